This design comes from an exercise in tuning for small area, a short achievable clock period and few clock cycles on the open sky130 flow, not from production work.
At most, simulation tests tie the RTL to the original design; equivalence was not proved.
Runs are listed by start time; runs that overlapped did not see each other's results, and the first one shown may already differ from the original design.
Some runs may be left out. An edit can pass the tests and still lose a function that they never use.
Only the layout flow was run in run 6; the RTL was not checked for function there.

===== config.mk =====
export PLATFORM = sky130hd
export DESIGN_NAME = fpl
export DESIGN_NICKNAME = fpl
export VERILOG_FILES = /design/flow/design.v
export SDC_FILE = /design/flow/constraint.sdc
export NUM_CORES = 4
export LEC_CHECK = 0
export CAP_MARGIN = 20
export CORE_MARGIN = 2
export CORE_UTILIZATION = 40
export PLACE_DENSITY = 0.6
export SLEW_MARGIN = 20

===== constraint.sdc =====
create_clock -name core_clock -period 10.0 [get_ports {clk}]
set_input_delay 2.0000 -clock core_clock [delete_from_list [all_inputs] [get_ports {clk}]]
set_output_delay 2.0000 -clock core_clock [all_outputs]
set_load 0.01 [all_outputs]

===== design.v =====
module fpl (
    input  wire         clk,
    input  wire         rst,             
    input  wire         row_we,
    input  wire [6:0]   row_addr,
    input  wire [7:0]   row_wdata,
    input  wire         bitcnt_we,
    input  wire [15:0]  bitcnt_wdata,
    input  wire         cmd_we,
    input  wire [2:0]   cmd_entry,
    output reg  [1:0]   phase,           
    output reg  [2:0]   outcome,
    output reg  [3:0]   variant,
    output reg          mic_ok,
    output reg  [15:0]  bitoff,
    output reg  [4:0]   flen,
    output reg  [135:0] frame,           
    output reg  [19:0]  present,
    output reg  [23:0]  f_id,
    output reg  [15:0]  f_batt,
    output reg  [11:0]  f_batt_mv,
    output reg  [15:0]  f_temp,
    output reg  [7:0]   f_hum,
    output reg  [15:0]  f_press,
    output reg  [8:0]   f_wdir,
    output reg  [23:0]  f_wavg,
    output reg  [23:0]  f_wmax,
    output reg  [24:0]  f_rain,
    output reg  [15:0]  f_uv,
    output reg  [3:0]   f_uvi,
    output reg  [23:0]  f_light,
    output reg  [13:0]  f_pm25,
    output reg  [13:0]  f_pm10,
    output reg  [7:0]   f_moist,
    output reg  [2:0]   f_boost,
    output reg  [8:0]   f_adraw,
    output reg  [47:0]  f_rclk
);
    localparam [1:0] PH_IDLE = 2'd0, PH_BUSY = 2'd1, PH_DONE = 2'd2;
    localparam [2:0] OC_OK = 3'd0, OC_ABORT_LENGTH = 3'd1, OC_ABORT_EARLY = 3'd2,
                     OC_FAIL_SANITY = 3'd3, OC_FAIL_INTEGRITY = 3'd4,
                     OC_CMD_ILLEGAL = 3'd5;
    localparam [3:0] V_WH2 = 4'd0, V_WH2A = 4'd1, V_WH5 = 4'd2, V_TELLDUS = 4'd3,
                     V_WH0530 = 4'd4, V_WH24 = 4'd5, V_WH65B = 4'd6, V_WH25 = 4'd7,
                     V_WH32 = 4'd8, V_WH32B = 4'd9, V_WH0290 = 4'd10, V_WH51 = 4'd11,
                     V_ALV1 = 4'd12, V_ALV2 = 4'd13, V_ALDCF = 4'd14, V_NONE = 4'd15;
    localparam [1:0] K_24 = 2'd0, K_25 = 2'd1, K_0290 = 2'd2, K_51 = 2'd3;
    localparam [2:0] S_IDLE = 3'd0, S_START = 3'd1, S_SEARCH = 3'd2,
                     S_EXTRACT = 3'd3, S_CLASS = 3'd4, S_CHECK = 3'd5,
                     S_FINISH = 3'd6;
    localparam [23:0] PREAMBLE = 24'hAA2DD4;
    reg [7:0]  row_mem [0:127];
    reg [15:0] bitcnt;
    reg [2:0]  state;
    wire       busy = (state != S_IDLE);
    always @(posedge clk) begin
        if (row_we && !busy)
            row_mem[row_addr] <= row_wdata;
    end
    always @(posedge clk) begin
        if (rst)
            bitcnt <= 16'd0;
        else if (bitcnt_we && !busy)
            bitcnt <= bitcnt_wdata;
    end
    reg [2:0]   entry;
    reg [10:0]  ptr;             
    reg [23:0]  win;             
    reg [7:0]   cnt;             
    reg [10:0]  off;             
    reg [4:0]   len;             
    reg [3:0]   var_r;           
    reg [1:0]   kind;            
    reg         fsk;             
    reg [135:0] fr;              
    reg [4:0]   k;               
    reg [7:0]   crc, sum, xr;
    reg         crc_ok, sum_ok, xsw_ok;
    wire [10:0] bc = bitcnt[10:0];    
    wire [7:0]  rd_byte = row_mem[ptr[9:3]];
    wire        rd_bit  = rd_byte[3'd7 - ptr[2:0]];
    wire [7:0]  row0 = row_mem[0];
    wire [7:0]  row1 = row_mem[1];
    wire        hdr_ff  = (row0 == 8'hFF);
    wire        hdr_fe  = (row0 == 8'hFE);
    wire        hdr_ff9 = (row0 == 8'hFF) && row1[7];
    wire        ones7   = (row0[7:1] == 7'h7F);
    wire        type3   = ({row0[0], row1[7:5]} == 4'h3);
    wire        type52  = ({row0[0], row1[7:1]} == 8'h52);
    wire [7:0] f0  = fr[135:128];
    wire [7:0] f1  = fr[127:120];
    wire [7:0] f2  = fr[119:112];
    wire [7:0] f3  = fr[111:104];
    wire [7:0] f4  = fr[103:96];
    wire [7:0] f5  = fr[95:88];
    wire [7:0] f6  = fr[87:80];
    wire [7:0] f7  = fr[79:72];
    wire [7:0] f8  = fr[71:64];
    wire [7:0] f9  = fr[63:56];
    wire [7:0] f10 = fr[55:48];
    wire [7:0] f11 = fr[47:40];
    wire [7:0] f12 = fr[39:32];
    wire [7:0] f13 = fr[31:24];
    wire [7:0] f14 = fr[23:16];
    wire [7:0] fk  = fr[135 - {k, 3'b000} -: 8];
    function [7:0] crc8_byte;
        input [7:0] c;
        input [7:0] d;
        integer i;
        reg [7:0] r;
        begin
            r = c ^ d;
            for (i = 0; i < 8; i = i + 1)
                r = r[7] ? ((r << 1) ^ 8'h31) : (r << 1);
            crc8_byte = r;
        end
    endfunction
    reg [4:0] crc_pos, sum_pos;
    reg       has_xsw;
    always @* begin
        crc_pos = 5'd0;
        sum_pos = 5'd0;
        has_xsw = 1'b0;
        case (var_r)
            V_WH2, V_WH2A, V_WH5, V_TELLDUS: crc_pos = 5'd4;
            V_ALV1:                          crc_pos = 5'd6;
            V_WH0530, V_WH0290:              begin crc_pos = 5'd6;  sum_pos = 5'd7;  end
            V_ALV2, V_ALDCF, V_WH51:         begin crc_pos = 5'd9;  sum_pos = 5'd10; end
            V_WH24, V_WH65B:                 begin crc_pos = 5'd15; sum_pos = 5'd16; end
            V_WH25:                          begin sum_pos = 5'd6;  has_xsw = 1'b1; end
            V_WH32, V_WH32B:                 sum_pos = 5'd6;
            default: ;
        endcase
    end
    reg [19:0]  d_present;
    reg [23:0]  d_id;
    reg [15:0]  d_batt;
    reg [11:0]  d_batt_mv;
    reg [15:0]  d_temp;
    reg [7:0]   d_hum;
    reg [15:0]  d_press;
    reg [8:0]   d_wdir;
    reg [23:0]  d_wavg;
    reg [23:0]  d_wmax;
    reg [24:0]  d_rain;
    reg [15:0]  d_uv;
    reg [3:0]   d_uvi;
    reg [23:0]  d_light;
    reg [13:0]  d_pm25;
    reg [13:0]  d_pm10;
    reg [7:0]   d_moist;
    reg [2:0]   d_boost;
    reg [8:0]   d_adraw;
    reg [47:0]  d_rclk;
    reg [11:0]  temp12;
    reg [10:0]  temp11;
    reg [9:0]   temp10;
    reg [8:0]   wdir9, wspd9;
    reg [15:0]  rain16, uv16, press16;
    reg [23:0]  light24;
    reg [13:0]  wind_k;
    reg [8:0]   rain_k;
    reg [11:0]  mv;
    function [3:0] uvi_of;
        input [15:0] raw;
        begin
            uvi_of = 4'd0;
            if (raw > 16'd432) uvi_of = uvi_of + 4'd1;
            if (raw > 16'd851) uvi_of = uvi_of + 4'd1;
            if (raw > 16'd1210) uvi_of = uvi_of + 4'd1;
            if (raw > 16'd1570) uvi_of = uvi_of + 4'd1;
            if (raw > 16'd2017) uvi_of = uvi_of + 4'd1;
            if (raw > 16'd2450) uvi_of = uvi_of + 4'd1;
            if (raw > 16'd2761) uvi_of = uvi_of + 4'd1;
            if (raw > 16'd3100) uvi_of = uvi_of + 4'd1;
            if (raw > 16'd3512) uvi_of = uvi_of + 4'd1;
            if (raw > 16'd3918) uvi_of = uvi_of + 4'd1;
            if (raw > 16'd4277) uvi_of = uvi_of + 4'd1;
            if (raw > 16'd4650) uvi_of = uvi_of + 4'd1;
            if (raw > 16'd5029) uvi_of = uvi_of + 4'd1;
        end
    endfunction
    always @* begin
        d_present = 20'd0;
        d_id = 24'd0;   d_batt = 16'd0;  d_batt_mv = 12'd0; d_temp = 16'd0;
        d_hum = 8'd0;   d_press = 16'd0; d_wdir = 9'd0;     d_wavg = 24'd0;
        d_wmax = 24'd0; d_rain = 25'd0;  d_uv = 16'd0;      d_uvi = 4'd0;
        d_light = 24'd0; d_pm25 = 14'd0; d_pm10 = 14'd0;    d_moist = 8'd0;
        d_boost = 3'd0; d_adraw = 9'd0;  d_rclk = 48'd0;
        rain16  = 16'd0; uv16 = 16'd0; press16 = 16'd0; light24 = 24'd0;
        wdir9   = 9'd0;  wspd9 = 9'd0;  wind_k = 14'd0;  rain_k = 9'd0;
        temp12  = {f1[3:0], f2};
        temp11  = {f1[2:0], f2};
        temp10  = {f1[1:0], f2};
        mv      = {7'd0, f4[4:0]} * 12'd100;
        case (var_r)
            V_WH2, V_WH2A, V_TELLDUS, V_WH5: begin
                d_id = {16'd0, f0[3:0], f1[7:4]};
                if (var_r == V_WH5)
                    d_temp = {4'd0, temp12} - 16'd400;
                else if (temp12[11])
                    d_temp = 16'd0 - {5'd0, temp12[10:0]};
                else
                    d_temp = {5'd0, temp12[10:0]};
                d_present[0] = 1'b1;
                d_present[3] = 1'b1;
                if (f3 != 8'hFF) begin d_hum = f3; d_present[4] = 1'b1; end
            end
            V_WH0530, V_ALV1, V_ALV2: begin
                rain16 = {f4, f3};
                d_id   = {16'd0, f0[3:0], f1[7:4]};
                d_batt = {15'd0, ~f1[3]};
                d_temp = {5'd0, temp11} - 16'd400;
                d_rain = rain16 * 25'd300;
                d_present[0] = 1'b1; d_present[1] = 1'b1;
                d_present[3] = 1'b1; d_present[9] = 1'b1;
            end
            V_ALDCF: begin
                d_id   = {16'd0, f1};
                d_batt = {15'd0, ~f2[7]};
                d_rclk = fr[111:64];             
                d_present[0] = 1'b1; d_present[1] = 1'b1; d_present[18] = 1'b1;
            end
            V_WH24, V_WH65B: begin
                wind_k  = (var_r == V_WH24) ? 14'd14000 : 14'd6375;
                rain_k  = (var_r == V_WH24) ? 9'd300 : 9'd254;
                wdir9   = {f3[7], f2};
                wspd9   = {f3[4], f6};
                rain16  = {f9, f8};
                uv16    = {f10, f11};
                light24 = {f12, f13, f14};
                d_id    = {16'd0, f1};
                d_batt  = {15'd0, ~f3[3]};
                d_present[0] = 1'b1; d_present[1] = 1'b1;
                if ({f3[2:0], f4} != 11'h7FF) begin
                    d_temp = {5'd0, f3[2:0], f4} - 16'd400; d_present[3] = 1'b1;
                end
                if (f5 != 8'hFF) begin d_hum = f5; d_present[4] = 1'b1; end
                if (wdir9 != 9'h1FF) begin d_wdir = wdir9; d_present[6] = 1'b1; end
                if (wspd9 != 9'h1FF) begin d_wavg = wspd9 * wind_k; d_present[7] = 1'b1; end
                if (f7 != 8'hFF) begin d_wmax = f7 * wind_k; d_present[8] = 1'b1; end
                d_rain = rain16 * rain_k; d_present[9] = 1'b1;
                if (uv16 != 16'hFFFF) begin
                    d_uv = uv16; d_uvi = uvi_of(uv16);
                    d_present[10] = 1'b1; d_present[11] = 1'b1;
                end
                if (light24 != 24'hFFFFFF) begin d_light = light24; d_present[12] = 1'b1; end
            end
            V_WH25, V_WH32B, V_WH32: begin
                press16 = {f4, f5};
                d_id   = {16'd0, f0[3:0], f1[7:4]};
                d_batt = {15'd0, ~f1[3]};
                d_temp = {6'd0, temp10} - 16'd400;
                d_present[0] = 1'b1; d_present[1] = 1'b1; d_present[3] = 1'b1;
                if (f3 != 8'hFF) begin d_hum = f3; d_present[4] = 1'b1; end
                if (var_r != V_WH32 && press16 != 16'hFFFF) begin
                    d_press = press16; d_present[5] = 1'b1;
                end
            end
            V_WH0290: begin
                d_id   = {16'd0, f1};
                d_batt = {14'd0, f4[7:6]};
                d_pm25 = {f2[5:0], f3};
                d_pm10 = {f4[5:0], f5};
                d_present[0] = 1'b1; d_present[1] = 1'b1;
                d_present[13] = 1'b1; d_present[14] = 1'b1;
            end
            V_WH51: begin
                d_id      = {f1, f2, f3};
                d_batt_mv = mv;
                d_batt    = {4'd0, mv} - 16'd700;
                d_boost   = f4[7:5];
                d_moist   = f6;
                d_adraw   = {f7[0], f8};
                d_present[0]  = 1'b1; d_present[1]  = 1'b1; d_present[2]  = 1'b1;
                d_present[15] = 1'b1; d_present[16] = 1'b1; d_present[17] = 1'b1;
            end
            default: ;
        endcase
        d_present[19] = 1'b1;
    end
    task end_fail;
        input [2:0] oc;
        begin
            phase     <= PH_DONE;
            outcome   <= oc;
            variant   <= V_NONE;
            mic_ok    <= 1'b0;
            bitoff    <= 16'd0;
            flen      <= 5'd0;
            frame     <= 136'd0;
            present   <= 20'd0;
            f_id <= 24'd0;  f_batt <= 16'd0; f_batt_mv <= 12'd0; f_temp <= 16'd0;
            f_hum <= 8'd0;  f_press <= 16'd0; f_wdir <= 9'd0;    f_wavg <= 24'd0;
            f_wmax <= 24'd0; f_rain <= 25'd0; f_uv <= 16'd0;     f_uvi <= 4'd0;
            f_light <= 24'd0; f_pm25 <= 14'd0; f_pm10 <= 14'd0;  f_moist <= 8'd0;
            f_boost <= 3'd0; f_adraw <= 9'd0; f_rclk <= 48'd0;
            state     <= S_IDLE;
        end
    endtask
    integer j;
    wire [10:0] off_n = ptr + 11'd1;                  
    wire [10:0] need  = {3'd0, len, 3'b000};          
    always @(posedge clk) begin
        if (rst) begin
            state     <= S_IDLE;
            phase     <= PH_IDLE;
            outcome   <= 3'd0;
            variant   <= V_NONE;
            mic_ok    <= 1'b0;
            bitoff    <= 16'd0;
            flen      <= 5'd0;
            frame     <= 136'd0;
            present   <= 20'd0;
            f_id <= 24'd0;  f_batt <= 16'd0; f_batt_mv <= 12'd0; f_temp <= 16'd0;
            f_hum <= 8'd0;  f_press <= 16'd0; f_wdir <= 9'd0;    f_wavg <= 24'd0;
            f_wmax <= 24'd0; f_rain <= 25'd0; f_uv <= 16'd0;     f_uvi <= 4'd0;
            f_light <= 24'd0; f_pm25 <= 14'd0; f_pm10 <= 14'd0;  f_moist <= 8'd0;
            f_boost <= 3'd0; f_adraw <= 9'd0; f_rclk <= 48'd0;
        end else begin
            case (state)
            S_IDLE: begin
                if (cmd_we) begin
                    entry <= cmd_entry;
                    phase <= PH_BUSY;
                    state <= S_START;
                end
            end
            S_START: begin
                fr    <= 136'd0;
                cnt   <= 8'd0;
                win   <= 24'd0;
                ptr   <= 11'd0;
                fsk   <= (entry >= 3'd2);
                if (entry > 3'd4 || bitcnt > 16'd1024) begin
                    end_fail(OC_CMD_ILLEGAL);
                end else begin
                    case (entry)
                    3'd0: begin  
                        if (bc == 11'd48) begin
                            if (!hdr_ff) end_fail(OC_ABORT_EARLY);
                            else begin var_r <= V_WH2; off <= 11'd8; ptr <= 11'd8; len <= 5'd5; state <= S_EXTRACT; end
                        end else if (bc == 11'd55) begin
                            if (!hdr_fe) end_fail(OC_ABORT_EARLY);
                            else begin var_r <= V_WH2A; off <= 11'd7; ptr <= 11'd7; len <= 5'd6; state <= S_EXTRACT; end
                        end else if (bc == 11'd47) begin
                            if (!hdr_fe) end_fail(OC_ABORT_EARLY);
                            else begin var_r <= V_WH5; off <= 11'd7; ptr <= 11'd7; len <= 5'd5; state <= S_EXTRACT; end
                        end else if (bc == 11'd49) begin
                            if (!hdr_ff9) end_fail(OC_ABORT_EARLY);
                            else begin var_r <= V_TELLDUS; off <= 11'd9; ptr <= 11'd9; len <= 5'd5; state <= S_EXTRACT; end
                        end else
                            end_fail(OC_ABORT_LENGTH);
                    end
                    3'd1: begin  
                        if (bc == 11'd63) begin
                            if (!ones7 || !type3) end_fail(OC_ABORT_EARLY);
                            else begin var_r <= V_ALV1; off <= 11'd7; ptr <= 11'd7; len <= 5'd7; state <= S_EXTRACT; end
                        end else if (bc == 11'd95) begin
                            if (!ones7) end_fail(OC_ABORT_EARLY);
                            else if (type52) begin var_r <= V_ALDCF; off <= 11'd7; ptr <= 11'd7; len <= 5'd11; state <= S_EXTRACT; end
                            else if (type3)  begin var_r <= V_ALV2;  off <= 11'd7; ptr <= 11'd7; len <= 5'd11; state <= S_EXTRACT; end
                            else end_fail(OC_ABORT_EARLY);
                        end else if (bc == 11'd71) begin
                            if (!ones7 || !type3) end_fail(OC_ABORT_EARLY);
                            else begin var_r <= V_WH0530; off <= 11'd7; ptr <= 11'd7; len <= 5'd8; state <= S_EXTRACT; end
                        end else
                            end_fail(OC_ABORT_LENGTH);
                    end
                    3'd2: begin  
                        if (bc < 11'd190 || bc > 11'd215) end_fail(OC_ABORT_LENGTH);
                        else begin kind <= K_24; len <= 5'd17; state <= S_SEARCH; end
                    end
                    3'd3: begin  
                        if (bc < 11'd160) begin
                            kind <= K_0290; len <= 5'd8; state <= S_SEARCH;
                        end else if (bc < 11'd190) begin
                            kind <= K_25; var_r <= V_WH32B; len <= 5'd8; state <= S_SEARCH;
                        end else if (bc < 11'd440) begin
                            if (bc > 11'd215) end_fail(OC_ABORT_LENGTH);
                            else begin kind <= K_24; len <= 5'd17; state <= S_SEARCH; end
                        end else if (bc <= 11'd510) begin
                            kind <= K_25; var_r <= V_WH25; len <= 5'd8; state <= S_SEARCH;
                        end else begin
                            kind <= K_25; var_r <= V_WH32B; len <= 5'd8; state <= S_SEARCH;
                        end
                    end
                    default: begin  
                        kind <= K_51; len <= 5'd11; state <= S_SEARCH;
                    end
                    endcase
                end
            end
            S_SEARCH: begin
                if (ptr >= bc) begin
                    end_fail(OC_ABORT_LENGTH);
                end else begin
                    win <= {win[22:0], rd_bit};
                    if (ptr >= 11'd23 && {win[22:0], rd_bit} == PREAMBLE) begin
                        if (bc - off_n < need)
                            end_fail(OC_ABORT_LENGTH);
                        else begin
                            off   <= off_n;
                            ptr   <= off_n;
                            state <= S_EXTRACT;
                        end
                    end else
                        ptr <= ptr + 11'd1;
                end
            end
            S_EXTRACT: begin
                fr[8'd135 - cnt] <= rd_bit;
                ptr <= ptr + 11'd1;
                cnt <= cnt + 8'd1;
                if (cnt == {len, 3'b000} - 8'd1)
                    state <= S_CLASS;
            end
            S_CLASS: begin
                k      <= 5'd0;
                crc    <= 8'd0;
                sum    <= 8'd0;
                xr     <= 8'd0;
                crc_ok <= 1'b1;
                sum_ok <= 1'b1;
                xsw_ok <= 1'b1;
                state  <= S_CHECK;
                if (fsk) begin
                    case (kind)
                    K_24: begin
                        if ((bc - off - 11'd136) < 11'd8 && off < 11'd61) var_r <= V_WH24;
                        else var_r <= V_WH65B;
                    end
                    K_25: begin
                        if (var_r == V_WH32B && f0[7:4] == 4'hD) var_r <= V_WH32;
                        else if (f0[7:4] == 4'hE) var_r <= var_r;
                        else if (f0 == 8'h41) var_r <= V_WH0290;
                        else end_fail(OC_ABORT_EARLY);
                    end
                    K_0290: var_r <= V_WH0290;
                    default: begin
                        if (f0 != 8'h51) end_fail(OC_ABORT_EARLY);
                        else var_r <= V_WH51;
                    end
                    endcase
                end
            end
            S_CHECK: begin
                if (crc_pos != 5'd0 && k == crc_pos) crc_ok <= (crc == fk);
                if (sum_pos != 5'd0 && k == sum_pos) sum_ok <= (sum == fk);
                if (has_xsw && k == 5'd6) xsw_ok <= ({xr[3:0], xr[7:4]} == f7);
                crc <= crc8_byte(crc, fk);
                sum <= sum + fk;
                xr  <= xr ^ fk;
                k   <= k + 5'd1;
                if (k == len - 5'd1)
                    state <= S_FINISH;
            end
            S_FINISH: begin
                if (!(crc_ok && sum_ok && xsw_ok))
                    end_fail(OC_FAIL_INTEGRITY);
                else if (((var_r == V_WH2 || var_r == V_WH2A || var_r == V_WH5 || var_r == V_TELLDUS) &&
                          f0[7:4] != 4'h4) ||
                         ((var_r == V_WH24 || var_r == V_WH65B) && f0 != 8'h24))
                    end_fail(OC_FAIL_SANITY);
                else begin
                    phase   <= PH_DONE;
                    outcome <= OC_OK;
                    variant <= var_r;
                    mic_ok  <= 1'b1;
                    bitoff  <= {5'd0, off};
                    flen    <= len;
                    for (j = 0; j < 17; j = j + 1)
                        frame[8*j +: 8] <= fr[135 - 8*j -: 8];
                    present   <= d_present;
                    f_id      <= d_id;
                    f_batt    <= d_batt;
                    f_batt_mv <= d_batt_mv;
                    f_temp    <= d_temp;
                    f_hum     <= d_hum;
                    f_press   <= d_press;
                    f_wdir    <= d_wdir;
                    f_wavg    <= d_wavg;
                    f_wmax    <= d_wmax;
                    f_rain    <= d_rain;
                    f_uv      <= d_uv;
                    f_uvi     <= d_uvi;
                    f_light   <= d_light;
                    f_pm25    <= d_pm25;
                    f_pm10    <= d_pm10;
                    f_moist   <= d_moist;
                    f_boost   <= d_boost;
                    f_adraw   <= d_adraw;
                    f_rclk    <= d_rclk;
                    state     <= S_IDLE;
                end
            end
            default: state <= S_IDLE;
            endcase
        end
    end
endmodule

===== run.sh =====
#!/bin/bash
# synth_recipe.tcl (not shown) runs the flow's synth.tcl, then flattens the netlist and writes it again
# the make line also repeats each setting of config.mk as NAME=value (left out here)
make -C /OpenROAD-flow-scripts/flow DESIGN_CONFIG=/design/flow/config.mk WORK_HOME=/design/flow/orfs CLKGATE_MAP_FILE= SYNTH_SCRIPT=/design/flow/synth_recipe.tcl finish

==> impl_metrics.csv, run 1 <==
group,metric,value,unit
outcome,status,"timing/DRC/antenna clean",
route,wl,278000,um
route,ant_nets,0,
route,routedWlPerCell,26.5,um
synth,yosys.area_share.simple,8.79,%
setup_path,cp.required,10.70,ns
grt,gr-total-overflow,0,
route,drtIter0Drc,6475,
clock_tree,clock_path_buffers,3,
finish,drive_above_1_share,11.1,%
grt,grt_pass1_vias,59300,
min_path,min_path_type,"reg2reg",
die,die_area,223000,um^2
setup_path,cpLargestDelayFamily,"adder cells",
placed_design,dpl.hpwl,192000,um
grt,grt_pass1_wl,404000,um
sta,maxSlewHeadroom,18.6,%
sta,period_share,80.2,%
clock_tree,holdBufCountCts,0,
placed_design,gp_congestion,0.918,
die,num_io_pins,540,
clock_tree,ctsHtreeMaxLevel,4,
synth,synthArstFlopShare,0,%
route,first_pass_iters,9,
setup_path,reg2reg_depth,30,
setup_path,critPathArrivalTime,8.72,ns
setup_path,worst-path-stages,30,
setup_path,start_kind,"register",
synth,synth_cells,7005,
die,die_h,473,um
synth,synthFlopType,"edfxtp_1",
die,start_util,40.1,%
clock_tree,numCtsBuffers,188,
placed_design,place.port_buffers,539,
sta,period_needed,8.02,ns
die,dieWidth,473,um
synth,yosys_warnings,1,
synth,postSynthRegisterBits,1796,
synth,synth_area,87900,um^2
sta,fmax,0.125,GHz
synth,synth_xor_area_share,2.23,%
route,vias,60600,
finish,num-nets-final,8068,
setup_path,cpMaxStageDelayCell,"or4_1",
clock_tree,cts_resized,0,
setup_path,crit_start,"fr[54]",
finish,multi_input_area,35900,um^2
synth,syn_avg_cell_area,12.5,um^2
setup_path,critPathKind,"reg2reg",
synth,synthMuxAreaShare,9.73,%
grt,grt_antenna_before_repair,8,
clock_tree,clock-root-buffer,"clkbuf_16",
die,rows,172,
sta,max_slew.worst_pin.slew,1.22,ns
sta,final.setup.tns,0,ns
clock_tree,cts_tree,"built",
sta,finalSetupViolations,0,
sta,final.setup_skew,0.0592,ns
finish,nFillCells,19400,
finish,area_growth,17.0,%
min_path,min_from,"f_temp[10]",
setup_path,cp-end-kind,"register",
die,core_area,219000,um^2
clock_tree,clock_sinks,1796,
sta,drv_slew,0,
setup_path,cpPeakStageDelay,0.73,ns
route,drc,0,
synth,synth_edf_count,1260,
run,max_cap_violations,0,
min_path,hold_depth,2,
setup_path,crit_fanout,11,
setup_path,critPathBufInv,1,
grt,grt_usage,24.3,%
synth,synth_cell_types,89,
synth,ys_seq_area_share,55.3,%
clock_tree,clock_latency,0.85,ns
sta,rsz0062_at_grt,"false",
grt,grt_start_max_net_pins,133,
synth,synth_comb_area_leader,"compound AO/OA/AOI/OAI gates",
route,viasPerCell,5.77,
sta,hold_violations,0,
clock_tree,cts_setup_buffers,0,
synth,synth_compound_area_share,10.0,%
setup_path,cp_common_cell,"ha_1",
finish,seqCellArea,48600,um^2
synth,synth_fa_ha_area_share,9.94,%
clock_tree,clk_pin_slew,0.06,ns
setup_path,r2r-start,"fr[54]",
## state kept, by name, indices dropped and copies added (netlist names), 25 cells and up, named ones only
register / flops
f_rclk: 48
fr: 136
row_mem: 1024
f_rain: 25
frame: 136
## per-stage QoR
step / utilization (%) / instances / area, um^2 / setup WS [ns] / hold WS, ns
6_report: 46.9 / 10500 / 103000 / 1.98 / 0.450
5_1_grt: 46.9 / 10500 / 103000 / 1.50 / 0.467
4_1_cts: 46.9 / 10500 / 103000 / 2.06 / 0.455
3_5_place_dp: 44.0 / 10100 / 96400 / 2.08 / 0.447
3_3_place_gp: 44.0 / 10100 / 96400 / 2.05 / 0.444
2_1_floorplan: - / 7009 / 87900 / 0.782 / 0.436
## worst paths after layout
check | to | slack (ns)
min | f_temp[10] | 0.45
max | f_uvi[2] | 1.98
max reg2reg | f_uvi[2] | 1.98
min reg2reg | f_temp[10] | 0.45
## cell type report
type | instances | area share [%]
well taps | 2871 | 3.49
clock buffers | 262 | 5.14
repair buffers | 676 | 6.33
clock inverters | 87 | 1.02
diodes | 8 | 0.0195
flip-flops and latches | 1796 | 47.3
inverters | 494 | 1.80
multi-input cells | 4304 | 34.9
## cells by family (layout without fill, tap and decap cells)
kind of cell,Yosys count,after routing
fa+ha+maj,569,569
mux,407,407
xor+xnor,218,218
buf+inv,909,1519
other cells,2,14
simple gates,1756,1756
compound gates,1348,1348
flops,1796,1796
## synth_stat cells (74+ instances only)
cell type | count | area [um^2]
xnor2_1 | 138 | 1210
a22oi_1 | 427 | 3210
nand3_1 | 108 | 541
a21oi_1 | 312 | 1560
nor3_1 | 74 | 370
dfxtp_1 | 536 | 10700
nor2_1 | 873 | 3280
ha_1 | 354 | 4430
inv_1 | 492 | 1850
fa_1 | 215 | 4300
o21ai_0 | 247 | 1240
edfxtp_1 | 1260 | 37800
clkbuf_1 | 315 | 1180
xor2_1 | 76 | 666
mux4_2 | 357 | 8040
nand2_1 | 388 | 1460
## worst min-delay path, stage by stage (launching register included)
cell,delay (ns)
dfxtp_1,0.31
nand2_1,0.05
a21oi_1,0.05
## placed cells by master, fill, tap and decap left out, types with 245 or more instances in the layout
cell,instances
a21oi_1,310
a22oi_1,427
clkdlybuf4s50_1,530
dfxtp_1,531
edfxtp_1,1260
ha_1,353
inv_1,492
mux4_2,357
nand2_1,387
nor2_1,868
o21ai_0,245
## per-layer routing
layer / GRT usage [%] / up-vias / wire length [um]
li1: - / 26700 / -
met1: 30.2 / 30600 / 107000
met2: 40.1 / 2600 / 133000
met3: 4.92 / 669 / 21100
met4: 13.1 / 10 / 17200
met5: 0 / - / 71
Testbench counts, summed over its fixed seeds: cycles 136,583.
Power of run 1 is not shown: the default activity estimate is doubtful for this run.
==> run 2, diff against run 1 <==
==> design.v (replaced) <==
module fpl (
    input  wire         clk,
    input  wire         rst,             
    input  wire         row_we,
    input  wire [6:0]   row_addr,
    input  wire [7:0]   row_wdata,
    input  wire         bitcnt_we,
    input  wire [15:0]  bitcnt_wdata,
    input  wire         cmd_we,
    input  wire [2:0]   cmd_entry,
    output reg  [1:0]   phase,           
    output reg  [2:0]   outcome,
    output reg  [3:0]   variant,
    output wire         mic_ok,
    output wire [15:0]  bitoff,
    output reg  [4:0]   flen,
    output reg  [135:0] frame,           
    output reg  [19:0]  present,
    output reg  [23:0]  f_id,
    output reg  [15:0]  f_batt,
    output reg  [11:0]  f_batt_mv,
    output reg  [15:0]  f_temp,
    output reg  [7:0]   f_hum,
    output reg  [15:0]  f_press,
    output reg  [8:0]   f_wdir,
    output reg  [23:0]  f_wavg,
    output reg  [23:0]  f_wmax,
    output reg  [24:0]  f_rain,
    output reg  [15:0]  f_uv,
    output reg  [3:0]   f_uvi,
    output reg  [23:0]  f_light,
    output reg  [13:0]  f_pm25,
    output reg  [13:0]  f_pm10,
    output reg  [7:0]   f_moist,
    output reg  [2:0]   f_boost,
    output reg  [8:0]   f_adraw,
    output reg  [47:0]  f_rclk
);
    localparam [1:0] PH_IDLE = 2'd0, PH_BUSY = 2'd1, PH_DONE = 2'd2;
    localparam [2:0] OC_OK = 3'd0, OC_ABORT_LENGTH = 3'd1, OC_ABORT_EARLY = 3'd2,
                     OC_FAIL_SANITY = 3'd3, OC_FAIL_INTEGRITY = 3'd4,
                     OC_CMD_ILLEGAL = 3'd5;
    localparam [3:0] V_WH2 = 4'd0, V_WH2A = 4'd1, V_WH5 = 4'd2, V_TELLDUS = 4'd3,
                     V_WH0530 = 4'd4, V_WH24 = 4'd5, V_WH65B = 4'd6, V_WH25 = 4'd7,
                     V_WH32 = 4'd8, V_WH32B = 4'd9, V_WH0290 = 4'd10, V_WH51 = 4'd11,
                     V_ALV1 = 4'd12, V_ALV2 = 4'd13, V_ALDCF = 4'd14, V_NONE = 4'd15;
    localparam [1:0] SRC_7 = 2'd0, SRC_8 = 2'd1, SRC_9 = 2'd2, SRC_CAP = 2'd3;
    localparam [23:0] PREAMBLE = 24'hAA2DD4;
    function [7:0] crc8_byte;
        input [7:0] c;
        input [7:0] d;
        integer i;
        reg [7:0] r;
        begin
            r = c ^ d;
            for (i = 0; i < 8; i = i + 1)
                r = r[7] ? ((r << 1) ^ 8'h31) : (r << 1);
            crc8_byte = r;
        end
    endfunction
    reg [7:0]  row_mem [0:127];
    reg [10:0] bc;                   
    reg        bc_ill;               
    reg [2:0]  entry_r;              
    wire busy = (phase == PH_BUSY);
    always @(posedge clk) begin
        if (row_we && !busy)
            row_mem[row_addr] <= row_wdata;
    end
    always @(posedge clk) begin
        if (rst) begin
            bc     <= 11'd0;
            bc_ill <= 1'b0;
        end else if (bitcnt_we && !busy) begin
            bc     <= bitcnt_wdata[10:0];
            bc_ill <= (bitcnt_wdata > 16'd1024);
        end
    end
    reg  [7:0]  nw;
    wire        covered = ({nw, 3'b000} >= bc);
    wire        feed    = busy ? !covered : row_we;
    wire [6:0]  fa      = busy ? nw[6:0] : row_addr;
    wire [7:0]  fb      = busy ? row_mem[nw[6:0]] : row_wdata;
    wire        restart = (fa == 7'd0);
    wire        use_b   = feed && (restart || ({1'b0, fa} == nw));
    wire        inval   = feed && !restart && ({1'b0, fa} < nw);
    reg  [7:0]  prev1, prev2, prev3;     
    wire [7:0]  al7 = {prev1[0], fb[7:1]};           
    wire [7:0]  al9 = {prev1[6:0], fb[7]};           
    reg  [7:0]  c7, s7, c8, c9;
    reg         c7ok4, c7ok6, c7ok9, s7ok7, s7ok10, c8ok4, c9ok4;
    wire [31:0] win = {prev3, prev2, prev1, fb};
    reg  [7:0]  m;
    reg  [2:0]  mi;
    integer     i;
    always @* begin
        for (i = 0; i < 8; i = i + 1)
            m[i] = (win[30 - i -: 24] == PREAMBLE);
        mi = 3'd0;
        for (i = 7; i >= 0; i = i - 1)
            if (m[i]) mi = i;
    end
    reg         found;
    reg  [6:0]  qa;                  
    reg  [2:0]  qi;                  
    reg  [4:0]  ck;                  
    reg  [135:0] cap;                
    reg  [7:0]  cs, ss, xs;
    reg         csok6, csok9, csok15, ssok6, ssok7, ssok10, ssok16, xok;
    wire [15:0] pb  = {prev1, fb};
    wire [15:0] pbs = pb >> (3'd7 - qi);
    wire [7:0]  alc = pbs[7:0];      
    integer j;
    always @(posedge clk) begin
        if (rst) begin
            nw    <= 8'd0;
            found <= 1'b0;
        end else if (use_b) begin
            nw    <= {1'b0, fa} + 8'd1;
            prev1 <= fb;
            prev2 <= restart ? 8'd0 : prev1;
            prev3 <= restart ? 8'd0 : prev2;
            c8 <= restart ? 8'd0 : crc8_byte(c8, fb);
            c7 <= restart ? 8'd0 : crc8_byte(c7, al7);
            s7 <= restart ? 8'd0 : s7 + al7;
            c9 <= (fa <= 7'd1) ? 8'd0 : crc8_byte(c9, al9);
            if (fa == 7'd5)  c8ok4  <= (c8 == fb);
            if (fa == 7'd5)  c7ok4  <= (c7 == al7);
            if (fa == 7'd7)  c7ok6  <= (c7 == al7);
            if (fa == 7'd10) c7ok9  <= (c7 == al7);
            if (fa == 7'd8)  s7ok7  <= (s7 == al7);
            if (fa == 7'd11) s7ok10 <= (s7 == al7);
            if (fa == 7'd6)  c9ok4  <= (c9 == al9);
            if (restart) begin
                found <= 1'b0;
            end else if (!found) begin
                if (|m) begin
                    found <= 1'b1;
                    qa    <= fa;
                    qi    <= mi;
                    ck    <= 5'd0;
                    cs    <= 8'd0;
                    ss    <= 8'd0;
                    xs    <= 8'd0;
                end
            end else if (ck != 5'd17) begin
                for (j = 0; j < 17; j = j + 1)
                    if (ck == j) cap[8*j +: 8] <= alc;
                ck <= ck + 5'd1;
                cs <= crc8_byte(cs, alc);
                ss <= ss + alc;
                if (ck < 5'd6) xs <= xs ^ alc;
                if (ck == 5'd6)  begin csok6 <= (cs == alc); ssok6 <= (ss == alc); end
                if (ck == 5'd7)  begin ssok7 <= (ss == alc); xok <= ({xs[3:0], xs[7:4]} == alc); end
                if (ck == 5'd9)  csok9  <= (cs == alc);
                if (ck == 5'd10) ssok10 <= (ss == alc);
                if (ck == 5'd15) csok15 <= (cs == alc);
                if (ck == 5'd16) ssok16 <= (ss == alc);
            end
        end else if (inval) begin
            nw <= 8'd0;
        end
    end
    wire [2:0]  ent = busy ? entry_r : cmd_entry;
    wire [7:0]  row0 = row_mem[0];
    wire [7:0]  row1 = row_mem[1];
    wire        hdr_ff  = (row0 == 8'hFF);
    wire        hdr_fe  = (row0 == 8'hFE);
    wire        hdr_ff9 = (row0 == 8'hFF) && row1[7];
    wire        ones7   = (row0[7:1] == 7'h7F);
    wire        type3   = ({row0[0], row1[7:5]} == 4'h3);
    wire        type52  = ({row0[0], row1[7:1]} == 8'h52);
    reg  [87:0] fr7;
    reg  [39:0] fr8, fr9;
    always @* begin
        for (j = 0; j < 11; j = j + 1)
            fr7[8*j +: 8] = {row_mem[j][0], row_mem[j+1][7:1]};
        for (j = 0; j < 5; j = j + 1) begin
            fr8[8*j +: 8] = row_mem[j+1];
            fr9[8*j +: 8] = {row_mem[j+1][6:0], row_mem[j+2][7]};
        end
    end
    wire [7:0]  cf0  = cap[7:0];
    wire [9:0]  q    = {qa, qi};
    wire [10:0] offs = {1'b0, q} + 11'd1;
    wire [10:0] rem  = bc - offs;            
    reg [2:0]  d_oc;
    reg [3:0]  d_var;
    reg [1:0]  d_src;
    reg [10:0] d_off;
    reg [4:0]  d_len;
    reg        srch, srch_ok, integ, sane;
    reg [3:0]  pre;
    always @* begin
        d_oc  = OC_OK;
        d_var = V_NONE;
        d_src = SRC_7;
        d_off = 11'd7;
        d_len = 5'd0;
        srch  = 1'b0;
        pre   = V_NONE;
        if (ent > 3'd4 || bc_ill) begin
            d_oc = OC_CMD_ILLEGAL;
        end else begin
            case (ent)
            3'd0: begin
                if (bc == 11'd48) begin
                    if (!hdr_ff) d_oc = OC_ABORT_EARLY;
                    else begin d_var = V_WH2; d_src = SRC_8; d_off = 11'd8; d_len = 5'd5; end
                end else if (bc == 11'd55) begin
                    if (!hdr_fe) d_oc = OC_ABORT_EARLY;
                    else begin d_var = V_WH2A; d_len = 5'd6; end
                end else if (bc == 11'd47) begin
                    if (!hdr_fe) d_oc = OC_ABORT_EARLY;
                    else begin d_var = V_WH5; d_len = 5'd5; end
                end else if (bc == 11'd49) begin
                    if (!hdr_ff9) d_oc = OC_ABORT_EARLY;
                    else begin d_var = V_TELLDUS; d_src = SRC_9; d_off = 11'd9; d_len = 5'd5; end
                end else
                    d_oc = OC_ABORT_LENGTH;
            end
            3'd1: begin
                if (bc == 11'd63) begin
                    if (!ones7 || !type3) d_oc = OC_ABORT_EARLY;
                    else begin d_var = V_ALV1; d_len = 5'd7; end
                end else if (bc == 11'd95) begin
                    if (!ones7) d_oc = OC_ABORT_EARLY;
                    else if (type52) begin d_var = V_ALDCF; d_len = 5'd11; end
                    else if (type3)  begin d_var = V_ALV2;  d_len = 5'd11; end
                    else d_oc = OC_ABORT_EARLY;
                end else if (bc == 11'd71) begin
                    if (!ones7 || !type3) d_oc = OC_ABORT_EARLY;
                    else begin d_var = V_WH0530; d_len = 5'd8; end
                end else
                    d_oc = OC_ABORT_LENGTH;
            end
            3'd2: begin
                if (bc < 11'd190 || bc > 11'd215) d_oc = OC_ABORT_LENGTH;
                else begin srch = 1'b1; pre = V_WH24; d_len = 5'd17; end
            end
            3'd3: begin
                if (bc < 11'd160) begin
                    srch = 1'b1; pre = V_WH0290; d_len = 5'd8;
                end else if (bc < 11'd190) begin
                    srch = 1'b1; pre = V_WH32B; d_len = 5'd8;
                end else if (bc < 11'd440) begin
                    if (bc > 11'd215) d_oc = OC_ABORT_LENGTH;
                    else begin srch = 1'b1; pre = V_WH24; d_len = 5'd17; end
                end else if (bc <= 11'd510) begin
                    srch = 1'b1; pre = V_WH25; d_len = 5'd8;
                end else begin
                    srch = 1'b1; pre = V_WH32B; d_len = 5'd8;
                end
            end
            default: begin
                srch = 1'b1; pre = V_WH51; d_len = 5'd11;
            end
            endcase
            if (srch) begin
                d_src = SRC_CAP;
                d_off = offs;
                if (!found || {1'b0, q} >= bc || rem < {3'd0, d_len, 3'b000})
                    d_oc = OC_ABORT_LENGTH;
                else begin
                    case (pre)
                    V_WH24: begin
                        if ((rem - 11'd136) < 11'd8 && offs < 11'd61) d_var = V_WH24;
                        else d_var = V_WH65B;
                    end
                    V_WH0290: d_var = V_WH0290;
                    V_WH51: begin
                        if (cf0 != 8'h51) d_oc = OC_ABORT_EARLY;
                        else d_var = V_WH51;
                    end
                    default: begin  
                        if (pre == V_WH32B && cf0[7:4] == 4'hD) d_var = V_WH32;
                        else if (cf0[7:4] == 4'hE) d_var = pre;
                        else if (cf0 == 8'h41) d_var = V_WH0290;
                        else d_oc = OC_ABORT_EARLY;
                    end
                    endcase
                end
            end
        end
        integ = 1'b1;
        sane  = 1'b1;
        case (d_var)
        V_WH2:              begin integ = c8ok4; sane = (fr8[7:4] == 4'h4); end
        V_WH2A, V_WH5:      begin integ = c7ok4; sane = (fr7[7:4] == 4'h4); end
        V_TELLDUS:          begin integ = c9ok4; sane = (fr9[7:4] == 4'h4); end
        V_ALV1:             integ = c7ok6;
        V_WH0530:           integ = c7ok6 && s7ok7;
        V_ALV2, V_ALDCF:    integ = c7ok9 && s7ok10;
        V_WH24, V_WH65B:    begin integ = csok15 && ssok16; sane = (cf0 == 8'h24); end
        V_WH25:             integ = ssok6 && xok;
        V_WH32, V_WH32B:    integ = ssok6;
        V_WH0290:           integ = csok6 && ssok7;
        V_WH51:             integ = csok9 && ssok10;
        default: ;
        endcase
        if (d_oc == OC_OK) begin
            if (!integ) d_oc = OC_FAIL_INTEGRITY;
            else if (!sane) d_oc = OC_FAIL_SANITY;
        end
    end
    wire d_good = (d_oc == OC_OK);
    reg [135:0] d_frame;
    always @* begin
        for (j = 0; j < 17; j = j + 1) begin
            case (d_src)
            SRC_7:   d_frame[8*j +: 8] = (j < 11) ? fr7[8*j +: 8] : 8'd0;
            SRC_8:   d_frame[8*j +: 8] = (j < 5)  ? fr8[8*j +: 8] : 8'd0;
            SRC_9:   d_frame[8*j +: 8] = (j < 5)  ? fr9[8*j +: 8] : 8'd0;
            default: d_frame[8*j +: 8] = cap[8*j +: 8];
            endcase
            if (!d_good || j >= d_len)
                d_frame[8*j +: 8] = 8'd0;
        end
    end
    reg  [10:0] off_r;
    assign bitoff = {5'd0, off_r};
    assign mic_ok = (variant != V_NONE);
    wire illegal = (ent > 3'd4) || bc_ill;
    wire decide  = busy ? covered : (cmd_we && (covered || illegal));
    always @(posedge clk) begin
        if (rst) begin
            phase   <= PH_IDLE;
            outcome <= 3'd0;
            variant <= V_NONE;
            off_r   <= 11'd0;
            frame   <= 136'd0;
        end else if (decide) begin
            phase   <= PH_DONE;
            outcome <= d_oc;
            variant <= d_good ? d_var : V_NONE;
            off_r   <= d_good ? d_off : 11'd0;
            frame   <= d_frame;
        end else if (!busy && cmd_we) begin
            phase   <= PH_BUSY;
            entry_r <= cmd_entry;
        end
    end
    wire [7:0] f0  = frame[7:0];
    wire [7:0] f1  = frame[15:8];
    wire [7:0] f2  = frame[23:16];
    wire [7:0] f3  = frame[31:24];
    wire [7:0] f4  = frame[39:32];
    wire [7:0] f5  = frame[47:40];
    wire [7:0] f6  = frame[55:48];
    wire [7:0] f7  = frame[63:56];
    wire [7:0] f8  = frame[71:64];
    wire [7:0] f9  = frame[79:72];
    wire [7:0] f10 = frame[87:80];
    wire [7:0] f11 = frame[95:88];
    wire [7:0] f12 = frame[103:96];
    wire [7:0] f13 = frame[111:104];
    wire [7:0] f14 = frame[119:112];
    reg [11:0]  temp12;
    reg [10:0]  temp11;
    reg [9:0]   temp10;
    reg [8:0]   wdir9, wspd9;
    reg [15:0]  rain16, uv16, press16;
    reg [23:0]  light24;
    reg [13:0]  wind_k;
    reg [8:0]   rain_k;
    reg [11:0]  mv;
    function [3:0] uvi_of;
        input [15:0] raw;
        begin
            uvi_of = 4'd0;
            if (raw > 16'd432) uvi_of = uvi_of + 4'd1;
            if (raw > 16'd851) uvi_of = uvi_of + 4'd1;
            if (raw > 16'd1210) uvi_of = uvi_of + 4'd1;
            if (raw > 16'd1570) uvi_of = uvi_of + 4'd1;
            if (raw > 16'd2017) uvi_of = uvi_of + 4'd1;
            if (raw > 16'd2450) uvi_of = uvi_of + 4'd1;
            if (raw > 16'd2761) uvi_of = uvi_of + 4'd1;
            if (raw > 16'd3100) uvi_of = uvi_of + 4'd1;
            if (raw > 16'd3512) uvi_of = uvi_of + 4'd1;
            if (raw > 16'd3918) uvi_of = uvi_of + 4'd1;
            if (raw > 16'd4277) uvi_of = uvi_of + 4'd1;
            if (raw > 16'd4650) uvi_of = uvi_of + 4'd1;
            if (raw > 16'd5029) uvi_of = uvi_of + 4'd1;
        end
    endfunction
    always @* begin
        present = 20'd0;
        f_id = 24'd0;   f_batt = 16'd0;  f_batt_mv = 12'd0; f_temp = 16'd0;
        f_hum = 8'd0;   f_press = 16'd0; f_wdir = 9'd0;     f_wavg = 24'd0;
        f_wmax = 24'd0; f_rain = 25'd0;  f_uv = 16'd0;      f_uvi = 4'd0;
        f_light = 24'd0; f_pm25 = 14'd0; f_pm10 = 14'd0;    f_moist = 8'd0;
        f_boost = 3'd0; f_adraw = 9'd0;  f_rclk = 48'd0;
        flen = 5'd0;
        rain16  = 16'd0; uv16 = 16'd0; press16 = 16'd0; light24 = 24'd0;
        wdir9   = 9'd0;  wspd9 = 9'd0;  wind_k = 14'd0;  rain_k = 9'd0;
        temp12  = {f1[3:0], f2};
        temp11  = {f1[2:0], f2};
        temp10  = {f1[1:0], f2};
        mv      = {7'd0, f4[4:0]} * 12'd100;
        case (variant)
            V_WH2, V_WH2A, V_TELLDUS, V_WH5: begin
                flen = (variant == V_WH2A) ? 5'd6 : 5'd5;
                f_id = {16'd0, f0[3:0], f1[7:4]};
                if (variant == V_WH5)
                    f_temp = {4'd0, temp12} - 16'd400;
                else if (temp12[11])
                    f_temp = 16'd0 - {5'd0, temp12[10:0]};
                else
                    f_temp = {5'd0, temp12[10:0]};
                present[0] = 1'b1;
                present[3] = 1'b1;
                if (f3 != 8'hFF) begin f_hum = f3; present[4] = 1'b1; end
            end
            V_WH0530, V_ALV1, V_ALV2: begin
                flen   = (variant == V_WH0530) ? 5'd8 : (variant == V_ALV1) ? 5'd7 : 5'd11;
                rain16 = {f4, f3};
                f_id   = {16'd0, f0[3:0], f1[7:4]};
                f_batt = {15'd0, ~f1[3]};
                f_temp = {5'd0, temp11} - 16'd400;
                f_rain = rain16 * 25'd300;
                present[0] = 1'b1; present[1] = 1'b1;
                present[3] = 1'b1; present[9] = 1'b1;
            end
            V_ALDCF: begin
                flen   = 5'd11;
                f_id   = {16'd0, f1};
                f_batt = {15'd0, ~f2[7]};
                f_rclk = {f3, f4, f5, f6, f7, f8};
                present[0] = 1'b1; present[1] = 1'b1; present[18] = 1'b1;
            end
            V_WH24, V_WH65B: begin
                flen    = 5'd17;
                wind_k  = (variant == V_WH24) ? 14'd14000 : 14'd6375;
                rain_k  = (variant == V_WH24) ? 9'd300 : 9'd254;
                wdir9   = {f3[7], f2};
                wspd9   = {f3[4], f6};
                rain16  = {f9, f8};
                uv16    = {f10, f11};
                light24 = {f12, f13, f14};
                f_id    = {16'd0, f1};
                f_batt  = {15'd0, ~f3[3]};
                present[0] = 1'b1; present[1] = 1'b1;
                if ({f3[2:0], f4} != 11'h7FF) begin
                    f_temp = {5'd0, f3[2:0], f4} - 16'd400; present[3] = 1'b1;
                end
                if (f5 != 8'hFF) begin f_hum = f5; present[4] = 1'b1; end
                if (wdir9 != 9'h1FF) begin f_wdir = wdir9; present[6] = 1'b1; end
                if (wspd9 != 9'h1FF) begin f_wavg = wspd9 * wind_k; present[7] = 1'b1; end
                if (f7 != 8'hFF) begin f_wmax = f7 * wind_k; present[8] = 1'b1; end
                f_rain = rain16 * rain_k; present[9] = 1'b1;
                if (uv16 != 16'hFFFF) begin
                    f_uv = uv16; f_uvi = uvi_of(uv16);
                    present[10] = 1'b1; present[11] = 1'b1;
                end
                if (light24 != 24'hFFFFFF) begin f_light = light24; present[12] = 1'b1; end
            end
            V_WH25, V_WH32B, V_WH32: begin
                flen    = 5'd8;
                press16 = {f4, f5};
                f_id   = {16'd0, f0[3:0], f1[7:4]};
                f_batt = {15'd0, ~f1[3]};
                f_temp = {6'd0, temp10} - 16'd400;
                present[0] = 1'b1; present[1] = 1'b1; present[3] = 1'b1;
                if (f3 != 8'hFF) begin f_hum = f3; present[4] = 1'b1; end
                if (variant != V_WH32 && press16 != 16'hFFFF) begin
                    f_press = press16; present[5] = 1'b1;
                end
            end
            V_WH0290: begin
                flen   = 5'd8;
                f_id   = {16'd0, f1};
                f_batt = {14'd0, f4[7:6]};
                f_pm25 = {f2[5:0], f3};
                f_pm10 = {f4[5:0], f5};
                present[0] = 1'b1; present[1] = 1'b1;
                present[13] = 1'b1; present[14] = 1'b1;
            end
            V_WH51: begin
                flen      = 5'd11;
                f_id      = {f1, f2, f3};
                f_batt_mv = mv;
                f_batt    = {4'd0, mv} - 16'd700;
                f_boost   = f4[7:5];
                f_moist   = f6;
                f_adraw   = {f7[0], f8};
                present[0]  = 1'b1; present[1]  = 1'b1; present[2]  = 1'b1;
                present[15] = 1'b1; present[16] = 1'b1; present[17] = 1'b1;
            end
            default: ;
        endcase
        present[19] = mic_ok;
    end
endmodule
==> run 2 against run 1 <==
  * First-iteration DRC count is 23% lower
  * Non-clock buffer count is 49 higher
  * Flip-flop and latch count fell by 340
  * Die area is 11% lower
  * Fmax shrank 21%
  * Clock skew decreased by 0.0059 ns
  * Final cell count decreased by 13%
  * Synthesized cell count down 16%
  * Critical endpoint is now f_uvi[3]
  * Sequential share of layout area fell by 1.6 points
  * Wire length is 14% lower
  * Worst setup slack got worse by 2.1 ns
  * Now fails the layout checks on negative setup slack
  * Hold slack gained 0.00071 ns
==> impl_metrics.csv, run 2 <==
group,metric,value,unit
outcome,status,"finished with violations",
outcome,violations,"negative setup slack",
route,wl,240000,um
synth,synth.most_common_cell,"edfxtp_1",
finish,regMostFlops,"row_mem",
synth,yosysTopAreaCellShare,49.1,%
route,vias,51900,
grt,grt_pass1_vias,51800,
synth,ys_seq_area_share,53.9,%
sta,rsz0062_at_grt,"true",
setup_path,cpMaxStageDelayCell,"or4_4",
placed_design,place.port_buffers,528,
synth,syn_avg_cell_area,13.1,um^2
clock_tree,clock_path_buffers,3,
grt,grt_pass1_wl,351000,um
finish,instances_no_fill,9112,
setup_path,critPathArrivalTime,8.12,ns
die,die_h,445,um
die,rows,161,
setup_path,cp_common_cell,"ha_4",
sta,finalSetupViolations,2,
setup_path,cpPeakStageDelay,0.55,ns
finish,antennaDiodeCount,0,
route,drc,0,
finish,layout_commonest_cell,"edfxtp_1",
placed_design,post_dp_cell_area,86200,um^2
clock_tree,numCtsBuffers,153,
finish,largest_reg_flops,1024,
synth,synthFlopType,"edfxtp_1",
grt,gr-total-overflow,0,
setup_path,start_kind,"register",
die,core_area,193000,um^2
clock_tree,clock_sinks,1456,
sta,drv_slew,0,
setup_path,cp-end-kind,"primary output",
sta,maxSlewHeadroom,22.3,%
placed_design,gp_congestion,0.942,
sta,period_needed,10.12,ns
sta,fmax,0.0988,GHz
clock_tree,clk_pin_slew,0.06,ns
synth,synth_edf_count,1272,
finish,final_cell_mix,"edfxtp_1, clkdlybuf4s50_1, inv_1",
die,die_area,198000,um^2
placed_design,dpl.hpwl,170000,um
grt,grt_start_max_net_pins,130,
finish,drive_above_1_share,13.4,%
clock_tree,clock-root-buffer,"clkbuf_16",
clock_tree,clock_latency,0.82,ns
route,first_pass_iters,6,
synth,synthArstFlopShare,0,%
sta,hold_ws,0.450,ns
finish,num-nets-final,7067,
clock_tree,ctsHtreeMaxLevel,4,
sta,hold_violations,0,
finish,final_area,91700,um^2
placed_design,dp.cells,8824,
synth,synth_area,77700,um^2
run,max_cap_violations,0,
grt,grt_usage,23.8,%
synth,postSynthRegisterBits,1456,
die,start_util,40.3,%
finish,area_growth,18.0,%
setup_path,crit_fanout,2,
sta,max_slew.worst_pin.slew,1.16,ns
die,dieWidth,445,um
clock_tree,cts_tree,"built",
synth,yosysTopAreaCell,"edfxtp_1",
finish,nFillCells,17100,
setup_path,cp.required,8.00,ns
synth,synthTopCellsByArea,"edfxtp_1, mux4_2, fa_1",
finish,utilization,47.6,%
sta,period_share,101,%
grt,grt_antenna_before_repair,6,
sta,finalWorstSetupSlack,-0.120,ns
route,ant_nets,0,
finish,reg.largest.list,"row_mem: 1024 flops, cap: 136 flops, frame: 136 flops",
synth,yosys_warnings,1,
setup_path,critPathKind,"reg2out",
route,drtIter0Drc,4961,
route,routedWlPerCell,26.4,um
synth,yosys-top-cells-count,"edfxtp_1, nor2_1, inv_1, nand2_1, ha_1",
route,viasPerCell,5.70,
synth,synth_cell_types,115,
die,num_io_pins,540,
sta,final.setup_skew,0.0533,ns
min_path,min_path_type,"reg2reg",
synth,synth_cells,5917,
[run 2: final cells by class]
type,count,area (um^2),share of cell area [%]
clock buffers,192,4060,4.42
inverters,422,1580,1.73
repair buffers,725,6850,7.47
flip-flops and latches,1456,41900,45.7
clock inverters,82,981,1.07
multi-input cells,3709,33200,36.2
well taps,2526,3160,3.45
[run 2: metrics by stage]
stage               TNS, ns  worst slack [ns]
floorplan                 0             0.127
global placement      -1.04            -0.415
detailed placement    -1.26            -0.526
global route          -1.08            -0.453
CTS                  -0.152            -0.111
finish               -0.206            -0.120
[run 2: cell families after synthesis]
| group | after synthesis | synth area share, % |
|---|---|---|
| and+or+nand+nor | 1635 | 10.5 |
| DFF | 1456 | 53.9 |
| AOI/OAI and AO/OA | 907 | 8.17 |
| buffers and inverters | 767 | 4.18 |
| adders and majority gates | 562 | 11.1 |
| muxes | 346 | 9.21 |
| xor gates and xnor gates | 242 | 2.90 |
| other | 2 | 0.00966 |
[run 2: critical path, delay by kind of cell, from the launching register on]
family / cells / cell delay (ns)
buffers and inverters: 4 / 0.36
adders and majority gates: 8 / 1.94
muxes: 2 / 0.59
and+or+nand+nor: 11 / 2.11
xor gates and xnor gates: 4 / 0.93
DFF: 1 / 0.32
AOI/OAI and AO/OA: 7 / 1.06
[run 2: what timing repair did]
item | 4_1_cts | 5_1_grt
setup buffers | 10 | 3
cloned | 0 | 1
resized for setup | 47 | 37
pin swaps | 29 | 22
hold endpoints to repair | 0 | 0
setup endpoints to repair | 3 | 10
hold buffers | 0 | 0
[run 2: worst paths after layout]
check              from    endpoint  slack, ns  cells past startpoint
min reg2reg  frame[120]  frame[120]       0.45                      2
min          frame[120]  frame[120]       0.45                      2
max reg2reg       qi[0]  frame[106]       2.13                     21
max           frame[87]    f_uvi[3]      -0.12                     36
[run 2: layer usage]
| layer | up-vias | track usage [%] | part of all wire, % |
|---|---|---|---|
| li1 | 23200 | - | - |
| met1 | 26300 | 30.7 | 40 |
| met2 | 2018 | 40.4 | 49 |
| met3 | 390 | 3.54 | 6.4 |
| met4 | 2 | 9.50 | 4.3 |
| met5 | - | 0 | 0.0054 |
Testbench counts for the RTL of run 2, summed over its fixed seeds: cycles 20,298.
Power of run 2 is not shown: the default activity estimate is doubtful for this run.
==> run 3, diff against run 2 <==
--- a/design.v
+++ b/design.v
@@ -11,7 +11,7 @@
     output reg  [1:0]   phase,           
     output reg  [2:0]   outcome,
     output reg  [3:0]   variant,
-    output wire         mic_ok,
+    output reg          mic_ok,
     output wire [15:0]  bitoff,
     output reg  [4:0]   flen,
     output reg  [135:0] frame,           
@@ -62,7 +62,10 @@
     reg [10:0] bc;                   
     reg        bc_ill;               
     reg [2:0]  entry_r;              
-    wire busy = (phase == PH_BUSY);
+    localparam [1:0] ST_IDLE = 2'd0, ST_REPLAY = 2'd1, ST_FIELDS = 2'd2;
+    reg  [1:0] st;
+    wire busy   = (st != ST_IDLE);
+    wire replay = (st == ST_REPLAY);
     always @(posedge clk) begin
         if (row_we && !busy)
             row_mem[row_addr] <= row_wdata;
@@ -78,9 +81,23 @@
     end
     reg  [7:0]  nw;
     wire        covered = ({nw, 3'b000} >= bc);
-    wire        feed    = busy ? !covered : row_we;
-    wire [6:0]  fa      = busy ? nw[6:0] : row_addr;
-    wire [7:0]  fb      = busy ? row_mem[nw[6:0]] : row_wdata;
+    reg  [6:0]  rp, rpa;
+    reg  [7:0]  rd;
+    reg         rv;
+    always @(posedge clk) begin
+        rd  <= row_mem[rp];
+        rpa <= rp;
+        if (replay) begin
+            rp <= rp + 7'd1;
+            rv <= 1'b1;
+        end else begin
+            rp <= nw[6:0];
+            rv <= 1'b0;
+        end
+    end
+    wire        feed    = replay ? (rv && !covered) : (row_we && !busy);
+    wire [6:0]  fa      = replay ? rpa : row_addr;
+    wire [7:0]  fb      = replay ? rd : row_wdata;
     wire        restart = (fa == 7'd0);
     wire        use_b   = feed && (restart || ({1'b0, fa} == nw));
     wire        inval   = feed && !restart && ({1'b0, fa} < nw);
@@ -161,7 +178,7 @@
             nw <= 8'd0;
         end
     end
-    wire [2:0]  ent = busy ? entry_r : cmd_entry;
+    wire [2:0]  ent = replay ? entry_r : cmd_entry;
     wire [7:0]  row0 = row_mem[0];
     wire [7:0]  row1 = row_mem[1];
     wire        hdr_ff  = (row0 == 8'hFF);
@@ -319,27 +336,118 @@
     end
     reg  [10:0] off_r;
     assign bitoff = {5'd0, off_r};
-    assign mic_ok = (variant != V_NONE);
     wire illegal = (ent > 3'd4) || bc_ill;
-    wire decide  = busy ? covered : (cmd_we && (covered || illegal));
+    wire decide  = replay ? covered : (!busy && cmd_we && (covered || illegal));
     always @(posedge clk) begin
         if (rst) begin
+            st      <= ST_IDLE;
             phase   <= PH_IDLE;
             outcome <= 3'd0;
             variant <= V_NONE;
             off_r   <= 11'd0;
             frame   <= 136'd0;
-        end else if (decide) begin
-            phase   <= PH_DONE;
-            outcome <= d_oc;
-            variant <= d_good ? d_var : V_NONE;
-            off_r   <= d_good ? d_off : 11'd0;
-            frame   <= d_frame;
-        end else if (!busy && cmd_we) begin
-            phase   <= PH_BUSY;
-            entry_r <= cmd_entry;
+        end else begin
+            if (decide) begin
+                st      <= ST_FIELDS;
+                outcome <= d_oc;
+                variant <= d_good ? d_var : V_NONE;
+                off_r   <= d_good ? d_off : 11'd0;
+                frame   <= d_frame;
+            end
+            case (st)
+            ST_IDLE: begin
+                if (cmd_we) begin
+                    phase   <= PH_BUSY;
+                    entry_r <= cmd_entry;
+                    if (!decide) st <= ST_REPLAY;
+                end
+            end
+            ST_FIELDS: begin
+                phase <= PH_DONE;
+                st    <= ST_IDLE;
+            end
+            default: ;
+            endcase
+        end
+    end
+    wire         n_mic_ok;
+    wire [4:0]   n_flen;
+    wire [19:0]  n_present;
+    wire [23:0]  n_id;
+    wire [15:0]  n_batt;
+    wire [11:0]  n_batt_mv;
+    wire [15:0]  n_temp;
+    wire [7:0]   n_hum;
+    wire [15:0]  n_press;
+    wire [8:0]   n_wdir;
+    wire [23:0]  n_wavg, n_wmax;
+    wire [24:0]  n_rain;
+    wire [15:0]  n_uv;
+    wire [3:0]   n_uvi;
+    wire [23:0]  n_light;
+    wire [13:0]  n_pm25, n_pm10;
+    wire [7:0]   n_moist;
+    wire [2:0]   n_boost;
+    wire [8:0]   n_adraw;
+    wire [47:0]  n_rclk;
+    fpl_dec u_dec (
+        .variant(variant), .frame(frame),
+        .mic_ok(n_mic_ok), .flen(n_flen), .present(n_present),
+        .f_id(n_id), .f_batt(n_batt), .f_batt_mv(n_batt_mv), .f_temp(n_temp),
+        .f_hum(n_hum), .f_press(n_press), .f_wdir(n_wdir), .f_wavg(n_wavg),
+        .f_wmax(n_wmax), .f_rain(n_rain), .f_uv(n_uv), .f_uvi(n_uvi),
+        .f_light(n_light), .f_pm25(n_pm25), .f_pm10(n_pm10), .f_moist(n_moist),
+        .f_boost(n_boost), .f_adraw(n_adraw), .f_rclk(n_rclk)
+    );
+    always @(posedge clk) begin
+        if (rst) begin
+            mic_ok <= 1'b0; flen <= 5'd0; present <= 20'd0;
+            f_id <= 24'd0;  f_batt <= 16'd0; f_batt_mv <= 12'd0; f_temp <= 16'd0;
+            f_hum <= 8'd0;  f_press <= 16'd0; f_wdir <= 9'd0;    f_wavg <= 24'd0;
+            f_wmax <= 24'd0; f_rain <= 25'd0; f_uv <= 16'd0;     f_uvi <= 4'd0;
+            f_light <= 24'd0; f_pm25 <= 14'd0; f_pm10 <= 14'd0;  f_moist <= 8'd0;
+            f_boost <= 3'd0; f_adraw <= 9'd0; f_rclk <= 48'd0;
+        end else begin
+            mic_ok <= n_mic_ok; flen <= n_flen; present <= n_present;
+            f_id <= n_id;  f_batt <= n_batt; f_batt_mv <= n_batt_mv; f_temp <= n_temp;
+            f_hum <= n_hum;  f_press <= n_press; f_wdir <= n_wdir;    f_wavg <= n_wavg;
+            f_wmax <= n_wmax; f_rain <= n_rain; f_uv <= n_uv;     f_uvi <= n_uvi;
+            f_light <= n_light; f_pm25 <= n_pm25; f_pm10 <= n_pm10;  f_moist <= n_moist;
+            f_boost <= n_boost; f_adraw <= n_adraw; f_rclk <= n_rclk;
         end
     end
+endmodule
+module fpl_dec (
+    input  wire [3:0]   variant,
+    input  wire [135:0] frame,
+    output wire         mic_ok,
+    output reg  [4:0]   flen,
+    output reg  [19:0]  present,
+    output reg  [23:0]  f_id,
+    output reg  [15:0]  f_batt,
+    output reg  [11:0]  f_batt_mv,
+    output reg  [15:0]  f_temp,
+    output reg  [7:0]   f_hum,
+    output reg  [15:0]  f_press,
+    output reg  [8:0]   f_wdir,
+    output reg  [23:0]  f_wavg,
+    output reg  [23:0]  f_wmax,
+    output reg  [24:0]  f_rain,
+    output reg  [15:0]  f_uv,
+    output reg  [3:0]   f_uvi,
+    output reg  [23:0]  f_light,
+    output reg  [13:0]  f_pm25,
+    output reg  [13:0]  f_pm10,
+    output reg  [7:0]   f_moist,
+    output reg  [2:0]   f_boost,
+    output reg  [8:0]   f_adraw,
+    output reg  [47:0]  f_rclk
+);
+    localparam [3:0] V_WH2 = 4'd0, V_WH2A = 4'd1, V_WH5 = 4'd2, V_TELLDUS = 4'd3,
+                     V_WH0530 = 4'd4, V_WH24 = 4'd5, V_WH65B = 4'd6, V_WH25 = 4'd7,
+                     V_WH32 = 4'd8, V_WH32B = 4'd9, V_WH0290 = 4'd10, V_WH51 = 4'd11,
+                     V_ALV1 = 4'd12, V_ALV2 = 4'd13, V_ALDCF = 4'd14, V_NONE = 4'd15;
+    assign mic_ok = (variant != V_NONE);
     wire [7:0] f0  = frame[7:0];
     wire [7:0] f1  = frame[15:8];
     wire [7:0] f2  = frame[23:16];
@@ -355,139 +463,153 @@
     wire [7:0] f12 = frame[103:96];
     wire [7:0] f13 = frame[111:104];
     wire [7:0] f14 = frame[119:112];
-    reg [11:0]  temp12;
-    reg [10:0]  temp11;
-    reg [9:0]   temp10;
-    reg [8:0]   wdir9, wspd9;
-    reg [15:0]  rain16, uv16, press16;
-    reg [23:0]  light24;
-    reg [13:0]  wind_k;
-    reg [8:0]   rain_k;
-    reg [11:0]  mv;
-    function [3:0] uvi_of;
-        input [15:0] raw;
+    wire c_wh2  = (variant <= V_TELLDUS);
+    wire c_0530 = (variant == V_WH0530) || (variant == V_ALV1) || (variant == V_ALV2);
+    wire c_dcf  = (variant == V_ALDCF);
+    wire c_24   = (variant == V_WH24) || (variant == V_WH65B);
+    wire c_25   = (variant == V_WH25) || (variant == V_WH32) || (variant == V_WH32B);
+    wire c_0290 = (variant == V_WH0290);
+    wire c_51   = (variant == V_WH51);
+    wire is65   = (variant == V_WH65B);
+    wire [11:0] temp12 = {f1[3:0], f2};
+    wire        t24ok  = ({f3[2:0], f4} != 11'h7FF);
+    reg  [11:0] ta, tb;
+    always @* begin
+        ta = 12'd0; tb = 12'd0;
+        if (variant == V_WH5) begin ta = temp12; tb = 12'd400; end
+        else if (c_wh2) begin
+            if (temp12[11]) tb = {1'b0, temp12[10:0]};
+            else            ta = {1'b0, temp12[10:0]};
+        end
+        else if (c_0530) begin ta = {1'b0, f1[2:0], f2}; tb = 12'd400; end
+        else if (c_24 && t24ok) begin ta = {1'b0, f3[2:0], f4}; tb = 12'd400; end
+        else if (c_25) begin ta = {2'b0, f1[1:0], f2}; tb = 12'd400; end
+    end
+    wire [15:0] temp_v = {4'd0, ta} - {4'd0, tb};
+    wire [15:0] rr   = c_24 ? {f9, f8} : c_0530 ? {f4, f3} : 16'd0;
+    wire [19:0] r11  = {rr, 3'b000} + {rr, 1'b0} + rr;           
+    wire [23:0] rh   = {rr, 7'd0} + (is65 ? {8'hFF, ~rr} : {3'd0, r11, 1'b0}) + is65;   
+    wire [24:0] rain_v = {rh, 1'b0};
+    function [23:0] wmul;
+        input [8:0] x;
+        input       k65;
+        reg [23:0] x3, y, y3;
         begin
-            uvi_of = 4'd0;
-            if (raw > 16'd432) uvi_of = uvi_of + 4'd1;
-            if (raw > 16'd851) uvi_of = uvi_of + 4'd1;
-            if (raw > 16'd1210) uvi_of = uvi_of + 4'd1;
-            if (raw > 16'd1570) uvi_of = uvi_of + 4'd1;
-            if (raw > 16'd2017) uvi_of = uvi_of + 4'd1;
-            if (raw > 16'd2450) uvi_of = uvi_of + 4'd1;
-            if (raw > 16'd2761) uvi_of = uvi_of + 4'd1;
-            if (raw > 16'd3100) uvi_of = uvi_of + 4'd1;
-            if (raw > 16'd3512) uvi_of = uvi_of + 4'd1;
-            if (raw > 16'd3918) uvi_of = uvi_of + 4'd1;
-            if (raw > 16'd4277) uvi_of = uvi_of + 4'd1;
-            if (raw > 16'd4650) uvi_of = uvi_of + 4'd1;
-            if (raw > 16'd5029) uvi_of = uvi_of + 4'd1;
+            x3 = {x, 1'b0} + x;
+            y  = {x, 7'd0} - x3;
+            y3 = {y, 1'b0} + y;
+            wmul = {y3, 4'd0} + (k65 ? y3 : {y, 6'd0});
         end
     endfunction
+    wire [8:0]  wspd9 = {f3[4], f6};
+    wire [8:0]  wdir9 = {f3[7], f2};
+    wire        wavg_ok = c_24 && (wspd9 != 9'h1FF);
+    wire        wmax_ok = c_24 && (f7 != 8'hFF);
+    wire [23:0] wavg_v = wmul(wavg_ok ? wspd9 : 9'd0, is65);
+    wire [23:0] wmax_v = wmul(wmax_ok ? {1'b0, f7} : 9'd0, is65);
+    wire [15:0] uv16 = {f10, f11};
+    reg  [3:0]  uvi_v;
+    always @* begin
+        if      (uv16 > 16'd5029) uvi_v = 4'd13;
+        else if (uv16 > 16'd4650) uvi_v = 4'd12;
+        else if (uv16 > 16'd4277) uvi_v = 4'd11;
+        else if (uv16 > 16'd3918) uvi_v = 4'd10;
+        else if (uv16 > 16'd3512) uvi_v = 4'd9;
+        else if (uv16 > 16'd3100) uvi_v = 4'd8;
+        else if (uv16 > 16'd2761) uvi_v = 4'd7;
+        else if (uv16 > 16'd2450) uvi_v = 4'd6;
+        else if (uv16 > 16'd2017) uvi_v = 4'd5;
+        else if (uv16 > 16'd1570) uvi_v = 4'd4;
+        else if (uv16 > 16'd1210) uvi_v = 4'd3;
+        else if (uv16 > 16'd851)  uvi_v = 4'd2;
+        else if (uv16 > 16'd432)  uvi_v = 4'd1;
+        else                      uvi_v = 4'd0;
+    end
+    wire [4:0]  bv  = f4[4:0];
+    wire [11:0] mv  = {bv, 6'd0} + {bv, 5'd0} + {bv, 2'd0};
+    wire [15:0] bmv = {4'd0, mv} - 16'd700;
+    wire [23:0] light24 = {f12, f13, f14};
+    wire [15:0] press16 = {f4, f5};
     always @* begin
         present = 20'd0;
-        f_id = 24'd0;   f_batt = 16'd0;  f_batt_mv = 12'd0; f_temp = 16'd0;
-        f_hum = 8'd0;   f_press = 16'd0; f_wdir = 9'd0;     f_wavg = 24'd0;
-        f_wmax = 24'd0; f_rain = 25'd0;  f_uv = 16'd0;      f_uvi = 4'd0;
+        f_id = 24'd0;   f_batt = 16'd0;  f_batt_mv = 12'd0;
+        f_hum = 8'd0;   f_press = 16'd0; f_wdir = 9'd0;
+        f_uv = 16'd0;   f_uvi = 4'd0;
         f_light = 24'd0; f_pm25 = 14'd0; f_pm10 = 14'd0;    f_moist = 8'd0;
         f_boost = 3'd0; f_adraw = 9'd0;  f_rclk = 48'd0;
         flen = 5'd0;
-        rain16  = 16'd0; uv16 = 16'd0; press16 = 16'd0; light24 = 24'd0;
-        wdir9   = 9'd0;  wspd9 = 9'd0;  wind_k = 14'd0;  rain_k = 9'd0;
-        temp12  = {f1[3:0], f2};
-        temp11  = {f1[2:0], f2};
-        temp10  = {f1[1:0], f2};
-        mv      = {7'd0, f4[4:0]} * 12'd100;
-        case (variant)
-            V_WH2, V_WH2A, V_TELLDUS, V_WH5: begin
-                flen = (variant == V_WH2A) ? 5'd6 : 5'd5;
-                f_id = {16'd0, f0[3:0], f1[7:4]};
-                if (variant == V_WH5)
-                    f_temp = {4'd0, temp12} - 16'd400;
-                else if (temp12[11])
-                    f_temp = 16'd0 - {5'd0, temp12[10:0]};
-                else
-                    f_temp = {5'd0, temp12[10:0]};
-                present[0] = 1'b1;
-                present[3] = 1'b1;
-                if (f3 != 8'hFF) begin f_hum = f3; present[4] = 1'b1; end
-            end
-            V_WH0530, V_ALV1, V_ALV2: begin
-                flen   = (variant == V_WH0530) ? 5'd8 : (variant == V_ALV1) ? 5'd7 : 5'd11;
-                rain16 = {f4, f3};
-                f_id   = {16'd0, f0[3:0], f1[7:4]};
-                f_batt = {15'd0, ~f1[3]};
-                f_temp = {5'd0, temp11} - 16'd400;
-                f_rain = rain16 * 25'd300;
-                present[0] = 1'b1; present[1] = 1'b1;
-                present[3] = 1'b1; present[9] = 1'b1;
-            end
-            V_ALDCF: begin
-                flen   = 5'd11;
-                f_id   = {16'd0, f1};
-                f_batt = {15'd0, ~f2[7]};
-                f_rclk = {f3, f4, f5, f6, f7, f8};
-                present[0] = 1'b1; present[1] = 1'b1; present[18] = 1'b1;
-            end
-            V_WH24, V_WH65B: begin
-                flen    = 5'd17;
-                wind_k  = (variant == V_WH24) ? 14'd14000 : 14'd6375;
-                rain_k  = (variant == V_WH24) ? 9'd300 : 9'd254;
-                wdir9   = {f3[7], f2};
-                wspd9   = {f3[4], f6};
-                rain16  = {f9, f8};
-                uv16    = {f10, f11};
-                light24 = {f12, f13, f14};
-                f_id    = {16'd0, f1};
-                f_batt  = {15'd0, ~f3[3]};
-                present[0] = 1'b1; present[1] = 1'b1;
-                if ({f3[2:0], f4} != 11'h7FF) begin
-                    f_temp = {5'd0, f3[2:0], f4} - 16'd400; present[3] = 1'b1;
-                end
-                if (f5 != 8'hFF) begin f_hum = f5; present[4] = 1'b1; end
-                if (wdir9 != 9'h1FF) begin f_wdir = wdir9; present[6] = 1'b1; end
-                if (wspd9 != 9'h1FF) begin f_wavg = wspd9 * wind_k; present[7] = 1'b1; end
-                if (f7 != 8'hFF) begin f_wmax = f7 * wind_k; present[8] = 1'b1; end
-                f_rain = rain16 * rain_k; present[9] = 1'b1;
-                if (uv16 != 16'hFFFF) begin
-                    f_uv = uv16; f_uvi = uvi_of(uv16);
-                    present[10] = 1'b1; present[11] = 1'b1;
-                end
-                if (light24 != 24'hFFFFFF) begin f_light = light24; present[12] = 1'b1; end
-            end
-            V_WH25, V_WH32B, V_WH32: begin
-                flen    = 5'd8;
-                press16 = {f4, f5};
-                f_id   = {16'd0, f0[3:0], f1[7:4]};
-                f_batt = {15'd0, ~f1[3]};
-                f_temp = {6'd0, temp10} - 16'd400;
-                present[0] = 1'b1; present[1] = 1'b1; present[3] = 1'b1;
-                if (f3 != 8'hFF) begin f_hum = f3; present[4] = 1'b1; end
-                if (variant != V_WH32 && press16 != 16'hFFFF) begin
-                    f_press = press16; present[5] = 1'b1;
-                end
+        f_temp = temp_v;
+        f_rain = rain_v;
+        f_wavg = wavg_v;
+        f_wmax = wmax_v;
+        if (c_wh2) begin
+            flen = (variant == V_WH2A) ? 5'd6 : 5'd5;
+            f_id = {16'd0, f0[3:0], f1[7:4]};
+            present[0] = 1'b1;
+            present[3] = 1'b1;
+            if (f3 != 8'hFF) begin f_hum = f3; present[4] = 1'b1; end
+        end
+        if (c_0530) begin
+            flen   = (variant == V_WH0530) ? 5'd8 : (variant == V_ALV1) ? 5'd7 : 5'd11;
+            f_id   = {16'd0, f0[3:0], f1[7:4]};
+            f_batt = {15'd0, ~f1[3]};
+            present[0] = 1'b1; present[1] = 1'b1;
+            present[3] = 1'b1; present[9] = 1'b1;
+        end
+        if (c_dcf) begin
+            flen   = 5'd11;
+            f_id   = {16'd0, f1};
+            f_batt = {15'd0, ~f2[7]};
+            f_rclk = {f3, f4, f5, f6, f7, f8};
+            present[0] = 1'b1; present[1] = 1'b1; present[18] = 1'b1;
+        end
+        if (c_24) begin
+            flen    = 5'd17;
+            f_id    = {16'd0, f1};
+            f_batt  = {15'd0, ~f3[3]};
+            present[0] = 1'b1; present[1] = 1'b1;
+            present[3] = t24ok;
+            if (f5 != 8'hFF) begin f_hum = f5; present[4] = 1'b1; end
+            if (wdir9 != 9'h1FF) begin f_wdir = wdir9; present[6] = 1'b1; end
+            present[7] = wavg_ok;
+            present[8] = wmax_ok;
+            present[9] = 1'b1;
+            if (uv16 != 16'hFFFF) begin
+                f_uv = uv16; f_uvi = uvi_v;
+                present[10] = 1'b1; present[11] = 1'b1;
             end
-            V_WH0290: begin
-                flen   = 5'd8;
-                f_id   = {16'd0, f1};
-                f_batt = {14'd0, f4[7:6]};
-                f_pm25 = {f2[5:0], f3};
-                f_pm10 = {f4[5:0], f5};
-                present[0] = 1'b1; present[1] = 1'b1;
-                present[13] = 1'b1; present[14] = 1'b1;
-            end
-            V_WH51: begin
-                flen      = 5'd11;
-                f_id      = {f1, f2, f3};
-                f_batt_mv = mv;
-                f_batt    = {4'd0, mv} - 16'd700;
-                f_boost   = f4[7:5];
-                f_moist   = f6;
-                f_adraw   = {f7[0], f8};
-                present[0]  = 1'b1; present[1]  = 1'b1; present[2]  = 1'b1;
-                present[15] = 1'b1; present[16] = 1'b1; present[17] = 1'b1;
+            if (light24 != 24'hFFFFFF) begin f_light = light24; present[12] = 1'b1; end
+        end
+        if (c_25) begin
+            flen   = 5'd8;
+            f_id   = {16'd0, f0[3:0], f1[7:4]};
+            f_batt = {15'd0, ~f1[3]};
+            present[0] = 1'b1; present[1] = 1'b1; present[3] = 1'b1;
+            if (f3 != 8'hFF) begin f_hum = f3; present[4] = 1'b1; end
+            if (variant != V_WH32 && press16 != 16'hFFFF) begin
+                f_press = press16; present[5] = 1'b1;
             end
-            default: ;
-        endcase
+        end
+        if (c_0290) begin
+            flen   = 5'd8;
+            f_id   = {16'd0, f1};
+            f_batt = {14'd0, f4[7:6]};
+            f_pm25 = {f2[5:0], f3};
+            f_pm10 = {f4[5:0], f5};
+            present[0] = 1'b1; present[1] = 1'b1;
+            present[13] = 1'b1; present[14] = 1'b1;
+        end
+        if (c_51) begin
+            flen      = 5'd11;
+            f_id      = {f1, f2, f3};
+            f_batt_mv = mv;
+            f_batt    = bmv;
+            f_boost   = f4[7:5];
+            f_moist   = f6;
+            f_adraw   = {f7[0], f8};
+            present[0]  = 1'b1; present[1]  = 1'b1; present[2]  = 1'b1;
+            present[15] = 1'b1; present[16] = 1'b1; present[17] = 1'b1;
+        end
         present[19] = mic_ok;
     end
 endmodule
==> run 3 against run 2 <==
  * Now clean on timing, DRC and antenna
  * Clock skew down 0.015 ns
  * Sequential share of layout area up 6.2 points
  * Register-to-register slack worse by 0.36 ns
  * Count of clock-buffer cells in the layout up 53
  * Synthesized area up 2.1%
  * Core utilization up 0.066 points
  * Highest routed layer unchanged
==> impl_metrics.csv, run 3 <==
group,metric,value,unit
setup_path,cp-end-kind,"register",
route,first_pass_iters,6,
synth,yosysTopAreaCell,"edfxtp_1",
synth,synth_cell_types,101,
synth,synthFlopType,"edfxtp_1",
route,drc,0,
placed_design,gp_congestion,0.911,
grt,grt_pass1_vias,49600,
clock_tree,cts_resized,0,
synth,synth_comb_area_leader,"simple AND/OR/NAND/NOR gates",
route,vias,50300,
die,die_area,202000,um^2
grt,gr-total-overflow,0,
synth,yosys-top-cells-count,"edfxtp_1, nand2_1, dfxtp_1, nor2_1, mux4_2",
synth,synthMuxAreaShare,10.4,%
synth,synth_cells,5810,
clock_tree,clock_sinks,1798,
clock_tree,clock_path_buffers,3,
synth,synth_edf_count,1272,
sta,period_needed,8.23,ns
sta,hold_ws,0.453,ns
finish,nFillCells,17200,
route,drtIter0Drc,4421,
placed_design,dpl.hpwl,161000,um
synth,yosysTopAreaCellShare,48.1,%
sta,maxSlewHeadroom,22.4,%
setup_path,critPathArrivalTime,8.97,ns
clock_tree,numCtsBuffers,189,
sta,fmax,0.121,GHz
finish,reg.largest.list,"row_mem: 1024 flops, cap: 136 flops, frame: 136 flops",
min_path,min_path_type,"reg2reg",
route,routedWlPerCell,25.6,um
run,max_cap_violations,0,
clock_tree,cts_tree,"built",
clock_tree,clock_latency,0.85,ns
clock_tree,cts_setup_buffers,0,
setup_path,cp.required,10.74,ns
die,rows,163,
synth,synthTopCellsByArea,"edfxtp_1, dfxtp_1, mux4_2",
grt,grt_start_max_net_pins,141,
route,wl,234000,um
synth,synth_xor_area_share,2.82,%
clock_tree,ctsHtreeMaxLevel,4,
synth,synth_compound_area_share,8.16,%
finish,drive_above_1_share,14.3,%
finish,num-nets-final,6608,
clock_tree,holdBufCountCts,0,
setup_path,critPathKind,"reg2reg",
finish,regMostFlops,"row_mem",
die,dieWidth,449,um
synth,syn_avg_cell_area,13.7,um^2
finish,area_growth,18.4,%
sta,max_slew.worst_pin.slew,1.16,ns
setup_path,cpPeakStageDelay,0.75,ns
route,ant_nets,0,
outcome,status,"timing/DRC/antenna clean",
synth,yosys.area_share.simple,10.4,%
clock_tree,clk_pin_slew,0.07,ns
clock_tree,clock-root-buffer,"clkbuf_16",
finish,final_cell_mix,"edfxtp_1, nand2_1, clkdlybuf4s50_1",
sta,period_share,82.3,%
sta,drv_slew,0,
die,core_area,197000,um^2
sta,final.setup.tns,0,ns
sta,hold_violations,0,
finish,layout_commonest_cell,"edfxtp_1",
synth,yosys_warnings,2,
grt,grt_antenna_before_repair,8,
placed_design,place.port_buffers,531,
sta,final.setup_skew,0.0380,ns
placed_design,post_dp_cell_area,87600,um^2
finish,utilization,47.6,%
sta,finalSetupViolations,0,
finish,largest_reg_flops,1024,
setup_path,cpMaxStageDelayCell,"dfxtp_2",
die,start_util,40.2,%
synth,synth_fa_ha_area_share,4.18,%
finish,final_area,93900,um^2
synth,ys_seq_area_share,61.4,%
die,die_h,449,um
grt,grt_pass1_wl,342000,um
die,num_io_pins,540,
synth,synth_area,79400,um^2
synth,synth.most_common_cell,"edfxtp_1",
synth,synthArstFlopShare,0,%
setup_path,crit_fanout,34,
synth,postSynthRegisterBits,1798,
sta,rsz0062_at_grt,"false",
setup_path,start_kind,"register",
grt,grt_usage,22.6,%
route,viasPerCell,5.51,
==> run 3: critical path: cells and delay by family, from the launching register on <==
family	cells	cell delay, ns
flip-flops	1	0.75
adder cells (fa/ha/maj)	4	1.11
AND/OR/NAND/NOR	8	1.57
AO/OA/AOI/OAI	14	3.15
buffers and inverters	5	0.78
XOR/XNOR	2	0.75
==> run 3: cell families after synthesis <==
kind of cell | Yosys count
other cells | 1
simple gates | 1725
flops | 1798
compound gates | 895
fa+ha+maj | 250
buf+inv | 484
xor+xnor | 255
mux | 402
==> run 3: layout make-up <==
class                           instances  area, um^2  area share, %
Timing Repair Buffer                  642        6150           6.55
Antenna cell                           10        25.0         0.0266
Sequential cell                      1798       48700           51.9
Inverter                              155         582          0.619
Clock buffer                          245        5180           5.52
Multi-Input combinational cell       3535       28800           30.6
Clock inverter                        104        1170           1.24
Tap cell                             2640        3300           3.52
==> run 3: path summary, 6_finish.rpt <==
| kind | slack [ns] | endpoint | cells past startpoint | start |
|---|---|---|---|---|
| max | 1.77 | f_wmax[21] | 33 | variant[0] |
| min | 0.45 | frame[135] | 2 | frame[135] |
| max reg2reg | 1.77 | f_wmax[21] | 33 | variant[0] |
| min reg2reg | 0.45 | frame[135] | 2 | frame[135] |
==> run 3: per-stage QoR <==
step / cells / setup WS [ns]
2_1_floorplan: 5817 / 3.03
3_3_place_gp: 8769 / 2.06
3_5_place_dp: 8770 / 1.93
4_1_cts: 9119 / 1.87
5_1_grt: 9120 / 0.980
6_report: 9129 / 1.77
==> run 3: routing by layer <==
metal  wire [um]  vias up  global-route usage (%)
li1            -    22800                       -
met1       95100    25300                    29.1
met2      116000     1882                    38.5
met3       14100      364                    3.49
met4        8700        2                    8.48
met5          13        -                       0
Testbench counts for the RTL of run 3, summed over its fixed seeds: cycles 21,098.
Power of run 3 is not shown: the default activity estimate is doubtful for this run.
==> run 4, diff against run 3 <==
--- a/config.mk
+++ b/config.mk
@@ -9,4 +9,6 @@
 export CORE_MARGIN = 2
 export CORE_UTILIZATION = 40
 export PLACE_DENSITY = 0.6
+export SETUP_SLACK_MARGIN = 5
 export SLEW_MARGIN = 20
+export TNS_END_PERCENT = 100
==> run 4 against run 3 <==
  * Core utilization grew 3.8 points
  * Synthesized cell count is the same
  * Die area is the same
  * Register-to-register slack gained 2.1 ns
  * Fmax grew 34%
  * Worst setup slack gained 2.1 ns
  * Flip-flop and latch count is the same
  * First-iteration DRC count grew 7.9%
==> impl_metrics.csv, run 4 <==
group,metric,value,unit
outcome,status,"timing/DRC/antenna clean",
grt,grt_pass1_wl,357000,um
synth,yosys-top-cells-count,"edfxtp_1, nand2_1, dfxtp_1, nor2_1, mux4_2",
finish,regMostFlops,"row_mem",
clock_tree,clock-root-buffer,"clkbuf_16",
route,drc,0,
clock_tree,numCtsBuffers,184,
sta,final.setup_skew,0.0345,ns
sta,rsz0062_at_grt,"true",
run,max_cap_violations,0,
route,viasPerCell,5.60,
sta,finalSetupViolations,0,
die,start_util,40.2,%
route,ant_nets,0,
finish,instances_no_fill,9441,
sta,max_slew.worst_pin.slew,1.17,ns
finish,final_cell_mix,"edfxtp_1, clkdlybuf4s50_1, nand2_1",
synth,synth_cell_types,101,
synth,synth_cells,5810,
die,num_io_pins,540,
finish,multi_input_area,32900,um^2
synth,synth.most_common_cell,"edfxtp_1",
route,routedWlPerCell,26.3,um
synth,syn_avg_cell_area,13.7,um^2
sta,period_needed,6.14,ns
finish,layout_commonest_cell,"edfxtp_1",
sta,maxSlewHeadroom,22.0,%
finish,nFillCells,16500,
sta,drv_slew,0,
finish,reg.largest.list,"row_mem: 1024 flops, cap: 136 flops, frame: 136 flops",
clock_tree,clk_pin_slew,0.06,ns
clock_tree,ctsHtreeMaxLevel,4,
sta,hold_violations,0,
clock_tree,cts_tree,"built",
setup_path,cpPeakStageDelay,0.35,ns
route,wl,248000,um
sta,period_share,61.4,%
die,dieWidth,449,um
synth,synthTopCellsByArea,"edfxtp_1, dfxtp_1, mux4_2",
setup_path,critPathArrivalTime,6.85,ns
sta,final.setup.tns,0,ns
synth,synth_area,79400,um^2
die,rows,163,
synth,synth_edf_count,1272,
synth,synthArstFlopShare,0,%
synth,synthFlopType,"edfxtp_1",
synth,yosysTopAreaCellShare,48.1,%
setup_path,crit_fanout,5,
setup_path,cp.required,10.71,ns
route,drtIter0Drc,4769,
placed_design,dpl.hpwl,161000,um
synth,yosys_warnings,2,
synth,yosysTopAreaCell,"edfxtp_1",
placed_design,dp.cells,8771,
synth,postSynthRegisterBits,1798,
setup_path,cpMaxStageDelayCell,"dfxtp_4",
clock_tree,clock_latency,0.83,ns
sta,fmax,0.163,GHz
route,first_pass_iters,6,
finish,utilization,51.4,%
clock_tree,holdBufCountCts,0,
finish,largest_reg_flops,1024,
placed_design,place.port_buffers,531,
grt,grt_usage,23.7,%
placed_design,post_dp_cell_area,88300,um^2
route,vias,52800,
min_path,min_path_type,"reg2reg",
die,die_h,449,um
grt,gr-total-overflow,0,
grt,grt_pass1_vias,51600,
clock_tree,clock_path_buffers,3,
setup_path,cp-end-kind,"register",
finish,num-nets-final,6931,
setup_path,cp_common_cell,"o21ai_1",
setup_path,start_kind,"register",
die,core_area,197000,um^2
finish,drive_above_1_share,25.3,%
grt,grt_start_max_net_pins,169,
finish,final_area,101000,um^2
die,die_area,202000,um^2
setup_path,critPathKind,"reg2reg",
synth,ys_seq_area_share,61.4,%
finish,area_growth,27.8,%
setup_path,critPathBufInv,9,
grt,grt_antenna_before_repair,15,
finish,seqCellArea,48800,um^2
placed_design,gp_congestion,0.899,
setup_path,cpLargestDelayFamily,"compound AO/OA/AOI/OAI gates",
clock_tree,clock_sinks,1798,
[run 4: cell counts after synthesis]
Identical to the previous run, type by type.
[run 4: final cells by class]
cell class              count  area share, %
diodes                      3        0.00740
clock buffers             236           4.93
clock inverters           104          0.972
inverters                 155          0.611
multi-input cells        3547           32.4
flip-flops and latches   1798           48.1
well taps                2640           3.26
repair buffers            958           9.72
[run 4: metrics by stage]
step | setup slack [ns] | hold slack [ns]
after detailed placement | 2.55 | 0.441
after global placement | 2.55 | 0.436
final | 3.86 | 0.456
after CTS | 4.03 | 0.453
after global routing | 3.60 | 0.480
after floorplan | 4.14 | 0.329
[run 4: path summary, 6_finish.rpt]
path / startpoint / endpoint / slack (ns) / cells past startpoint
max: variant[3] / f_wavg[21] / 3.86 / 38
min: off_r[10] / off_r[10] / 0.46 / 2
max reg2reg: variant[3] / f_wavg[21] / 3.86 / 38
min reg2reg: off_r[10] / off_r[10] / 0.46 / 2
[run 4: cell families after synthesis]
logic type | after synthesis | share of synthesized area (%)
flops | 1798 | 61.4
simple gates | 1725 | 10.4
compound gates | 895 | 8.16
buf+inv | 484 | 2.55
mux | 402 | 10.4
xor+xnor | 255 | 2.82
fa+ha+maj | 250 | 4.18
other cells | 1 | 0.00473
[run 4: what timing repair did]
item | CTS | global route
setup buffers | 220 | 69
setup endpoints to repair | 483 | 342
pin swaps | 267 | 213
gates cloned | 34 | 4
resized for setup | 478 | 267
[run 4: tightest hold or removal path, cell delays in order (launching register included)]
cell and delay, ns:
dfxtp_1 0.32, nand2_1 0.06, o21ai_2 0.05
[run 4: metal layers]
layer	share of wire [%]	GRT usage, %
met4	4.7	10.0
met3	6.1	3.64
met1	40	30.0
met2	50	40.4
met5	0.0052	0
Power of run 4 is not shown: the default activity estimate is doubtful for this run.
==> run 5, diff against run 4 <==
--- a/design.v
+++ b/design.v
@@ -81,12 +81,18 @@
     end
     reg  [7:0]  nw;
     wire        covered = ({nw, 3'b000} >= bc);
-    reg  [6:0]  rp, rpa;
+    reg  [6:0]  rp;
     reg  [7:0]  rd;
     reg         rv;
+    reg  [7:0]  rdx;
+    integer     k;
+    always @* begin
+        rdx = 8'd0;
+        for (k = 0; k < 128; k = k + 1)
+            rdx = rdx | (row_mem[k] & {8{rp == k}});
+    end
     always @(posedge clk) begin
-        rd  <= row_mem[rp];
-        rpa <= rp;
+        rd <= rdx;
         if (replay) begin
             rp <= rp + 7'd1;
             rv <= 1'b1;
@@ -95,12 +101,13 @@
             rv <= 1'b0;
         end
     end
-    wire        feed    = replay ? (rv && !covered) : (row_we && !busy);
-    wire [6:0]  fa      = replay ? rpa : row_addr;
+    wire        host_w  = row_we && !busy;
+    wire        restart = replay ? (nw == 8'd0) : (row_addr == 7'd0);
+    wire        use_b   = replay ? (rv && !covered)
+                                 : (host_w && (row_addr == 7'd0 || {1'b0, row_addr} == nw));
+    wire        inval   = !replay && host_w && (row_addr != 7'd0) && ({1'b0, row_addr} < nw);
     wire [7:0]  fb      = replay ? rd : row_wdata;
-    wire        restart = (fa == 7'd0);
-    wire        use_b   = feed && (restart || ({1'b0, fa} == nw));
-    wire        inval   = feed && !restart && ({1'b0, fa} < nw);
+    wire [7:0]  ai      = restart ? 8'd0 : nw;       
     reg  [7:0]  prev1, prev2, prev3;     
     wire [7:0]  al7 = {prev1[0], fb[7:1]};           
     wire [7:0]  al9 = {prev1[6:0], fb[7]};           
@@ -133,27 +140,27 @@
             nw    <= 8'd0;
             found <= 1'b0;
         end else if (use_b) begin
-            nw    <= {1'b0, fa} + 8'd1;
+            nw    <= ai + 8'd1;
             prev1 <= fb;
             prev2 <= restart ? 8'd0 : prev1;
             prev3 <= restart ? 8'd0 : prev2;
             c8 <= restart ? 8'd0 : crc8_byte(c8, fb);
             c7 <= restart ? 8'd0 : crc8_byte(c7, al7);
             s7 <= restart ? 8'd0 : s7 + al7;
-            c9 <= (fa <= 7'd1) ? 8'd0 : crc8_byte(c9, al9);
-            if (fa == 7'd5)  c8ok4  <= (c8 == fb);
-            if (fa == 7'd5)  c7ok4  <= (c7 == al7);
-            if (fa == 7'd7)  c7ok6  <= (c7 == al7);
-            if (fa == 7'd10) c7ok9  <= (c7 == al7);
-            if (fa == 7'd8)  s7ok7  <= (s7 == al7);
-            if (fa == 7'd11) s7ok10 <= (s7 == al7);
-            if (fa == 7'd6)  c9ok4  <= (c9 == al9);
+            c9 <= (ai <= 8'd1) ? 8'd0 : crc8_byte(c9, al9);
+            if (ai == 8'd5)  c8ok4  <= (c8 == fb);
+            if (ai == 8'd5)  c7ok4  <= (c7 == al7);
+            if (ai == 8'd7)  c7ok6  <= (c7 == al7);
+            if (ai == 8'd10) c7ok9  <= (c7 == al7);
+            if (ai == 8'd8)  s7ok7  <= (s7 == al7);
+            if (ai == 8'd11) s7ok10 <= (s7 == al7);
+            if (ai == 8'd6)  c9ok4  <= (c9 == al9);
             if (restart) begin
                 found <= 1'b0;
             end else if (!found) begin
                 if (|m) begin
                     found <= 1'b1;
-                    qa    <= fa;
+                    qa    <= ai[6:0];
                     qi    <= mi;
                     ck    <= 5'd0;
                     cs    <= 8'd0;
@@ -197,140 +204,161 @@
             fr9[8*j +: 8] = {row_mem[j+1][6:0], row_mem[j+2][7]};
         end
     end
-    wire [7:0]  cf0  = cap[7:0];
+    wire b47 = (bc == 11'd47), b48 = (bc == 11'd48), b49 = (bc == 11'd49), b55 = (bc == 11'd55);
+    wire b63 = (bc == 11'd63), b71 = (bc == 11'd71), b95 = (bc == 11'd95);
+    wire lt160 = (bc < 11'd160), lt190 = (bc < 11'd190), gt215 = (bc > 11'd215);
+    wire lt440 = (bc < 11'd440), le510 = (bc <= 11'd510);
     wire [9:0]  q    = {qa, qi};
-    wire [10:0] offs = {1'b0, q} + 11'd1;
-    wire [10:0] rem  = bc - offs;            
-    reg [2:0]  d_oc;
-    reg [3:0]  d_var;
-    reg [1:0]  d_src;
-    reg [10:0] d_off;
-    reg [4:0]  d_len;
-    reg        srch, srch_ok, integ, sane;
-    reg [3:0]  pre;
+    wire [11:0] dq   = {1'b0, bc} - {2'b00, q};          
+    wire        qin  = found && !dq[11];
+    wire        len8  = qin && (dq[10:0] >= 11'd65);     
+    wire        len11 = qin && (dq[10:0] >= 11'd89);
+    wire        len17 = qin && (dq[10:0] >= 11'd137);
+    wire        wh24  = (dq[10:0] <= 11'd144) && (q < 10'd60);
+    wire [7:0]  cf0   = cap[7:0];
+    wire [10:0] offs  = {1'b0, q} + 11'd1;
+    wire ok_wh2  = c8ok4 && (fr8[7:4] == 4'h4);
+    wire ok_wh2a = c7ok4 && (fr7[7:4] == 4'h4);
+    wire ok_tell = c9ok4 && (fr9[7:4] == 4'h4);
+    wire in_wh2  = c8ok4, in_wh2a = c7ok4, in_tell = c9ok4;
+    wire in_alv1 = c7ok6, in_0530 = c7ok6 && s7ok7, in_alv2 = c7ok9 && s7ok10;
+    wire in_24   = csok15 && ssok16, in_25 = ssok6 && xok, in_32 = ssok6;
+    wire in_0290 = csok6 && ssok7, in_51 = csok9 && ssok10;
+    wire sa_24   = (cf0 == 8'h24);
+    reg [2:0] oc0, oc1, oc2, oc3, oc4;
+    reg [3:0] v0, v1, v2, v3, v4;
     always @* begin
-        d_oc  = OC_OK;
-        d_var = V_NONE;
-        d_src = SRC_7;
-        d_off = 11'd7;
-        d_len = 5'd0;
-        srch  = 1'b0;
-        pre   = V_NONE;
-        if (ent > 3'd4 || bc_ill) begin
-            d_oc = OC_CMD_ILLEGAL;
+        v0 = V_NONE; oc0 = OC_OK;
+        if (b48) begin
+            if (!hdr_ff) oc0 = OC_ABORT_EARLY;
+            else if (!in_wh2) oc0 = OC_FAIL_INTEGRITY;
+            else if (!ok_wh2) oc0 = OC_FAIL_SANITY;
+            else v0 = V_WH2;
+        end else if (b55 || b47) begin
+            if (!hdr_fe) oc0 = OC_ABORT_EARLY;
+            else if (!in_wh2a) oc0 = OC_FAIL_INTEGRITY;
+            else if (!ok_wh2a) oc0 = OC_FAIL_SANITY;
+            else v0 = b55 ? V_WH2A : V_WH5;
+        end else if (b49) begin
+            if (!hdr_ff9) oc0 = OC_ABORT_EARLY;
+            else if (!in_tell) oc0 = OC_FAIL_INTEGRITY;
+            else if (!ok_tell) oc0 = OC_FAIL_SANITY;
+            else v0 = V_TELLDUS;
+        end else
+            oc0 = OC_ABORT_LENGTH;
+        v1 = V_NONE; oc1 = OC_OK;
+        if (b63) begin
+            if (!ones7 || !type3) oc1 = OC_ABORT_EARLY;
+            else if (!in_alv1) oc1 = OC_FAIL_INTEGRITY;
+            else v1 = V_ALV1;
+        end else if (b95) begin
+            if (!ones7 || !(type52 || type3)) oc1 = OC_ABORT_EARLY;
+            else if (!in_alv2) oc1 = OC_FAIL_INTEGRITY;
+            else v1 = type52 ? V_ALDCF : V_ALV2;
+        end else if (b71) begin
+            if (!ones7 || !type3) oc1 = OC_ABORT_EARLY;
+            else if (!in_0530) oc1 = OC_FAIL_INTEGRITY;
+            else v1 = V_WH0530;
+        end else
+            oc1 = OC_ABORT_LENGTH;
+        v2 = V_NONE; oc2 = OC_OK;
+        if (lt190 || gt215 || !len17) oc2 = OC_ABORT_LENGTH;
+        else if (!in_24) oc2 = OC_FAIL_INTEGRITY;
+        else if (!sa_24) oc2 = OC_FAIL_SANITY;
+        else v2 = wh24 ? V_WH24 : V_WH65B;
+        v3 = V_NONE; oc3 = OC_OK;
+        if (lt160) begin
+            if (!len8) oc3 = OC_ABORT_LENGTH;
+            else if (!in_0290) oc3 = OC_FAIL_INTEGRITY;
+            else v3 = V_WH0290;
+        end else if (!lt190 && lt440) begin
+            if (gt215 || !len17) oc3 = OC_ABORT_LENGTH;
+            else if (!in_24) oc3 = OC_FAIL_INTEGRITY;
+            else if (!sa_24) oc3 = OC_FAIL_SANITY;
+            else v3 = wh24 ? V_WH24 : V_WH65B;
         end else begin
-            case (ent)
-            3'd0: begin
-                if (bc == 11'd48) begin
-                    if (!hdr_ff) d_oc = OC_ABORT_EARLY;
-                    else begin d_var = V_WH2; d_src = SRC_8; d_off = 11'd8; d_len = 5'd5; end
-                end else if (bc == 11'd55) begin
-                    if (!hdr_fe) d_oc = OC_ABORT_EARLY;
-                    else begin d_var = V_WH2A; d_len = 5'd6; end
-                end else if (bc == 11'd47) begin
-                    if (!hdr_fe) d_oc = OC_ABORT_EARLY;
-                    else begin d_var = V_WH5; d_len = 5'd5; end
-                end else if (bc == 11'd49) begin
-                    if (!hdr_ff9) d_oc = OC_ABORT_EARLY;
-                    else begin d_var = V_TELLDUS; d_src = SRC_9; d_off = 11'd9; d_len = 5'd5; end
-                end else
-                    d_oc = OC_ABORT_LENGTH;
-            end
-            3'd1: begin
-                if (bc == 11'd63) begin
-                    if (!ones7 || !type3) d_oc = OC_ABORT_EARLY;
-                    else begin d_var = V_ALV1; d_len = 5'd7; end
-                end else if (bc == 11'd95) begin
-                    if (!ones7) d_oc = OC_ABORT_EARLY;
-                    else if (type52) begin d_var = V_ALDCF; d_len = 5'd11; end
-                    else if (type3)  begin d_var = V_ALV2;  d_len = 5'd11; end
-                    else d_oc = OC_ABORT_EARLY;
-                end else if (bc == 11'd71) begin
-                    if (!ones7 || !type3) d_oc = OC_ABORT_EARLY;
-                    else begin d_var = V_WH0530; d_len = 5'd8; end
-                end else
-                    d_oc = OC_ABORT_LENGTH;
-            end
-            3'd2: begin
-                if (bc < 11'd190 || bc > 11'd215) d_oc = OC_ABORT_LENGTH;
-                else begin srch = 1'b1; pre = V_WH24; d_len = 5'd17; end
-            end
-            3'd3: begin
-                if (bc < 11'd160) begin
-                    srch = 1'b1; pre = V_WH0290; d_len = 5'd8;
-                end else if (bc < 11'd190) begin
-                    srch = 1'b1; pre = V_WH32B; d_len = 5'd8;
-                end else if (bc < 11'd440) begin
-                    if (bc > 11'd215) d_oc = OC_ABORT_LENGTH;
-                    else begin srch = 1'b1; pre = V_WH24; d_len = 5'd17; end
-                end else if (bc <= 11'd510) begin
-                    srch = 1'b1; pre = V_WH25; d_len = 5'd8;
+            if (!len8) oc3 = OC_ABORT_LENGTH;
+            else if (cf0[7:4] == 4'hD && (lt190 || !le510)) begin
+                if (!in_32) oc3 = OC_FAIL_INTEGRITY;
+                else v3 = V_WH32;
+            end else if (cf0[7:4] == 4'hE) begin
+                if (lt190 || !le510) begin
+                    if (!in_32) oc3 = OC_FAIL_INTEGRITY;
+                    else v3 = V_WH32B;
                 end else begin
-                    srch = 1'b1; pre = V_WH32B; d_len = 5'd8;
+                    if (!in_25) oc3 = OC_FAIL_INTEGRITY;
+                    else v3 = V_WH25;
                 end
-            end
-            default: begin
-                srch = 1'b1; pre = V_WH51; d_len = 5'd11;
-            end
+            end else if (cf0 == 8'h41) begin
+                if (!in_0290) oc3 = OC_FAIL_INTEGRITY;
+                else v3 = V_WH0290;
+            end else
+                oc3 = OC_ABORT_EARLY;
+        end
+        v4 = V_NONE; oc4 = OC_OK;
+        if (!len11) oc4 = OC_ABORT_LENGTH;
+        else if (cf0 != 8'h51) oc4 = OC_ABORT_EARLY;
+        else if (!in_51) oc4 = OC_FAIL_INTEGRITY;
+        else v4 = V_WH51;
+    end
+    reg [2:0] d_oc;
+    reg [3:0] d_var;
+    always @* begin
+        if (bc_ill) begin
+            d_oc = OC_CMD_ILLEGAL; d_var = V_NONE;
+        end else begin
+            case (ent)
+            3'd0:    begin d_oc = oc0; d_var = v0; end
+            3'd1:    begin d_oc = oc1; d_var = v1; end
+            3'd2:    begin d_oc = oc2; d_var = v2; end
+            3'd3:    begin d_oc = oc3; d_var = v3; end
+            3'd4:    begin d_oc = oc4; d_var = v4; end
+            default: begin d_oc = OC_CMD_ILLEGAL; d_var = V_NONE; end
             endcase
-            if (srch) begin
-                d_src = SRC_CAP;
-                d_off = offs;
-                if (!found || {1'b0, q} >= bc || rem < {3'd0, d_len, 3'b000})
-                    d_oc = OC_ABORT_LENGTH;
-                else begin
-                    case (pre)
-                    V_WH24: begin
-                        if ((rem - 11'd136) < 11'd8 && offs < 11'd61) d_var = V_WH24;
-                        else d_var = V_WH65B;
-                    end
-                    V_WH0290: d_var = V_WH0290;
-                    V_WH51: begin
-                        if (cf0 != 8'h51) d_oc = OC_ABORT_EARLY;
-                        else d_var = V_WH51;
-                    end
-                    default: begin  
-                        if (pre == V_WH32B && cf0[7:4] == 4'hD) d_var = V_WH32;
-                        else if (cf0[7:4] == 4'hE) d_var = pre;
-                        else if (cf0 == 8'h41) d_var = V_WH0290;
-                        else d_oc = OC_ABORT_EARLY;
-                    end
-                    endcase
-                end
-            end
         end
-        integ = 1'b1;
-        sane  = 1'b1;
-        case (d_var)
-        V_WH2:              begin integ = c8ok4; sane = (fr8[7:4] == 4'h4); end
-        V_WH2A, V_WH5:      begin integ = c7ok4; sane = (fr7[7:4] == 4'h4); end
-        V_TELLDUS:          begin integ = c9ok4; sane = (fr9[7:4] == 4'h4); end
-        V_ALV1:             integ = c7ok6;
-        V_WH0530:           integ = c7ok6 && s7ok7;
-        V_ALV2, V_ALDCF:    integ = c7ok9 && s7ok10;
-        V_WH24, V_WH65B:    begin integ = csok15 && ssok16; sane = (cf0 == 8'h24); end
-        V_WH25:             integ = ssok6 && xok;
-        V_WH32, V_WH32B:    integ = ssok6;
-        V_WH0290:           integ = csok6 && ssok7;
-        V_WH51:             integ = csok9 && ssok10;
-        default: ;
-        endcase
-        if (d_oc == OC_OK) begin
-            if (!integ) d_oc = OC_FAIL_INTEGRITY;
-            else if (!sane) d_oc = OC_FAIL_SANITY;
+    end
+    reg [16:0]  lm;              
+    reg [1:0]   src;
+    reg [10:0]  d_off;
+    always @* begin
+        case (ent)
+        3'd0: begin
+            src   = b48 ? SRC_8 : b49 ? SRC_9 : SRC_7;
+            d_off = b48 ? 11'd8 : b49 ? 11'd9 : 11'd7;
+            lm    = b55 ? 17'h0003F : 17'h0001F;
         end
+        3'd1: begin
+            src   = SRC_7;
+            d_off = 11'd7;
+            lm    = b63 ? 17'h0007F : b71 ? 17'h000FF : 17'h007FF;
+        end
+        3'd2: begin
+            src   = SRC_CAP;
+            d_off = offs;
+            lm    = 17'h1FFFF;
+        end
+        3'd3: begin
+            src   = SRC_CAP;
+            d_off = offs;
+            lm    = (!lt190 && lt440) ? 17'h1FFFF : 17'h000FF;
+        end
+        default: begin
+            src   = SRC_CAP;
+            d_off = offs;
+            lm    = 17'h007FF;
+        end
+        endcase
     end
-    wire d_good = (d_oc == OC_OK);
     reg [135:0] d_frame;
     always @* begin
         for (j = 0; j < 17; j = j + 1) begin
-            case (d_src)
+            case (src)
             SRC_7:   d_frame[8*j +: 8] = (j < 11) ? fr7[8*j +: 8] : 8'd0;
             SRC_8:   d_frame[8*j +: 8] = (j < 5)  ? fr8[8*j +: 8] : 8'd0;
             SRC_9:   d_frame[8*j +: 8] = (j < 5)  ? fr9[8*j +: 8] : 8'd0;
             default: d_frame[8*j +: 8] = cap[8*j +: 8];
             endcase
-            if (!d_good || j >= d_len)
+            if (!lm[j])
                 d_frame[8*j +: 8] = 8'd0;
         end
     end
@@ -350,8 +378,8 @@
             if (decide) begin
                 st      <= ST_FIELDS;
                 outcome <= d_oc;
-                variant <= d_good ? d_var : V_NONE;
-                off_r   <= d_good ? d_off : 11'd0;
+                variant <= d_var;
+                off_r   <= d_off;
                 frame   <= d_frame;
             end
             case (st)
@@ -365,6 +393,10 @@
             ST_FIELDS: begin
                 phase <= PH_DONE;
                 st    <= ST_IDLE;
+                if (variant == V_NONE) begin
+                    off_r <= 11'd0;
+                    frame <= 136'd0;
+                end
             end
             default: ;
             endcase
==> run 5 against run 4 <==
  * Critical endpoint is now f_wavg[22]
  * Critical path depth down 4
  * Non-clock buffer count grew 34
  * Sequential share of layout area increased by 2.1 points
  * Global-route usage up 13 points
  * Worst setup slack gained 0.090 ns
  * Count of clock-buffer cells in the layout grew 10
  * Die area is 3.8% lower
  * Clock skew increased by 0.036 ns
  * Fmax up 1.5%
  * Register-to-register slack improved by 0.09 ns
  * Synthesized area decreased by 3.9%
==> impl_metrics.csv, run 5 <==
group,metric,value,unit
outcome,status,"timing/DRC/antenna clean",
clock_tree,clock_path_buffers,3,
route,routedWlPerCell,37.3,um
synth,synthArstFlopShare,0,%
setup_path,cpPeakStageDelay,0.40,ns
synth,synth_area,76300,um^2
synth,synth_cells,6178,
finish,utilization,51.0,%
setup_path,cpLargestDelayFamily,"compound AO/OA/AOI/OAI gates",
sta,fmax,0.165,GHz
synth,synthFlopType,"edfxtp_1",
sta,period_needed,6.05,ns
sta,rsz0062_at_grt,"true",
route,drtIter0Drc,8894,
synth,synth_fa_ha_area_share,4.20,%
setup_path,start_kind,"register",
finish,drive_above_1_share,18.2,%
route,viasPerCell,6.23,
sta,drv_slew,0,
sta,finalSetupViolations,0,
grt,gr-total-overflow,0,
synth,synthMuxAreaShare,0.825,%
sta,final.setup_skew,0.0708,ns
finish,layout_commonest_cell,"edfxtp_1",
synth,synth.most_common_cell,"edfxtp_1",
setup_path,cpMaxStageDelayCell,"dfxtp_4",
die,die_area,194000,um^2
setup_path,cp-end-kind,"register",
synth,synth_cell_types,95,
synth,postSynthRegisterBits,1791,
die,rows,160,
clock_tree,cts_tree,"built",
synth,synth_comb_area_leader,"compound AO/OA/AOI/OAI gates",
sta,final.setup.tns,0,ns
die,dieWidth,441,um
setup_path,cp.required,10.72,ns
route,drc,0,
synth,syn_avg_cell_area,12.3,um^2
die,num_io_pins,540,
placed_design,gp_congestion,1.06,
die,die_h,441,um
synth,yosysTopAreaCellShare,50.1,%
setup_path,crit_fanout,5,
clock_tree,ctsHtreeMaxLevel,4,
clock_tree,clock_latency,0.91,ns
finish,num-nets-final,7396,
synth,synth_xor_area_share,2.77,%
sta,hold_ws,0.453,ns
synth,yosys-top-cells-count,"edfxtp_1, nor2_1, dfxtp_1, nand2_1, a22oi_1",
route,vias,61100,
placed_design,dp.cells,9267,
placed_design,place.port_buffers,531,
synth,ys_seq_area_share,63.7,%
finish,instances_no_fill,9805,
die,core_area,190000,um^2
min_path,min_path_type,"reg2reg",
clock_tree,clock_sinks,1791,
sta,hold_violations,0,
synth,yosysTopAreaCell,"edfxtp_1",
route,ant_nets,0,
grt,grt_pass1_wl,485000,um
synth,yosys.area_share.simple,12.8,%
setup_path,critPathArrivalTime,6.77,ns
setup_path,critPathBufInv,6,
grt,grt_pass1_vias,56200,
clock_tree,clk_pin_slew,0.06,ns
sta,period_share,60.5,%
setup_path,critPathKind,"reg2reg",
grt,grt_start_max_net_pins,193,
clock_tree,numCtsBuffers,189,
die,start_util,40.2,%
finish,area_growth,27.0,%
synth,yosys_warnings,2,
finish,regMostFlops,"row_mem",
sta,max_slew.worst_pin.slew,1.34,ns
route,first_pass_iters,6,
sta,maxSlewHeadroom,10.3,%
finish,largest_reg_flops,1024,
finish,reg.largest.list,"row_mem: 1024 flops, cap: 136 flops, frame: 136 flops",
synth,synthTopCellsByArea,"edfxtp_1, dfxtp_1, ha_1",
synth,synth_edf_count,1272,
finish,final_cell_mix,"edfxtp_1, nor2_1, clkdlybuf4s50_1",
synth,synth_compound_area_share,13.6,%
route,wl,366000,um
run,max_cap_violations,0,
clock_tree,clock-root-buffer,"clkbuf_16",
grt,grt_antenna_before_repair,28,
placed_design,dpl.hpwl,261000,um
setup_path,cp_common_cell,"ha_4",
grt,grt_usage,36.7,%
-- run 5: cell count changes in the layout (fill, tap and decap cells not counted), moves of 93 or more --
cell	delta
mux4_2	-327
a22oi_1	+281
a221oi_1	+167
nand2_1	-155
a22o_1	+140
a21oi_1	+136
nor2_1	+126
buf_4	+120
nor2_2	+111
o31ai_4	-93
-- run 5: timing repair --
action / 4_1_cts / 5_1_grt
pin swaps: 107 / 87
endpoints found under the hold margin: 0 / 0
setup endpoints to repair: 257 / 222
gates cloned: 3 / 1
gates resized for setup: 274 / 167
setup buffers: 116 / 46
hold buffers: 0 / 0
-- run 5: final cells by class --
type	instances	area, um^2
Tap cell	2511	3140
Clock inverter	106	1190
Multi-Input combinational cell	3999	29100
Inverter	144	582
Fill cell	16500	92900
Sequential cell	1791	48700
Clock buffer	246	5110
Antenna cell	16	40.0
Timing Repair Buffer	992	9060
-- run 5: routing by layer --
metal | routed length [um] | track usage [%]
met5 | 161 | 0
met4 | 28600 | 23.1
met3 | 41700 | 10.9
met2 | 161000 | 56.4
met1 | 134000 | 45.1
-- run 5: final timing paths --
kind	start	end	slack, ns	depth (start not counted)
worst max register to register	variant[1]	f_wavg[22]	3.95	34
worst min register to register	off_r[2]	off_r[2]	0.45	2
worst min-delay path	off_r[2]	off_r[2]	0.45	2
worst max-delay path	variant[1]	f_wavg[22]	3.95	34
-- run 5: cell families (layout without fill, tap and decap cells) --
kind of cell	count (synthesis)	after routing
AO/OA/AOI/OAI	1438	1438
XOR/XNOR	238	238
adder cells (fa/ha/maj)	240	240
buffers and inverters	396	1488
flip-flops	1791	1791
multiplexers	45	45
other	1	24
AND/OR/NAND/NOR	2029	2030
-- run 5: metrics by stage --
step                cell area (um^2)  setup WS (ns)
global route                   96800           3.74
CTS                            95600           3.97
floorplan                      76800           4.19
finish                         96900           3.95
detailed placement             86900           2.70
global placement               86800           2.71
-- run 5: tightest hold or removal path: cells and delay by family (launching register included) --
| family | cells | cell delay (ns) |
|---|---|---|
| simple gates | 1 | 0.05 |
| compound gates | 1 | 0.05 |
| flops | 1 | 0.31 |
Testbench counts for the RTL of run 5, summed over its fixed seeds: cycles 21,098.
Power of run 5 is not shown: the default activity estimate is doubtful for this run.
==> run 6, diff against run 5 <==
--- a/design.v
+++ b/design.v
@@ -519,18 +519,22 @@
     end
     wire [15:0] temp_v = {4'd0, ta} - {4'd0, tb};
     wire [15:0] rr   = c_24 ? {f9, f8} : c_0530 ? {f4, f3} : 16'd0;
-    wire [19:0] r11  = {rr, 3'b000} + {rr, 1'b0} + rr;           
-    wire [23:0] rh   = {rr, 7'd0} + (is65 ? {8'hFF, ~rr} : {3'd0, r11, 1'b0}) + is65;   
+    wire [23:0] rh   = {rr, 7'd0} + (is65 ? {8'hFF, ~rr} : {4'd0, rr, 4'd0})
+                     + (is65 ? 24'd0 : {6'd0, rr, 2'd0}) + (is65 ? 24'd1 : {7'd0, rr, 1'd0});   
     wire [24:0] rain_v = {rh, 1'b0};
     function [23:0] wmul;
         input [8:0] x;
         input       k65;
-        reg [23:0] x3, y, y3;
+        reg [23:0] X;
         begin
-            x3 = {x, 1'b0} + x;
-            y  = {x, 7'd0} - x3;
-            y3 = {y, 1'b0} + y;
-            wmul = {y3, 4'd0} + (k65 ? y3 : {y, 6'd0});
+            X = {15'd0, x};
+            wmul = (k65 ? (X << 12) : (X << 14))
+                 + (k65 ? (X << 11) : ~(X << 11))
+                 + (k65 ? (X << 8)  : ~(X << 8))
+                 + (k65 ? ~(X << 4) : ~(X << 6))
+                 + (k65 ? ~(X << 3) : ~(X << 4))
+                 + (k65 ? ~X : 24'd0)
+                 + (k65 ? 24'd3 : 24'd4);
         end
     endfunction
     wire [8:0]  wspd9 = {f3[4], f6};
==> flow/run.sh (new file) <==
#!/bin/bash
set -euo pipefail
MARGIN=${MARGIN:-6.3}
bash standard.sh SETUP_SLACK_MARGIN=$MARGIN finish > layout_make.log 2>&1
==> standard.sh (new file) <==
#!/bin/bash
# synth_recipe.tcl (not shown) runs the flow's synth.tcl, then flattens the netlist and writes it again
# the make line also repeats each setting of config.mk as NAME=value (left out here)
make -C /OpenROAD-flow-scripts/flow DESIGN_CONFIG=/design/flow/config.mk WORK_HOME=/design/flow/orfs CLKGATE_MAP_FILE= SYNTH_SCRIPT=/design/flow/synth_recipe.tcl "${@:-finish}"
--- a/config.mk
+++ b/config.mk
@@ -9,6 +9,5 @@
 export CORE_MARGIN = 2
 export CORE_UTILIZATION = 40
 export PLACE_DENSITY = 0.6
-export SETUP_SLACK_MARGIN = 5
 export SLEW_MARGIN = 20
 export TNS_END_PERCENT = 100
removed: run.sh
==> run 6 against run 5 <==
  * Sequential share of layout area down 1.8 points
  * Wire length rose by 0.65%
  * Synthesized area grew 1.1%
  * Synthesized cell count up 0.19%
  * Critical path depth is 11 lower
==> impl_metrics.csv, run 6 <==
group,metric,value,unit
die,die_area,196000,um^2
placed_design,place.port_buffers,531,
synth,yosys_warnings,2,
setup_path,ff2ff_setup_slack,4.92,ns
sta,final.setup.tns,0,ns
synth,synth_edf_count,1272,
die,die_h,443,um
min_path,min_path_type,"reg2reg",
grt,grt_antenna_before_repair,32,
grt,gr-total-overflow,0,
outcome,status,"timing/DRC/antenna clean",
clock_tree,clock_latency,0.87,ns
finish,drive_above_1_share,22.5,%
sta,hold_violations,0,
die,num_io_pins,540,
setup_path,worst-path-stages,23,
setup_path,crit_fanout,6,
synth,yosys-top-cells-count,"edfxtp_1, nor2_1, dfxtp_1, nand2_1, a22oi_1",
synth,synthArstFlopShare,0,%
route,drtIter0Drc,9360,
clock_tree,clock_path_buffers,3,
sta,final.setup_skew,0.0413,ns
sta,drv_slew,0,
clock_tree,ctsHtreeMaxLevel,4,
synth,synthTopCellsByArea,"edfxtp_1, dfxtp_1, ha_1",
finish,layout_commonest_cell,"edfxtp_1",
grt,grtUsageMet1,44.0,%
route,routedWlPerCell,37.0,um
grt,grt_usage,36.3,%
route,viasPerCell,6.27,
synth,yosysTopAreaCellShare,49.5,%
die,start_util,40.2,%
sta,maxSlewHeadroom,8.49,%
sta,period_needed,5.08,ns
synth,synth.most_common_cell,"edfxtp_1",
sta,fmax,0.197,GHz
placed_design,dpl.hpwl,250000,um
clock_tree,holdBufCountCts,0,
synth,postSynthRegisterBits,1792,
setup_path,cp_common_cell,"fa_1",
sta,finalSetupViolations,0,
grt,grt_start_max_net_pins,83,
min_path,hold_depth,2,
setup_path,cp-end-kind,"register",
finish,num-nets-final,7625,
setup_path,critPathArrivalTime,5.75,ns
synth,synth_cells,6190,
sta,max_slew.worst_pin.slew,1.37,ns
finish,regMostFlops,"row_mem",
die,core_area,192000,um^2
sta,period_share,50.8,%
route,ant_nets,0,
die,rows,161,
setup_path,cpMaxStageDelayCell,"fa_1",
setup_path,critPathKind,"reg2reg",
run,max_cap_violations,0,
grt,gr-usage-met2,55.3,%
synth,ys_seq_area_share,63.0,%
setup_path,cpLargestDelayFamily,"adder cells",
synth,synth_cell_types,91,
setup_path,cpPeakStageDelay,0.59,ns
placed_design,gp_congestion,1.10,
synth,syn_avg_cell_area,12.5,um^2
setup_path,start_kind,"register",
finish,area_growth,30.8,%
clock_tree,numCtsBuffers,190,
clock_tree,cts_tree,"built",
route,wl,368000,um
route,vias,62400,
finish,reg.largest.list,"row_mem: 1024 flops, cap: 136 flops, frame: 136 flops",
route,drc,0,
synth,synth_area,77100,um^2
setup_path,reg2reg_depth,23,
synth,synthFlopType,"edfxtp_1",
die,dieWidth,443,um
setup_path,critPathBufInv,5,
route,first_pass_iters,6,
clock_tree,clock_sinks,1792,
setup_path,path_cells,"nor2_4, buf_6, o21ai_4, buf_12, nor2_4, buf_12, nand2_4, inv_4, ha_4, fa_1, fa_1, inv_2, fa_1, ha_4, a211oi_4, nor2_2, o41a_1, a41oi_2, a21o_1, o21ai_1, a21oi_1, xor2_1, nor2_1",
clock_tree,clk_pin_slew,0.06,ns
setup_path,cp.required,10.66,ns
grt,grt_pass1_wl,491000,um
grt,busiest_layer,"met2",
grt,grt_util_met3,12.4,%
grt,grt_pass1_vias,57800,
synth,yosysTopAreaCell,"edfxtp_1",
clock_tree,clock-root-buffer,"clkbuf_16",
sta,rsz0062_at_grt,"true",
finish,final_cell_mix,"edfxtp_1, nor2_1, buf_4",
finish,largest_reg_flops,1024,
-- run 6: cell types whose count changed after synthesis, moves of 25 or more --
cell      delta
a311oi_1    +25
inv_1       +97
ha_1        +40
fa_1        +66
a22oi_1     -62
a21oi_1     -26
-- run 6: worst reg2reg max path, delay by kind of cell, from the launching register on --
family	cells	cell delay (ns)
flip-flops	1	0.43
buffers and inverters	5	0.50
AND/OR/NAND/NOR	5	0.33
XOR/XNOR	1	0.17
adder cells (fa/ha/maj)	5	1.95
AO/OA/AOI/OAI	7	1.52
-- run 6: per-layer routing --
layer | routed length [um] | up-vias
li1 | - | 25400
met1 | 132000 | 31000
met2 | 161000 | 4740
met3 | 46000 | 1198
met4 | 29200 | 24
met5 | 162 | -
-- run 6: logic make-up (layout without fill, tap and decap cells) --
family                     count (synthesis)  in the layout  synth area share (%)
buffers and inverters                    505           1704                  2.59
DFF                                     1792           1792                  63.0
muxes                                     46             47                 0.782
other                                      1             30               0.00486
and+or+nand+nor                         1906           1908                  11.7
xor gates and xnor gates                 216            216                  2.51
adders and majority gates                346            346                  6.52
AOI/OAI and AO/OA                       1378           1378                  12.9
-- run 6: through the flow --
| step | hold WS (ns) | cells | worst slack [ns] | utilization (%) | instance area [um^2] |
|---|---|---|---|---|---|
| 5_1_grt | 0.476 | 9926 | 4.73 | 52.5 | 101000 |
| 3_5_place_dp | 0.448 | 9276 | 3.57 | 45.9 | 88000 |
| 6_report | 0.453 | 9947 | 4.92 | 52.6 | 101000 |
| 4_1_cts | 0.453 | 9834 | 5.00 | 51.4 | 98700 |
| 2_1_floorplan | 0.476 | 6198 | 5.20 | - | 78200 |
| 3_3_place_gp | 0.448 | 9275 | 3.51 | 45.8 | 88000 |
-- run 6: worst paths after layout --
check | start | to
worst max-delay path | variant[0] | f_wavg[19]
worst min-delay path | frame[130] | frame[130]
worst max register to register | variant[0] | f_wavg[19]
worst min register to register | frame[130] | frame[130]
-- run 6: repair_timing --
action,CTS,global route
pin swaps,112,130
gates cloned,29,2
setup buffers,177,89
resized for setup,1106,339
setup endpoints to repair,1762,689
-- run 6: cell type report --
cell class | instances | area (um^2)
Tap cell | 2526 | 3160
Clock inverter | 97 | 1130
Timing Repair inverter | 2 | 17.5
Antenna cell | 21 | 52.6
Clock buffer | 255 | 5250
Multi-Input combinational cell | 3904 | 30600
Sequential cell | 1792 | 48800
Timing Repair Buffer | 1107 | 10800
Fill cell | 16500 | 91100
Inverter | 243 | 1000
Power of run 6 is not shown: the default activity estimate is doubtful for this run.
==> run 7, diff against run 6 <==
--- a/design.v
+++ b/design.v
@@ -363,6 +363,7 @@
         end
     end
     reg  [10:0] off_r;
+    reg  [15:0] vh;              
     assign bitoff = {5'd0, off_r};
     wire illegal = (ent > 3'd4) || bc_ill;
     wire decide  = replay ? covered : (!busy && cmd_we && (covered || illegal));
@@ -372,6 +373,7 @@
             phase   <= PH_IDLE;
             outcome <= 3'd0;
             variant <= V_NONE;
+            vh      <= 16'd1 << V_NONE;
             off_r   <= 11'd0;
             frame   <= 136'd0;
         end else begin
@@ -379,6 +381,7 @@
                 st      <= ST_FIELDS;
                 outcome <= d_oc;
                 variant <= d_var;
+                vh      <= 16'd1 << d_var;
                 off_r   <= d_off;
                 frame   <= d_frame;
             end
@@ -422,8 +425,20 @@
     wire [2:0]   n_boost;
     wire [8:0]   n_adraw;
     wire [47:0]  n_rclk;
+    wire [8:0]  xa = {cap[28], cap[55:48]};
+    wire [7:0]  xm = cap[63:56];
+    reg  [15:0] ya;
+    reg  [17:0] y3a;
+    reg  [14:0] ym;
+    reg  [16:0] y3m;
+    always @(posedge clk) begin
+        ya  <= {xa, 7'd0} - {xa, 1'b0} - xa;
+        y3a <= {xa, 9'd0} - {xa, 7'd0} - {xa, 3'd0} - xa;
+        ym  <= {xm, 7'd0} - {xm, 1'b0} - xm;
+        y3m <= {xm, 9'd0} - {xm, 7'd0} - {xm, 3'd0} - xm;
+    end
     fpl_dec u_dec (
-        .variant(variant), .frame(frame),
+        .vh(vh), .frame(frame), .ya(ya), .y3a(y3a), .ym(ym), .y3m(y3m),
         .mic_ok(n_mic_ok), .flen(n_flen), .present(n_present),
         .f_id(n_id), .f_batt(n_batt), .f_batt_mv(n_batt_mv), .f_temp(n_temp),
         .f_hum(n_hum), .f_press(n_press), .f_wdir(n_wdir), .f_wavg(n_wavg),
@@ -442,16 +457,24 @@
         end else begin
             mic_ok <= n_mic_ok; flen <= n_flen; present <= n_present;
             f_id <= n_id;  f_batt <= n_batt; f_batt_mv <= n_batt_mv; f_temp <= n_temp;
-            f_hum <= n_hum;  f_press <= n_press; f_wdir <= n_wdir;    f_wavg <= n_wavg;
-            f_wmax <= n_wmax; f_rain <= n_rain; f_uv <= n_uv;     f_uvi <= n_uvi;
+            f_hum <= n_hum;  f_press <= n_press; f_wdir <= n_wdir;
+            if (st == ST_FIELDS) begin
+                f_wavg <= n_wavg;
+                f_wmax <= n_wmax;
+            end
+            f_rain <= n_rain; f_uv <= n_uv;     f_uvi <= n_uvi;
             f_light <= n_light; f_pm25 <= n_pm25; f_pm10 <= n_pm10;  f_moist <= n_moist;
             f_boost <= n_boost; f_adraw <= n_adraw; f_rclk <= n_rclk;
         end
     end
 endmodule
 module fpl_dec (
-    input  wire [3:0]   variant,
+    input  wire [15:0]  vh,              
     input  wire [135:0] frame,
+    input  wire [15:0]  ya,              
+    input  wire [17:0]  y3a,             
+    input  wire [14:0]  ym,              
+    input  wire [16:0]  y3m,             
     output wire         mic_ok,
     output reg  [4:0]   flen,
     output reg  [19:0]  present,
@@ -479,7 +502,7 @@
                      V_WH0530 = 4'd4, V_WH24 = 4'd5, V_WH65B = 4'd6, V_WH25 = 4'd7,
                      V_WH32 = 4'd8, V_WH32B = 4'd9, V_WH0290 = 4'd10, V_WH51 = 4'd11,
                      V_ALV1 = 4'd12, V_ALV2 = 4'd13, V_ALDCF = 4'd14, V_NONE = 4'd15;
-    assign mic_ok = (variant != V_NONE);
+    assign mic_ok = !vh[V_NONE];
     wire [7:0] f0  = frame[7:0];
     wire [7:0] f1  = frame[15:8];
     wire [7:0] f2  = frame[23:16];
@@ -495,20 +518,20 @@
     wire [7:0] f12 = frame[103:96];
     wire [7:0] f13 = frame[111:104];
     wire [7:0] f14 = frame[119:112];
-    wire c_wh2  = (variant <= V_TELLDUS);
-    wire c_0530 = (variant == V_WH0530) || (variant == V_ALV1) || (variant == V_ALV2);
-    wire c_dcf  = (variant == V_ALDCF);
-    wire c_24   = (variant == V_WH24) || (variant == V_WH65B);
-    wire c_25   = (variant == V_WH25) || (variant == V_WH32) || (variant == V_WH32B);
-    wire c_0290 = (variant == V_WH0290);
-    wire c_51   = (variant == V_WH51);
-    wire is65   = (variant == V_WH65B);
+    wire c_wh2  = (vh[V_WH2] | vh[V_WH2A] | vh[V_WH5] | vh[V_TELLDUS]);
+    wire c_0530 = vh[V_WH0530] | vh[V_ALV1] | vh[V_ALV2];
+    wire c_dcf  = vh[V_ALDCF];
+    wire c_24   = vh[V_WH24] | vh[V_WH65B];
+    wire c_25   = vh[V_WH25] | vh[V_WH32] | vh[V_WH32B];
+    wire c_0290 = vh[V_WH0290];
+    wire c_51   = vh[V_WH51];
+    wire is65   = vh[V_WH65B];
     wire [11:0] temp12 = {f1[3:0], f2};
     wire        t24ok  = ({f3[2:0], f4} != 11'h7FF);
     reg  [11:0] ta, tb;
     always @* begin
         ta = 12'd0; tb = 12'd0;
-        if (variant == V_WH5) begin ta = temp12; tb = 12'd400; end
+        if (vh[V_WH5]) begin ta = temp12; tb = 12'd400; end
         else if (c_wh2) begin
             if (temp12[11]) tb = {1'b0, temp12[10:0]};
             else            ta = {1'b0, temp12[10:0]};
@@ -523,26 +546,19 @@
                      + (is65 ? 24'd0 : {6'd0, rr, 2'd0}) + (is65 ? 24'd1 : {7'd0, rr, 1'd0});   
     wire [24:0] rain_v = {rh, 1'b0};
     function [23:0] wmul;
-        input [8:0] x;
-        input       k65;
-        reg [23:0] X;
+        input [15:0] y;
+        input [17:0] y3;
+        input        k65;
         begin
-            X = {15'd0, x};
-            wmul = (k65 ? (X << 12) : (X << 14))
-                 + (k65 ? (X << 11) : ~(X << 11))
-                 + (k65 ? (X << 8)  : ~(X << 8))
-                 + (k65 ? ~(X << 4) : ~(X << 6))
-                 + (k65 ? ~(X << 3) : ~(X << 4))
-                 + (k65 ? ~X : 24'd0)
-                 + (k65 ? 24'd3 : 24'd4);
+            wmul = k65 ? ({2'd0, y3, 4'd0} + {6'd0, y3}) : ({1'b0, y, 7'd0} - {4'd0, y, 4'd0});
         end
     endfunction
     wire [8:0]  wspd9 = {f3[4], f6};
     wire [8:0]  wdir9 = {f3[7], f2};
     wire        wavg_ok = c_24 && (wspd9 != 9'h1FF);
     wire        wmax_ok = c_24 && (f7 != 8'hFF);
-    wire [23:0] wavg_v = wmul(wavg_ok ? wspd9 : 9'd0, is65);
-    wire [23:0] wmax_v = wmul(wmax_ok ? {1'b0, f7} : 9'd0, is65);
+    wire [23:0] wavg_v = wavg_ok ? wmul(ya, y3a, is65) : 24'd0;
+    wire [23:0] wmax_v = wmax_ok ? wmul({1'b0, ym}, {1'b0, y3m}, is65) : 24'd0;
     wire [15:0] uv16 = {f10, f11};
     reg  [3:0]  uvi_v;
     always @* begin
@@ -579,14 +595,14 @@
         f_wavg = wavg_v;
         f_wmax = wmax_v;
         if (c_wh2) begin
-            flen = (variant == V_WH2A) ? 5'd6 : 5'd5;
+            flen = vh[V_WH2A] ? 5'd6 : 5'd5;
             f_id = {16'd0, f0[3:0], f1[7:4]};
             present[0] = 1'b1;
             present[3] = 1'b1;
             if (f3 != 8'hFF) begin f_hum = f3; present[4] = 1'b1; end
         end
         if (c_0530) begin
-            flen   = (variant == V_WH0530) ? 5'd8 : (variant == V_ALV1) ? 5'd7 : 5'd11;
+            flen   = vh[V_WH0530] ? 5'd8 : vh[V_ALV1] ? 5'd7 : 5'd11;
             f_id   = {16'd0, f0[3:0], f1[7:4]};
             f_batt = {15'd0, ~f1[3]};
             present[0] = 1'b1; present[1] = 1'b1;
@@ -622,7 +638,7 @@
             f_batt = {15'd0, ~f1[3]};
             present[0] = 1'b1; present[1] = 1'b1; present[3] = 1'b1;
             if (f3 != 8'hFF) begin f_hum = f3; present[4] = 1'b1; end
-            if (variant != V_WH32 && press16 != 16'hFFFF) begin
+            if (!vh[V_WH32] && press16 != 16'hFFFF) begin
                 f_press = press16; present[5] = 1'b1;
             end
         end
==> flow/run.sh (replaced) <==
#!/bin/bash
set -euo pipefail
bash standard.sh SETUP_SLACK_MARGIN=6.2 finish > layout_make.log 2>&1
==> run 7 against run 6 <==
  * Synthesized cell count is 5.1% higher
  * First-iteration DRC count is 2.0% higher
  * Wire length is 1.2% higher
  * Sequential share of layout area is 1.6 points higher
  * Worst setup slack better by 0.80 ns
  * Via count is 3.5% higher
  * Flip-flop and latch count is 79 higher
  * Critical path type unchanged
  * Critical endpoint is now f_rain[24]
  * Largest cell class unchanged
  * Highest routed layer unchanged
==> impl_metrics.csv, run 7 <==
group,metric,value,unit
sta,period_needed,4.28,ns
clock_tree,clock_path_buffers,3,
setup_path,critPathArrivalTime,5.01,ns
route,wl,372000,um
synth,yosys-top-cells-count,"edfxtp_1, nor2_1, dfxtp_1, nand2_1, a21oi_1",
setup_path,critPathBufInv,1,
route,viasPerCell,6.25,
setup_path,cp-end-kind,"register",
grt,grt_start_max_net_pins,91,
placed_design,gp_congestion,1.11,
synth,synthArstFlopShare,0,%
grt,grt_pass1_wl,499000,um
route,routedWlPerCell,36.0,um
finish,num-nets-final,7842,
finish,seqCellArea,50500,um^2
clock_tree,clock_latency,0.90,ns
finish,drive_above_1_share,18.1,%
die,start_util,40.1,%
grt,grt_usage,35.5,%
die,num_io_pins,540,
synth,synth_cells,6507,
placed_design,dpl.hpwl,255000,um
min_path,min_path_type,"reg2reg",
finish,final_cell_mix,"edfxtp_1, nor2_1, dfxtp_1",
clock_tree,clk_pin_slew,0.06,ns
setup_path,start_kind,"register",
finish,nFillCells,17400,
placed_design,pre_cts_slack,4.26,ns
clock_tree,numCtsBuffers,194,
route,drc,0,
clock_tree,clock_sinks,1871,
sta,period_share,42.8,%
die,die_h,451,um
sta,drv_slew,0,
synth,synth_edf_count,1272,
sta,fmax,0.233,GHz
synth,synthFlopType,"edfxtp_1",
finish,multi_input_area,30300,um^2
grt,grt_antenna_before_repair,43,
sta,final.setup.tns,0,ns
synth,yosysTopAreaCell,"edfxtp_1",
clock_tree,cts_tree,"built",
sta,finalSetupViolations,0,
setup_path,path_cells,"or3_4, and3_4, a21oi_4, inv_2, nor2_4, a21oi_2, fa_2, ha_4, ha_4, nand3_2, o211ai_1, o211ai_1, a21oi_2, nor2_2, a311oi_2, o32ai_2, xnor2_1, nor2_1",
synth,synth.most_common_cell,"edfxtp_1",
synth,postSynthRegisterBits,1871,
finish,reg.largest.list,"row_mem: 1024 flops, cap: 136 flops, frame: 136 flops",
setup_path,cpLargestDelayFamily,"compound AO/OA/AOI/OAI gates",
sta,final.setup_skew,0.0412,ns
grt,grt_pass1_vias,59500,
die,rows,164,
clock_tree,holdBufCountCts,0,
setup_path,critPathKind,"reg2reg",
setup_path,cpPeakStageDelay,0.62,ns
finish,layout_commonest_cell,"edfxtp_1",
finish,area_growth,26.4,%
synth,synth_area,79900,um^2
die,core_area,199000,um^2
synth,syn_avg_cell_area,12.3,um^2
setup_path,crit_fanout,6,
sta,max_slew.worst_pin.slew,1.33,ns
synth,synth_cell_types,94,
grt,gr-total-overflow,0,
placed_design,place.port_buffers,531,
synth,ys_seq_area_share,62.8,%
finish,regMostFlops,"row_mem",
route,vias,64500,
synth,yosysTopAreaCellShare,47.8,%
synth,synthTopCellsByArea,"edfxtp_1, dfxtp_1, ha_1",
route,ant_nets,0,
run,max_cap_violations,0,
sta,finalWorstSetupSlack,5.72,ns
die,dieWidth,451,um
clock_tree,clock-root-buffer,"clkbuf_16",
setup_path,cp.required,10.73,ns
clock_tree,ctsHtreeMaxLevel,4,
synth,yosys_warnings,2,
sta,rsz0062_at_grt,"true",
sta,hold_violations,0,
route,drtIter0Drc,9543,
sta,maxSlewHeadroom,11.3,%
setup_path,cpMaxStageDelayCell,"fa_2",
route,first_pass_iters,6,
finish,largest_reg_flops,1024,
finish,utilization,50.7,%
die,die_area,203000,um^2
outcome,status,"timing/DRC/antenna clean",
## run 7: cell types whose count changed after synthesis, sizes merged, moves of 26 or more
cell	previous run	this run
a21oi	270	333
a2bb2oi	1	27
dfxtp	520	599
fa	93	48
nand2	373	399
nand3	143	173
nor2	715	689
xor2	66	100
## run 7: layout make-up
type                       count  area share (%)
antenna                       19          0.0471
clock buffer                 272            5.42
tap                         2656            3.29
sequential                  1871            50.0
inverter                     247           0.961
multi-input combinational   4152            30.0
clock inverter                92           0.914
timing repair buffer        1020            9.39
## run 7: stage by stage
stage,instance area [um^2],cells,hold WS (ns)
2_1_floorplan,80500,6515,0.393
3_3_place_gp,90500,9714,0.442
3_5_place_dp,90500,9717,0.445
4_1_cts,99700,10200,0.452
5_1_grt,101000,10300,0.459
6_report,101000,10300,0.449
## run 7: cell families after synthesis
logic type / after synthesis / share of synthesized area (%)
compound gates: 1501 / 13.5
buf+inv: 502 / 2.50
mux: 39 / 0.616
xor+xnor: 268 / 2.98
other cells: 1 / 0.00469
flops: 1871 / 62.8
simple gates: 2008 / 12.1
fa+ha+maj: 317 / 5.42
## run 7: worst paths after layout
kind,start,endpoint,slack [ns],cells after the start
max,vh[13],f_rain[24],5.72,18
max reg2reg,vh[13],f_rain[24],5.72,18
min reg2reg,off_r[4],off_r[4],0.45,2
min,off_r[4],off_r[4],0.45,2
## run 7: worst register-to-register path: cells and delay by family (launching register included)
family,cells,cell delay (ns)
compound gates,7,1.45
xor+xnor,1,0.16
fa+ha+maj,3,1.10
buf+inv,1,0.07
flops,1,0.37
simple gates,6,0.99
## run 7: repair_timing
item,in CTS,in global routing
gates cloned,21,1
setup endpoints to repair,1352,425
setup buffers,125,77
resized for setup,689,152
pin swaps,58,97
## run 7: metal layers
metal / vias up / routed length [um] / global-route usage, %
met5: - / 412 / 1.21
met4: 24 / 28400 / 22.2
met3: 1148 / 48700 / 13.0
met2: 4881 / 160000 / 52.8
met1: 31900 / 135000 / 43.6
li1: 26500 / - / -
Testbench counts for the RTL of run 7, summed over its fixed seeds: cycles 21,098.
Power of run 7 is not shown: the default activity estimate is doubtful for this run.
==> run 8, diff against run 7 <==
--- a/design.v
+++ b/design.v
@@ -437,8 +437,15 @@
         ym  <= {xm, 7'd0} - {xm, 1'b0} - xm;
         y3m <= {xm, 9'd0} - {xm, 7'd0} - {xm, 3'd0} - xm;
     end
+    wire [15:0] rcap = cap[79:64];
+    wire [15:0] rfix = {fr7[39:32], fr7[31:24]};
+    reg  [20:0] rbc, rbf;
+    always @(posedge clk) begin
+        rbc <= {rcap, 4'd0} + {rcap, 2'd0} + {rcap, 1'b0};
+        rbf <= {rfix, 4'd0} + {rfix, 2'd0} + {rfix, 1'b0};
+    end
     fpl_dec u_dec (
-        .vh(vh), .frame(frame), .ya(ya), .y3a(y3a), .ym(ym), .y3m(y3m),
+        .vh(vh), .frame(frame), .ya(ya), .y3a(y3a), .ym(ym), .y3m(y3m), .rbc(rbc), .rbf(rbf),
         .mic_ok(n_mic_ok), .flen(n_flen), .present(n_present),
         .f_id(n_id), .f_batt(n_batt), .f_batt_mv(n_batt_mv), .f_temp(n_temp),
         .f_hum(n_hum), .f_press(n_press), .f_wdir(n_wdir), .f_wavg(n_wavg),
@@ -461,8 +468,8 @@
             if (st == ST_FIELDS) begin
                 f_wavg <= n_wavg;
                 f_wmax <= n_wmax;
-            end
-            f_rain <= n_rain; f_uv <= n_uv;     f_uvi <= n_uvi;
+                f_rain <= n_rain;
+            end f_uv <= n_uv;     f_uvi <= n_uvi;
             f_light <= n_light; f_pm25 <= n_pm25; f_pm10 <= n_pm10;  f_moist <= n_moist;
             f_boost <= n_boost; f_adraw <= n_adraw; f_rclk <= n_rclk;
         end
@@ -475,6 +482,8 @@
     input  wire [17:0]  y3a,             
     input  wire [14:0]  ym,              
     input  wire [16:0]  y3m,             
+    input  wire [20:0]  rbc,             
+    input  wire [20:0]  rbf,             
     output wire         mic_ok,
     output reg  [4:0]   flen,
     output reg  [19:0]  present,
@@ -542,8 +551,9 @@
     end
     wire [15:0] temp_v = {4'd0, ta} - {4'd0, tb};
     wire [15:0] rr   = c_24 ? {f9, f8} : c_0530 ? {f4, f3} : 16'd0;
-    wire [23:0] rh   = {rr, 7'd0} + (is65 ? {8'hFF, ~rr} : {4'd0, rr, 4'd0})
-                     + (is65 ? 24'd0 : {6'd0, rr, 2'd0}) + (is65 ? 24'd1 : {7'd0, rr, 1'd0});   
+    wire        rneg = c_24 && is65;
+    wire [23:0] rt   = rneg ? {8'hFF, ~rr} : c_24 ? {3'd0, rbc} : c_0530 ? {3'd0, rbf} : 24'd0;
+    wire [23:0] rh   = {1'b0, rr, 7'd0} + rt + {23'd0, rneg};
     wire [24:0] rain_v = {rh, 1'b0};
     function [23:0] wmul;
         input [15:0] y;
==> run 8 against run 7 <==
  * Non-clock buffer count is 21 higher
  * Global-route usage is 0.53 points lower
  * Via count is 2.9% higher
  * Final cell count is 3.0% higher
  * Flip-flop and latch count is 40 higher
  * First-iteration DRC count is 1.6% lower
  * Count of clock-buffer cells in the layout is 19 lower
  * Fmax is 4.5% higher
  * Core utilization is 0.11 points lower
  * Synthesized cell count is 4.1% higher
  * Clock skew is 0.047 ns higher
  * Critical endpoint is now rd[0]
  * Largest cell class unchanged
==> impl_metrics.csv, run 8 <==
group,metric,value,unit
clock_tree,clock-root-buffer,"clkbuf_16",
clock_tree,clock_path_buffers,3,
setup_path,ff2ff_setup_slack,5.90,ns
synth,synthTopCellsByArea,"edfxtp_1, dfxtp_1, ha_1",
grt,gr-total-overflow,0,
synth,postSynthRegisterBits,1911,
route,vias,66400,
grt,grt_pass1_wl,508000,um
setup_path,crit_fanout,8,
route,wl_met2,163000,um
clock_tree,ctsHtreeMaxLevel,4,
route,first_pass_iters,7,
setup_path,critPathBufInv,2,
setup_path,cp-end-kind,"register",
run,max_cap_violations,0,
placed_design,pre_cts_slack,3.78,ns
sta,final.setup_skew,0.0884,ns
clock_tree,clock_sinks,1911,
die,dieWidth,458,um
setup_path,critPathKind,"reg2reg",
sta,maxSlewHeadroom,13.9,%
route,viasPerCell,6.24,
placed_design,gp_congestion,1.08,
synth,yosys-top-cells-count,"edfxtp_1, nor2_1, dfxtp_1, nand2_1, a21oi_1",
sta,drv_slew,0,
route,ant_nets,0,
sta,final.setup.tns,0,ns
synth,synth_cells,6777,
route,routedWlPerCell,35.7,um
sta,period_share,41.0,%
setup_path,cpLargestDelayFamily,"simple AND/OR/NAND/NOR gates",
setup_path,cp.required,10.60,ns
synth,synthFlopType,"edfxtp_1",
sta,rsz0062_at_grt,"true",
outcome,status,"timing/DRC/antenna clean",
placed_design,dpl.hpwl,260000,um
route,met1_length,139000,um
clock_tree,clk_pin_slew,0.06,ns
route,drc,0,
route,maxUsedRoutingLayer,"met5",
setup_path,cpMaxStageDelayCell,"a221oi_2",
synth,synth_cell_types,107,
synth,synthArstFlopShare,0,%
finish,final_cell_mix,"edfxtp_1, dfxtp_1, nor2_1",
setup_path,start_kind,"register",
sta,finalWorstSetupSlack,5.90,ns
synth,synth_edf_count,1272,
finish,drive_above_1_share,17.2,%
placed_design,place.port_buffers,531,
die,core_area,205000,um^2
finish,num-nets-final,8128,
synth,ys_seq_area_share,61.9,%
route,drtIter0Drc,9388,
finish,area_growth,25.8,%
sta,finalSetupViolations,0,
die,die_area,210000,um^2
synth,synth_area,82400,um^2
finish,largest_reg_flops,1024,
clock_tree,clock_latency,0.92,ns
route,wl,380000,um
finish,reg.largest.list,"row_mem: 1024 flops, cap: 136 flops, frame: 136 flops",
sta,period_needed,4.10,ns
die,rows,166,
die,num_io_pins,540,
synth,yosysTopAreaCellShare,46.4,%
synth,yosysTopAreaCell,"edfxtp_1",
die,die_h,458,um
die,start_util,40.3,%
sta,fmax,0.244,GHz
setup_path,path_cells,"inv_1, ha_1, nand2_2, nor2_2, buf_4, a221oi_2, nand4_1, nor3_4, nand3_1",
synth,yosys_warnings,2,
min_path,min_path_type,"reg2reg",
grt,grt_pass1_vias,61300,
finish,layout_commonest_cell,"edfxtp_1",
clock_tree,cts_tree,"built",
grt,grt_usage,35.0,%
sta,max_slew.worst_pin.slew,1.29,ns
grt,grt_start_max_net_pins,86,
sta,hold_violations,0,
synth,synth.most_common_cell,"edfxtp_1",
route,met3_length,48200,um
synth,syn_avg_cell_area,12.2,um^2
clock_tree,numCtsBuffers,202,
grt,grt_antenna_before_repair,27,
finish,regMostFlops,"row_mem",
setup_path,cpPeakStageDelay,0.65,ns
setup_path,critPathArrivalTime,4.70,ns
## run 8: changes by cell type after synthesis, moves of 24 or more
cell	delta
a211oi_1	+30
dfxtp_1	+40
a21oi_1	+30
a2bb2oi_1	-26
or3_1	+24
nand3_1	+44
nor2_1	-46
inv_1	-25
nand2_1	+63
a22oi_1	-44
nor3_1	+29
## run 8: layer usage
metal | track usage (%) | up-vias
li1 | - | 27600
met1 | 42.8 | 32900
met2 | 52.4 | 4775
met3 | 12.3 | 1123
met4 | 22.6 | 18
met5 | 0.551 | -
## run 8: cell families (layout without fill, tap and decap cells)
logic type      Yosys count  after routing  synth area share [%]
other cells               1             26               0.00455
simple gates           2131           2137                  12.6
buf+inv                 503           1641                  2.46
flops                  1911           1911                  61.9
compound gates         1570           1572                  13.6
mux                      43             45                 0.852
xor+xnor                288            288                  3.12
fa+ha+maj               330            330                  5.46
## run 8: final cells by class
class / count / area, um^2
diodes: 18 / 45.0
clock buffers: 253 / 5450
clock inverters: 124 / 1530
fillers: 18000 / 101000
inverters: 223 / 851
multi-input cells: 4380 / 31200
flip-flops and latches: 1911 / 51300
well taps: 2688 / 3360
repair buffers: 1041 / 9840
## run 8: worst register-to-register path: stages (launching register included)
cell and delay, ns:
dfxtp_1 0.38, inv_1 0.08, ha_1 0.28, nand2_2 0.37, nor2_2 0.28, buf_4 0.28, a221oi_2 0.66, nand4_1 0.58
nor3_4 0.56, nand3_1 0.37
## run 8: final timing paths
path              cells past startpoint       start          to
setup / recovery                      9       rp[1]       rd[0]
hold / removal                        2  frame[132]  frame[132]
setup reg to reg                      9       rp[1]       rd[0]
hold reg to reg                       2  frame[132]  frame[132]
## run 8: per-stage QoR
| stage | instance area, um^2 | util, % | hold slack [ns] | std cells |
|---|---|---|---|---|
| after floorplan | 82800 | - | 0.393 | 6784 |
| after global placement | 92600 | 45.3 | 0.440 | 9991 |
| after detailed placement | 92800 | 45.3 | 0.445 | 10000 |
| after CTS | 102000 | 49.9 | 0.450 | 10500 |
| after global routing | 104000 | 50.6 | 0.466 | 10600 |
| final | 104000 | 50.6 | 0.449 | 10600 |
## run 8: timing repair
item | 4_1_cts | 5_1_grt
setup endpoints to repair | 1210 | 318
setup buffers | 130 | 76
pin swaps | 30 | 54
gates resized for setup | 687 | 122
cloned | 25 | 9
hold buffers | 0 | 0
Testbench counts for the RTL of run 8, summed over its fixed seeds: cycles 21,098.
Power of run 8 is not shown: the default activity estimate is doubtful for this run.
==> run 9, diff against run 8 <==
--- a/design.v
+++ b/design.v
@@ -66,17 +66,32 @@
     reg  [1:0] st;
     wire busy   = (st != ST_IDLE);
     wire replay = (st == ST_REPLAY);
+    wire        in_busy = (phase == PH_BUSY);
+    reg         r_we, r_bwe, r_cmd;
+    reg  [6:0]  r_addr;
+    reg  [7:0]  r_wdata;
+    reg  [15:0] r_bitcnt;
+    reg  [2:0]  r_entry;
     always @(posedge clk) begin
-        if (row_we && !busy)
-            row_mem[row_addr] <= row_wdata;
+        r_we     <= row_we && !in_busy;
+        r_addr   <= row_addr;
+        r_wdata  <= row_wdata;
+        r_bwe    <= bitcnt_we && !in_busy && !rst;
+        r_bitcnt <= bitcnt_wdata;
+        r_cmd    <= cmd_we && !in_busy && !rst;
+        r_entry  <= cmd_entry;
+    end
+    always @(posedge clk) begin
+        if (r_we)
+            row_mem[r_addr] <= r_wdata;
     end
     always @(posedge clk) begin
         if (rst) begin
             bc     <= 11'd0;
             bc_ill <= 1'b0;
-        end else if (bitcnt_we && !busy) begin
-            bc     <= bitcnt_wdata[10:0];
-            bc_ill <= (bitcnt_wdata > 16'd1024);
+        end else if (r_bwe) begin
+            bc     <= r_bitcnt[10:0];
+            bc_ill <= (r_bitcnt > 16'd1024);
         end
     end
     reg  [7:0]  nw;
@@ -101,12 +116,12 @@
             rv <= 1'b0;
         end
     end
-    wire        host_w  = row_we && !busy;
-    wire        restart = replay ? (nw == 8'd0) : (row_addr == 7'd0);
+    wire        host_w  = r_we;
+    wire        restart = replay ? (nw == 8'd0) : (r_addr == 7'd0);
     wire        use_b   = replay ? (rv && !covered)
-                                 : (host_w && (row_addr == 7'd0 || {1'b0, row_addr} == nw));
-    wire        inval   = !replay && host_w && (row_addr != 7'd0) && ({1'b0, row_addr} < nw);
-    wire [7:0]  fb      = replay ? rd : row_wdata;
+                                 : (host_w && (r_addr == 7'd0 || {1'b0, r_addr} == nw));
+    wire        inval   = !replay && host_w && (r_addr != 7'd0) && ({1'b0, r_addr} < nw);
+    wire [7:0]  fb      = replay ? rd : r_wdata;
     wire [7:0]  ai      = restart ? 8'd0 : nw;       
     reg  [7:0]  prev1, prev2, prev3;     
     wire [7:0]  al7 = {prev1[0], fb[7:1]};           
@@ -157,15 +172,15 @@
             if (ai == 8'd6)  c9ok4  <= (c9 == al9);
             if (restart) begin
                 found <= 1'b0;
+                ck    <= 5'd0;
+                cs    <= 8'd0;
+                ss    <= 8'd0;
+                xs    <= 8'd0;
             end else if (!found) begin
                 if (|m) begin
                     found <= 1'b1;
                     qa    <= ai[6:0];
                     qi    <= mi;
-                    ck    <= 5'd0;
-                    cs    <= 8'd0;
-                    ss    <= 8'd0;
-                    xs    <= 8'd0;
                 end
             end else if (ck != 5'd17) begin
                 for (j = 0; j < 17; j = j + 1)
@@ -185,7 +200,7 @@
             nw <= 8'd0;
         end
     end
-    wire [2:0]  ent = replay ? entry_r : cmd_entry;
+    wire [2:0]  ent = replay ? entry_r : r_entry;
     wire [7:0]  row0 = row_mem[0];
     wire [7:0]  row1 = row_mem[1];
     wire        hdr_ff  = (row0 == 8'hFF);
@@ -366,7 +381,7 @@
     reg  [15:0] vh;              
     assign bitoff = {5'd0, off_r};
     wire illegal = (ent > 3'd4) || bc_ill;
-    wire decide  = replay ? covered : (!busy && cmd_we && (covered || illegal));
+    wire decide  = replay ? covered : (!busy && r_cmd && (covered || illegal));
     always @(posedge clk) begin
         if (rst) begin
             st      <= ST_IDLE;
@@ -385,11 +400,12 @@
                 off_r   <= d_off;
                 frame   <= d_frame;
             end
+            if (cmd_we && !in_busy)
+                phase <= PH_BUSY;
             case (st)
             ST_IDLE: begin
-                if (cmd_we) begin
-                    phase   <= PH_BUSY;
-                    entry_r <= cmd_entry;
+                if (r_cmd) begin
+                    entry_r <= r_entry;
                     if (!decide) st <= ST_REPLAY;
                 end
             end
==> flow/run.sh (replaced) <==
#!/bin/bash
set -euo pipefail
bash standard.sh SETUP_SLACK_MARGIN=6.4 'BUFFER_PORTS_ARGS=-buffer_cell sky130_fd_sc_hd__buf_4' finish > layout_make.log 2>&1
==> run 9 against run 8 <==
  * Worst setup slack improved by 0.33 ns
  * Still clean
  * Sequential share of layout area increased by 1.8 points
  * Critical path type unchanged
  * Die area decreased by 0.20%
  * Flip-flop and latch count increased by 37
  * Largest cell class unchanged
  * Register-to-register slack improved by 0.33 ns
  * Synthesized area decreased by 0.20%
  * Wire length decreased by 1.8%
  * Critical path depth unchanged
  * First-iteration DRC count decreased by 5.3%
  * Via count decreased by 3.4%
  * Count of clock-buffer cells in the layout increased by 19
==> impl_metrics.csv, run 9 <==
group,metric,value,unit
clock_tree,clock-root-buffer,"clkbuf_16",
sta,final.setup_skew,0.0570,ns
placed_design,dp.cells,9874,
placed_design,dpl.hpwl,263000,um
die,rows,166,
synth,syn_avg_cell_area,12.4,um^2
setup_path,crit_start,"rp[0]",
placed_design,place.port_buffers,531,
synth,ys_seq_area_share,62.9,%
route,first_pass_iters,8,
route,maxUsedRoutingLayer,"met5",
finish,area_growth,23.1,%
synth,synth_area,82200,um^2
route,ant_nets,0,
finish,num-nets-final,7937,
clock_tree,numCtsBuffers,205,
route,drc,0,
setup_path,crit_fanout,8,
die,die_h,457,um
finish,reg.largest.list,"row_mem: 1024 flops, cap: 136 flops, frame: 136 flops",
synth,synth_cells,6638,
synth,synth.most_common_cell,"edfxtp_1",
sta,rsz0062_at_grt,"true",
finish,multi_input_area,30600,um^2
die,start_util,40.2,%
outcome,status,"timing/DRC/antenna clean",
placed_design,pre_cts_slack,4.85,ns
sta,fmax,0.265,GHz
die,num_io_pins,540,
route,routedWlPerCell,35.7,um
synth,yosys.area_share.simple,11.9,%
sta,period_share,37.7,%
die,core_area,204000,um^2
synth,yosysTopAreaCellShare,46.5,%
finish,seqCellArea,51900,um^2
sta,drv_slew,0,
grt,grt_antenna_before_repair,22,
synth,synth_comb_area_leader,"compound AO/OA/AOI/OAI gates",
setup_path,cp.required,10.63,ns
setup_path,cp-end-kind,"register",
finish,nFillCells,18100,
finish,largest_reg_flops,1024,
finish,final_cell_mix,"edfxtp_1, buf_4, dfxtp_1",
sta,final.setup.tns,0,ns
clock_tree,clk_pin_slew,0.06,ns
synth,synthFlopType,"edfxtp_1",
setup_path,ff2ff_setup_slack,6.23,ns
clock_tree,clock_sinks,1948,
setup_path,cpPeakStageDelay,0.66,ns
placed_design,gp_congestion,1.06,
grt,gr-total-overflow,0,
route,viasPerCell,6.14,
grt,grt_start_max_net_pins,128,
sta,max_slew.worst_pin.slew,1.32,ns
synth,synth_compound_area_share,13.6,%
clock_tree,holdBufCountCts,0,
setup_path,cpMaxStageDelayCell,"nand4_1",
synth,synth_fa_ha_area_share,5.43,%
grt,grt_pass1_wl,502000,um
finish,drive_above_1_share,23.3,%
grt,grt_usage,34.7,%
die,die_area,209000,um^2
sta,maxSlewHeadroom,12.0,%
setup_path,endpoint,"rd[7]",
grt,grt_pass1_vias,59600,
synth,synthArstFlopShare,0,%
setup_path,start_kind,"register",
setup_path,path_cells,"ha_1, nand2_1, nor2_1, buf_4, a22o_1, a221oi_2, nand4_1, nor4_4, nand3_1",
setup_path,critPathKind,"reg2reg",
route,vias,64100,
setup_path,critPathBufInv,1,
setup_path,worst-path-stages,9,
sta,hold_violations,0,
sta,finalSetupViolations,0,
sta,period_needed,3.77,ns
synth,synth_xor_area_share,3.05,%
clock_tree,clock_latency,0.88,ns
sta,hold_ws,0.422,ns
setup_path,r2r-start,"rp[0]",
setup_path,reg2reg_depth,9,
route,drtIter0Drc,8891,
clock_tree,clock_path_buffers,3,
synth,yosys-top-cells-count,"edfxtp_1, nor2_1, dfxtp_1, nand2_1, ha_1",
clock_tree,ctsHtreeMaxLevel,4,
route,met1_length,144000,um
min_path,min_from,"vh[15]",
setup_path,cpLargestDelayFamily,"simple AND/OR/NAND/NOR gates",
sta,finalWorstSetupSlack,6.23,ns
synth,yosys_warnings,2,
finish,instances_no_fill,10500,
finish,regMostFlops,"row_mem",
synth,yosysTopAreaCell,"edfxtp_1",
route,wl,373000,um
synth,synth_edf_count,1272,
route,met3_length,40200,um
synth,synthTopCellsByArea,"edfxtp_1, dfxtp_1, ha_1",
clock_tree,cts_tree,"built",
setup_path,critPathArrivalTime,4.40,ns
route,wl_met2,164000,um
synth,synth_cell_types,100,
setup_path,worst_r2r_endpoint,"rd[7]",
die,dieWidth,457,um
synth,synthMuxAreaShare,0.773,%
finish,layout_commonest_cell,"edfxtp_1",
synth,postSynthRegisterBits,1948,
run,max_cap_violations,0,
min_path,min_path_type,"reg2reg",
-- run 9: changes by cell type in the layout (fill, tap and decap cells not counted), sizes merged, moves of 54 or more --
cell	delta
dlygate4sd2	-285
nor2	+54
clkdlybuf4s50	-210
nand2	-99
a21oi	-88
buf	+467
a22o	+67
-- run 9: worst min-delay path by stage --
stage	endpoint	slack, ns	cells past startpoint
4_1_cts	mic_ok	0.42	1
3_5_place_dp	mic_ok	0.41	1
6_report	mic_ok	0.42	1
3_3_place_gp	mic_ok	0.40	1
2_1_floorplan	mic_ok	0.39	1
5_1_grt	mic_ok	0.43	1
-- run 9: area by class of cell --
| cell class | instances | area share [%] |
|---|---|---|
| inverter | 225 | 0.871 |
| sequential | 1948 | 51.3 |
| multi-input combinational | 4221 | 30.2 |
| clock inverter | 109 | 1.12 |
| timing repair inverter | 2 | 0.0173 |
| timing repair buffer | 968 | 7.57 |
| clock buffer | 272 | 5.50 |
| antenna | 20 | 0.0495 |
| tap | 2688 | 3.32 |
-- run 9: metrics by stage --
step	area, um^2	util (%)
after global placement	91300	44.7
after floorplan	82500	-
final	101000	49.5
after CTS	100000	49.0
after detailed placement	91400	44.7
after global routing	101000	49.5
-- run 9: kinds of logic after synthesis --
group           Yosys count
compound gates         1526
xor+xnor                283
fa+ha+maj               327
buf+inv                 482
flops                  1948
mux                      54
other cells               1
simple gates           2017
-- run 9: per-layer routing --
metal / vias to the layer above / track usage (%)
met4: 10 / 19.7
met2: 4069 / 52.7
li1: 27000 / -
met5: - / 0.276
met3: 909 / 9.63
met1: 32100 / 44.5
-- run 9: repair_timing --
| item | CTS | global route |
|---|---|---|
| endpoints found under the setup margin | 651 | 289 |
| setup buffers | 110 | 56 |
| pin swaps | 70 | 52 |
| resized for setup | 284 | 124 |
| gates cloned | 9 | 0 |
| hold endpoints to repair | 0 | 0 |
Testbench counts for the RTL of run 9, summed over its fixed seeds: cycles 21,898.
Power of run 9 is not shown: the default activity estimate is doubtful for this run.
==> run 10, diff against run 9 <==
==> flow/run.sh (replaced) <==
#!/bin/bash
set -euo pipefail
bash standard.sh SETUP_SLACK_MARGIN=6.4 'BUFFER_PORTS_ARGS=-buffer_cell sky130_fd_sc_hd__buf_2' finish > layout_make.log 2>&1
--- a/config.mk
+++ b/config.mk
@@ -7,7 +7,7 @@
 export LEC_CHECK = 0
 export CAP_MARGIN = 20
 export CORE_MARGIN = 2
-export CORE_UTILIZATION = 40
-export PLACE_DENSITY = 0.6
+export CORE_UTILIZATION = 45
+export PLACE_DENSITY = 0.65
 export SLEW_MARGIN = 20
 export TNS_END_PERCENT = 100
==> run 10 against run 9 <==
  * Fmax is 0.74% lower
  * Register-to-register slack worse by 0.03 ns
  * Core utilization is 5.6 points higher
  * Synthesized cell count did not move
  * Largest cell class unchanged
  * Flip-flop and latch count unchanged
  * Via count up 0.56%
  * Critical path type unchanged
  * Design area fell by 1.4%
  * Highest routed layer unchanged
  * Count of clock-buffer cells in the layout shrank 9
  * Clock skew decreased by 0.0041 ns
==> impl_metrics.csv, run 10 <==
group,metric,value,unit
clock_tree,numCtsBuffers,200,
setup_path,cp.required,10.72,ns
sta,maxSlewHeadroom,12.9,%
route,viasPerCell,6.35,
synth,synth.most_common_cell,"edfxtp_1",
setup_path,crit_fanout,8,
setup_path,reg2reg_depth,10,
synth,synth_cells,6638,
grt,grt_antenna_before_repair,21,
grt,grt_util_met3,11.4,%
clock_tree,clk_pin_slew,0.07,ns
route,first_pass_iters,7,
clock_tree,clock_path_buffers,3,
die,die_area,186000,um^2
min_path,min_path_type,"reg2reg",
die,die_h,431,um
sta,final.setup.tns,0,ns
setup_path,start_kind,"register",
finish,final_cell_mix,"edfxtp_1, dfxtp_1, nor2_1",
outcome,status,"timing/DRC/antenna clean",
placed_design,dpl.hpwl,253000,um
synth,postSynthRegisterBits,1948,
sta,hold_violations,0,
grt,gr-usage-met2,56.2,%
clock_tree,clock_latency,0.89,ns
route,routedWlPerCell,35.4,um
sta,period_share,38.0,%
sta,rsz0062_at_grt,"true",
setup_path,worst_r2r_endpoint,"rd[1]",
grt,gr-total-overflow,0,
synth,yosysTopAreaCell,"edfxtp_1",
die,start_util,45.4,%
finish,drive_above_1_share,23.5,%
synth,yosysTopAreaCellShare,46.5,%
sta,finalWorstSetupSlack,6.20,ns
finish,reg.largest.list,"row_mem: 1024 flops, cap: 136 flops, frame: 136 flops",
setup_path,r2r-start,"rp[0]",
finish,largest_reg_flops,1024,
clock_tree,cts_tree,"built",
setup_path,cp-end-kind,"register",
grt,grt_pass1_wl,481000,um
synth,synth_cell_types,100,
finish,regMostFlops,"row_mem",
grt,grtUsageMet1,47.0,%
grt,busiest_layer,"met2",
grt,grt_start_max_net_pins,82,
grt,grt_usage,37.4,%
placed_design,gp_congestion,1.08,
route,wl,359000,um
synth,synthFlopType,"edfxtp_1",
placed_design,place.port_buffers,531,
sta,finalSetupViolations,0,
sta,final.setup_skew,0.0529,ns
clock_tree,clock_sinks,1948,
route,drtIter0Drc,9090,
die,core_area,181000,um^2
run,max_cap_violations,0,
sta,max_slew.worst_pin.slew,1.31,ns
synth,synth_edf_count,1272,
sta,drv_slew,0,
clock_tree,ctsHtreeMaxLevel,4,
synth,ys_seq_area_share,62.9,%
clock_tree,clock-root-buffer,"clkbuf_16",
synth,synthArstFlopShare,0,%
route,drc,0,
setup_path,crit_start,"rp[0]",
sta,period_needed,3.80,ns
setup_path,endpoint,"rd[1]",
route,ant_nets,0,
synth,synthTopCellsByArea,"edfxtp_1, dfxtp_1, ha_1",
synth,synth_area,82200,um^2
synth,syn_avg_cell_area,12.4,um^2
finish,area_growth,21.4,%
setup_path,critPathArrivalTime,4.52,ns
setup_path,ff2ff_setup_slack,6.20,ns
placed_design,pre_cts_slack,4.86,ns
finish,num-nets-final,7959,
setup_path,critPathKind,"reg2reg",
finish,layout_commonest_cell,"edfxtp_1",
die,num_io_pins,540,
grt,grt_pass1_vias,59300,
synth,yosys_warnings,2,
clock_tree,holdBufCountCts,0,
sta,fmax,0.263,GHz
synth,yosys-top-cells-count,"edfxtp_1, nor2_1, dfxtp_1, nand2_1, ha_1",
die,dieWidth,431,um
route,vias,64500,
die,rows,156,
-- run 10: cell counts after synthesis --
No cell type changed its count.
-- run 10: cell families (layout without fill, tap and decap cells) --
kind of cell             after synthesis  after routing  synth area share, %
AO/OA/AOI/OAI                       1526           1528                 13.6
AND/OR/NAND/NOR                     2017           2021                 11.9
flip-flops                          1948           1948                 62.9
adder cells (fa/ha/maj)              327            327                 5.43
XOR/XNOR                             283            283                 3.05
multiplexers                          54             55                0.773
other                                  1             27              0.00456
buffers and inverters                482           1596                 2.34
-- run 10: how the worst min path moves through the flow --
stage | to | startpoint | depth (start not counted) | slack (ns)
finish | frame[134] | frame[134] | 2 | 0.45
global route | off_r[9] | off_r[9] | 2 | 0.47
CTS | frame[132] | frame[132] | 2 | 0.45
detailed placement | f_wmax[5] | f_wmax[5] | 2 | 0.44
global placement | f_wavg[12] | f_wavg[12] | 2 | 0.44
floorplan | mic_ok | vh[15] | 1 | 0.39
-- run 10: what timing repair did --
| item | CTS | global route |
|---|---|---|
| endpoints found under the setup margin | 603 | 438 |
| setup buffers | 119 | 59 |
| pin swaps | 68 | 85 |
| gates resized for setup | 295 | 178 |
| cloned | 10 | 1 |
-- run 10: critical path: stages, from the launching register on --
cell and delay, ns:
dfxtp_1 0.44, inv_1 0.10, ha_1 0.30, nand2_2 0.28
nor2_1 0.26, buf_4 0.24, a22o_1 0.18, a221oi_1 0.54
nand3_1 0.22, nor4_1 0.89, nand3_1 0.17
-- run 10: per-stage QoR --
stage | instance area [um^2] | hold slack (ns) | cells | util, %
6_report | 99800 | 0.449 | 10200 | 55.1
5_1_grt | 99800 | 0.466 | 10100 | 55.1
4_1_cts | 98500 | 0.450 | 10100 | 54.4
3_5_place_dp | 89600 | 0.441 | 9568 | 49.5
3_3_place_gp | 89600 | 0.436 | 9565 | 49.4
2_1_floorplan | 82500 | 0.393 | 6645 | -
-- run 10: area by class of cell --
| cell class | count | area [um^2] |
|---|---|---|
| fill | 15100 | 81300 |
| sequential | 1948 | 51900 |
| multi-input combinational | 4222 | 30600 |
| timing repair buffer | 994 | 6700 |
| clock buffer | 263 | 5500 |
| tap | 2370 | 2970 |
| clock inverter | 112 | 1150 |
| inverter | 225 | 877 |
| antenna | 19 | 47.5 |
| timing repair inverter | 2 | 20.0 |
-- run 10: metal layers --
| metal | part of all wire, % | wire (um) | vias to the layer above |
|---|---|---|---|
| met5 | 0.047 | 170 | - |
| met4 | 7.7 | 27500 | 24 |
| met3 | 12 | 42100 | 1063 |
| met2 | 43 | 156000 | 4414 |
| met1 | 37 | 133000 | 31900 |
| li1 | - | - | 27100 |
Power of run 10 is not shown: the default activity estimate is doubtful for this run.
==> run 11, diff against run 10 <==
--- a/design.v
+++ b/design.v
@@ -61,6 +61,8 @@
     reg [7:0]  row_mem [0:127];
     reg [10:0] bc;                   
     reg        bc_ill;               
+    reg        b47, b48, b49, b55, b63, b71, b95;       
+    reg        lt160, lt190, gt215, lt440, le510;
     reg [2:0]  entry_r;              
     localparam [1:0] ST_IDLE = 2'd0, ST_REPLAY = 2'd1, ST_FIELDS = 2'd2;
     reg  [1:0] st;
@@ -89,9 +91,23 @@
         if (rst) begin
             bc     <= 11'd0;
             bc_ill <= 1'b0;
+            {b47, b48, b49, b55, b63, b71, b95} <= 7'd0;
+            {lt160, lt190, gt215, lt440, le510} <= 5'b11011;
         end else if (r_bwe) begin
             bc     <= r_bitcnt[10:0];
             bc_ill <= (r_bitcnt > 16'd1024);
+            b47    <= (r_bitcnt[10:0] == 11'd47);
+            b48    <= (r_bitcnt[10:0] == 11'd48);
+            b49    <= (r_bitcnt[10:0] == 11'd49);
+            b55    <= (r_bitcnt[10:0] == 11'd55);
+            b63    <= (r_bitcnt[10:0] == 11'd63);
+            b71    <= (r_bitcnt[10:0] == 11'd71);
+            b95    <= (r_bitcnt[10:0] == 11'd95);
+            lt160  <= (r_bitcnt[10:0] < 11'd160);
+            lt190  <= (r_bitcnt[10:0] < 11'd190);
+            gt215  <= (r_bitcnt[10:0] > 11'd215);
+            lt440  <= (r_bitcnt[10:0] < 11'd440);
+            le510  <= (r_bitcnt[10:0] <= 11'd510);
         end
     end
     reg  [7:0]  nw;
@@ -219,19 +235,26 @@
             fr9[8*j +: 8] = {row_mem[j+1][6:0], row_mem[j+2][7]};
         end
     end
-    wire b47 = (bc == 11'd47), b48 = (bc == 11'd48), b49 = (bc == 11'd49), b55 = (bc == 11'd55);
-    wire b63 = (bc == 11'd63), b71 = (bc == 11'd71), b95 = (bc == 11'd95);
-    wire lt160 = (bc < 11'd160), lt190 = (bc < 11'd190), gt215 = (bc > 11'd215);
-    wire lt440 = (bc < 11'd440), le510 = (bc <= 11'd510);
     wire [9:0]  q    = {qa, qi};
-    wire [11:0] dq   = {1'b0, bc} - {2'b00, q};          
-    wire        qin  = found && !dq[11];
-    wire        len8  = qin && (dq[10:0] >= 11'd65);     
-    wire        len11 = qin && (dq[10:0] >= 11'd89);
-    wire        len17 = qin && (dq[10:0] >= 11'd137);
-    wire        wh24  = (dq[10:0] <= 11'd144) && (q < 10'd60);
+    wire        match_now = use_b && !restart && !found && (|m);
+    reg  [10:0] qp1, qp65, qp89, qp137, qp145;
+    reg         qlt60, qv;
+    always @(posedge clk) begin
+        qp1   <= {1'b0, q} + 11'd1;
+        qp65  <= {1'b0, q} + 11'd65;
+        qp89  <= {1'b0, q} + 11'd89;
+        qp137 <= {1'b0, q} + 11'd137;
+        qp145 <= {1'b0, q} + 11'd145;
+        qlt60 <= (q < 10'd60);
+        qv    <= !match_now;
+    end
+    wire        qin   = found && qv;
+    wire        len8  = qin && (bc >= qp65);             
+    wire        len11 = qin && (bc >= qp89);
+    wire        len17 = qin && (bc >= qp137);
+    wire        wh24  = (bc < qp145) && qlt60;
     wire [7:0]  cf0   = cap[7:0];
-    wire [10:0] offs  = {1'b0, q} + 11'd1;
+    wire [10:0] offs  = qp1;
     wire ok_wh2  = c8ok4 && (fr8[7:4] == 4'h4);
     wire ok_wh2a = c7ok4 && (fr7[7:4] == 4'h4);
     wire ok_tell = c9ok4 && (fr9[7:4] == 4'h4);
@@ -562,10 +585,11 @@
             else            ta = {1'b0, temp12[10:0]};
         end
         else if (c_0530) begin ta = {1'b0, f1[2:0], f2}; tb = 12'd400; end
-        else if (c_24 && t24ok) begin ta = {1'b0, f3[2:0], f4}; tb = 12'd400; end
+        else if (c_24) begin ta = {1'b0, f3[2:0], f4}; tb = 12'd400; end
         else if (c_25) begin ta = {2'b0, f1[1:0], f2}; tb = 12'd400; end
     end
-    wire [15:0] temp_v = {4'd0, ta} - {4'd0, tb};
+    wire [15:0] temp_d = {4'd0, ta} - {4'd0, tb};
+    wire [15:0] temp_v = (c_24 && !t24ok) ? 16'd0 : temp_d;
     wire [15:0] rr   = c_24 ? {f9, f8} : c_0530 ? {f4, f3} : 16'd0;
     wire        rneg = c_24 && is65;
     wire [23:0] rt   = rneg ? {8'hFF, ~rr} : c_24 ? {3'd0, rbc} : c_0530 ? {3'd0, rbf} : 24'd0;
--- a/config.mk
+++ b/config.mk
@@ -8,6 +8,8 @@
 export CAP_MARGIN = 20
 export CORE_MARGIN = 2
 export CORE_UTILIZATION = 45
+export CTS_CLUSTER_DIAMETER = 100
+export CTS_CLUSTER_SIZE = 20
 export PLACE_DENSITY = 0.65
 export SLEW_MARGIN = 20
 export TNS_END_PERCENT = 100
==> run 11 against run 10 <==
  * Still clean on timing, DRC and antenna
  * Sequential share of layout area is 2.0 points higher
  * Die area rose by 3.0%
  * Synthesized area is 3.0% higher
  * Via count rose by 2.5%
==> impl_metrics.csv, run 11 <==
group,metric,value,unit
outcome,status,"timing/DRC/antenna clean",
sta,final.setup_skew,0.0578,ns
sta,period_share,38.0,%
clock_tree,clk_pin_slew,0.09,ns
clock_tree,holdBufCountCts,0,
synth,postSynthRegisterBits,2000,
synth,synth_area,84700,um^2
synth,yosysTopAreaCell,"edfxtp_1",
synth,syn_avg_cell_area,12.2,um^2
die,rows,159,
sta,drv_slew,0,
finish,regMostFlops,"row_mem",
setup_path,cp.required,10.62,ns
grt,grt_antenna_before_repair,22,
die,start_util,45.2,%
synth,synth.most_common_cell,"edfxtp_1",
finish,nFillCells,16200,
synth,yosysTopAreaCellShare,45.1,%
placed_design,place.port_buffers,531,
synth,synth_cells,6963,
clock_tree,cts_tree,"built",
die,die_h,438,um
clock_tree,clock_sinks,2000,
finish,reg.largest.list,"row_mem: 1024 flops, cap: 136 flops, frame: 136 flops",
sta,final.setup.tns,0,ns
setup_path,critPathArrivalTime,4.42,ns
placed_design,dpl.hpwl,264000,um
placed_design,dp.cells,10000,
route,drtIter0Drc,10200,
clock_tree,clock-root-buffer,"clkbuf_16",
setup_path,path_cells,"or3b_2, buf_4, nor2_2, buf_4, a22oi_2, nand4_1, nor4_4, nand4_1",
route,first_pass_iters,13,
sta,rsz0062_at_grt,"true",
finish,utilization,52.3,%
grt,grt_pass1_vias,61000,
run,max_cap_violations,0,
finish,final_cell_mix,"edfxtp_1, dfxtp_1, buf_2",
synth,synth_edf_count,1272,
setup_path,start_kind,"register",
finish,area_growth,15.8,%
sta,fmax,0.263,GHz
synth,synthFlopType,"edfxtp_1",
grt,grt_pass1_wl,501000,um
setup_path,crit_fanout,15,
setup_path,cpPeakStageDelay,0.74,ns
route,vias,66100,
die,num_io_pins,540,
clock_tree,clock_path_buffers,3,
synth,yosys_warnings,2,
sta,period_needed,3.80,ns
min_path,min_path_type,"reg2reg",
synth,synthArstFlopShare,0,%
grt,gr-total-overflow,0,
finish,instances_no_fill,10300,
clock_tree,ctsHtreeMaxLevel,3,
finish,largest_reg_flops,1024,
route,viasPerCell,6.40,
route,ant_nets,0,
die,die_area,192000,um^2
clock_tree,clock_latency,0.85,ns
die,core_area,187000,um^2
setup_path,critPathKind,"reg2reg",
grt,grt_usage,37.7,%
synth,ys_seq_area_share,62.3,%
setup_path,cp-end-kind,"register",
grt,grt_start_max_net_pins,97,
route,wl,372000,um
finish,drive_above_1_share,19.3,%
finish,layout_commonest_cell,"edfxtp_1",
synth,synthTopCellsByArea,"edfxtp_1, dfxtp_1, ha_1",
finish,num-nets-final,8147,
placed_design,gp_congestion,1.11,
route,drc,0,
clock_tree,numCtsBuffers,110,
sta,hold_violations,0,
synth,synth_cell_types,102,
die,dieWidth,438,um
sta,max_slew.worst_pin.slew,1.31,ns
route,routedWlPerCell,36.0,um
setup_path,cpMaxStageDelayCell,"nand4_1",
sta,maxSlewHeadroom,12.8,%
synth,yosys-top-cells-count,"edfxtp_1, dfxtp_1, nor2_1, nand2_1, a21oi_1",
sta,finalSetupViolations,0,
==> run 11: worst paths after layout <==
kind,start,endpoint,slack (ns),depth (start not counted)
max,rp[4],rd[7],6.20,8
min,vh[15],mic_ok,0.44,1
max reg2reg,rp[4],rd[7],6.20,8
min reg2reg,vh[15],mic_ok,0.44,1
==> run 11: cell type report <==
cell class | count | area [um^2] | share of cell area (%)
timing repair buffer | 955 | 6330 | 6.46
clock buffer | 171 | 3030 | 3.09
tap | 2495 | 3120 | 3.19
sequential | 2000 | 52900 | 54.0
timing repair inverter | 2 | 17.5 | 0.0179
clock inverter | 9 | 113 | 0.115
inverter | 255 | 981 | 1.00
multi-input combinational | 4433 | 31500 | 32.1
antenna | 12 | 30.0 | 0.0306
==> run 11: per-stage QoR <==
step                      area [um^2]  hold WS, ns  setup WS, ns
after global placement          92200        0.410          5.04
final                           98000        0.444          6.20
after CTS                       97100        0.445          6.40
after floorplan                 85000        0.393          6.26
after detailed placement        92400        0.425          5.15
after global routing            98000        0.468          6.34
==> run 11: per-layer routing <==
metal,share of wire [%],GRT usage [%]
met1,38,48.3
met2,43,55.8
met3,12,11.7
met4,7.5,23.3
met5,0.089,0
==> run 11: repair_timing <==
item,CTS,global route
setup buffers,69,53
gates resized for setup,210,92
pin swaps,37,27
setup endpoints to repair,553,339
gates cloned,10,5
==> run 11: cell families (layout without fill, tap and decap cells) <==
group           after synthesis  after routing  share of synthesized area, %
fa+ha+maj                   351            351                          5.61
buf+inv                     542           1392                          2.55
xor+xnor                    313            313                          3.26
compound gates             1573           1576                          13.2
flops                      2000           2000                          62.3
other cells                   1             20                       0.00443
mux                          53             54                         0.800
simple gates               2130           2131                          12.3
==> run 11: worst max-delay path: cells and delay by family (launching register included) <==
kind	cells	cell delay [ns]
compound gates	1	0.69
buf+inv	2	0.60
flops	1	0.42
simple gates	5	1.85
Testbench counts for the RTL of run 11, summed over its fixed seeds: cycles 21,898.
Power of run 11 is not shown: the default activity estimate is doubtful for this run.
==> run 12, diff against run 11 <==
--- a/config.mk
+++ b/config.mk
@@ -7,9 +7,9 @@
 export LEC_CHECK = 0
 export CAP_MARGIN = 20
 export CORE_MARGIN = 2
-export CORE_UTILIZATION = 45
+export CORE_UTILIZATION = 48
 export CTS_CLUSTER_DIAMETER = 100
-export CTS_CLUSTER_SIZE = 20
-export PLACE_DENSITY = 0.65
+export CTS_CLUSTER_SIZE = 24
+export PLACE_DENSITY = 0.67
 export SLEW_MARGIN = 20
 export TNS_END_PERCENT = 100
==> run 12 against run 11 <==
  * First-iteration DRC count increased by 4.8%
  * Still clean
  * Die area shrank 6.2%
  * Non-clock buffer count fell by 12
  * Flip-flop and latch count unchanged
  * Synthesized cell count did not move
  * Critical endpoint is now rd[1]
  * Worst setup slack improved by 0.036 ns
==> impl_metrics.csv, run 12 <==
group,metric,value,unit
route,first_pass_iters,13,
sta,rsz0062_at_grt,"true",
synth,ys_seq_area_share,62.3,%
finish,instances_no_fill,10100,
clock_tree,ctsHtreeMaxLevel,3,
sta,maxSlewHeadroom,9.39,%
synth,yosysTopAreaCell,"edfxtp_1",
synth,yosys-top-cells-count,"edfxtp_1, dfxtp_1, nor2_1, nand2_1, a21oi_1",
synth,synth_area,84700,um^2
route,vias,66100,
clock_tree,clock-root-buffer,"clkbuf_16",
setup_path,crit_start,"rp[3]",
grt,grt_antenna_before_repair,20,
min_path,min_from,"vh[15]",
setup_path,critPathKind,"reg2reg",
synth,syn_avg_cell_area,12.2,um^2
sta,final.setup.tns,0,ns
min_path,min_path_type,"reg2reg",
setup_path,cp_common_cell,"nand4_1",
grt,grt_pass1_wl,491000,um
outcome,status,"timing/DRC/antenna clean",
die,rows,154,
finish,area_growth,14.8,%
setup_path,ff2ff_setup_slack,6.24,ns
grt,grt_pass1_vias,60000,
grt,grt_start_max_net_pins,99,
finish,nFillCells,14900,
die,start_util,48.2,%
setup_path,cpPeakStageDelay,0.55,ns
setup_path,start_kind,"register",
finish,largest_reg_flops,1024,
route,drtIter0Drc,10700,
setup_path,cp-end-kind,"register",
grt,grt_usage,39.4,%
sta,finalSetupViolations,0,
synth,synthFlopType,"edfxtp_1",
placed_design,dp.cells,9833,
route,drc,0,
route,wl,367000,um
sta,final.setup_skew,0.0712,ns
placed_design,place.port_buffers,531,
synth,synthArstFlopShare,0,%
route,routedWlPerCell,36.2,um
clock_tree,clock_path_buffers,3,
die,die_area,180000,um^2
setup_path,r2r-start,"rp[3]",
die,dieWidth,424,um
placed_design,dpl.hpwl,261000,um
synth,synth_cell_types,102,
setup_path,reg2reg_depth,8,
die,num_io_pins,540,
setup_path,cpMaxStageDelayCell,"dfxtp_1",
clock_tree,clk_pin_slew,0.10,ns
finish,regMostFlops,"row_mem",
finish,final_cell_mix,"edfxtp_1, dfxtp_1, buf_2",
finish,reg.largest.list,"row_mem: 1024 flops, cap: 136 flops, frame: 136 flops",
sta,drv_slew,0,
finish,drive_above_1_share,19.0,%
clock_tree,clock_sinks,2000,
run,max_cap_violations,0,
route,ant_nets,0,
placed_design,gp_congestion,1.11,
synth,postSynthRegisterBits,2000,
setup_path,worst_r2r_endpoint,"rd[1]",
synth,synthTopCellsByArea,"edfxtp_1, dfxtp_1, ha_1",
synth,yosys_warnings,2,
die,die_h,424,um
sta,period_share,37.6,%
sta,hold_violations,0,
sta,max_slew.worst_pin.slew,1.35,ns
setup_path,endpoint,"rd[1]",
clock_tree,numCtsBuffers,94,
finish,layout_commonest_cell,"edfxtp_1",
die,core_area,176000,um^2
finish,utilization,55.3,%
route,viasPerCell,6.52,
grt,gr-total-overflow,0,
clock_tree,cts_tree,"built",
sta,period_needed,3.76,ns
synth,synth.most_common_cell,"edfxtp_1",
synth,synth_cells,6963,
finish,num-nets-final,8117,
setup_path,crit_fanout,9,
setup_path,critPathArrivalTime,4.29,ns
setup_path,cp.required,10.53,ns
clock_tree,clock_latency,0.83,ns
synth,synth_edf_count,1272,
sta,fmax,0.266,GHz
setup_path,path_cells,"nor2b_1, nand2_1, nor2_1, buf_4, a22oi_2, nand4_1, nor3_2, nand4_1",
synth,yosysTopAreaCellShare,45.1,%
==> run 12: how the worst min path moves through the flow <==
| stage | end | slack [ns] | cells past startpoint |
|---|---|---|---|
| 2_1_floorplan | mic_ok | 0.39 | 1 |
| 3_3_place_gp | mic_ok | 0.40 | 1 |
| 3_5_place_dp | mic_ok | 0.41 | 1 |
| 4_1_cts | mic_ok | 0.44 | 1 |
| 5_1_grt | mic_ok | 0.46 | 1 |
| 6_report | mic_ok | 0.45 | 1 |
==> run 12: cell type report <==
type	instances	area (um^2)	share of cell area, %
flip-flops and latches	2000	52900	54.4
inverters	255	985	1.01
repair buffers	943	6210	6.39
clock inverters	10	87.6	0.0901
repair inverters	2	17.5	0.0180
clock buffers	144	2620	2.70
diodes	4	10.0	0.0103
well taps	2340	2930	3.01
multi-input cells	4431	31400	32.3
==> run 12: worst max-delay path, delay by kind of cell, from the launching register on <==
family,cells,cell delay (ns)
compound gates,1,0.52
simple gates,6,2.15
buf+inv,1,0.27
flops,1,0.55
==> run 12: logic make-up after synthesis <==
logic type / Yosys count / share of synthesized area (%)
AOI/OAI and AO/OA: 1573 / 13.2
buffers and inverters: 542 / 2.55
other: 1 / 0.00443
adders and majority gates: 351 / 5.61
muxes: 53 / 0.800
DFF: 2000 / 62.3
and+or+nand+nor: 2130 / 12.3
xor gates and xnor gates: 313 / 3.26
==> run 12: routing by layer <==
| layer | vias up | share of wire [%] | global-route usage, % |
|---|---|---|---|
| li1 | 27600 | - | - |
| met4 | 24 | 7.7 | 23.8 |
| met5 | - | 0.045 | 0 |
| met3 | 1077 | 13 | 12.4 |
| met1 | 32700 | 37 | 50.5 |
| met2 | 4660 | 43 | 58.3 |
==> run 12: timing repair <==
action / CTS / global route
hold buffers: 0 / 0
setup buffers: 60 / 60
cloned: 7 / 8
pin swaps: 37 / 48
resized for setup: 191 / 102
endpoints found under the setup margin: 545 / 241
==> run 12: metrics by stage <==
stage | cell area (um^2) | hold slack [ns] | setup WS, ns
detailed placement | 92100 | 0.413 | 5.19
global placement | 92000 | 0.404 | 5.20
global route | 97200 | 0.464 | 6.32
CTS | 96100 | 0.435 | 6.39
floorplan | 85000 | 0.393 | 6.26
finish | 97200 | 0.445 | 6.24
Power of run 12 is not shown: the default activity estimate is doubtful for this run.
==> run 13, diff against run 12 <==
==> design.v: back to that of run 9 <==
--- a/config.mk
+++ b/config.mk
@@ -7,9 +7,9 @@
 export LEC_CHECK = 0
 export CAP_MARGIN = 20
 export CORE_MARGIN = 2
-export CORE_UTILIZATION = 48
+export CORE_UTILIZATION = 45
 export CTS_CLUSTER_DIAMETER = 100
-export CTS_CLUSTER_SIZE = 24
-export PLACE_DENSITY = 0.67
+export CTS_CLUSTER_SIZE = 20
+export PLACE_DENSITY = 0.65
 export SLEW_MARGIN = 20
 export TNS_END_PERCENT = 100
==> run 13 against run 12 <==
  * Synthesized cell count decreased by 4.7%
  * Wire length decreased by 3.1%
  * Fmax increased by 0.49%
  * Worst setup slack improved by 0.018 ns
  * Register-to-register slack improved by 0.02 ns
  * Sequential share of layout area decreased by 0.44 points
  * Clock skew decreased by 0.023 ns
  * Global-route usage decreased by 2.4 points
  * Flip-flop and latch count decreased by 52
  * Critical endpoint is now rd[5]
  * Highest routed layer unchanged
==> impl_metrics.csv, run 13 <==
group,metric,value,unit
outcome,status,"timing/DRC/antenna clean",
setup_path,critPathArrivalTime,4.37,ns
synth,synth.most_common_cell,"edfxtp_1",
route,ant_nets,0,
clock_tree,clock_sinks,1948,
clock_tree,clk_pin_slew,0.08,ns
clock_tree,cts_tree,"built",
grt,grt_start_max_net_pins,82,
synth,synth_xor_area_share,3.05,%
die,die_h,431,um
sta,period_needed,3.74,ns
setup_path,reg2reg_depth,7,
placed_design,dpl.hpwl,253000,um
route,drc,0,
route,wl,356000,um
synth,synth_compound_area_share,13.6,%
synth,synth_comb_area_leader,"compound AO/OA/AOI/OAI gates",
finish,instances_no_fill,9961,
grt,gr-total-overflow,0,
synth,synthTopCellsByArea,"edfxtp_1, dfxtp_1, ha_1",
setup_path,cp-end-kind,"register",
finish,num-nets-final,7853,
sta,rsz0062_at_grt,"true",
synth,syn_avg_cell_area,12.4,um^2
placed_design,dp.cells,9568,
finish,reg.largest.list,"row_mem: 1024 flops, cap: 136 flops, frame: 136 flops",
synth,synthArstFlopShare,0,%
synth,yosys-top-cells-count,"edfxtp_1, nor2_1, dfxtp_1, nand2_1, ha_1",
grt,gr-usage-met2,55.3,%
route,routedWlPerCell,35.7,um
run,max_cap_violations,0,
route,viasPerCell,6.41,
setup_path,critPathKind,"reg2reg",
finish,layout_commonest_cell,"edfxtp_1",
grt,grt_util_met3,9.96,%
synth,ys_seq_area_share,62.9,%
grt,grt_usage,36.9,%
clock_tree,clock_path_buffers,3,
clock_tree,ctsHtreeMaxLevel,3,
setup_path,r2r-start,"rp[6]",
sta,drv_slew,0,
finish,largest_reg_flops,1024,
synth,synth_cell_types,100,
finish,final_cell_mix,"edfxtp_1, dfxtp_1, nor2_1",
min_path,holdPathEnd,"frame[133]",
min_path,min_path_type,"reg2reg",
grt,busiest_layer,"met2",
placed_design,gp_congestion,1.08,
clock_tree,clock-root-buffer,"clkbuf_16",
finish,area_growth,16.9,%
die,rows,156,
route,vias,63900,
synth,synthFlopType,"edfxtp_1",
die,core_area,181000,um^2
setup_path,cp.required,10.63,ns
setup_path,start_kind,"register",
sta,finalSetupViolations,0,
sta,hold_violations,0,
synth,yosys_warnings,2,
sta,period_share,37.4,%
synth,synth_fa_ha_area_share,5.43,%
die,start_util,45.4,%
finish,utilization,53.1,%
clock_tree,numCtsBuffers,108,
route,drtIter0Drc,8951,
setup_path,ff2ff_setup_slack,6.26,ns
min_path,min_from,"frame[133]",
grt,grt_antenna_before_repair,27,
synth,yosysTopAreaCellShare,46.5,%
synth,synth_cells,6638,
synth,postSynthRegisterBits,1948,
synth,synth_area,82200,um^2
grt,grt_pass1_wl,476000,um
route,first_pass_iters,7,
setup_path,worst_r2r_endpoint,"rd[5]",
die,dieWidth,431,um
sta,final.setup.tns,0,ns
setup_path,crit_fanout,16,
sta,max_slew.worst_pin.slew,1.36,ns
grt,grt_pass1_vias,58200,
sta,maxSlewHeadroom,8.87,%
die,num_io_pins,540,
synth,yosys.area_share.simple,11.9,%
sta,final.setup_skew,0.0485,ns
synth,yosysTopAreaCell,"edfxtp_1",
finish,nFillCells,15500,
die,die_area,186000,um^2
finish,drive_above_1_share,21.4,%
clock_tree,clock_latency,0.84,ns
grt,grtUsageMet1,47.4,%
finish,regMostFlops,"row_mem",
min_path,hold_depth,2,
placed_design,place.port_buffers,531,
sta,fmax,0.267,GHz
synth,synth_edf_count,1272,
synth,synthMuxAreaShare,0.773,%
run 13: cell types whose count changed after synthesis, sizes merged, moves of 28 or more:
cell,delta
and3,-33
a221oi,+83
clkbuf,-41
nand2,-81
dfxtp,-52
inv,-28
o211ai,-51
a21oi,-121
a211oi,+40
nor2,+47
a222oi,-41
a22o,+108
a22oi,-54
run 13: repair_timing:
item | in CTS | in global routing
gates resized for setup | 270 | 173
endpoints found under the setup margin | 610 | 353
pin swaps | 64 | 82
setup buffers | 110 | 58
cloned | 9 | 2
hold buffers | 0 | 0
run 13: cells by family (layout without fill, tap and decap cells):
family                   Yosys count  in the layout
AND/OR/NAND/NOR                 2017           2021
flip-flops                      1948           1948
AO/OA/AOI/OAI                   1526           1528
buffers and inverters            482           1394
adder cells (fa/ha/maj)          327            327
XOR/XNOR                         283            283
multiplexers                      54             55
other                              1             35
run 13: layer usage:
layer | vias up | wire [um]
li1 | 26700 | -
met1 | 31700 | 133000
met2 | 4480 | 155000
met3 | 975 | 40800
met5 | - | 165
met4 | 16 | 26900
run 13: cell type report:
| class | instances | area [um^2] | area share [%] |
|---|---|---|---|
| Clock buffer | 177 | 3010 | 3.13 |
| Multi-Input combinational cell | 4222 | 30600 | 31.9 |
| Clock inverter | 10 | 133 | 0.138 |
| Timing Repair inverter | 2 | 20.0 | 0.0208 |
| Antenna cell | 27 | 67.6 | 0.0703 |
| Sequential cell | 1948 | 51900 | 54.0 |
| Inverter | 225 | 885 | 0.920 |
| Tap cell | 2370 | 2970 | 3.09 |
| Timing Repair Buffer | 980 | 6500 | 6.77 |
run 13: worst max path at each step:
stage	start	end	slack (ns)	cells past startpoint
floorplan	rst	qa[0]	6.13	5
global placement	rst	off_r[2]	4.90	6
detailed placement	rst	off_r[2]	4.86	6
CTS	st[1]	ss[7]	6.20	18
global route	vh[0]	f_temp[10]	6.21	17
finish	rp[6]	rd[5]	6.26	7
run 13: worst max-delay path, cell delays in order (launching register included):
cell	delay (ns)
dfxtp_1	0.54
or2_2	0.54
nor2_2	0.30
buf_4	0.27
a221oi_1	0.61
nand4_1	0.43
nor4_4	0.52
nand3_1	0.30
run 13: through the flow:
stage,hold WS [ns],setup WS (ns),instance area (um^2)
detailed placement,0.441,4.86,89600
finish,0.454,6.26,96100
global placement,0.436,4.90,89600
floorplan,0.393,6.13,82500
global route,0.470,6.21,96100
CTS,0.454,6.20,94800
Testbench counts for the RTL of run 13, summed over its fixed seeds: cycles 21,898.
Power of run 13 is not shown: the default activity estimate is doubtful for this run.

separate check: timing with driven ports:
The flow's constraints put no driver on any port. The routed layouts listed below were extracted and timed again, unchanged, in two steps. Step 1, drivers: a clkbuf_16 drives clk and a buf_2 each remaining input, both assumed. Step 2 also shifts input and output timing later by t, the mid clock arrival at the registers, as if the neighbouring blocks saw the same clock. a / b / c = ideal ports / drivers / drivers and shift; a / b = the first two.
run | shift t [ns] | setup slack, ns | clock arrival spread, ns | slew at the worst register clock pin (ns)
run 1 | 0.907 | 1.981 / 1.981 / 1.981 | 0.060 / 0.060 | 0.07 / 0.07
run 2 | 0.863 | -0.120 / -0.193 / 0.670 | 0.055 / 0.055 | 0.07 / 0.07
run 3 | 0.915 | 1.766 / 1.766 / 1.766 | 0.044 / 0.043 | 0.07 / 0.07
run 4 | 0.905 | 3.864 / 3.864 / 3.555 | 0.038 / 0.038 | 0.07 / 0.07
run 5 | 0.958 | 3.954 / 3.954 / 3.954 | 0.076 / 0.076 | 0.07 / 0.07
run 6 | 0.935 | 4.916 / 4.916 / 4.879 | 0.061 / 0.061 | 0.07 / 0.07
run 7 | 0.964 | 5.717 / 5.717 / 4.951 | 0.053 / 0.053 | 0.07 / 0.07
run 8 | 0.970 | 5.900 / 5.900 / 4.954 | 0.093 / 0.093 | 0.07 / 0.07
run 9 | 0.952 | 6.226 / 6.226 / 5.648 | 0.057 / 0.057 | 0.07 / 0.07
run 10 | 0.944 | 6.198 / 6.198 / 5.593 | 0.059 / 0.059 | 0.07 / 0.07
run 11 | 0.903 | 6.204 / 6.204 / 5.740 | 0.064 / 0.064 | 0.10 / 0.10
run 12 | 0.882 | 6.240 / 6.240 / 5.704 | 0.082 / 0.082 | 0.12 / 0.12
run 13 | 0.907 | 6.258 / 6.258 / 5.531 | 0.054 / 0.055 | 0.10 / 0.10
For run 8, which loses most, drivers alone change the setup slack by 0.000 ns; drivers and shift together by -0.946 ns.
